What follows belongs to an exercise in optimizing a design on an open flow for small area, a short achievable clock period and few clock cycles per item; a production flow would make more cautious choices. RTL that was checked went through simulation tests only; none was proved equivalent to the original. The runs stand in the order in which they began. Some may have run side by side, so a run need not build on the results above it, and the first need not be the original design. Some runs may be left out. An edit can pass the tests and still lose a function that they never use. For runs 2 to 9, 12 to 15, 18 to 20, 23 and 30, only the layout was checked, not whether the RTL still works.

==> design.v <==
module pkt_validator (
    input  wire        clk,
    input  wire        rst,
    input  wire        in_valid,
    output wire        in_ready,
    input  wire [31:0] in_data,
    input  wire        in_last,
    input  wire [1:0]  in_count,
    output reg         res_valid,
    output reg  [2:0]  res_err,
    output reg  [5:0]  res_vmask,
    output reg  [2:0]  res_cause,
    output reg  [15:0] res_crc_calc,
    output reg  [15:0] res_crc_read,
    output reg  [10:0] res_apid,
    output reg  [13:0] res_seq,
    output reg  [16:0] res_plen,
    output reg  [7:0]  res_stype,
    output reg  [7:0]  res_ssub,
    output reg  [7:0]  res_dest,
    output reg  [47:0] res_time
);
    localparam [16:0] IBUF_CAP = 17'd65542;
    localparam [16:0] CNT_SAT  = 17'd65543;
    localparam [2:0] ERR_NONE      = 3'd0;
    localparam [2:0] ERR_INVALID   = 3'd1;
    localparam [2:0] ERR_MALFORMED = 3'd4;
    localparam [1:0] S_IDLE = 2'd0;    
    localparam [1:0] S_BYTE = 2'd1;    
    localparam [1:0] S_FIN  = 2'd2;    
    function [15:0] crc_table;
        input [7:0] idx;
        reg [15:0] k [0:7];
        integer b;
        begin
            k[0] = 16'h1021; k[1] = 16'h2042; k[2] = 16'h4084; k[3] = 16'h8108;
            k[4] = 16'h1231; k[5] = 16'h2462; k[6] = 16'h48C4; k[7] = 16'h9188;
            crc_table = 16'h0000;
            for (b = 0; b < 8; b = b + 1)
                if (idx[b])
                    crc_table = crc_table ^ k[b];
        end
    endfunction
    function [15:0] crc_step;
        input [15:0] s;
        input [7:0]  d;
        begin
            crc_step = {s[7:0], 8'h00} ^ crc_table(s[15:8] ^ d);
        end
    endfunction
    reg  [1:0]  state;
    reg  [31:0] beat;         
    reg         beat_last;    
    reg  [1:0]  beat_top;     
    reg  [1:0]  lane;         
    reg  [16:0] cnt;          
    reg  [7:0]  hdr [0:15];   
    reg  [15:0] crc;          
    reg  [15:0] crc_rd;       
    integer i;
    wire [7:0]  cur_byte = beat[31 - 8*lane -: 8];
    wire        lane_end = (lane == beat_top);
    wire [16:0] plen_now = (cnt == 17'd5) ? ({1'b0, hdr[4], cur_byte} + 17'd7)
                                          : ({1'b0, hdr[4], hdr[5]} + 17'd7);
    wire        past_len = (cnt >= 17'd5);
    wire        in_crc   = !past_len || (cnt + 17'd2 < plen_now);
    assign in_ready = (state == S_IDLE) ||
                      (state == S_BYTE && lane_end && !beat_last);
    wire accept = in_valid && in_ready;
    always @(posedge clk) begin
        if (rst) begin
            state     <= S_IDLE;
            lane      <= 2'd0;
            cnt       <= 17'd0;
            crc       <= 16'hFFFF;
            crc_rd    <= 16'h0000;
            res_valid <= 1'b0;
        end else begin
            res_valid <= 1'b0;
            if (accept) begin
                beat      <= in_data;
                beat_last <= in_last;
                beat_top  <= in_last ? in_count : 2'd3;
            end
            case (state)
                S_IDLE: begin
                    lane <= 2'd0;
                    if (accept)
                        state <= S_BYTE;
                end
                S_BYTE: begin
                    if (cnt < 17'd16)
                        hdr[cnt[3:0]] <= cur_byte;
                    if (in_crc)
                        crc <= crc_step(crc, cur_byte);
                    if (past_len && cnt + 17'd2 == plen_now)
                        crc_rd[15:8] <= cur_byte;
                    if (past_len && cnt + 17'd1 == plen_now)
                        crc_rd[7:0] <= cur_byte;
                    if (cnt != CNT_SAT)
                        cnt <= cnt + 17'd1;
                    if (lane_end) begin
                        lane <= 2'd0;
                        if (beat_last)
                            state <= S_FIN;
                        else if (!accept)
                            state <= S_IDLE;
                    end else begin
                        lane <= lane + 2'd1;
                    end
                end
                S_FIN: begin
                    res_valid <= 1'b1;
                    state     <= S_IDLE;
                    cnt       <= 17'd0;
                    crc       <= 16'hFFFF;
                    crc_rd    <= 16'h0000;
                end
                default: state <= S_IDLE;
            endcase
        end
    end
    wire [16:0] plen  = {1'b0, hdr[4], hdr[5]} + 17'd7;
    wire        short = (cnt < plen);
    wire [5:0]  vmask;
    assign vmask[0] = short;
    assign vmask[1] = (hdr[0][7:5] != 3'd0);
    assign vmask[2] = hdr[0][4];
    assign vmask[3] = !hdr[0][3];
    assign vmask[4] = (hdr[2][7:6] != 2'b11);
    assign vmask[5] = !short && (crc != crc_rd);
    always @(posedge clk) begin
        if (state == S_FIN) begin
            if (cnt < 17'd7 || cnt > IBUF_CAP) begin
                res_err      <= ERR_INVALID;
                res_vmask    <= 6'd0;
                res_cause    <= 3'd0;
                res_crc_calc <= 16'd0;
                res_crc_read <= 16'd0;
                res_apid     <= 11'd0;
                res_seq      <= 14'd0;
                res_plen     <= 17'd0;
                res_stype    <= 8'd0;
                res_ssub     <= 8'd0;
                res_dest     <= 8'd0;
                res_time     <= 48'd0;
            end else begin
                res_err   <= (vmask != 6'd0) ? ERR_MALFORMED : ERR_NONE;
                res_vmask <= vmask;
                res_cause <= 3'd0;
                for (i = 5; i >= 0; i = i - 1)
                    if (vmask[i])
                        res_cause <= i[2:0];
                res_crc_calc <= short ? 16'd0 : crc;
                res_crc_read <= short ? 16'd0 : crc_rd;
                res_apid     <= {hdr[0][2:0], hdr[1]};
                res_seq      <= {hdr[2][5:0], hdr[3]};
                res_plen     <= plen;
                res_stype    <= (cnt >= 17'd8)  ? hdr[7] : 8'd0;
                res_ssub     <= (cnt >= 17'd9)  ? hdr[8] : 8'd0;
                res_dest     <= (cnt >= 17'd10) ? hdr[9] : 8'd0;
                res_time     <= (cnt >= 17'd16) ? {hdr[10], hdr[11], hdr[12],
                                                   hdr[13], hdr[14], hdr[15]}
                                                : 48'd0;
            end
        end
    end
endmodule
==> run.sh <==
#!/bin/bash
# synth_recipe.tcl (not shown) runs the flow's synth.tcl, then flattens the netlist and writes it again
# the make line also repeats each setting of config.mk as NAME=value (left out here)
make -C /OpenROAD-flow-scripts/flow DESIGN_CONFIG=/design/flow/config.mk WORK_HOME=/design/flow/orfs CLKGATE_MAP_FILE= SYNTH_SCRIPT=/design/flow/synth_recipe.tcl finish
==> config.mk <==
export PLATFORM = sky130hd
export DESIGN_NAME = pkt_validator
export DESIGN_NICKNAME = pkt_validator
export VERILOG_FILES = /design/flow/design.v
export SDC_FILE = /design/flow/constraint.sdc
export NUM_CORES = 4
export LEC_CHECK = 0
export CAP_MARGIN = 20
export CORE_MARGIN = 2
export CORE_UTILIZATION = 40
export PLACE_DENSITY = 0.6
export SLEW_MARGIN = 20
==> constraint.sdc <==
create_clock -name core_clock -period 5.0 [get_ports {clk}]
set_input_delay 1.0000 -clock core_clock [delete_from_list [all_inputs] [get_ports {clk}]]
set_output_delay 1.0000 -clock core_clock [all_outputs]
set_load 0.01 [all_outputs]
==> results of run 1 <==
## cells by family after synthesis
kind of cell    synth area share, %
simple gates                  15.28
flops                         64.79
compound gates                5.632
xor+xnor                      6.664
buf+inv                       2.079
fa+ha+maj                     3.491
mux                           2.040
other cells                 0.02325
## final timing paths
kind	to	slack (ns)	cells after the start
worst max register to register	crc_rd[13]	0.39	20
worst min register to register	res_dest[5]	0.50	1
worst max-delay path	crc_rd[13]	0.39	20
worst min-delay path	res_dest[5]	0.50	1
## worst register-to-register path, cell delays in order (launching register included)
cell and delay [ns]:
dfxtp_1 0.38, inv_1 0.09, ha_4 0.34, buf_6 0.19
or4bb_1 0.43, o221ai_2 0.13, inv_1 0.13, ha_1 0.26
inv_1 0.11, o22ai_2 0.14, o41ai_4 0.37, xor2_2 0.19
inv_1 0.06, ha_1 0.27, and4_1 0.24, nand4_1 0.10
or4_1 0.39, nor3_1 0.15, buf_4 0.24, mux2i_1 0.21
nor2_1 0.06
## flip-flops by register name, summed over array words and instances (netlist names), 8 cells and up
name	cells
cnt	17
res_ssub	8
res_dest	8
crc_rd	16
res_time	48
res_crc_calc	16
res_plen	17
hdr	120
crc	16
res_apid	11
res_stype	8
beat	32
res_seq	14
res_crc_read	16
## what timing repair did
action                                  CTS  global route
hold buffers                              0             0
resized for setup                         0             8
setup buffers                             0             1
endpoints found under the setup margin    0            24
## cell type report
cell class	count	area, um2	share of cell area [%]
flip-flops and latches	366	10450	51.76
multi-input cells	775	5459	27.04
repair buffers	239	2305	11.42
clock buffers	41	983.4	4.871
well taps	525	656.9	3.254
clock inverters	28	257.7	1.277
inverters	19	76.32	0.3781
## layer usage
metal	GRT usage (%)	part of all wire, %	vias up
met3	2.609	5.4	54
met5	0	0	-
met2	32.22	48	302
met1	27.17	44	5031
met4	5.409	2.1	0
li1	-	-	4898
## metrics by stage
stage | cell area (um2) | utilization, % | setup slack [ns] | cells | hold slack (ns)
after floorplan | 16160 | - | 0.004082 | 1223 | 0.4714
after global placement | 18870 | 47.50 | 0.1706 | 1923 | 0.4994
after detailed placement | 18870 | 47.50 | 0.09544 | 1923 | 0.5014
after CTS | 20120 | 50.63 | 0.08220 | 1992 | 0.5070
after global routing | 20190 | 50.81 | 0.09544 | 1993 | 0.5203
final | 20190 | 50.81 | 0.3925 | 1993 | 0.5031
## cells in the final DEF (no fill, tap or decap), drive strengths merged, types with 5 or more instances in the layout
cell,count
nor3,38
a211oi,6
a31oi,8
nand3,14
clkdlybuf4s50,196
ha,45
a21oi,37
or3,10
nor2,92
nand2b,11
and2,105
and3,41
xnor2,67
nand4,18
edfxtp,312
clkinv,22
nor2b,9
dfxtp,54
o21ai,27
nand2,64
xor2,47
mux2i,28
inv,19
a21o,7
o221ai,5
buf,43
clkbuf,41
nor4,11
o21a,13
==> results.sh, run 1 <==
export IMPL_grt_pass1_wl_mm=61.64
export IMPL_cts_tree="done"
export IMPL_end_kind="flip-flop"
export IMPL_core_area_um2=39730
export IMPL_synth_cell_type_count=75
export IMPL_vias_per_cell=5.161
export IMPL_grt_overflow=0
export IMPL_syn_to_final_growth_pct=25.17
export IMPL_worst_pin_slew_ns=1.054
export IMPL_synth_top_cell_area_share_pct=58.09
export IMPL_antenna_found_initial=0
export IMPL_syn_num_nets=1306
export IMPL_cp_required_ns=5.40
export IMPL_path_cells="inv_1 -> ha_4 -> buf_6 -> or4bb_1 -> o221ai_2 -> inv_1 -> ha_1 -> inv_1 -> o22ai_2 -> o41ai_4 -> xor2_2 -> inv_1 -> ha_1 -> and4_1 -> nand4_1 -> or4_1 -> nor3_1 -> buf_4 -> mux2i_1 -> nor2_1"
export IMPL_ys_seq_elements=366
export IMPL_fp_dieH_um=204.8
export IMPL_drive_gt1_share_pct=9.196
export IMPL_clkSlewWorstSetupHoldPaths_ns=0.06
export IMPL_gp_congestion=0.9493
export IMPL_dr_pass1_iters=5
export IMPL_path_common_cell="inv_1"
export IMPL_cp_start_kind="flip-flop"
export IMPL_vias=10290
export IMPL_timing_final_crit_share_pct=92.15
export IMPL_slowest_stage="or4bb_1"
export IMPL_grt_pass1_vias=10020
export IMPL_grtUsageTotal_pct=19.56
export IMPL_synth_ff_type="edfxtp_1"
export IMPL_die_w_um=204.8
export IMPL_drv_slew=0
export IMPL_wl_per_cell_um=20.50
export IMPL_routed_wl_mm=40.85
export IMPL_synth_top_cell_by_area="edfxtp_1"
export IMPL_hp_class="reg2reg"
export IMPL_post_synth_cell_area_avg_um2=13.19
export IMPL_rows=73
export IMPL_drc=0
export IMPL_clkSinkCount=366
export IMPL_yosysWarnings=2
export IMPL_grt_max_degree=104
export IMPL_syn_area_um2=16130
export IMPL_clock_latency_ns=0.54
export IMPL_period_minus_slack_ns=4.608
export IMPL_finalSetupViolCount=0
export IMPL_synthArstFlopShare_pct=0
export IMPL_cp_startpoint="lane[1]"
export IMPL_cts_root_buf="clkbuf_16"
export IMPL_cpPeakStageDelay_ns=0.42
export IMPL_fin_tns_setup_ns=0
export IMPL_worst_path_dominant_cell_family="simple AND/OR/NAND/NOR gates"
export IMPL_n_antenna_cell=0
export IMPL_cp_max_fo=18
export IMPL_start_util_pct=40.59
export IMPL_drtAntennaViolNets=0
export IMPL_yosys_top_cells_count="312 x edfxtp_1, 105 x and2_1, 92 x nor2_1"
export IMPL_fin_skew_ns=0.02056
export IMPL_max_slew_margin_pct=29.75
export IMPL_hpwl_mm=28.28
export IMPL_worst_setup_path_type="reg2reg"
export IMPL_cts_max_path_buffers=3
export IMPL_fmax_ghz=0.2170
export IMPL_synth_seq_area_share_pct=64.79
export IMPL_h_tree_depth=2
export IMPL_portBuffers=196
export IMPL_cts_made_buffers=38
export IMPL_boundaryPins=198
export IMPL_synth_edf_count=312
export IMPL_maxCapViolCount=0
export IMPL_fillerInstances=3410
export IMPL_die_area_um2=41940
export IMPL_hold_start="hdr[9][5]"
export IMPL_drt_iter0_markers=736
export IMPL_syn_inst=1223
export IMPL_nets=1522
export IMPL_hold_viol_final=0
export IMPL_status="timing/DRC/antenna clean"
export IMPL_arrival_ns=5.01
export IMPL_yosysMostFrequentCell="edfxtp_1"
export IMPL_r2r_start="lane[1]"
export IMPL_critPathBufInv=6
export IMPL_synth_area_top_cells="edfxtp_1 58%, dfxtp_1 6.7%, and2_1 4.1%"
export IMPL_rsz0062_at_grt="no"
Testbench counts, summed over its fixed seeds: cycles 442,274, packets 1,280.
Power of run 1 is not shown: the default activity estimate is doubtful for this run.
==> run 2: changes to the inputs <==
==> design.v (replaced) <==
module pkt_validator (
    input  wire        clk,
    input  wire        rst,
    input  wire        in_valid,
    output wire        in_ready,
    input  wire [31:0] in_data,
    input  wire        in_last,
    input  wire [1:0]  in_count,
    output reg         res_valid,
    output reg  [2:0]  res_err,
    output wire [5:0]  res_vmask,
    output reg  [2:0]  res_cause,
    output wire [15:0] res_crc_calc,
    output wire [15:0] res_crc_read,
    output wire [10:0] res_apid,
    output wire [13:0] res_seq,
    output wire [16:0] res_plen,
    output wire [7:0]  res_stype,
    output wire [7:0]  res_ssub,
    output wire [7:0]  res_dest,
    output wire [47:0] res_time
);
    function [15:0] crc_table;
        input [7:0] idx;
        reg [15:0] k [0:7];
        integer b;
        begin
            k[0] = 16'h1021; k[1] = 16'h2042; k[2] = 16'h4084; k[3] = 16'h8108;
            k[4] = 16'h1231; k[5] = 16'h2462; k[6] = 16'h48C4; k[7] = 16'h9188;
            crc_table = 16'h0000;
            for (b = 0; b < 8; b = b + 1)
                if (idx[b])
                    crc_table = crc_table ^ k[b];
        end
    endfunction
    function [15:0] crc_step;
        input [15:0] s;
        input [7:0]  d;
        begin
            crc_step = {s[7:0], 8'h00} ^ crc_table(s[15:8] ^ d);
        end
    endfunction
    reg  pend;                
    assign in_ready = !pend;
    wire acc = in_valid && !pend;
    wire [7:0] byte0 = in_data[31:24];
    wire [7:0] byte1 = in_data[23:16];
    wire [7:0] byte2 = in_data[15:8];
    wire [7:0] byte3 = in_data[7:0];
    wire ok1 = !in_last || (in_count >= 2'd1);
    wire ok2 = !in_last || (in_count >= 2'd2);
    wire ok3 = !in_last || (in_count == 2'd3);
    reg         first;        
    reg  [14:0] bc;           
    reg  [14:0] remb;         
    reg  [1:0]  rl;           
    reg  [15:0] crc;          
    reg  [15:0] crc_rd;       
    reg         got_lo;       
    reg         f_ver, f_type, f_dfh, f_seg;
    reg  [2:0]  apid_hi;
    reg  [7:0]  apid_lo;
    reg  [5:0]  seq_hi;
    reg  [7:0]  seq_lo;
    reg  [16:0] plen_r;
    reg  [7:0]  stype_r, ssub_r, dest_r;
    reg  [47:0] time_r;
    reg         r_ok;         
    reg         r_ge8, r_ge9, r_ge10, r_ge16;
    reg         r_vm5;        
    wire bc_hi0 = (bc[14:2] == 13'd0);
    wire is_b1  = bc_hi0 && (bc[1:0] == 2'd1);
    wire is_b2  = bc_hi0 && (bc[1:0] == 2'd2);
    wire is_b3  = bc_hi0 && (bc[1:0] == 2'd3);
    wire bc_sat = bc[14] && bc[1];           
    wire [15:0] lfield = in_data[31:16];
    wire        lf_big = (lfield[15:2] != 14'd0) || (lfield[1:0] == 2'd3);
    wire remb_neg  = remb[14];
    wire remb_zero = (remb == 15'd0);
    wire remb_m1   = (remb == 15'h7FFF);
    reg        full;          
    reg        part;          
    reg  [1:0] p;
    reg        lo0;           
    always @(*) begin
        full = 1'b0; part = 1'b0; p = 2'd0; lo0 = 1'b0;
        if (first) begin
            full = 1'b1;
        end else if (is_b1) begin
            full = lf_big;
            part = !lf_big;
            p    = lfield[1:0] + 2'd1;
        end else begin
            full = !remb_neg && !remb_zero;
            part = remb_zero;
            p    = rl;
            lo0  = remb_m1 && (rl == 2'd3) && !got_lo;
        end
    end
    wire [15:0] crc_in = first ? 16'hFFFF : crc;
    wire [15:0] s1 = crc_step(crc_in, byte0);
    wire [15:0] s2 = crc_step(s1, byte1);
    wire [15:0] s3 = crc_step(s2, byte2);
    wire [15:0] s4 = crc_step(s3, byte3);
    reg  [15:0] crc_part;
    always @(*) begin
        if (part)
            case (p)
                2'd0: crc_part = crc_in;
                2'd1: crc_part = s1;
                2'd2: crc_part = s2;
                default: crc_part = s3;
            endcase
        else
            crc_part = crc_in;
    end
    wire [15:0] crc_nx = full ? s4 : crc_part;
    reg  [7:0] hi_b;
    reg  [7:0] lo_b;
    reg        lo_ok;
    always @(*) begin
        case (p)
            2'd0: begin hi_b = byte0; lo_b = byte1; lo_ok = ok1; end
            2'd1: begin hi_b = byte1; lo_b = byte2; lo_ok = ok2; end
            2'd2: begin hi_b = byte2; lo_b = byte3; lo_ok = ok3; end
            default: begin hi_b = byte3; lo_b = byte0; lo_ok = 1'b0; end
        endcase
    end
    wire lo_here = part && (p != 2'd3);
    wire ge2 = !bc_hi0 || bc[1];
    wire ge3 = !bc_hi0 || (bc[1:0] == 2'd3);
    wire ge4 = !bc_hi0;
    wire l_ge7  = ge2 || (is_b1 && in_count >= 2'd2);
    wire l_big  = bc_sat || (bc[14] && bc[0] && in_count >= 2'd2);
    wire l_ge8  = ge2 || (is_b1 && in_count == 2'd3);
    wire l_ge10 = ge3 || (is_b2 && in_count >= 2'd1);
    wire l_ge16 = ge4 || (is_b3 && in_count == 2'd3);
    always @(posedge clk) begin
        if (rst) begin
            first     <= 1'b1;
            bc        <= 15'd0;
            pend      <= 1'b0;
            res_valid <= 1'b0;
        end else begin
            pend      <= acc && in_last;
            res_valid <= pend;
            if (acc) begin
                first <= in_last;
                if (in_last)
                    bc <= 15'd0;
                else if (!bc_sat)
                    bc <= bc + 15'd1;
            end
        end
    end
    always @(posedge clk) begin
        if (acc) begin
            crc <= crc_nx;
            if (part)
                crc_rd[15:8] <= hi_b;
            if (lo_here)
                crc_rd[7:0] <= lo_b;
            else if (lo0)
                crc_rd[7:0] <= byte0;
            if (first)
                got_lo <= 1'b0;
            else if ((lo_here && lo_ok) || lo0)
                got_lo <= 1'b1;
            if (is_b1) begin
                remb <= {1'b0, lfield[15:2]} - {14'd0, !lfield[1] || !lfield[0]};
                rl   <= lfield[1:0] + 2'd1;
            end else if (!remb_neg) begin
                remb <= remb - 15'd1;
            end
            if (first) begin
                f_ver   <= (byte0[7:5] != 3'd0);
                f_type  <= byte0[4];
                f_dfh   <= !byte0[3];
                apid_hi <= byte0[2:0];
                apid_lo <= byte1;
                f_seg   <= (byte2[7:6] != 2'b11);
                seq_hi  <= byte2[5:0];
                seq_lo  <= byte3;
            end
            if (is_b1) begin
                plen_r  <= {1'b0, lfield} + 17'd7;
                stype_r <= byte3;
            end
            if (is_b2) begin
                ssub_r  <= byte0;
                dest_r  <= byte1;
                time_r[47:32] <= {byte2, byte3};
            end
            if (is_b3)
                time_r[31:0] <= in_data;
            if (in_last) begin
                r_ok   <= l_ge7 && !l_big;
                r_ge8  <= l_ge8;
                r_ge9  <= ge2;
                r_ge10 <= l_ge10;
                r_ge16 <= l_ge16;
            end
        end
    end
    wire       short = !got_lo;
    wire [4:0] vm_lo = {f_seg, f_dfh, f_type, f_ver, short};
    wire       crc_bad = !short && (crc != crc_rd);
    always @(posedge clk) begin
        if (pend) begin
            r_vm5 <= r_ok && crc_bad;
            if (!r_ok)
                res_err <= 3'd1;
            else if (vm_lo != 5'd0 || crc_bad)
                res_err <= 3'd4;
            else
                res_err <= 3'd0;
            if (!r_ok)         res_cause <= 3'd0;
            else if (vm_lo[0]) res_cause <= 3'd0;
            else if (vm_lo[1]) res_cause <= 3'd1;
            else if (vm_lo[2]) res_cause <= 3'd2;
            else if (vm_lo[3]) res_cause <= 3'd3;
            else if (vm_lo[4]) res_cause <= 3'd4;
            else if (crc_bad)  res_cause <= 3'd5;
            else               res_cause <= 3'd0;
        end
    end
    wire ok_crc = r_ok && !short;
    assign res_vmask    = {r_vm5, r_ok ? vm_lo : 5'd0};
    assign res_crc_calc = ok_crc ? crc : 16'd0;
    assign res_crc_read = ok_crc ? crc_rd : 16'd0;
    assign res_apid     = r_ok ? {apid_hi, apid_lo} : 11'd0;
    assign res_seq      = r_ok ? {seq_hi, seq_lo} : 14'd0;
    assign res_plen     = r_ok ? plen_r : 17'd0;
    assign res_stype    = (r_ok && r_ge8)  ? stype_r : 8'd0;
    assign res_ssub     = (r_ok && r_ge9)  ? ssub_r  : 8'd0;
    assign res_dest     = (r_ok && r_ge10) ? dest_r  : 8'd0;
    assign res_time     = (r_ok && r_ge16) ? time_r  : 48'd0;
endmodule
==> run 2 against run 1 <==
Clock-buffer cell count fell by 22. Via count down 11%. Hold slack better by 0.026 ns. Cell count shrank 17%. Worst setup slack better by 0.17 ns.
==> results.sh, run 2 <==
export IMPL_cp_required_ns=5.17
export IMPL_fp_dieH_um=174.6
export IMPL_top_layer="met4"
export IMPL_die_w_um=174.6
export IMPL_grt_pass1_wl_mm=56.68
export IMPL_cts_tree="done"
export IMPL_cts_made_buffers=17
export IMPL_drive_gt1_share_pct=8.849
export IMPL_ctsHoldBuffers=0
export IMPL_clkSlewWorstSetupHoldPaths_ns=0.08
export IMPL_r2r_start="bc[3]"
export IMPL_cpPeakStageDelay_ns=0.61
export IMPL_fin_skew_ns=0.01234
export IMPL_fin_tns_setup_ns=0
export IMPL_grtUsageTotal_pct=25.02
export IMPL_hold_viol_final=0
export IMPL_slowest_stage="ha_1"
export IMPL_route_met2_wl_mm=17.35
export IMPL_layout_commonest_cell="clkdlybuf4s50_1"
export IMPL_largest_reg_flops=48
export IMPL_met3_length_mm=3.096
export IMPL_path_cells="or4_1 -> nor4_1 -> nand4_1 -> buf_4 -> o21ai_0 -> nand2_1 -> ha_1 -> a21oi_1 -> nor2_1 -> a221o_1 -> a211oi_1 -> a211oi_1 -> a21oi_1 -> a21oi_1"
export IMPL_drc=0
export IMPL_grt_max_degree=82
export IMPL_synth_edf_count=179
export IMPL_whs_path_depth=2
export IMPL_route_layer_met1_wl_mm=16.57
export IMPL_gp_congestion=0.9257
export IMPL_cts_root_buf="clkbuf_16"
export IMPL_cp_max_fo=36
export IMPL_hp_class="reg2reg"
export IMPL_synth_cell_type_count=61
export IMPL_dr_pass1_iters=9
export IMPL_yosysWarnings=5
export IMPL_drtAntennaViolNets=0
export IMPL_routed_wl_mm=37.98
export IMPL_syn_inst=1084
export IMPL_drv_slew=0
export IMPL_fmax_ghz=0.2256
export IMPL_cts_resized=0
export IMPL_drt_iter0_markers=864
export IMPL_boundaryPins=198
export IMPL_dp_cells=1630
export IMPL_die_area_um2=30500
export IMPL_hold_end="bc[6]"
export IMPL_hold_start="bc[6]"
export IMPL_worst_pin_slew_ns=1.127
export IMPL_start_util_pct=40.58
export IMPL_instances_no_fill=1661
export IMPL_synth_seq_area_share_pct=49.24
export IMPL_wl_per_cell_um=22.86
export IMPL_synth_top_cell_area_share_pct=46.15
export IMPL_antenna_found_initial=0
export IMPL_synth_top_cell_by_area="edfxtp_1"
export IMPL_grt_overflow=0
export IMPL_maxCapViolCount=0
export IMPL_final_cell_mix="196 x clkdlybuf4s50_1, 179 x edfxtp_1, 107 x and3_1"
export IMPL_yosysMostFrequentCell="edfxtp_1"
export IMPL_syn_to_final_growth_pct=26.64
export IMPL_max_slew_margin_pct=24.89
export IMPL_synth_area_top_cells="edfxtp_1 46%, xnor2_1 7.7%, and3_1 5.7%"
export IMPL_timing_final_crit_share_pct=88.65
export IMPL_worst_setup_path_type="reg2reg"
export IMPL_h_tree_depth=4
export IMPL_clock_latency_ns=0.44
export IMPL_hpwl_mm=27.80
export IMPL_syn_num_nets=1136
export IMPL_grt_pass1_vias=8689
export IMPL_rows=62
export IMPL_arrival_ns=4.60
export IMPL_cts_max_path_buffers=2
export IMPL_vias_per_cell=5.486
export IMPL_synthArstFlopShare_pct=0
export IMPL_synth_ff_type="edfxtp_1"
export IMPL_nets=1317
export IMPL_syn_area_um2=11650
export IMPL_path_common_cell="a21oi_1"
export IMPL_clkSinkCount=197
export IMPL_ys_seq_elements=197
export IMPL_cts_setup_buffers=0
export IMPL_reg2reg_slack_ns=0.57
export IMPL_status="timing/DRC/antenna clean"
export IMPL_n_antenna_cell=0
export IMPL_yosys_top_cells_count="179 x edfxtp_1, 107 x and3_1, 103 x xnor2_1"
export IMPL_post_synth_cell_area_avg_um2=10.74
export IMPL_period_minus_slack_ns=4.433
export IMPL_finalSetupViolCount=0
export IMPL_core_area_um2=28700
export IMPL_cp_start_kind="flip-flop"
export IMPL_r2r_end="crc[10]"
export IMPL_portBuffers=196
export IMPL_rsz0062_at_grt="no"
export IMPL_vias=9112
export IMPL_reg2reg_depth=14
export IMPL_end_kind="flip-flop"
==> run 2: cell count changes after synthesis, moves of 17 or more <==
cell      change
clkbuf_1     +18
xnor2_1      +36
a222oi_1     +17
dfxtp_1      -36
edfxtp_1    -133
nor3_1       -22
ha_1         -31
mux2i_1      -21
and2_1       -59
and3_1       +66
==> run 2: logic make-up (layout without fill, tap and decap cells) <==
kind of cell	Yosys count	after routing	synth area share (%)
DFF	197	197	49.24
xor gates and xnor gates	184	184	17.55
buffers and inverters	111	304	3.878
muxes	10	10	0.9883
AOI/OAI and AO/OA	161	161	8.927
other	1	1	0.03220
adders and majority gates	14	14	1.504
and+or+nand+nor	406	406	17.88
==> run 2: critical path: cells and delay by family (launching register included) <==
family / cells / cell delay (ns)
adders and majority gates: 1 / 0.61
DFF: 1 / 0.35
buffers and inverters: 1 / 0.28
and+or+nand+nor: 5 / 1.36
AOI/OAI and AO/OA: 7 / 1.52
==> run 2: through the flow <==
step                      utilization [%]  area [um2]  hold WS [ns]  worst slack [ns]
after global placement              49.30       14150        0.4800           0.08440
after detailed placement            49.30       14150        0.5226            0.1723
after CTS                           51.39       14750        0.5336            0.5221
after floorplan                         -       11650        0.4618            0.9847
final                               51.39       14750        0.5293            0.5674
after global routing                51.39       14750        0.5882            0.2287
==> run 2: layout make-up <==
cell class / instances / area (um2)
Fill cell: 2587 / 13950
Sequential cell: 197 / 5736
Multi-Input combinational cell: 776 / 5470
Timing Repair Buffer: 246 / 2362
Tap cell: 384 / 480.5
Clock buffer: 19 / 432.9
Clock inverter: 12 / 167.7
Inverter: 27 / 101.3
==> run 2: worst max path at each step <==
stage               cells after the start  endpoint        start
finish                                 14   crc[10]        bc[3]
global route                           14   crc[10]        bc[3]
CTS                                    14   crc[10]        bc[3]
detailed placement                     12   crc[12]  in_data[30]
global placement                       12   crc[12]  in_data[30]
floorplan                              10   crc[12]  in_data[28]
==> run 2: routing by layer <==
layer / GRT usage (%) / up-vias
li1: - / 4229
met1: 34.51 / 4413
met2: 39.71 / 415
met3: 4.961 / 55
met4: 8.090 / 0
met5: 0 / -
Power of run 2 is not shown: the default activity estimate is doubtful for this run.
==> run 3: changes to the inputs <==
--- a/config.mk
+++ b/config.mk
@@ -6,7 +6,9 @@
 export NUM_CORES = 4
 export LEC_CHECK = 0
+export ABC_CLOCK_PERIOD_IN_PS = 2500
 export CAP_MARGIN = 20
 export CORE_MARGIN = 2
 export CORE_UTILIZATION = 40
 export PLACE_DENSITY = 0.6
+export SETUP_SLACK_MARGIN = 2.5
 export SLEW_MARGIN = 20
==> run 3 against run 2 <==
Critical endpoint is now crc_rd[14]. Hold slack improved by 0.0042 ns. First-iteration DRC count grew 81%. Global-route usage increased by 5.9 points. Still clean on timing, DRC and antenna.
==> results.sh, run 3 <==
export IMPL_synth_seq_area_share_pct=49.24
export IMPL_yosysMostFrequentCell="edfxtp_1"
export IMPL_vias=11000
export IMPL_multi_input_area_um2=7393
export IMPL_core_area_um2=28700
export IMPL_dr_pass1_iters=7
export IMPL_worst_path_dominant_cell_family="compound AO/OA/AOI/OAI gates"
export IMPL_syn_inst=1084
export IMPL_instances_no_fill=1856
export IMPL_reg2reg_depth=14
export IMPL_synth_comb_area_leader="simple AND/OR/NAND/NOR gates"
export IMPL_syn_to_final_growth_pct=67.41
export IMPL_synthArstFlopShare_pct=0
export IMPL_fin_skew_ns=0.02229
export IMPL_cts_made_buffers=17
export IMPL_path_cells="or4_4 -> nor4_4 -> nand4_1 -> buf_12 -> buf_6 -> a21oi_4 -> inv_2 -> nand2_4 -> inv_4 -> ha_4 -> buf_6 -> buf_12 -> a222oi_1 -> a21oi_1"
export IMPL_grt_pass1_wl_mm=69.32
export IMPL_yosysWarnings=5
export IMPL_rsz0062_at_grt="yes"
export IMPL_n_antenna_cell=0
export IMPL_drc=0
export IMPL_clkSinkCount=197
export IMPL_worst_setup_path_type="reg2reg"
export IMPL_clock_latency_ns=0.46
export IMPL_ys_seq_elements=197
export IMPL_yosys_area_share_xor_xnor_pct=17.55
export IMPL_synth_ff_type="edfxtp_1"
export IMPL_dp_slack_ns=0.4935
export IMPL_grt_pass1_vias=10340
export IMPL_slowest_stage="a222oi_1"
export IMPL_status="timing/DRC/antenna clean"
export IMPL_die_w_um=174.6
export IMPL_maxCapViolCount=0
export IMPL_synth_cell_type_count=61
export IMPL_cts_max_path_buffers=2
export IMPL_syn_num_nets=1136
export IMPL_boundaryPins=198
export IMPL_max_slew_margin_pct=30.68
export IMPL_h_tree_depth=4
export IMPL_register_area_um2=5746
export IMPL_whs_path_depth=2
export IMPL_end_kind="flip-flop"
export IMPL_antenna_found_initial=0
export IMPL_cp_required_ns=5.18
export IMPL_fp_dieH_um=174.6
export IMPL_layout_commonest_cell="buf_6"
export IMPL_critPathBufInv=6
export IMPL_grtUsageTotal_pct=30.91
export IMPL_hold_end="bc[6]"
export IMPL_drtAntennaViolNets=0
export IMPL_finalSetupViolCount=0
export IMPL_synth_edf_count=179
export IMPL_synth_compound_area_share_pct=8.927
export IMPL_hp_class="reg2reg"
export IMPL_fillerInstances=1881
export IMPL_worst_pin_slew_ns=1.040
export IMPL_wl_per_cell_um=26.99
export IMPL_ctsHoldBuffers=0
export IMPL_reg2reg_slack_ns=1.14
export IMPL_fin_tns_setup_ns=0
export IMPL_drt_iter0_markers=1563
export IMPL_timing_final_crit_share_pct=77.25
export IMPL_vias_per_cell=5.929
export IMPL_fmax_ghz=0.2589
export IMPL_portBuffers=196
export IMPL_yosys_top_cells_count="179 x edfxtp_1, 107 x and3_1, 103 x xnor2_1"
export IMPL_synthMuxAreaShare_pct=0.9883
export IMPL_synth_top_cell_by_area="edfxtp_1"
export IMPL_hpwl_mm=27.62
export IMPL_dp_cells=1614
export IMPL_cts_root_buf="clkbuf_16"
export IMPL_r2r_end="crc_rd[14]"
export IMPL_final_cell_mix="207 x buf_6, 179 x edfxtp_1, 116 x buf_4"
export IMPL_hold_viol_final=0
export IMPL_synth_fa_ha_area_share_pct=1.504
export IMPL_r2r_start="bc[5]"
export IMPL_synth_area_top_cells="edfxtp_1 46%, xnor2_1 7.7%, and3_1 5.7%"
export IMPL_cts_tree="done"
export IMPL_cpPeakStageDelay_ns=0.89
export IMPL_die_area_um2=30500
export IMPL_syn_area_um2=11650
export IMPL_setup_slack_ns=1.138
export IMPL_rows=62
export IMPL_largest_reg_flops=48
export IMPL_grt_max_degree=49
export IMPL_drv_slew=0
export IMPL_hold_start="bc[6]"
export IMPL_period_minus_slack_ns=3.862
export IMPL_synth_top_cell_area_share_pct=46.15
export IMPL_cp_max_fo=6
export IMPL_routed_wl_mm=50.10
export IMPL_clkSlewWorstSetupHoldPaths_ns=0.08
export IMPL_arrival_ns=4.04
export IMPL_fin_util_pct=67.93
export IMPL_grt_overflow=0
export IMPL_cp_start_kind="flip-flop"
export IMPL_nets=1511
export IMPL_yosys_area_share_simple_pct=17.88
export IMPL_drive_gt1_share_pct=52.79
export IMPL_gp_congestion=0.9729
export IMPL_start_util_pct=40.58
export IMPL_post_synth_cell_area_avg_um2=10.74
[run 3: cell count changes in the layout (fill, tap and decap cells not counted), moves of 19 or more]
cell             change
and2_1              -45
and2_4              +45
and3_1             -103
and3_4             +103
buf_12              +27
buf_16              +19
buf_4               +68
buf_6              +207
buf_8               +22
clkdlybuf4s50_1    -171
o21ai_0             -21
xnor2_1             -37
xnor2_2             +22
[run 3: stage by stage]
stage          instance area [um2]  hold WS (ns)
4_1_cts                      17810        0.5349
3_5_place_dp                 14290        0.5075
6_report                     19500        0.5335
5_1_grt                      19500        0.5589
3_3_place_gp                 14290        0.4916
2_1_floorplan                12140        0.4684
[run 3: routing by layer]
metal / vias to the layer above / share of wire, % / global-route usage [%]
met2: 766 / 46 / 48.86
met3: 191 / 10 / 6.440
met1: 5401 / 38 / 41.29
met4: 0 / 5.4 / 13.44
li1: 4646 / - / -
met5: - / 0 / 0
[run 3: kinds of logic (layout without fill, tap and decap cells)]
family	after synthesis	count (layout)
compound gates	161	161
xor+xnor	184	184
fa+ha+maj	14	14
buf+inv	111	496
flops	197	197
mux	10	10
other cells	1	1
simple gates	406	409
[run 3: area by class of cell]
type | count | share of cell area, %
Clock buffer | 17 | 2.182
Inverter | 27 | 0.7251
Timing Repair inverter | 1 | 0.04492
Timing Repair Buffer | 436 | 26.01
Tap cell | 384 | 2.464
Clock inverter | 15 | 1.187
Sequential cell | 197 | 29.47
Multi-Input combinational cell | 779 | 37.92
[run 3: worst max-delay path by stage]
stage / from / to / slack, ns / cells after the start
5_1_grt: bc[5] / crc_rd[14] / 1.09 / 14
4_1_cts: crc[7] / crc[12] / 1.63 / 10
3_3_place_gp: in_data[31] / crc[12] / 0.56 / 10
6_report: bc[5] / crc_rd[14] / 1.14 / 14
3_5_place_dp: in_data[31] / crc[12] / 0.49 / 10
2_1_floorplan: in_data[25] / crc[13] / 1.36 / 11
[run 3: repair_timing]
item,CTS,global route
endpoints found under the setup margin,340,286
pin swaps,98,58
resized for setup,1035,298
gates cloned,24,0
hold endpoints to repair,0,0
setup buffers,147,39
[run 3: worst min-delay path, delay by kind of cell, from the launching register on]
kind / cells / cell delay (ns)
flops: 1 / 0.36
compound gates: 1 / 0.05
simple gates: 1 / 0.08
Power of run 3 is not shown: the default activity estimate is doubtful for this run.
==> run 4: changes to the inputs <==
==> design.v (replaced) <==
module pkt_validator (
    input  wire        clk,
    input  wire        rst,
    input  wire        in_valid,
    output wire        in_ready,
    input  wire [31:0] in_data,
    input  wire        in_last,
    input  wire [1:0]  in_count,
    output reg         res_valid,
    output wire [2:0]  res_err,
    output wire [5:0]  res_vmask,
    output reg  [2:0]  res_cause,
    output wire [15:0] res_crc_calc,
    output wire [15:0] res_crc_read,
    output wire [10:0] res_apid,
    output wire [13:0] res_seq,
    output wire [16:0] res_plen,
    output wire [7:0]  res_stype,
    output wire [7:0]  res_ssub,
    output wire [7:0]  res_dest,
    output wire [47:0] res_time
);
    function [15:0] crc_table;
        input [7:0] idx;
        reg [15:0] k [0:7];
        integer b;
        begin
            k[0] = 16'h1021; k[1] = 16'h2042; k[2] = 16'h4084; k[3] = 16'h8108;
            k[4] = 16'h1231; k[5] = 16'h2462; k[6] = 16'h48C4; k[7] = 16'h9188;
            crc_table = 16'h0000;
            for (b = 0; b < 8; b = b + 1)
                if (idx[b])
                    crc_table = crc_table ^ k[b];
        end
    endfunction
    function [15:0] crc_step;
        input [15:0] s;
        input [7:0]  d;
        begin
            crc_step = {s[7:0], 8'h00} ^ crc_table(s[15:8] ^ d);
        end
    endfunction
    function [15:0] t2;
        input [15:0] x;
        begin
            t2[0] = x[0] ^ x[4] ^ x[8] ^ x[11] ^ x[12];
            t2[1] = x[1] ^ x[5] ^ x[9] ^ x[12] ^ x[13];
            t2[2] = x[2] ^ x[6] ^ x[10] ^ x[13] ^ x[14];
            t2[3] = x[3] ^ x[7] ^ x[11] ^ x[14] ^ x[15];
            t2[4] = x[4] ^ x[8] ^ x[12] ^ x[15];
            t2[5] = x[0] ^ x[4] ^ x[5] ^ x[8] ^ x[9] ^ x[11] ^ x[12] ^ x[13];
            t2[6] = x[1] ^ x[5] ^ x[6] ^ x[9] ^ x[10] ^ x[12] ^ x[13] ^ x[14];
            t2[7] = x[2] ^ x[6] ^ x[7] ^ x[10] ^ x[11] ^ x[13] ^ x[14] ^ x[15];
            t2[8] = x[3] ^ x[7] ^ x[8] ^ x[11] ^ x[12] ^ x[14] ^ x[15];
            t2[9] = x[4] ^ x[8] ^ x[9] ^ x[12] ^ x[13] ^ x[15];
            t2[10] = x[5] ^ x[9] ^ x[10] ^ x[13] ^ x[14];
            t2[11] = x[6] ^ x[10] ^ x[11] ^ x[14] ^ x[15];
            t2[12] = x[0] ^ x[4] ^ x[7] ^ x[8] ^ x[15];
            t2[13] = x[1] ^ x[5] ^ x[8] ^ x[9];
            t2[14] = x[2] ^ x[6] ^ x[9] ^ x[10];
            t2[15] = x[3] ^ x[7] ^ x[10] ^ x[11];
        end
    endfunction
    function [15:0] t22;
        input [15:0] x;
        begin
            t22[0] = x[3] ^ x[4] ^ x[6] ^ x[10] ^ x[11] ^ x[12];
            t22[1] = x[4] ^ x[5] ^ x[7] ^ x[11] ^ x[12] ^ x[13];
            t22[2] = x[5] ^ x[6] ^ x[8] ^ x[12] ^ x[13] ^ x[14];
            t22[3] = x[6] ^ x[7] ^ x[9] ^ x[13] ^ x[14] ^ x[15];
            t22[4] = x[0] ^ x[7] ^ x[8] ^ x[10] ^ x[14] ^ x[15];
            t22[5] = x[0] ^ x[1] ^ x[3] ^ x[4] ^ x[6] ^ x[8] ^ x[9] ^ x[10] ^ x[12] ^ x[15];
            t22[6] = x[1] ^ x[2] ^ x[4] ^ x[5] ^ x[7] ^ x[9] ^ x[10] ^ x[11] ^ x[13];
            t22[7] = x[2] ^ x[3] ^ x[5] ^ x[6] ^ x[8] ^ x[10] ^ x[11] ^ x[12] ^ x[14];
            t22[8] = x[0] ^ x[3] ^ x[4] ^ x[6] ^ x[7] ^ x[9] ^ x[11] ^ x[12] ^ x[13] ^ x[15];
            t22[9] = x[0] ^ x[1] ^ x[4] ^ x[5] ^ x[7] ^ x[8] ^ x[10] ^ x[12] ^ x[13] ^ x[14];
            t22[10] = x[0] ^ x[1] ^ x[2] ^ x[5] ^ x[6] ^ x[8] ^ x[9] ^ x[11] ^ x[13] ^ x[14] ^ x[15];
            t22[11] = x[1] ^ x[2] ^ x[3] ^ x[6] ^ x[7] ^ x[9] ^ x[10] ^ x[12] ^ x[14] ^ x[15];
            t22[12] = x[0] ^ x[2] ^ x[6] ^ x[7] ^ x[8] ^ x[12] ^ x[13] ^ x[15];
            t22[13] = x[0] ^ x[1] ^ x[3] ^ x[7] ^ x[8] ^ x[9] ^ x[13] ^ x[14];
            t22[14] = x[1] ^ x[2] ^ x[4] ^ x[8] ^ x[9] ^ x[10] ^ x[14] ^ x[15];
            t22[15] = x[2] ^ x[3] ^ x[5] ^ x[9] ^ x[10] ^ x[11] ^ x[15];
        end
    endfunction
    reg         pend0;        
    assign in_ready = !pend0;
    wire acc = in_valid && !pend0;
    reg  [31:0] d_r;
    reg         l_r;
    reg  [1:0]  c_r;
    reg         v_r;
    always @(posedge clk) begin
        d_r <= pend0 ? 32'd0 : in_data;    
        l_r <= in_last;
        c_r <= in_count;
        if (rst) begin
            v_r   <= 1'b0;
            pend0 <= 1'b0;
        end else begin
            v_r   <= acc;
            pend0 <= acc && in_last;
        end
    end
    wire [7:0] byte0 = d_r[31:24];
    wire [7:0] byte1 = d_r[23:16];
    wire [7:0] byte2 = d_r[15:8];
    wire [7:0] byte3 = d_r[7:0];
    wire ok1 = !l_r || (c_r != 2'd0);
    wire ok2 = !l_r || c_r[1];
    wire ok3 = !l_r || (c_r == 2'd3);
    reg         first;        
    reg         b1, b2, b3;   
    reg  [14:0] bc;           
    reg         c_pos;        
    reg         c_zero;       
    reg         c_m1;         
    reg  [13:0] remb;
    reg  [1:0]  rl;
    reg  [15:0] crc;          
    reg  [15:0] crc_rd;       
    reg         got_lo;       
    reg         f_ver, f_type, f_dfh, f_seg;
    reg  [2:0]  apid_hi;
    reg  [7:0]  apid_lo;
    reg  [5:0]  seq_hi;
    reg  [7:0]  seq_lo;
    reg  [16:0] plen_r;
    reg  [7:0]  stype_r, ssub_r, dest_r;
    reg  [47:0] time_r;
    reg         r_ok, r_g8, r_g9, r_g10, r_g16;
    reg         pend1;
    reg         r_vm5;
    reg         err_inv, err_mal;
    wire ge2 = !first && !b1;                 
    wire ge3 = ge2 && !b2;
    wire ge4 = ge3 && !b3;
    wire [15:0] lfield = d_r[31:16];
    wire        lf_hi3 = (lfield[15:3] == 13'd0);
    wire        lf_hi0 = lf_hi3 && !lfield[2];
    wire        lf_big = !lf_hi0 || (lfield[1:0] == 2'd3);     
    wire u4 = first || (b1 && lf_big) || (ge2 && c_pos);
    wire u1 = (b1 && lf_hi0 && lfield[1:0] == 2'd0) || (ge2 && c_zero && rl == 2'd1);
    wire u2 = (b1 && lf_hi0 && lfield[1:0] == 2'd1) || (ge2 && c_zero && rl == 2'd2);
    wire u3 = (b1 && lf_hi0 && lfield[1:0] == 2'd2) || (ge2 && c_zero && rl == 2'd3);
    wire sel4 = v_r && u4;
    wire sel1 = v_r && u1;
    wire sel2 = v_r && u2;
    wire sel3 = v_r && u3;
    wire sel0 = v_r && !(u4 || u1 || u2 || u3);
    wire [15:0] crc_in = crc | {16{first}};
    wire [15:0] x  = crc_in ^ d_r[31:16];
    wire [15:0] s1 = crc_step(crc_in, byte0);
    wire [15:0] s2 = t2(x);
    wire [15:0] s3 = crc_step(s2, byte2);
    wire [15:0] s4 = t22(x) ^ t2(d_r[15:0]);
    wire [15:0] crc_nx = ({16{sel4}} & s4) | ({16{sel3}} & s3) |
                         ({16{sel2}} & s2) | ({16{sel1}} & s1) |
                         ({16{sel0}} & crc);
    wire h0  = ge2 && c_zero && (rl == 2'd0);
    wire h1  = u1;
    wire h2  = u2;
    wire h3  = u3;
    wire lo0 = ge2 && c_m1 && (rl == 2'd3) && !got_lo;
    wire [7:0] hi_b = ({8{h0}} & byte0) | ({8{h1}} & byte1) |
                      ({8{h2}} & byte2) | ({8{h3}} & byte3);
    wire [7:0] lo_b = ({8{lo0}} & byte0) | ({8{h0}} & byte1) |
                      ({8{h1}} & byte2) | ({8{h2}} & byte3);
    wire hi_here = h0 || h1 || h2 || h3;
    wire lo_here = h0 || h1 || h2 || lo0;
    wire lo_seen = (h0 && ok1) || (h1 && ok2) || (h2 && ok3) || lo0;
    wire bc_sat = bc[14] && bc[1];           
    wire l_big  = bc_sat || (bc[14] && bc[0] && c_r[1]);
    wire l_ge7  = ge2 || (b1 && c_r[1]);
    wire l_ge8  = ge2 || (b1 && c_r == 2'd3);
    wire l_ge10 = ge3 || (b2 && c_r != 2'd0);
    wire l_ge16 = ge4 || (b3 && c_r == 2'd3);
    wire l_ok   = l_ge7 && !l_big;
    always @(posedge clk) begin
        if (rst) begin
            first     <= 1'b1;
            b1        <= 1'b0;
            b2        <= 1'b0;
            b3        <= 1'b0;
            bc        <= 15'd0;
            pend1     <= 1'b0;
            res_valid <= 1'b0;
        end else begin
            pend1     <= v_r && l_r;
            res_valid <= pend1;
            if (v_r) begin
                first <= l_r;
                b1    <= first && !l_r;
                b2    <= b1 && !l_r;
                b3    <= b2 && !l_r;
                if (l_r)
                    bc <= 15'd0;
                else if (!bc_sat)
                    bc <= bc + 15'd1;
            end
        end
    end
    wire clr_ok  = pend1 && !r_ok;
    wire clr_crc = pend1 && !(r_ok && got_lo);
    always @(posedge clk) begin
        if (v_r || clr_crc)
            crc <= crc_nx;
        if ((v_r && hi_here) || clr_crc)
            crc_rd[15:8] <= hi_b;
        if ((v_r && lo_here) || clr_crc)
            crc_rd[7:0] <= lo_b;
        if ((v_r && first) || clr_ok) begin
            apid_hi <= byte0[2:0];
            apid_lo <= byte1;
            seq_hi  <= byte2[5:0];
            seq_lo  <= byte3;
        end
        if ((v_r && b1) || clr_ok)
            plen_r  <= {1'b0, lfield} + 17'd7;
        if ((v_r && b1) || (pend1 && !r_g8))
            stype_r <= byte3;
        if ((v_r && b2) || (pend1 && !r_g9))
            ssub_r  <= byte0;
        if ((v_r && b2) || (pend1 && !r_g10))
            dest_r  <= byte1;
        if ((v_r && b2) || (pend1 && !r_g16))
            time_r[47:32] <= {byte2, byte3};
        if ((v_r && b3) || (pend1 && !r_g16))
            time_r[31:0] <= d_r;
        if (v_r) begin
            if (first)
                got_lo <= 1'b0;
            else if (lo_seen)
                got_lo <= 1'b1;
            if (b1) begin
                remb   <= lfield[15:2] - {13'd0, !(lfield[1] && lfield[0])};
                rl     <= lfield[1:0] + 2'd1;
                c_pos  <= !lf_hi3 || (lfield[2:0] == 3'd7);
                c_zero <= lf_hi3 && (lfield[2:0] >= 3'd3) && (lfield[2:0] != 3'd7);
                c_m1   <= lf_hi3 && (lfield[2:0] <= 3'd2);
            end else if (c_pos) begin
                remb   <= remb - 14'd1;
                c_pos  <= (remb != 14'd1);
                c_zero <= (remb == 14'd1);
            end else if (c_zero) begin
                c_zero <= 1'b0;
                c_m1   <= 1'b1;
            end
            if (first) begin
                f_ver   <= (byte0[7:5] != 3'd0);
                f_type  <= byte0[4];
                f_dfh   <= !byte0[3];
                f_seg   <= (byte2[7:6] != 2'b11);
            end
            if (l_r) begin
                r_ok  <= l_ok;
                r_g8  <= l_ok && l_ge8;
                r_g9  <= l_ok && ge2;
                r_g10 <= l_ok && l_ge10;
                r_g16 <= l_ok && l_ge16;
            end
        end
    end
    wire [4:0] vm_lo   = {f_seg, f_dfh, f_type, f_ver, !got_lo};
    wire       crc_bad = got_lo && (crc != crc_rd);
    always @(posedge clk) begin
        if (pend1) begin
            r_vm5   <= r_ok && crc_bad;
            err_inv <= !r_ok;
            err_mal <= r_ok && (vm_lo != 5'd0 || crc_bad);
            if (!r_ok)         res_cause <= 3'd0;
            else if (vm_lo[0]) res_cause <= 3'd0;
            else if (vm_lo[1]) res_cause <= 3'd1;
            else if (vm_lo[2]) res_cause <= 3'd2;
            else if (vm_lo[3]) res_cause <= 3'd3;
            else if (vm_lo[4]) res_cause <= 3'd4;
            else if (crc_bad)  res_cause <= 3'd5;
            else               res_cause <= 3'd0;
        end
    end
    assign res_err      = {err_mal, 1'b0, err_inv};
    assign res_vmask    = {r_vm5, r_ok ? vm_lo : 5'd0};
    assign res_crc_calc = crc;
    assign res_crc_read = crc_rd;
    assign res_apid     = {apid_hi, apid_lo};
    assign res_seq      = {seq_hi, seq_lo};
    assign res_plen     = {plen_r[16:3], r_ok ? plen_r[2:0] : 3'd0};
    assign res_stype    = stype_r;
    assign res_ssub     = ssub_r;
    assign res_dest     = dest_r;
    assign res_time     = time_r;
endmodule
--- a/config.mk
+++ b/config.mk
@@ -6,9 +6,7 @@
 export NUM_CORES = 4
 export LEC_CHECK = 0
-export ABC_CLOCK_PERIOD_IN_PS = 2500
 export CAP_MARGIN = 20
 export CORE_MARGIN = 2
 export CORE_UTILIZATION = 40
 export PLACE_DENSITY = 0.6
-export SETUP_SLACK_MARGIN = 2.5
 export SLEW_MARGIN = 20
==> run 4 against run 3 <==
Synthesized cell count shrank 0.46%. Register-to-register slack gained 0.45 ns. Routed wire length shrank 23%. Critical path type unchanged. Highest routed layer unchanged.
==> results.sh, run 4 <==
export IMPL_n_antenna_cell=0
export IMPL_synth_cell_type_count=67
export IMPL_end_kind="flip-flop"
export IMPL_largest_reg_flops=48
export IMPL_vias=8795
export IMPL_cts_resized=0
export IMPL_maxCapViolCount=0
export IMPL_hp_class="reg2reg"
export IMPL_drive_gt1_share_pct=7.803
export IMPL_portBuffers=196
export IMPL_yosys_area_share_xor_xnor_pct=22.80
export IMPL_fin_area_um2=15690
export IMPL_cts_max_path_buffers=3
export IMPL_worst_setup_path_type="reg2reg"
export IMPL_clkSlewWorstSetupHoldPaths_ns=0.07
export IMPL_vias_per_cell=5.305
export IMPL_synth_compound_area_share_pct=7.254
export IMPL_max_slew_margin_pct=27.49
export IMPL_start_util_pct=40.38
export IMPL_finalSetupViolCount=0
export IMPL_instances_no_fill=1658
export IMPL_syn_inst=1079
export IMPL_syn_num_nets=1129
export IMPL_nets=1286
export IMPL_fp_dieH_um=182.0
export IMPL_rsz0062_at_grt="no"
export IMPL_core_area_um2=31390
export IMPL_drtAntennaViolNets=0
export IMPL_cp_max_fo=33
export IMPL_boundaryPins=198
export IMPL_yosysWarnings=3
export IMPL_hpwl_mm=27.45
export IMPL_rows=65
export IMPL_fin_skew_ns=0.02421
export IMPL_synthArstFlopShare_pct=0
export IMPL_cts_setup_buffers=0
export IMPL_syn_area_um2=12680
export IMPL_synth_area_top_cells="edfxtp_1 43%, xnor2_1 11%, dfxtp_1 9.2%"
export IMPL_grt_max_degree=38
export IMPL_dp_slack_ns=1.683
export IMPL_h_tree_depth=1
export IMPL_cts_tree="done"
export IMPL_place_area_um2=14770
export IMPL_synth_seq_area_share_pct=52.03
export IMPL_timing_final_crit_share_pct=68.16
export IMPL_fmax_ghz=0.2934
export IMPL_gp_congestion=0.9276
export IMPL_drv_slew=0
export IMPL_synth_top_cell_area_share_pct=42.87
export IMPL_synth_ff_type="edfxtp_1"
export IMPL_routed_wl_mm=38.35
export IMPL_cts_made_buffers=26
export IMPL_clkSinkCount=239
export IMPL_die_w_um=182.0
export IMPL_yosys_area_share_simple_pct=11.64
export IMPL_setup_slack_ns=1.592
export IMPL_yosys_top_cells_count="181 x edfxtp_1, 163 x xnor2_1, 94 x nor2_1"
export IMPL_antenna_found_initial=0
export IMPL_dr_pass1_iters=5
export IMPL_synthMuxAreaShare_pct=0.2369
export IMPL_drt_iter0_markers=824
export IMPL_cp_required_ns=5.29
export IMPL_post_synth_cell_area_avg_um2=11.75
export IMPL_dp_cells=1610
export IMPL_drc=0
export IMPL_grt_overflow=0
export IMPL_grtUsageTotal_pct=22.88
export IMPL_fillerInstances=2816
export IMPL_clock_latency_ns=0.55
export IMPL_fin_tns_setup_ns=0
export IMPL_synth_fa_ha_area_share_pct=1.184
export IMPL_period_minus_slack_ns=3.408
export IMPL_cp_start_kind="flip-flop"
export IMPL_arrival_ns=3.69
export IMPL_final_cell_mix="196 x clkdlybuf4s50_1, 181 x edfxtp_1, 163 x xnor2_1"
export IMPL_worst_pin_slew_ns=1.080
export IMPL_grt_pass1_vias=8874
export IMPL_yosysMostFrequentCell="edfxtp_1"
export IMPL_hold_viol_final=0
export IMPL_grt_pass1_wl_mm=56.72
export IMPL_synth_top_cell_by_area="edfxtp_1"
export IMPL_wl_per_cell_um=23.13
export IMPL_layout_commonest_cell="clkdlybuf4s50_1"
export IMPL_status="timing/DRC/antenna clean"
export IMPL_synth_edf_count=181
export IMPL_die_area_um2=33130
export IMPL_syn_to_final_growth_pct=23.78
export IMPL_cts_root_buf="clkbuf_16"
export IMPL_ys_seq_elements=239
export IMPL_synth_comb_area_leader="XOR/XNOR gates"
export IMPL_ctsHoldBuffers=0
-- run 4: changes by cell type in the layout (fill, tap and decap cells not counted), sizes merged, moves of 37 or more --
cell	previous run	this run
and3	107	6
buf	396	21
xor2	55	92
clkdlybuf4s50	25	196
and2	46	8
dfxtp	18	58
xnor2	110	172
-- run 4: per-layer routing --
layer	part of all wire, %	track usage, %	vias to the layer above
met4	3.8	8.290	0
met5	0	0	-
met3	6.5	3.530	84
met1	41	29.07	4309
met2	48	39.57	378
li1	-	-	4024
-- run 4: kinds of logic after synthesis --
family | after synthesis
muxes | 3
DFF | 239
other | 1
AOI/OAI and AO/OA | 129
buffers and inverters | 111
and+or+nand+nor | 299
adders and majority gates | 12
xor gates and xnor gates | 285
-- run 4: cell type report --
class	count	area [um2]	area share [%]
flip-flops and latches	239	6596	42.04
multi-input cells	729	5469	34.85
repair buffers	217	2120	13.51
clock buffers	31	689.4	4.394
well taps	402	503.0	3.205
clock inverters	17	227.7	1.451
inverters	23	86.33	0.5502
-- run 4: final timing paths --
check / depth (start not counted) / endpoint / start / slack (ns)
max: 9 / crc[8] / first / 1.59
min: 2 / bc[5] / bc[5] / 0.49
max reg2reg: 9 / crc[8] / first / 1.59
min reg2reg: 2 / bc[5] / bc[5] / 0.49
-- run 4: worst max-delay path, cell delays in order (launching register included) --
cell and delay, ns:
dfxtp_1 0.62, buf_4 0.45, nor2_1 0.13, xor2_1 0.41
xnor3_1 0.50, xnor2_1 0.27, xnor2_1 0.17, xnor2_1 0.10
a222oi_1 0.34, o21ai_0 0.15
-- run 4: through the flow --
stage                     hold WS [ns]  util (%)
final                           0.4912     49.98
after global routing            0.5314     49.98
after CTS                       0.4928     49.98
after detailed placement        0.4784     47.06
after global placement          0.4668     47.06
after floorplan                 0.4202         -
Power of run 4 is not shown: the default activity estimate is doubtful for this run.
==> run 5: changes to the inputs <==
--- a/design.v
+++ b/design.v
@@ -153,5 +153,5 @@
     wire [15:0] s2 = t2(x);
     wire [15:0] s3 = crc_step(s2, byte2);
-    wire [15:0] s4 = t22(x) ^ t2(d_r[15:0]);
+    wire [15:0] s4 = t2(s2 ^ d_r[15:0]);
     wire [15:0] crc_nx = ({16{sel4}} & s4) | ({16{sel3}} & s3) |
                          ({16{sel2}} & s2) | ({16{sel1}} & s1) |
==> run 5 against run 4 <==
Critical path depth is 1 lower. Global-route usage is 1.6 points lower. Still clean. Final area is 4.1% lower. First-iteration DRC count is 0.36% higher. Die area is 5.1% lower. Cell count is 5.6% lower. Area after synthesis is 5.2% lower. Fmax is 12% lower. Highest routed layer unchanged. Via count is 6.9% lower.
==> results.sh, run 5 <==
export IMPL_cts_resized=0
export IMPL_fin_util_pct=50.76
export IMPL_drtAntennaViolNets=0
export IMPL_cts_setup_buffers=0
export IMPL_gp_congestion=0.9044
export IMPL_rows=63
export IMPL_route_layer_met1_wl_mm=15.07
export IMPL_grt_pass1_vias=7921
export IMPL_grtUsageTotal_pct=21.29
export IMPL_hold_start="bc[5]"
export IMPL_wl_per_cell_um=21.71
export IMPL_cts_made_buffers=25
export IMPL_synth_area_top_cells="edfxtp_1 45%, dfxtp_1 9.7%, xnor2_1 8.2%"
export IMPL_syn_num_nets=1041
export IMPL_path_cells="buf_4 -> nor2_1 -> xnor2_1 -> xor3_2 -> xnor2_4 -> xor2_4 -> xnor3_1 -> a221o_1"
export IMPL_period_minus_slack_ns=3.869
export IMPL_start_util_pct=40.55
export IMPL_clkSinkCount=239
export IMPL_yosysWarnings=3
export IMPL_route_met2_wl_mm=15.07
export IMPL_r2r_end="crc[6]"
export IMPL_dr_pass1_iters=7
export IMPL_final_cell_mix="196 x clkdlybuf4s50_1, 181 x edfxtp_1, 113 x xnor2_1"
export IMPL_reg2reg_depth=8
export IMPL_core_area_um2=29640
export IMPL_die_w_um=177.3
export IMPL_routed_wl_mm=33.98
export IMPL_grt_max_degree=44
export IMPL_arrival_ns=4.13
export IMPL_clock_latency_ns=0.52
export IMPL_drv_slew=0
export IMPL_max_slew_margin_pct=27.55
export IMPL_instances_no_fill=1565
export IMPL_synth_top_cell_area_share_pct=45.22
export IMPL_grt_pass1_wl_mm=49.76
export IMPL_syn_to_final_growth_pct=25.17
export IMPL_syn_inst=991
export IMPL_whs_path_depth=2
export IMPL_largest_reg_flops=48
export IMPL_cp_max_fo=23
export IMPL_synth_seq_area_share_pct=54.88
export IMPL_ctsHoldBuffers=0
export IMPL_die_area_um2=31450
export IMPL_clkSlewWorstSetupHoldPaths_ns=0.07
export IMPL_cp_start_kind="flip-flop"
export IMPL_finalSetupViolCount=0
export IMPL_vias_per_cell=5.232
export IMPL_synthArstFlopShare_pct=0
export IMPL_antenna_found_initial=0
export IMPL_drt_iter0_markers=827
export IMPL_fin_skew_ns=0.01438
export IMPL_syn_area_um2=12020
export IMPL_maxCapViolCount=0
export IMPL_fin_tns_setup_ns=0
export IMPL_hold_viol_final=0
export IMPL_hpwl_mm=24.44
export IMPL_rsz0062_at_grt="no"
export IMPL_synth_edf_count=181
export IMPL_hold_end="bc[5]"
export IMPL_fmax_ghz=0.2584
export IMPL_dp_cells=1521
export IMPL_status="timing/DRC/antenna clean"
export IMPL_hp_class="reg2reg"
export IMPL_yosysMostFrequentCell="edfxtp_1"
export IMPL_worst_setup_path_type="reg2reg"
export IMPL_top_layer="met4"
export IMPL_slowest_stage="dfxtp_1"
export IMPL_drive_gt1_share_pct=6.723
export IMPL_worst_pin_slew_ns=1.079
export IMPL_cts_tree="done"
export IMPL_boundaryPins=198
export IMPL_synth_cell_type_count=63
export IMPL_cp_required_ns=5.26
export IMPL_portBuffers=196
export IMPL_cpPeakStageDelay_ns=0.94
export IMPL_cts_max_path_buffers=3
export IMPL_ys_seq_elements=239
export IMPL_nets=1208
export IMPL_fillerInstances=2622
export IMPL_yosys_top_cells_count="181 x edfxtp_1, 113 x xnor2_1, 94 x nor2_1"
export IMPL_fp_dieH_um=177.3
export IMPL_timing_final_crit_share_pct=77.39
export IMPL_h_tree_depth=1
export IMPL_post_synth_cell_area_avg_um2=12.13
export IMPL_drc=0
export IMPL_end_kind="flip-flop"
export IMPL_n_antenna_cell=0
export IMPL_layout_commonest_cell="clkdlybuf4s50_1"
export IMPL_reg2reg_slack_ns=1.13
export IMPL_grt_overflow=0
export IMPL_synth_ff_type="edfxtp_1"
export IMPL_r2r_start="first"
export IMPL_synth_top_cell_by_area="edfxtp_1"
export IMPL_met3_length_mm=3.204
export IMPL_vias=8188
export IMPL_cts_root_buf="clkbuf_16"
run 5: cell count changes in the layout (fill, tap and decap cells not counted), moves of 4 or more:
cell,before,now
a221o_1,9,4
xnor3_1,15,20
a221oi_1,0,5
a22o_1,11,0
a22oi_1,14,18
xnor2_1,163,113
xor3_1,1,6
xor2_1,90,62
nor2_2,6,2
buf_4,21,14
nand3_1,12,19
run 5: layout make-up:
cell class	count	area, um2	share of cell area [%]
Timing Repair Buffer	210	2067	13.74
Inverter	24	90.09	0.5988
Tap cell	390	488.0	3.244
Multi-Input combinational cell	658	4962	32.98
Sequential cell	239	6596	43.85
Clock inverter	15	180.2	1.198
Clock buffer	29	660.6	4.391
run 5: logic make-up (layout without fill, tap and decap cells):
family,Yosys count,after routing,share of synthesized area (%)
AND/OR/NAND/NOR,300,300,11.82
flip-flops,239,239,54.88
AO/OA/AOI/OAI,123,123,7.131
buffers and inverters,94,278,3.945
adder cells (fa/ha/maj),12,12,1.249
XOR/XNOR,219,219,20.70
multiplexers,3,3,0.2499
other,1,1,0.03120
run 5: how the worst max path moves through the flow:
| stage | start | end | slack [ns] | cells after the start |
|---|---|---|---|---|
| 5_1_grt | first | crc[6] | 0.88 | 8 |
| 4_1_cts | first | crc[6] | 1.16 | 8 |
| 3_5_place_dp | first | crc[6] | 1.17 | 8 |
| 3_3_place_gp | first | crc[6] | 1.33 | 8 |
| 2_1_floorplan | crc[13] | crc[6] | 1.87 | 9 |
| 6_report | first | crc[6] | 1.13 | 8 |
run 5: stage by stage:
stage,cell area [um2],setup slack [ns],hold slack [ns]
floorplan,12020,1.872,0.4202
global placement,14200,1.327,0.4666
detailed placement,14200,1.172,0.4842
CTS,15040,1.163,0.4954
global route,15040,0.8778,0.5182
finish,15040,1.131,0.4907
run 5: per-layer routing:
layer	vias up	track usage [%]
met3	48	4.049
met5	-	0
met4	0	5.362
met1	3935	30.97
li1	3793	-
met2	412	32.78
run 5: critical path, delay by kind of cell (launching register included):
kind | cells | cell delay, ns
xor gates and xnor gates | 5 | 1.94
AOI/OAI and AO/OA | 1 | 0.31
and+or+nand+nor | 1 | 0.08
buffers and inverters | 1 | 0.34
DFF | 1 | 0.94
Power of run 5 is not shown: the default activity estimate is doubtful for this run.
==> run 6: changes to the inputs <==
--- a/design.v
+++ b/design.v
@@ -153,5 +153,5 @@
     wire [15:0] s2 = t2(x);
     wire [15:0] s3 = crc_step(s2, byte2);
-    wire [15:0] s4 = t2(s2 ^ d_r[15:0]);
+    wire [15:0] s4 = t22(x) ^ t2(d_r[15:0]);
     wire [15:0] crc_nx = ({16{sel4}} & s4) | ({16{sel3}} & s3) |
                          ({16{sel2}} & s2) | ({16{sel1}} & s1) |
--- a/config.mk
+++ b/config.mk
@@ -10,3 +10,4 @@
 export CORE_UTILIZATION = 40
 export PLACE_DENSITY = 0.6
+export SETUP_SLACK_MARGIN = 2.5
 export SLEW_MARGIN = 20
==> run 6 against run 5 <==
Still clean on timing, DRC and antenna. Critical path depth is 1 higher. Global-route usage rose by 2.8 points. Fmax is 42% higher. Hold slack worse by 0.0064 ns. Routed wire length up 22%. Utilization grew 7.2 points. Synthesized cell count grew 8.9%. Largest cell class unchanged.
==> results.sh, run 6 <==
export IMPL_clkSlewWorstSetupHoldPaths_ns=0.07
export IMPL_cts_made_buffers=26
export IMPL_antenna_found_initial=0
export IMPL_synth_edf_count=181
export IMPL_synth_fa_ha_area_share_pct=1.184
export IMPL_rsz0062_at_grt="yes"
export IMPL_grt_pass1_wl_mm=59.84
export IMPL_die_area_um2=33130
export IMPL_synth_compound_area_share_pct=7.254
export IMPL_cts_max_path_buffers=3
export IMPL_clock_latency_ns=0.55
export IMPL_dp_cells=1612
export IMPL_gp_congestion=0.9291
export IMPL_cp_max_fo=4
export IMPL_grtUsageTotal_pct=24.13
export IMPL_worst_pin_slew_ns=1.094
export IMPL_ys_seq_elements=239
export IMPL_critPathBufInv=1
export IMPL_post_synth_cell_area_avg_um2=11.75
export IMPL_yosysWarnings=3
export IMPL_grt_max_degree=37
export IMPL_hp_class="reg2reg"
export IMPL_multi_input_area_um2=6481
export IMPL_reg2reg_slack_ns=2.28
export IMPL_status="timing/DRC/antenna clean"
export IMPL_drt_iter0_markers=1001
export IMPL_cp_start_kind="flip-flop"
export IMPL_syn_to_final_growth_pct=43.44
export IMPL_yosys_top_cells_count="181 x edfxtp_1, 163 x xnor2_1, 94 x nor2_1"
export IMPL_syn_num_nets=1129
export IMPL_synth_top_cell_area_share_pct=42.87
export IMPL_grt_pass1_vias=9397
export IMPL_yosys_area_share_xor_xnor_pct=22.80
export IMPL_n_antenna_cell=0
export IMPL_grt_overflow=0
export IMPL_drc=0
export IMPL_clkSinkCount=239
export IMPL_yosysMostFrequentCell="edfxtp_1"
export IMPL_core_area_um2=31390
export IMPL_layout_commonest_cell="edfxtp_1"
export IMPL_cts_root_buf="clkbuf_16"
export IMPL_fp_dieH_um=182.0
export IMPL_syn_area_um2=12680
export IMPL_drv_slew=0
export IMPL_timing_final_crit_share_pct=54.31
export IMPL_finalSetupViolCount=0
export IMPL_max_slew_margin_pct=26.58
export IMPL_synthMuxAreaShare_pct=0.2369
export IMPL_slowest_stage="edfxtp_1"
export IMPL_cp_required_ns=5.30
export IMPL_vias=9726
export IMPL_synth_cell_type_count=67
export IMPL_synth_comb_area_leader="XOR/XNOR gates"
export IMPL_vias_per_cell=5.350
export IMPL_drive_gt1_share_pct=28.88
export IMPL_wl_per_cell_um=22.83
export IMPL_instances_no_fill=1818
export IMPL_fillerInstances=2549
export IMPL_path_common_cell="xnor2_2"
export IMPL_cp_startpoint="crc[11]"
export IMPL_drtAntennaViolNets=0
export IMPL_start_util_pct=40.38
export IMPL_hold_start="bc[5]"
export IMPL_die_w_um=182.0
export IMPL_synth_seq_area_share_pct=52.03
export IMPL_syn_inst=1079
export IMPL_h_tree_depth=1
export IMPL_period_minus_slack_ns=2.715
export IMPL_ctsHoldBuffers=0
export IMPL_fmax_ghz=0.3683
export IMPL_maxCapViolCount=0
export IMPL_cts_tree="done"
export IMPL_synthArstFlopShare_pct=0
export IMPL_arrival_ns=3.01
export IMPL_path_cells="buf_6 -> xnor2_2 -> nor2_2 -> xnor2_2 -> xnor3_2 -> xnor3_1 -> a22oi_1 -> o221ai_1 -> a22o_1"
export IMPL_routed_wl_mm=41.50
export IMPL_synth_top_cell_by_area="edfxtp_1"
export IMPL_portBuffers=196
export IMPL_fin_tns_setup_ns=0
export IMPL_rows=65
export IMPL_synth_ff_type="edfxtp_1"
export IMPL_dr_pass1_iters=7
export IMPL_yosys_area_share_simple_pct=11.64
export IMPL_register_area_um2=6650
export IMPL_nets=1446
export IMPL_worst_path_dominant_cell_family="XOR/XNOR gates"
export IMPL_r2r_start="crc[11]"
export IMPL_worst_setup_path_type="reg2reg"
export IMPL_synth_area_top_cells="edfxtp_1 43%, xnor2_1 11%, dfxtp_1 9.2%"
export IMPL_cpPeakStageDelay_ns=0.42
export IMPL_fin_skew_ns=0.01446
export IMPL_hold_viol_final=0
export IMPL_final_cell_mix="181 x edfxtp_1, 159 x clkdlybuf4s50_1, 140 x buf_4"
export IMPL_hpwl_mm=27.26
export IMPL_largest_reg_flops=48
export IMPL_end_kind="flip-flop"
export IMPL_boundaryPins=198
==> run 6: cell count changes after synthesis, sizes merged, moves of 6 or more <==
cell,before,now
xor2,66,92
clkbuf,29,23
xnor2,124,172
a22o,0,11
buf,41,65
nand3,19,12
==> run 6: cell families after synthesis <==
kind of cell             after synthesis
flip-flops                           239
AO/OA/AOI/OAI                        129
XOR/XNOR                             285
buffers and inverters                111
adder cells (fa/ha/maj)               12
multiplexers                           3
other                                  1
AND/OR/NAND/NOR                      299
==> run 6: per-stage QoR <==
stage	setup WS [ns]	utilization, %	hold WS, ns	cell area [um2]
2_1_floorplan	2.436	-	0.4202	12720
3_3_place_gp	1.664	47.21	0.4681	14820
3_5_place_dp	1.678	47.21	0.4709	14820
4_1_cts	2.347	54.79	0.4865	17200
5_1_grt	2.214	57.92	0.5137	18180
6_report	2.285	57.92	0.4842	18180
==> run 6: metal layers <==
metal  vias up  wire [um]  track usage, %
met2       521      19720           40.87
met3       126       3249           3.931
met1      4728      16530           30.99
met5         -          0               0
li1       4351          -               -
met4         0       2005           9.452
==> run 6: timing repair <==
action	in CTS	in global routing
setup buffers	103	49
cloned	2	4
resized for setup	194	117
endpoints found under the setup margin	86	55
pin swaps	37	53
==> run 6: path summary, 6_finish.rpt <==
path                                to  cells past startpoint
worst max-delay path            crc[3]                      9
worst min-delay path             bc[5]                      2
worst max register to register  crc[3]                      9
worst min register to register   bc[5]                      2
==> run 6: cell type report <==
| cell class | instances | area share, % |
|---|---|---|
| Tap cell | 402 | 2.766 |
| Clock buffer | 35 | 4.273 |
| Multi-Input combinational cell | 731 | 35.64 |
| Sequential cell | 239 | 36.57 |
| Timing Repair Buffer | 375 | 19.66 |
| Inverter | 23 | 0.4885 |
| Clock inverter | 13 | 0.5986 |
==> run 6: tightest hold or removal path, cell delays in order, from the launching register on <==
cell and delay [ns]:
dfxtp_1 0.31, o21ai_0 0.07, a21oi_1 0.06
Power of run 6 is not shown: the default activity estimate is doubtful for this run.
==> run 7: changes to the inputs <==
--- a/config.mk
+++ b/config.mk
@@ -10,4 +10,4 @@
 export CORE_UTILIZATION = 40
 export PLACE_DENSITY = 0.6
-export SETUP_SLACK_MARGIN = 2.5
+export SETUP_SLACK_MARGIN = 2.0
 export SLEW_MARGIN = 20
==> run 7 against run 6 <==
First-iteration DRC count fell by 25%. Global-route usage decreased by 1.2 points. Cell count is 7.5% lower. Still clean on timing, DRC and antenna. Routed wire length decreased by 7.5%.
==> results.sh, run 7 <==
export IMPL_status="timing/DRC/antenna clean"
export IMPL_die_area_um2=33130
export IMPL_cp_max_fo=8
export IMPL_n_antenna_cell=0
export IMPL_rows=65
export IMPL_syn_inst=1079
export IMPL_ys_seq_elements=239
export IMPL_yosysWarnings=3
export IMPL_routed_wl_mm=38.40
export IMPL_synthArstFlopShare_pct=0
export IMPL_start_util_pct=40.38
export IMPL_slowest_stage="edfxtp_1"
export IMPL_post_synth_cell_area_avg_um2=11.75
export IMPL_synth_top_cell_by_area="edfxtp_1"
export IMPL_cts_made_buffers=26
export IMPL_whs_path_depth=2
export IMPL_clkSinkCount=239
export IMPL_fin_skew_ns=0.02248
export IMPL_critPathBufInv=1
export IMPL_cts_max_path_buffers=3
export IMPL_route_layer_met1_wl_mm=15.69
export IMPL_h_tree_depth=1
export IMPL_nets=1309
export IMPL_synth_seq_area_share_pct=52.03
export IMPL_drv_slew=0
export IMPL_cts_root_buf="clkbuf_16"
export IMPL_worst_pin_slew_ns=1.075
export IMPL_met3_length_mm=2.468
export IMPL_grt_max_degree=38
export IMPL_fin_tns_setup_ns=0
export IMPL_core_area_um2=31390
export IMPL_grt_pass1_vias=8913
export IMPL_antenna_found_initial=0
export IMPL_maxCapViolCount=0
export IMPL_hold_viol_final=0
export IMPL_clkSlewWorstSetupHoldPaths_ns=0.07
export IMPL_r2r_end="crc[6]"
export IMPL_syn_num_nets=1129
export IMPL_grtUsageTotal_pct=22.88
export IMPL_dr_pass1_iters=8
export IMPL_hold_start="bc[5]"
export IMPL_grt_overflow=0
export IMPL_drt_iter0_markers=746
export IMPL_gp_congestion=0.9276
export IMPL_largest_reg_flops=48
export IMPL_worst_setup_path_type="reg2out"
export IMPL_clock_latency_ns=0.55
export IMPL_finalSetupViolCount=0
export IMPL_r2r_start="d_r[25]"
export IMPL_top_layer="met4"
export IMPL_timing_final_crit_share_pct=59.29
export IMPL_yosysMostFrequentCell="edfxtp_1"
export IMPL_drtAntennaViolNets=0
export IMPL_layout_commonest_cell="clkdlybuf4s50_1"
export IMPL_final_cell_mix="196 x clkdlybuf4s50_1, 181 x edfxtp_1, 154 x xnor2_1"
export IMPL_fmax_ghz=0.3373
export IMPL_hpwl_mm=27.45
export IMPL_syn_to_final_growth_pct=26.38
export IMPL_reg2reg_depth=8
export IMPL_worst_path_dominant_cell_family="flip-flops"
export IMPL_drive_gt1_share_pct=11.81
export IMPL_path_cells="clkdlybuf4s50_1"
export IMPL_synth_top_cell_area_share_pct=42.87
export IMPL_portBuffers=196
export IMPL_arrival_ns=1.96
export IMPL_cp_start_kind="flip-flop"
export IMPL_route_met2_wl_mm=18.47
export IMPL_wl_per_cell_um=22.84
export IMPL_boundaryPins=198
export IMPL_hp_class="reg2reg"
export IMPL_fp_dieH_um=182.0
export IMPL_hold_end="bc[5]"
export IMPL_synth_area_top_cells="edfxtp_1 43%, xnor2_1 11%, dfxtp_1 9.2%"
export IMPL_period_minus_slack_ns=2.965
export IMPL_synth_cell_type_count=67
export IMPL_vias=8859
export IMPL_grt_pass1_wl_mm=56.60
export IMPL_fillerInstances=2788
export IMPL_synth_ff_type="edfxtp_1"
export IMPL_die_w_um=182.0
export IMPL_cts_tree="done"
export IMPL_synth_edf_count=181
export IMPL_end_kind="output port"
export IMPL_cpPeakStageDelay_ns=0.74
export IMPL_instances_no_fill=1681
export IMPL_vias_per_cell=5.270
export IMPL_dp_cells=1610
export IMPL_ctsHoldBuffers=0
export IMPL_yosys_top_cells_count="181 x edfxtp_1, 163 x xnor2_1, 94 x nor2_1"
export IMPL_reg2reg_slack_ns=2.04
export IMPL_syn_area_um2=12680
export IMPL_drc=0
export IMPL_rsz0062_at_grt="yes"
export IMPL_max_slew_margin_pct=27.83
export IMPL_cp_required_ns=4.00
run 7: cell counts after synthesis:
Identical to the previous run, type by type.
run 7: metal layers:
layer	track usage, %	vias up
met1	28.95	4313
met3	3.811	98
met4	10.42	0
li1	-	4066
met2	38.50	382
met5	0	-
run 7: logic make-up (layout without fill, tap and decap cells):
logic type,count (synthesis),after routing,share of synthesized area (%)
simple gates,299,299,11.64
xor+xnor,285,285,22.80
flops,239,239,52.03
compound gates,129,129,7.254
buf+inv,111,311,4.826
fa+ha+maj,12,12,1.184
mux,3,3,0.2369
other cells,1,1,0.02958
run 7: final cells by class:
class	count	area, um2	share of cell area, %
sequential	239	6609	41.25
multi-input combinational	729	5589	34.88
timing repair buffer	240	2317	14.46
clock buffer	31	689.4	4.303
tap	402	503.0	3.139
clock inverter	17	227.7	1.421
inverter	23	86.33	0.5389
run 7: metrics by stage:
step	hold slack, ns	utilization (%)	worst slack [ns]	instance area, um2
global placement	0.4668	47.06	1.690	14770
floorplan	0.4202	-	2.326	12680
detailed placement	0.4784	47.06	1.683	14770
global route	0.5314	51.04	1.948	16020
finish	0.4906	51.04	2.035	16020
CTS	0.4928	50.23	1.944	15770
run 7: how the worst max path moves through the flow:
stage	from	cells after the start	to
after CTS	d_r[24]	8	crc[6]
after global routing	d_r[25]	8	crc[6]
final	crc[8]	1	res_crc_calc[8]
after floorplan	crc[10]	9	crc[3]
after global placement	first	8	crc[3]
after detailed placement	first	8	crc[3]
run 7: timing repair:
item / CTS / global route
hold endpoints to repair: 0 / 0
pin swaps: 2 / 1
setup buffers: 2 / 21
endpoints found under the setup margin: 22 / 33
gates resized for setup: 17 / 18
Power of run 7 is not shown: the default activity estimate is doubtful for this run.
==> run 8: changes to the inputs <==
--- a/design.v
+++ b/design.v
@@ -154,7 +154,7 @@
     wire [15:0] s3 = crc_step(s2, byte2);
     wire [15:0] s4 = t22(x) ^ t2(d_r[15:0]);
-    wire [15:0] crc_nx = ({16{sel4}} & s4) | ({16{sel3}} & s3) |
-                         ({16{sel2}} & s2) | ({16{sel1}} & s1) |
-                         ({16{sel0}} & crc);
+    wire [15:0] pv = ({16{sel3}} & s3) | ({16{sel2}} & s2) |
+                     ({16{sel1}} & s1) | ({16{sel0}} & crc);
+    wire [15:0] crc_nx = sel4 ? s4 : pv;
     wire h0  = ge2 && c_zero && (rl == 2'd0);
     wire h1  = u1;
==> run 8 against run 7 <==
Still clean on timing, DRC and antenna. Via count grew 5.1%. Non-clock buffer count grew 20. Sequential share of layout area shrank 1.7 points. Critical endpoint is now crc[6]. Critical path depth grew 6. Die area grew 3.4%.
==> results.sh, run 8 <==
export IMPL_status="timing/DRC/antenna clean"
export IMPL_cp_start_kind="flip-flop"
export IMPL_finalSetupViolCount=0
export IMPL_drv_slew=0
export IMPL_fp_dieH_um=185.1
export IMPL_die_w_um=185.1
export IMPL_n_antenna_cell=0
export IMPL_fmax_ghz=0.3386
export IMPL_synthMuxAreaShare_pct=0.3051
export IMPL_syn_inst=1124
export IMPL_routed_wl_mm=41.15
export IMPL_synth_top_cell_area_share_pct=41.41
export IMPL_syn_to_final_growth_pct=27.19
export IMPL_post_synth_cell_area_avg_um2=11.68
export IMPL_gp_congestion=0.8986
export IMPL_die_area_um2=34280
export IMPL_rows=66
export IMPL_cts_max_path_buffers=3
export IMPL_hold_viol_final=0
export IMPL_synth_cell_type_count=74
export IMPL_grt_overflow=0
export IMPL_reg2reg_depth=7
export IMPL_r2r_end="crc[6]"
export IMPL_max_slew_margin_pct=37.30
export IMPL_drtAntennaViolNets=0
export IMPL_hp_class="reg2reg"
export IMPL_cts_root_buf="clkbuf_16"
export IMPL_path_cells="buf_4 -> xnor2_2 -> xnor3_2 -> xor2_1 -> xor3_2 -> and3_1 -> o32a_1"
export IMPL_nets=1370
export IMPL_cpPeakStageDelay_ns=0.53
export IMPL_syn_num_nets=1174
export IMPL_yosysMostFrequentCell="xnor2_1"
export IMPL_yosys_area_share_xor_xnor_pct=24.23
export IMPL_grt_max_degree=41
export IMPL_drc=0
export IMPL_timing_final_crit_share_pct=59.07
export IMPL_synth_fa_ha_area_share_pct=1.144
export IMPL_cts_tree="done"
export IMPL_grt_pass1_wl_mm=59.73
export IMPL_r2r_start="d_r[21]"
export IMPL_cts_made_buffers=27
export IMPL_ctsHoldBuffers=0
export IMPL_end_kind="flip-flop"
export IMPL_syn_area_um2=13120
export IMPL_fin_tns_setup_ns=0
export IMPL_layout_commonest_cell="clkdlybuf4s50_1"
export IMPL_drive_gt1_share_pct=11.33
export IMPL_wl_per_cell_um=23.08
export IMPL_hpwl_mm=28.98
export IMPL_yosysWarnings=3
export IMPL_arrival_ns=3.25
export IMPL_synth_ff_type="edfxtp_1"
export IMPL_fin_skew_ns=0.02022
export IMPL_worst_pin_slew_ns=0.9382
export IMPL_largest_reg_flops=48
export IMPL_vias=9312
export IMPL_slowest_stage="xnor3_2"
export IMPL_synth_area_top_cells="edfxtp_1 41%, xnor2_1 12%, dfxtp_1 8.8%"
export IMPL_whs_path_depth=2
export IMPL_maxCapViolCount=0
export IMPL_portBuffers=196
export IMPL_fin_util_pct=51.43
export IMPL_clkSlewWorstSetupHoldPaths_ns=0.07
export IMPL_cp_required_ns=5.30
export IMPL_ys_seq_elements=239
export IMPL_yosys_area_share_simple_pct=11.14
export IMPL_clkSinkCount=239
export IMPL_vias_per_cell=5.223
export IMPL_grt_pass1_vias=9291
export IMPL_core_area_um2=32450
export IMPL_h_tree_depth=1
export IMPL_hold_end="bc[13]"
export IMPL_synthArstFlopShare_pct=0
export IMPL_dr_pass1_iters=5
export IMPL_synth_seq_area_share_pct=50.26
export IMPL_start_util_pct=40.44
export IMPL_drt_iter0_markers=706
export IMPL_synth_edf_count=181
export IMPL_period_minus_slack_ns=2.954
export IMPL_synth_top_cell_by_area="edfxtp_1"
export IMPL_antenna_found_initial=0
export IMPL_grtUsageTotal_pct=23.77
export IMPL_cp_max_fo=14
export IMPL_hold_ws_ns=0.4835
export IMPL_worst_setup_path_type="reg2reg"
export IMPL_boundaryPins=198
export IMPL_rsz0062_at_grt="yes"
export IMPL_synth_comb_area_leader="XOR/XNOR gates"
export IMPL_synth_compound_area_share_pct=8.008
export IMPL_clock_latency_ns=0.56
export IMPL_final_cell_mix="196 x clkdlybuf4s50_1, 181 x edfxtp_1, 177 x xnor2_1"
export IMPL_hold_start="bc[13]"
export IMPL_reg2reg_slack_ns=2.05
export IMPL_fillerInstances=2902
export IMPL_yosys_top_cells_count="184 x xnor2_1, 181 x edfxtp_1, 96 x nor2_1"
run 8: cell types whose count changed after synthesis, sizes merged, moves of 6 or more:
cell    delta
a221o      +7
a22oi      +6
xor3       +7
buf       -14
a222oi    -10
nand2     -21
clkbuf    +19
xnor2     +17
o21ai      +7
run 8: stage by stage:
stage | std cells | setup WS (ns) | instance area, um2
3_5_place_dp | 1694 | 1.384 | 15290
5_1_grt | 1783 | 1.975 | 16690
6_report | 1783 | 2.046 | 16690
3_3_place_gp | 1694 | 1.588 | 15290
2_1_floorplan | 1124 | 2.138 | 13120
4_1_cts | 1761 | 1.962 | 16390
run 8: worst max-delay path: cells and delay by family (launching register included):
kind,cells,cell delay (ns)
compound gates,1,0.34
xor+xnor,4,1.50
buf+inv,1,0.31
flops,1,0.35
simple gates,1,0.18
run 8: worst max-delay path by stage:
stage	slack, ns	start	end
final	2.05	d_r[21]	crc[6]
after global routing	1.97	first	crc[12]
after CTS	1.96	d_r[30]	crc[7]
after detailed placement	1.38	d_r[26]	crc[2]
after global placement	1.59	d_r[26]	crc[2]
after floorplan	2.14	crc[9]	crc[6]
run 8: layer usage:
| metal | part of all wire, % | wire length (um) | vias up | GRT usage, % |
|---|---|---|---|---|
| li1 | - | - | 4278 | - |
| met5 | 0 | 0 | - | 0 |
| met3 | 5.5 | 2264 | 86 | 3.303 |
| met2 | 49 | 20340 | 361 | 40.91 |
| met4 | 3.6 | 1462 | 0 | 8.825 |
| met1 | 42 | 17090 | 4587 | 30.47 |
run 8: logic make-up (layout without fill, tap and decap cells):
group / Yosys count / in the layout
other cells: 1 / 1
buf+inv: 120 / 337
fa+ha+maj: 12 / 12
mux: 4 / 4
simple gates: 292 / 292
compound gates: 150 / 150
xor+xnor: 306 / 306
flops: 239 / 239
run 8: timing repair:
item	4_1_cts	5_1_grt
cloned	0	1
setup buffers	17	21
pin swaps	4	3
setup endpoints to repair	27	36
resized for setup	15	22
run 8: final cells by class:
| type | instances | area, um2 | area share [%] |
|---|---|---|---|
| inverters | 27 | 101.3 | 0.6071 |
| flip-flops and latches | 239 | 6605 | 39.57 |
| clock buffers | 38 | 768.2 | 4.602 |
| multi-input cells | 765 | 6047 | 36.23 |
| clock inverters | 12 | 112.6 | 0.6746 |
| well taps | 442 | 553.0 | 3.313 |
| repair buffers | 260 | 2505 | 15.01 |
Power of run 8 is not shown: the default activity estimate is doubtful for this run.
==> run 9: changes to the inputs <==
==> flow/run.sh (new file) <==
#!/bin/bash
# The standard layout, with small buffers on the ports.
set -euo pipefail
bash standard.sh finish "BUFFER_PORTS_ARGS=-buffer_cell sky130_fd_sc_hd__buf_1" > standard.log 2>&1
==> standard.sh (new file) <==
#!/bin/bash
# synth_recipe.tcl (not shown) runs the flow's synth.tcl, then flattens the netlist and writes it again
# the make line also repeats each setting of config.mk as NAME=value (left out here)
make -C /OpenROAD-flow-scripts/flow DESIGN_CONFIG=/design/flow/config.mk WORK_HOME=/design/flow/orfs CLKGATE_MAP_FILE= SYNTH_SCRIPT=/design/flow/synth_recipe.tcl "${@:-finish}"
removed: run.sh
==> run 9 against run 8 <==
Sequential share of layout area increased by 3.7 points. Fmax decreased by 1.5%. Hold slack improved by 0.010 ns. Largest cell class unchanged. Cell count down 0.73%. Highest routed layer unchanged.
==> results.sh, run 9 <==
export IMPL_drt_iter0_markers=796
export IMPL_synth_top_cell_by_area="edfxtp_1"
export IMPL_status="timing/DRC/antenna clean"
export IMPL_synth_area_top_cells="edfxtp_1 41%, xnor2_1 12%, dfxtp_1 8.8%"
export IMPL_path_cells="nor2_4 -> xnor2_4 -> xnor3_2 -> xor3_1 -> xor3_2 -> and3_1 -> o32a_1"
export IMPL_drc=0
export IMPL_drtAntennaViolNets=0
export IMPL_cts_made_buffers=26
export IMPL_setup_slack_ns=2.002
export IMPL_end_kind="flip-flop"
export IMPL_cpPeakStageDelay_ns=0.55
export IMPL_gp_congestion=0.9026
export IMPL_largest_reg_flops=48
export IMPL_max_slew_margin_pct=39.31
export IMPL_rsz0062_at_grt="yes"
export IMPL_maxCapViolCount=0
export IMPL_syn_area_um2=13120
export IMPL_die_area_um2=34280
export IMPL_cts_max_path_buffers=3
export IMPL_antenna_found_initial=0
export IMPL_wl_per_cell_um=22.29
export IMPL_layout_commonest_cell="buf_1"
export IMPL_grt_overflow=0
export IMPL_cts_root_buf="clkbuf_16"
export IMPL_cp_max_fo=6
export IMPL_final_cell_mix="196 x buf_1, 181 x edfxtp_1, 180 x xnor2_1"
export IMPL_h_tree_depth=1
export IMPL_finalSetupViolCount=0
export IMPL_cp_required_ns=5.31
export IMPL_period_minus_slack_ns=2.998
export IMPL_ys_seq_elements=239
export IMPL_n_antenna_cell=0
export IMPL_synth_fa_ha_area_share_pct=1.144
export IMPL_cp_start_kind="flip-flop"
export IMPL_grt_pass1_vias=9033
export IMPL_boundaryPins=198
export IMPL_worst_setup_path_type="reg2reg"
export IMPL_grt_pass1_wl_mm=58.19
export IMPL_syn_inst=1124
export IMPL_synth_compound_area_share_pct=8.008
export IMPL_dr_pass1_iters=5
export IMPL_clkSlewWorstSetupHoldPaths_ns=0.08
export IMPL_worst_pin_slew_ns=0.9081
export IMPL_synth_edf_count=181
export IMPL_synth_comb_area_leader="XOR/XNOR gates"
export IMPL_synthArstFlopShare_pct=0
export IMPL_nets=1358
export IMPL_clock_latency_ns=0.56
export IMPL_ctsHoldBuffers=0
export IMPL_yosys_top_cells_count="184 x xnor2_1, 181 x edfxtp_1, 96 x nor2_1"
export IMPL_start_util_pct=40.44
export IMPL_drv_slew=0
export IMPL_synth_ff_type="edfxtp_1"
export IMPL_arrival_ns=3.31
export IMPL_rows=66
export IMPL_syn_num_nets=1174
export IMPL_fin_tns_setup_ns=0
export IMPL_slowest_stage="edfxtp_1"
export IMPL_vias_per_cell=5.269
export IMPL_hold_viol_final=0
export IMPL_routed_wl_mm=39.46
export IMPL_yosys_area_share_xor_xnor_pct=24.23
export IMPL_syn_to_final_growth_pct=16.53
export IMPL_drive_gt1_share_pct=10.39
export IMPL_fmax_ghz=0.3336
export IMPL_hp_class="reg2reg"
export IMPL_clkSinkCount=239
export IMPL_synth_cell_type_count=74
export IMPL_fin_skew_ns=0.01365
export IMPL_core_area_um2=32450
export IMPL_fp_dieH_um=185.1
export IMPL_yosysWarnings=3
export IMPL_die_w_um=185.1
export IMPL_grt_max_degree=39
export IMPL_cts_tree="done"
export IMPL_yosys_area_share_simple_pct=11.14
export IMPL_post_synth_cell_area_avg_um2=11.68
export IMPL_fillerInstances=3042
export IMPL_yosysMostFrequentCell="xnor2_1"
export IMPL_synth_top_cell_area_share_pct=41.41
export IMPL_vias=9327
export IMPL_synth_seq_area_share_pct=50.26
export IMPL_portBuffers=196
export IMPL_synthMuxAreaShare_pct=0.3051
export IMPL_grtUsageTotal_pct=22.92
export IMPL_dp_slack_ns=1.387
export IMPL_timing_final_crit_share_pct=59.95
export IMPL_hpwl_mm=28.31
run 9: metrics by stage:
stage	std cells	instance area [um2]	hold WS [ns]	utilization [%]
3_5_place_dp	1694	14060	0.4816	43.32
4_1_cts	1750	15060	0.4912	46.41
2_1_floorplan	1124	13120	0.4237	-
6_report	1770	15290	0.4935	47.12
5_1_grt	1770	15290	0.5217	47.12
3_3_place_gp	1694	14060	0.4657	43.32
run 9: per-layer routing:
metal,track usage [%],share of wire (%),vias up
met2,39.36,49,372
met1,30.06,41,4610
met4,6.540,3.0,0
met3,3.480,6.6,79
met5,0,0,-
li1,-,-,4266
run 9: logic make-up (layout without fill, tap and decap cells):
logic type | count (synthesis) | in the layout
other | 1 | 1
and+or+nand+nor | 292 | 292
muxes | 4 | 4
DFF | 239 | 239
buffers and inverters | 120 | 324
adders and majority gates | 12 | 12
xor gates and xnor gates | 306 | 306
AOI/OAI and AO/OA | 150 | 150
run 9: area by class of cell:
cell class                      instances  area, um2  share of cell area, %
Clock inverter                         13      157.7                  1.031
Clock buffer                           35      694.4                  4.541
Inverter                               27      101.3                 0.6627
Multi-Input combinational cell        765       6020                  39.36
Timing Repair Buffer                  249       1152                  7.535
Tap cell                              442      553.0                  3.616
Sequential cell                       239       6615                  43.25
run 9: path summary, 6_finish.rpt:
| check | cells past startpoint | slack [ns] | to | startpoint |
|---|---|---|---|---|
| hold reg to reg | 2 | 0.49 | bc[13] | bc[13] |
| hold / removal | 2 | 0.49 | bc[13] | bc[13] |
| setup reg to reg | 7 | 2.00 | crc[6] | crc[15] |
| setup / recovery | 7 | 2.00 | crc[6] | crc[15] |
run 9: what timing repair did:
| action | CTS | global route |
|---|---|---|
| gates resized for setup | 16 | 17 |
| pin swaps | 3 | 4 |
| endpoints found under the setup margin | 26 | 29 |
| endpoints found under the hold margin | 0 | 0 |
| setup buffers | 8 | 20 |
run 9: critical path: cells and delay by family (launching register included):
family	cells	cell delay, ns
and+or+nand+nor	2	0.27
DFF	1	0.55
AOI/OAI and AO/OA	1	0.34
xor gates and xnor gates	4	1.60
Power of run 9 is not shown: the default activity estimate is doubtful for this run.
==> run 10: changes to the inputs <==
--- a/design.v
+++ b/design.v
@@ -21,24 +21,4 @@
     output wire [47:0] res_time
 );
-    function [15:0] crc_table;
-        input [7:0] idx;
-        reg [15:0] k [0:7];
-        integer b;
-        begin
-            k[0] = 16'h1021; k[1] = 16'h2042; k[2] = 16'h4084; k[3] = 16'h8108;
-            k[4] = 16'h1231; k[5] = 16'h2462; k[6] = 16'h48C4; k[7] = 16'h9188;
-            crc_table = 16'h0000;
-            for (b = 0; b < 8; b = b + 1)
-                if (idx[b])
-                    crc_table = crc_table ^ k[b];
-        end
-    endfunction
-    function [15:0] crc_step;
-        input [15:0] s;
-        input [7:0]  d;
-        begin
-            crc_step = {s[7:0], 8'h00} ^ crc_table(s[15:8] ^ d);
-        end
-    endfunction
     function [15:0] t2;
         input [15:0] x;
@@ -83,22 +63,42 @@
         end
     endfunction
-    reg         pend0;        
-    assign in_ready = !pend0;
-    wire acc = in_valid && !pend0;
+    function [15:0] tinv;
+        input [15:0] x;
+        begin
+            tinv[0] = x[3] ^ x[8];
+            tinv[1] = x[4] ^ x[9];
+            tinv[2] = x[0] ^ x[5] ^ x[10];
+            tinv[3] = x[1] ^ x[6] ^ x[11];
+            tinv[4] = x[0] ^ x[2] ^ x[7] ^ x[12];
+            tinv[5] = x[1] ^ x[13];
+            tinv[6] = x[2] ^ x[14];
+            tinv[7] = x[3] ^ x[15];
+            tinv[8] = x[0] ^ x[4];
+            tinv[9] = x[0] ^ x[1] ^ x[5];
+            tinv[10] = x[1] ^ x[2] ^ x[6];
+            tinv[11] = x[2] ^ x[3] ^ x[7];
+            tinv[12] = x[4];
+            tinv[13] = x[0] ^ x[5];
+            tinv[14] = x[1] ^ x[6];
+            tinv[15] = x[2] ^ x[7];
+        end
+    endfunction
+    reg         stall;        
+    assign in_ready = !stall;
+    wire acc = in_valid && !stall;
     reg  [31:0] d_r;
     reg         l_r;
     reg  [1:0]  c_r;
     reg         v_r;
-    always @(posedge clk) begin
-        d_r <= pend0 ? 32'd0 : in_data;    
+    reg         lz_r;         
+    always @(posedge clk) begin
+        d_r <= stall ? 32'd0 : in_data;    
+        lz_r <= stall || (in_data[31:18] == 14'd0);
         l_r <= in_last;
         c_r <= in_count;
-        if (rst) begin
-            v_r   <= 1'b0;
-            pend0 <= 1'b0;
-        end else begin
-            v_r   <= acc;
-            pend0 <= acc && in_last;
-        end
+        if (rst)
+            v_r <= 1'b0;
+        else
+            v_r <= acc;
     end
     wire [7:0] byte0 = d_r[31:24];
@@ -118,4 +118,5 @@
     reg  [1:0]  rl;
     reg  [15:0] crc;          
+    reg  [1:0]  kc;           
     reg  [15:0] crc_rd;       
     reg         got_lo;       
@@ -129,7 +130,8 @@
     reg  [47:0] time_r;
     reg         r_ok, r_g8, r_g9, r_g10, r_g16;
-    reg         pend1;
+    reg         fin;          
     reg         r_vm5;
     reg         err_inv, err_mal;
+    reg         pend1;
     wire ge2 = !first && !b1;                 
     wire ge3 = ge2 && !b2;
@@ -137,5 +139,5 @@
     wire [15:0] lfield = d_r[31:16];
     wire        lf_hi3 = (lfield[15:3] == 13'd0);
-    wire        lf_hi0 = lf_hi3 && !lfield[2];
+    wire        lf_hi0 = lz_r;
     wire        lf_big = !lf_hi0 || (lfield[1:0] == 2'd3);     
     wire u4 = first || (b1 && lf_big) || (ge2 && c_pos);
@@ -143,19 +145,14 @@
     wire u2 = (b1 && lf_hi0 && lfield[1:0] == 2'd1) || (ge2 && c_zero && rl == 2'd2);
     wire u3 = (b1 && lf_hi0 && lfield[1:0] == 2'd2) || (ge2 && c_zero && rl == 2'd3);
-    wire sel4 = v_r && u4;
-    wire sel1 = v_r && u1;
-    wire sel2 = v_r && u2;
-    wire sel3 = v_r && u3;
-    wire sel0 = v_r && !(u4 || u1 || u2 || u3);
+    wire h0 = ge2 && c_zero && (rl == 2'd0);
+    wire [31:0] dm = {byte0,
+                      byte1 & {8{u4 || u3 || u2}},
+                      byte2 & {8{u4 || u3}},
+                      byte3 & {8{u4}}};
     wire [15:0] crc_in = crc | {16{first}};
-    wire [15:0] x  = crc_in ^ d_r[31:16];
-    wire [15:0] s1 = crc_step(crc_in, byte0);
-    wire [15:0] s2 = t2(x);
-    wire [15:0] s3 = crc_step(s2, byte2);
-    wire [15:0] s4 = t22(x) ^ t2(d_r[15:0]);
-    wire [15:0] pv = ({16{sel3}} & s3) | ({16{sel2}} & s2) |
-                     ({16{sel1}} & s1) | ({16{sel0}} & crc);
-    wire [15:0] crc_nx = sel4 ? s4 : pv;
-    wire h0  = ge2 && c_zero && (rl == 2'd0);
+    wire [15:0] s4 = t22(crc_in ^ dm[31:16]) ^ t2(dm[15:0]);
+    wire step4 = v_r && (first || b1 || (ge2 && (c_pos || (c_zero && rl != 2'd0))));
+    wire undo  = !step4 && (kc != 2'd0);
+    wire [15:0] crc_nx = step4 ? s4 : undo ? tinv(crc) : 16'd0;
     wire h1  = u1;
     wire h2  = u2;
@@ -166,6 +163,6 @@
     wire [7:0] lo_b = ({8{lo0}} & byte0) | ({8{h0}} & byte1) |
                       ({8{h1}} & byte2) | ({8{h2}} & byte3);
-    wire hi_here = h0 || h1 || h2 || h3;
-    wire lo_here = h0 || h1 || h2 || lo0;
+    wire hi_here = b1 || (ge2 && c_zero);
+    wire lo_here = b1 || (ge2 && c_zero) || lo0;
     wire lo_seen = (h0 && ok1) || (h1 && ok2) || (h2 && ok3) || lo0;
     wire bc_sat = bc[14] && bc[1];           
@@ -176,4 +173,9 @@
     wire l_ge16 = ge4 || (b3 && c_r == 2'd3);
     wire l_ok   = l_ge7 && !l_big;
+    wire [1:0] kc_nx = (step4 && u1) ? 2'd3 :
+                       (step4 && u2) ? 2'd2 :
+                       (step4 && u3) ? 2'd1 :
+                       undo          ? kc - 2'd1 : kc;
+    wire fin_nx = (v_r && l_r) || (fin && kc != 2'd0);
     always @(posedge clk) begin
         if (rst) begin
@@ -183,8 +185,14 @@
             b3        <= 1'b0;
             bc        <= 15'd0;
+            kc        <= 2'd0;
+            fin       <= 1'b0;
             pend1     <= 1'b0;
+            stall     <= 1'b0;
             res_valid <= 1'b0;
         end else begin
-            pend1     <= v_r && l_r;
+            kc        <= kc_nx;
+            fin       <= fin_nx;
+            pend1     <= fin_nx && (kc_nx == 2'd0);
+            stall     <= (acc && in_last) || (fin_nx && kc_nx != 2'd0);
             res_valid <= pend1;
             if (v_r) begin
@@ -203,5 +211,5 @@
     wire clr_crc = pend1 && !(r_ok && got_lo);
     always @(posedge clk) begin
-        if (v_r || clr_crc)
+        if (step4 || undo || clr_crc)
             crc <= crc_nx;
         if ((v_r && hi_here) || clr_crc)
--- a/config.mk
+++ b/config.mk
@@ -10,4 +10,4 @@
 export CORE_UTILIZATION = 40
 export PLACE_DENSITY = 0.6
-export SETUP_SLACK_MARGIN = 2.0
+export SETUP_SLACK_MARGIN = 2.4
 export SLEW_MARGIN = 20
==> run 10 against run 9 <==
Sequential share of layout area up 3.0 points. Clock skew increased by 0.0015 ns. Global-route usage down 1.1 points. Final area shrank 5.4%. Area after synthesis fell by 9.3%. Die area shrank 9.1%. Clock-buffer cell count stayed put. First-iteration DRC count is 2.9% lower.
==> results.sh, run 10 <==
export IMPL_yosys_top_cells_count="181 x edfxtp_1, 142 x xnor2_1, 111 x nand2_1"
export IMPL_rows=63
export IMPL_reg2reg_slack_ns=2.24
export IMPL_drv_slew=0
export IMPL_clkSinkCount=243
export IMPL_syn_inst=1048
export IMPL_synth_compound_area_share_pct=6.524
export IMPL_antenna_found_initial=0
export IMPL_largest_reg_flops=48
export IMPL_hold_viol_final=0
export IMPL_fin_area_um2=14470
export IMPL_yosys_area_share_simple_pct=13.25
export IMPL_drt_iter0_markers=773
export IMPL_start_util_pct=40.40
export IMPL_cp_max_fo=5
export IMPL_die_w_um=176.5
export IMPL_cp_required_ns=5.28
export IMPL_grt_pass1_vias=8371
export IMPL_n_antenna_cell=0
export IMPL_place_area_um2=12940
export IMPL_end_kind="flip-flop"
export IMPL_gp_congestion=0.8745
export IMPL_synth_area_top_cells="edfxtp_1 46%, xnor2_1 10%, dfxtp_1 10%"
export IMPL_drc=0
export IMPL_synth_cell_type_count=66
export IMPL_hold_start="bc[5]"
export IMPL_grt_overflow=0
export IMPL_ys_seq_elements=243
export IMPL_maxCapViolCount=0
export IMPL_arrival_ns=3.04
export IMPL_worst_pin_slew_ns=1.045
export IMPL_whs_path_depth=2
export IMPL_wl_per_cell_um=20.79
export IMPL_hold_end="bc[5]"
export IMPL_clkSlewWorstSetupHoldPaths_ns=0.06
export IMPL_layout_commonest_cell="buf_1"
export IMPL_worst_setup_path_type="reg2reg"
export IMPL_fp_dieH_um=176.5
export IMPL_syn_num_nets=1099
export IMPL_yosysMostFrequentCell="edfxtp_1"
export IMPL_yosysWarnings=1
export IMPL_fmax_ghz=0.3619
export IMPL_synth_top_cell_by_area="edfxtp_1"
export IMPL_cts_tree="done"
export IMPL_drtAntennaViolNets=0
export IMPL_synthMuxAreaShare_pct=1.156
export IMPL_vias=8670
export IMPL_status="timing/DRC/antenna clean"
export IMPL_nets=1306
export IMPL_syn_area_um2=11910
export IMPL_grt_pass1_wl_mm=51.42
export IMPL_drive_gt1_share_pct=13.41
export IMPL_cp_start_kind="flip-flop"
export IMPL_core_area_um2=29480
export IMPL_routed_wl_mm=34.62
export IMPL_finalSetupViolCount=0
export IMPL_fin_skew_ns=0.01518
export IMPL_synth_comb_area_leader="XOR/XNOR gates"
export IMPL_synth_top_cell_area_share_pct=45.64
export IMPL_r2r_end="crc[6]"
export IMPL_timing_final_crit_share_pct=55.27
export IMPL_fin_tns_setup_ns=0
export IMPL_ctsHoldBuffers=0
export IMPL_syn_to_final_growth_pct=21.53
export IMPL_grt_max_degree=36
export IMPL_portBuffers=196
export IMPL_boundaryPins=198
export IMPL_die_area_um2=31170
export IMPL_cts_made_buffers=26
export IMPL_reg2reg_depth=11
export IMPL_synthArstFlopShare_pct=0
export IMPL_hpwl_mm=24.20
export IMPL_clock_latency_ns=0.54
export IMPL_r2r_start="d_r[16]"
export IMPL_h_tree_depth=1
export IMPL_synth_edf_count=181
export IMPL_dr_pass1_iters=6
export IMPL_final_cell_mix="196 x buf_1, 181 x edfxtp_1, 126 x xnor2_1"
export IMPL_post_synth_cell_area_avg_um2=11.36
export IMPL_max_slew_margin_pct=29.85
export IMPL_cts_max_path_buffers=3
export IMPL_yosys_area_share_xor_xnor_pct=17.57
export IMPL_rsz0062_at_grt="yes"
export IMPL_vias_per_cell=5.207
export IMPL_hp_class="reg2reg"
export IMPL_period_minus_slack_ns=2.763
export IMPL_synth_seq_area_share_pct=56.06
export IMPL_grtUsageTotal_pct=21.83
export IMPL_synth_ff_type="edfxtp_1"
export IMPL_cts_root_buf="clkbuf_16"
export IMPL_synth_fa_ha_area_share_pct=1.450
run 10: changes by cell type in the layout (fill, tap and decap cells not counted), moves of 8 or more:
cell / change
a22o_1: -10
nand2_1: +40
a222oi_1: +16
a221o_1: -16
xor2_1: -11
xnor2_1: -54
xnor2_2: +8
xnor3_1: -13
nor2_1: -12
a22oi_1: -19
run 10: kinds of logic (layout without fill, tap and decap cells):
kind of cell,count (synthesis),count (layout)
buffers and inverters,104,329
adder cells (fa/ha/maj),14,14
AND/OR/NAND/NOR,329,330
flip-flops,243,243
XOR/XNOR,227,227
other,1,1
AO/OA/AOI/OAI,117,118
multiplexers,13,13
run 10: metal layers:
layer,global-route usage [%],routed length (um),part of all wire [%]
met4,8.471,1376,4.0
met5,0,0,0
met1,29.36,14630,42
met2,35.66,16340,47
met3,3.187,2282,6.6
run 10: worst max-delay path by stage:
stage | slack, ns | depth (start not counted) | endpoint | startpoint
2_1_floorplan | 2.40 | 11 | crc[6] | d_r[17]
6_report | 2.24 | 11 | crc[6] | d_r[16]
3_5_place_dp | 1.91 | 9 | crc[5] | first
5_1_grt | 2.17 | 11 | crc[6] | d_r[16]
3_3_place_gp | 1.98 | 9 | crc[5] | d_r[17]
4_1_cts | 2.32 | 10 | crc[7] | d_r[17]
run 10: what timing repair did:
item / in CTS / in global routing
setup endpoints to repair: 36 / 30
pin swaps: 21 / 27
gates resized for setup: 35 / 36
setup buffers: 17 / 22
gates cloned: 2 / 0
run 10: metrics by stage:
| stage | cells | worst slack [ns] | hold slack, ns | util (%) |
|---|---|---|---|---|
| floorplan | 1048 | 2.405 | 0.4237 | - |
| global placement | 1576 | 1.985 | 0.4647 | 43.91 |
| detailed placement | 1576 | 1.908 | 0.4865 | 43.91 |
| CTS | 1643 | 2.316 | 0.4941 | 47.88 |
| global route | 1665 | 2.173 | 0.5149 | 49.09 |
| finish | 1665 | 2.237 | 0.4877 | 49.09 |
run 10: worst max-delay path, cell delays in order (launching register included):
cell and delay [ns]:
dfxtp_4 0.43, clkinvlp_4 0.14, ha_4 0.18, o211ai_1 0.19
buf_4 0.19, o211ai_4 0.12, nand2_2 0.15, xnor2_4 0.14
xnor3_2 0.51, xnor2_4 0.17, xnor2_1 0.22, o21ai_1 0.08
run 10: cell type report:
type                       instances  area, um2
fill                            2668      15010
clock buffer                      35      777.0
tap                              390      488.0
multi-input combinational        703       5125
sequential                       243       6691
inverter                          27      115.1
clock inverter                    13      81.33
timing repair buffer             254       1195
Testbench counts for the RTL of run 10, summed over its fixed seeds: cycles 113,228, packets 1,280.
Power of run 10 is not shown: the default activity estimate is doubtful for this run.
==> run 11: changes to the inputs <==
--- a/config.mk
+++ b/config.mk
@@ -10,4 +10,4 @@
 export CORE_UTILIZATION = 40
 export PLACE_DENSITY = 0.6
-export SETUP_SLACK_MARGIN = 2.4
+export SETUP_SLACK_MARGIN = 2.0
 export SLEW_MARGIN = 20
==> run 11 against run 10 <==
Final area fell by 3.4%. Routed wire length shrank 1.2%. Area after synthesis stayed put. Sequential cell count did not move. Global-route usage down 0.42 points. Fmax shrank 4.9%. Cell count fell by 1.9%. Hold slack improved by 0.016 ns. Critical path depth shrank 2. Critical endpoint is now crc[7].
==> results.sh, run 11 <==
export IMPL_status="timing/DRC/antenna clean"
export IMPL_n_antenna_cell=0
export IMPL_nets=1275
export IMPL_maxCapViolCount=0
export IMPL_cp_start_kind="flip-flop"
export IMPL_cts_made_buffers=25
export IMPL_dr_pass1_iters=6
export IMPL_die_w_um=176.5
export IMPL_synth_cell_type_count=66
export IMPL_worst_pin_slew_ns=0.9690
export IMPL_largest_reg_flops=48
export IMPL_clkSinkCount=243
export IMPL_cp_required_ns=5.26
export IMPL_portBuffers=196
export IMPL_finalSetupViolCount=0
export IMPL_post_synth_cell_area_avg_um2=11.36
export IMPL_core_area_um2=29480
export IMPL_yosysWarnings=1
export IMPL_period_minus_slack_ns=2.907
export IMPL_syn_area_um2=11910
export IMPL_cts_tree="done"
export IMPL_synthArstFlopShare_pct=0
export IMPL_syn_to_final_growth_pct=17.44
export IMPL_timing_final_crit_share_pct=58.14
export IMPL_synth_seq_area_share_pct=56.06
export IMPL_grt_max_degree=37
export IMPL_yosys_top_cells_count="181 x edfxtp_1, 142 x xnor2_1, 111 x nand2_1"
export IMPL_yosysMostFrequentCell="edfxtp_1"
export IMPL_crit_path_end="crc[7]"
export IMPL_grt_pass1_wl_mm=50.03
export IMPL_h_tree_depth=1
export IMPL_synth_area_top_cells="edfxtp_1 46%, xnor2_1 10%, dfxtp_1 10%"
export IMPL_fp_dieH_um=176.5
export IMPL_met3_length_mm=2.437
export IMPL_worst_setup_path_type="reg2reg"
export IMPL_final_cell_mix="196 x buf_1, 181 x edfxtp_1, 136 x xnor2_1"
export IMPL_fmax_ghz=0.3440
export IMPL_route_layer_met1_wl_mm=14.41
export IMPL_ys_seq_elements=243
export IMPL_fin_tns_setup_ns=0
export IMPL_route_met2_wl_mm=16.00
export IMPL_hold_viol_final=0
export IMPL_hp_class="reg2reg"
export IMPL_drv_slew=0
export IMPL_drt_iter0_markers=885
export IMPL_syn_inst=1048
export IMPL_clkSlewWorstSetupHoldPaths_ns=0.06
export IMPL_synth_edf_count=181
export IMPL_top_layer="met4"
export IMPL_synth_top_cell_area_share_pct=45.64
export IMPL_r2r_start="d_r[17]"
export IMPL_die_area_um2=31170
export IMPL_antenna_found_initial=1
export IMPL_worst_path_dominant_cell_family="XOR/XNOR gates"
export IMPL_end_kind="flip-flop"
export IMPL_cpPeakStageDelay_ns=0.43
export IMPL_drc=0
export IMPL_grt_pass1_vias=8047
export IMPL_vias=8529
export IMPL_cts_root_buf="clkbuf_16"
export IMPL_r2r_end="crc[7]"
export IMPL_start_util_pct=40.40
export IMPL_wl_per_cell_um=20.94
export IMPL_reg2reg_depth=9
export IMPL_slowest_stage="dfxtp_4"
export IMPL_syn_num_nets=1099
export IMPL_path_cells="ha_2 -> and4bb_2 -> nor2_1 -> mux2_2 -> mux2i_1 -> xor2_1 -> xnor2_1 -> xnor2_1 -> o21ai_0"
export IMPL_layout_commonest_cell="buf_1"
export IMPL_rows=63
export IMPL_drtAntennaViolNets=0
export IMPL_arrival_ns=3.17
export IMPL_cp_startpoint="d_r[17]"
export IMPL_grtUsageTotal_pct=21.40
export IMPL_vias_per_cell=5.223
export IMPL_cp_max_fo=12
export IMPL_critPathBufInv=0
export IMPL_path_common_cell="xnor2_1"
export IMPL_synth_top_cell_by_area="edfxtp_1"
export IMPL_routed_wl_mm=34.19
export IMPL_clock_latency_ns=0.53
export IMPL_gp_congestion=0.9043
export IMPL_hpwl_mm=24.44
export IMPL_max_slew_margin_pct=34.96
export IMPL_rsz0062_at_grt="yes"
export IMPL_cp_depth=9
export IMPL_cts_max_path_buffers=3
export IMPL_fin_skew_ns=0.01394
export IMPL_boundaryPins=198
export IMPL_drive_gt1_share_pct=7.804
export IMPL_reg2reg_slack_ns=2.09
export IMPL_grt_overflow=0
export IMPL_fin_util_pct=47.44
export IMPL_synth_ff_type="edfxtp_1"
## run 11: area by class of cell
| type | count | area (um2) |
|---|---|---|
| Fill cell | 2723 | 15490 |
| Sequential cell | 243 | 6684 |
| Multi-Input combinational cell | 702 | 4876 |
| Timing Repair Buffer | 225 | 960.9 |
| Clock buffer | 36 | 738.2 |
| Tap cell | 390 | 488.0 |
| Clock inverter | 10 | 133.9 |
| Inverter | 27 | 105.1 |
## run 11: logic make-up after synthesis
group | Yosys count | synth area share (%)
AO/OA/AOI/OAI | 117 | 6.524
XOR/XNOR | 227 | 17.57
adder cells (fa/ha/maj) | 14 | 1.450
buffers and inverters | 104 | 3.961
flip-flops | 243 | 56.06
multiplexers | 13 | 1.156
other | 1 | 0.03149
AND/OR/NAND/NOR | 329 | 13.25
## run 11: worst reg2reg max path, stage by stage, from the launching register on
cell and delay (ns):
dfxtp_4 0.43, ha_2 0.24, and4bb_2 0.31, nor2_1 0.31
mux2_2 0.39, mux2i_1 0.21, xor2_1 0.36, xnor2_1 0.18
xnor2_1 0.13, o21ai_0 0.08
## run 11: worst min path at each step
stage	from	end	slack, ns	depth (start not counted)
after global routing	in_count[1]	c_r[1]	0.55	1
after floorplan	d_r[27]	ssub_r[3]	0.42	0
after global placement	bc[5]	bc[5]	0.46	2
after detailed placement	bc[5]	bc[5]	0.49	2
after CTS	bc[5]	bc[5]	0.50	2
final	bc[7]	bc[7]	0.50	2
## run 11: metal layers
layer	vias up	GRT usage, %
met1	4133	28.93
met3	76	3.101
li1	3940	-
met4	0	7.817
met2	380	35.04
met5	-	0
## run 11: per-stage QoR
| stage | instances | cell area [um2] | hold slack, ns | setup WS, ns |
|---|---|---|---|---|
| 2_1_floorplan | 1048 | 11910 | 0.4237 | 2.128 |
| 3_3_place_gp | 1577 | 12920 | 0.4644 | 1.791 |
| 3_5_place_dp | 1577 | 12920 | 0.4879 | 1.685 |
| 4_1_cts | 1626 | 13850 | 0.4992 | 1.963 |
| 5_1_grt | 1633 | 13990 | 0.5458 | 2.001 |
| 6_report | 1633 | 13990 | 0.5040 | 2.093 |
## run 11: timing repair
| action | CTS | global route |
|---|---|---|
| setup endpoints to repair | 14 | 29 |
| hold endpoints to repair | 0 | 0 |
| gates resized for setup | 7 | 14 |
| setup buffers | 3 | 6 |
| pin swaps | 2 | 4 |
| hold buffers | 0 | 0 |
| cloned | 0 | 1 |
Power of run 11 is not shown: the default activity estimate is doubtful for this run.
==> run 12: changes to the inputs <==
--- a/design.v
+++ b/design.v
@@ -92,7 +92,8 @@
     reg         v_r;
     reg         lz_r;         
+    wire        in_lz;
     always @(posedge clk) begin
         d_r <= stall ? 32'd0 : in_data;    
-        lz_r <= stall || (in_data[31:18] == 14'd0);
+        lz_r <= stall || in_lz;
         l_r <= in_last;
         c_r <= in_count;
@@ -146,8 +147,24 @@
     wire u3 = (b1 && lf_hi0 && lfield[1:0] == 2'd2) || (ge2 && c_zero && rl == 2'd3);
     wire h0 = ge2 && c_zero && (rl == 2'd0);
+    wire        first_n  = v_r ? l_r : first;
+    wire        b1_n     = v_r ? (first && !l_r) : b1;
+    wire        ge2_n    = !first_n && !b1_n;
+    wire        c_zero_n = !v_r ? c_zero :
+                           b1   ? (lf_hi3 && (lfield[2:0] >= 3'd3) && (lfield[2:0] != 3'd7)) :
+                           c_pos ? (remb == 14'd1) :
+                           1'b0;
+    wire [1:0]  rl_n     = (v_r && b1) ? lfield[1:0] + 2'd1 : rl;
+    wire        zk_n     = ge2_n && c_zero_n;
+    assign      in_lz    = (in_data[31:18] == 14'd0);
+    reg         kill1, kill2, kill3;
+    always @(posedge clk) begin
+        kill1 <= (b1_n && in_lz && in_data[17:16] == 2'd0) || (zk_n && rl_n == 2'd1);
+        kill2 <= (b1_n && in_lz && !in_data[17]) || (zk_n && (rl_n == 2'd1 || rl_n == 2'd2));
+        kill3 <= (b1_n && in_lz && !(in_data[17] && in_data[16])) || (zk_n && rl_n != 2'd0);
+    end
     wire [31:0] dm = {byte0,
-                      byte1 & {8{u4 || u3 || u2}},
-                      byte2 & {8{u4 || u3}},
-                      byte3 & {8{u4}}};
+                      byte1 & {8{!kill1}},
+                      byte2 & {8{!kill2}},
+                      byte3 & {8{!kill3}}};
     wire [15:0] crc_in = crc | {16{first}};
     wire [15:0] s4 = t22(crc_in ^ dm[31:16]) ^ t2(dm[15:0]);
@@ -173,8 +190,6 @@
     wire l_ge16 = ge4 || (b3 && c_r == 2'd3);
     wire l_ok   = l_ge7 && !l_big;
-    wire [1:0] kc_nx = (step4 && u1) ? 2'd3 :
-                       (step4 && u2) ? 2'd2 :
-                       (step4 && u3) ? 2'd1 :
-                       undo          ? kc - 2'd1 : kc;
+    wire [1:0] kc_nx = (v_r && kill3) ? {kill2, kill1 || !kill2} :
+                       undo           ? kc - 2'd1 : kc;
     wire fin_nx = (v_r && l_r) || (fin && kc != 2'd0);
     always @(posedge clk) begin
--- a/config.mk
+++ b/config.mk
@@ -10,4 +10,4 @@
 export CORE_UTILIZATION = 40
 export PLACE_DENSITY = 0.6
-export SETUP_SLACK_MARGIN = 2.0
+export SETUP_SLACK_MARGIN = 2.7
 export SLEW_MARGIN = 20
==> run 12 against run 11 <==
Largest cell class unchanged. Sequential share of layout area is 1.8 points lower. Clock skew hardly changed. Cell count is 0.80% higher. Clock-buffer cell count is 6 lower. Sequential cell count is 3 higher.
==> results.sh, run 12 <==
export IMPL_synth_comb_area_leader="XOR/XNOR gates"
export IMPL_fmax_ghz=0.4117
export IMPL_period_minus_slack_ns=2.429
export IMPL_post_synth_cell_area_avg_um2=11.85
export IMPL_synth_cell_type_count=63
export IMPL_drtAntennaViolNets=0
export IMPL_fillerInstances=2729
export IMPL_cts_made_buffers=27
export IMPL_clock_latency_ns=0.53
export IMPL_synth_area_top_cells="edfxtp_1 45%, dfxtp_1 11%, xnor2_1 9.4%"
export IMPL_layout_commonest_cell="buf_1"
export IMPL_synth_compound_area_share_pct=5.777
export IMPL_syn_inst=1018
export IMPL_clkSlewWorstSetupHoldPaths_ns=0.06
export IMPL_grt_max_degree=43
export IMPL_setup_slack_ns=2.571
export IMPL_ys_seq_elements=246
export IMPL_synth_top_cell_by_area="edfxtp_1"
export IMPL_synth_ff_type="edfxtp_1"
export IMPL_vias=8515
export IMPL_grt_pass1_wl_mm=49.22
export IMPL_routed_wl_mm=33.92
export IMPL_cts_tree="done"
export IMPL_r2r_end="got_lo"
export IMPL_fin_skew_ns=0.01381
export IMPL_fp_dieH_um=177.7
export IMPL_synthMuxAreaShare_pct=0.3319
export IMPL_final_cell_mix="187 x buf_1, 180 x edfxtp_1, 114 x xnor2_1"
export IMPL_fin_tns_setup_ns=0
export IMPL_die_area_um2=31560
export IMPL_core_area_um2=29640
export IMPL_yosys_top_cells_count="180 x edfxtp_1, 130 x xnor2_1, 101 x nor2_1"
export IMPL_reg2reg_slack_ns=2.69
export IMPL_drt_iter0_markers=1027
export IMPL_syn_area_um2=12060
export IMPL_end_kind="output port"
export IMPL_synthArstFlopShare_pct=0
export IMPL_dp_cells=1548
export IMPL_gp_congestion=0.8907
export IMPL_synth_edf_count=180
export IMPL_synth_fa_ha_area_share_pct=1.556
export IMPL_instances_no_fill=1646
export IMPL_cp_start_kind="flip-flop"
export IMPL_whs_path_depth=2
export IMPL_hp_class="reg2reg"
export IMPL_yosys_area_share_simple_pct=13.77
export IMPL_syn_num_nets=1071
export IMPL_grt_pass1_vias=7882
export IMPL_yosysWarnings=1
export IMPL_max_slew_margin_pct=37.54
export IMPL_drive_gt1_share_pct=15.84
export IMPL_syn_to_final_growth_pct=21.99
export IMPL_grt_overflow=0
export IMPL_reg2reg_depth=6
export IMPL_clkSinkCount=246
export IMPL_r2r_start="c_zero"
export IMPL_rows=63
export IMPL_dp_slack_ns=2.128
export IMPL_arrival_ns=1.43
export IMPL_finalSetupViolCount=0
export IMPL_hold_end="lz_r"
export IMPL_status="timing/DRC/antenna clean"
export IMPL_cts_root_buf="clkbuf_16"
export IMPL_antenna_found_initial=1
export IMPL_drc=0
export IMPL_timing_final_crit_share_pct=48.58
export IMPL_dr_pass1_iters=8
export IMPL_n_antenna_cell=0
export IMPL_portBuffers=196
export IMPL_vias_per_cell=5.173
export IMPL_hold_start="stall"
export IMPL_cts_max_path_buffers=3
export IMPL_yosys_area_share_xor_xnor_pct=18.74
export IMPL_cp_max_fo=3
export IMPL_hpwl_mm=24.29
export IMPL_grtUsageTotal_pct=20.93
export IMPL_maxCapViolCount=0
export IMPL_synth_top_cell_area_share_pct=44.80
export IMPL_worst_setup_path_type="reg2out"
export IMPL_rsz0062_at_grt="yes"
export IMPL_synth_seq_area_share_pct=55.76
export IMPL_wl_per_cell_um=20.61
export IMPL_start_util_pct=40.70
export IMPL_largest_reg_flops=48
export IMPL_die_w_um=177.7
export IMPL_yosysMostFrequentCell="edfxtp_1"
export IMPL_nets=1288
export IMPL_boundaryPins=198
export IMPL_worst_pin_slew_ns=0.9346
export IMPL_drv_slew=0
export IMPL_h_tree_depth=1
export IMPL_cp_required_ns=4.00
export IMPL_hold_viol_final=0
-- run 12: metrics by stage --
stage | instance area, um2 | hold WS (ns) | util, %
after floorplan | 12080 | 0.4202 | -
after global routing | 14720 | 0.5034 | 49.65
after CTS | 14300 | 0.4737 | 48.24
final | 14720 | 0.4725 | 49.65
after global placement | 13060 | 0.4599 | 44.07
after detailed placement | 13060 | 0.4629 | 44.07
-- run 12: layout make-up --
class / instances / area [um2] / area share [%]
clock buffers: 30 / 686.9 / 4.668
clock inverters: 20 / 221.5 / 1.505
inverters: 26 / 97.59 / 0.6632
multi-input cells: 671 / 5135 / 34.89
flip-flops and latches: 246 / 6773 / 46.02
well taps: 390 / 488.0 / 3.316
repair buffers: 263 / 1315 / 8.936
-- run 12: repair_timing --
| item | in CTS | in global routing |
|---|---|---|
| pin swaps | 6 | 11 |
| hold buffers | 0 | 0 |
| gates resized for setup | 54 | 55 |
| setup endpoints to repair | 71 | 49 |
| setup buffers | 20 | 28 |
-- run 12: cell families after synthesis --
kind of cell / Yosys count
xor gates and xnor gates: 213
DFF: 246
and+or+nand+nor: 334
muxes: 4
AOI/OAI and AO/OA: 104
other: 1
adders and majority gates: 15
buffers and inverters: 101
-- run 12: critical path, cell delays in order, from the launching register on --
cell and delay (ns):
edfxtp_1 0.48, buf_6 0.18, and2_4 0.13, buf_6 0.12
-- run 12: layer usage --
layer | wire (um) | GRT usage, % | vias up
li1 | - | - | 3968
met1 | 14220 | 28.28 | 4120
met2 | 16050 | 34.90 | 354
met3 | 2632 | 2.935 | 73
met4 | 1013 | 6.455 | 0
met5 | 0 | 0 | -
-- run 12: how the worst max path moves through the flow --
| stage | cells past startpoint | endpoint | from | slack (ns) |
|---|---|---|---|---|
| after floorplan | 7 | crc[5] | crc[4] | 2.70 |
| after global placement | 3 | crc_rd[2] | v_r | 2.28 |
| after detailed placement | 3 | crc_rd[6] | v_r | 2.13 |
| after CTS | 3 | res_plen[0] | r_ok | 2.54 |
| after global routing | 3 | res_vmask[1] | r_ok | 2.51 |
| final | 3 | res_plen[2] | r_ok | 2.57 |
Power of run 12 is not shown: the default activity estimate is doubtful for this run.
==> run 13: changes to the inputs <==
--- a/config.mk
+++ b/config.mk
@@ -10,4 +10,4 @@
 export CORE_UTILIZATION = 40
 export PLACE_DENSITY = 0.6
-export SETUP_SLACK_MARGIN = 2.7
+export SETUP_SLACK_MARGIN = 2.4
 export SLEW_MARGIN = 20
==> run 13 against run 12 <==
Register-to-register slack got worse by 0.25 ns. Routed wire length fell by 0.30%. Sequential cell count unchanged. Die area unchanged. Final area is 4.8% lower. First-iteration DRC count is 11% lower.
==> results.sh, run 13 <==
export IMPL_r2r_start="first"
export IMPL_largest_reg_flops=48
export IMPL_synth_ff_type="edfxtp_1"
export IMPL_cts_tree="done"
export IMPL_dr_pass1_iters=7
export IMPL_cpPeakStageDelay_ns=0.49
export IMPL_vias=8316
export IMPL_cp_required_ns=5.40
export IMPL_finalSetupViolCount=0
export IMPL_rsz0062_at_grt="yes"
export IMPL_ys_seq_elements=246
export IMPL_end_kind="flip-flop"
export IMPL_drv_slew=0
export IMPL_route_layer_met1_wl_mm=14.69
export IMPL_wl_per_cell_um=21.15
export IMPL_drtAntennaViolNets=0
export IMPL_arrival_ns=2.96
export IMPL_boundaryPins=198
export IMPL_drive_gt1_share_pct=8.023
export IMPL_hpwl_mm=24.33
export IMPL_gp_congestion=0.8876
export IMPL_rows=63
export IMPL_synth_top_cell_by_area="edfxtp_1"
export IMPL_fin_skew_ns=0.01164
export IMPL_synth_cell_type_count=63
export IMPL_maxCapViolCount=0
export IMPL_slowest_stage="xnor3_1"
export IMPL_synthMuxAreaShare_pct=0.3319
export IMPL_reg2reg_slack_ns=2.44
export IMPL_synth_fa_ha_area_share_pct=1.556
export IMPL_r2r_end="crc[5]"
export IMPL_final_cell_mix="196 x buf_1, 180 x edfxtp_1, 130 x xnor2_1"
export IMPL_h_tree_depth=1
export IMPL_path_common_cell="xnor3_1"
export IMPL_synth_top_cell_area_share_pct=44.80
export IMPL_synth_comb_area_leader="XOR/XNOR gates"
export IMPL_yosys_area_share_xor_xnor_pct=18.74
export IMPL_top_layer="met4"
export IMPL_whs_path_depth=2
export IMPL_cts_made_buffers=27
export IMPL_synth_area_top_cells="edfxtp_1 45%, dfxtp_1 11%, xnor2_1 9.4%"
export IMPL_synth_seq_area_share_pct=55.76
export IMPL_met3_length_mm=2.454
export IMPL_core_area_um2=29640
export IMPL_cts_max_path_buffers=3
export IMPL_clkSlewWorstSetupHoldPaths_ns=0.06
export IMPL_grt_pass1_wl_mm=49.00
export IMPL_cts_root_buf="clkbuf_16"
export IMPL_synth_edf_count=180
export IMPL_antenna_found_initial=0
export IMPL_grt_overflow=0
export IMPL_route_met2_wl_mm=15.55
export IMPL_yosys_top_cells_count="180 x edfxtp_1, 130 x xnor2_1, 101 x nor2_1"
export IMPL_critPathBufInv=1
export IMPL_syn_area_um2=12060
export IMPL_reg2reg_depth=7
export IMPL_hp_class="reg2reg"
export IMPL_clkSinkCount=246
export IMPL_hold_viol_final=0
export IMPL_die_w_um=177.7
export IMPL_drc=0
export IMPL_grt_pass1_vias=7777
export IMPL_drt_iter0_markers=915
export IMPL_worst_path_dominant_cell_family="XOR/XNOR gates"
export IMPL_post_synth_cell_area_avg_um2=11.85
export IMPL_vias_per_cell=5.201
export IMPL_path_cells="buf_6 -> nor2_2 -> xnor2_1 -> xnor3_1 -> xnor3_2 -> xnor3_1 -> o21ai_1"
export IMPL_fp_dieH_um=177.7
export IMPL_syn_inst=1018
export IMPL_nets=1241
export IMPL_hold_end="lz_r"
export IMPL_syn_to_final_growth_pct=16.15
export IMPL_fin_tns_setup_ns=0
export IMPL_yosysWarnings=1
export IMPL_worst_pin_slew_ns=1.095
export IMPL_max_slew_margin_pct=26.48
export IMPL_routed_wl_mm=33.82
export IMPL_ctsHoldBuffers=0
export IMPL_cp_start_kind="flip-flop"
export IMPL_portBuffers=196
export IMPL_syn_num_nets=1071
export IMPL_period_minus_slack_ns=2.556
export IMPL_layout_commonest_cell="buf_1"
export IMPL_status="timing/DRC/antenna clean"
export IMPL_synthArstFlopShare_pct=0
export IMPL_fmax_ghz=0.3912
export IMPL_cp_max_fo=24
export IMPL_grt_max_degree=34
export IMPL_hold_start="stall"
export IMPL_start_util_pct=40.70
export IMPL_worst_setup_path_type="reg2reg"
export IMPL_fin_util_pct=47.28
export IMPL_yosysMostFrequentCell="edfxtp_1"
export IMPL_die_area_um2=31560
export IMPL_yosys_area_share_simple_pct=13.77
export IMPL_timing_final_crit_share_pct=51.13
export IMPL_clock_latency_ns=0.54
export IMPL_n_antenna_cell=0
export IMPL_synth_compound_area_share_pct=5.777
export IMPL_grtUsageTotal_pct=21.03
run 13: cell counts after synthesis:
No cell type changed its count.
run 13: worst min-delay path: stages, from the launching register on:
cell and delay (ns):
dfxtp_1 0.33, inv_1 0.06, nand2_1 0.05
run 13: worst max path at each step:
stage | start | end | slack (ns) | cells after the start
2_1_floorplan | first | apid_hi[0] | 2.50 | 5
3_3_place_gp | v_r | crc_rd[2] | 2.25 | 3
3_5_place_dp | v_r | crc_rd[5] | 2.12 | 3
4_1_cts | first | crc[5] | 2.31 | 7
5_1_grt | first | crc[5] | 2.29 | 7
6_report | first | crc[5] | 2.44 | 7
run 13: timing repair:
| item | 4_1_cts | 5_1_grt |
|---|---|---|
| setup endpoints to repair | 19 | 25 |
| setup buffers | 2 | 0 |
| resized for setup | 3 | 14 |
run 13: logic make-up (layout without fill, tap and decap cells):
logic type / after synthesis / count (layout)
buffers and inverters: 101 / 292
multiplexers: 4 / 4
AO/OA/AOI/OAI: 104 / 104
AND/OR/NAND/NOR: 334 / 334
adder cells (fa/ha/maj): 15 / 15
other: 1 / 1
flip-flops: 246 / 246
XOR/XNOR: 213 / 213
run 13: final cells by class:
class                      count  area, um2
clock inverter                19      203.9
timing repair buffer         216      889.6
clock buffer                  31      710.7
inverter                      26      97.59
multi-input combinational    671       4883
sequential                   246       6739
tap                          390      488.0
fill                        2819      15630
run 13: routing by layer:
metal  GRT usage (%)  vias to the layer above
met5               0                        -
met4           7.309                        0
met3           2.785                       67
met2           33.67                      366
met1           29.38                     4011
li1                -                     3872
run 13: stage by stage:
stage	instances	hold slack (ns)	setup WS (ns)	instance area, um2
after floorplan	1018	0.4202	2.500	12070
after global placement	1546	0.4487	2.247	13040
after detailed placement	1546	0.4519	2.116	13040
after CTS	1598	0.4672	2.312	13980
after global routing	1599	0.5142	2.287	14010
final	1599	0.4592	2.444	14010
Power of run 13 is not shown: the default activity estimate is doubtful for this run.
==> run 14: changes to the inputs <==
--- a/design.v
+++ b/design.v
@@ -132,5 +132,5 @@
     reg         r_ok, r_g8, r_g9, r_g10, r_g16;
     reg         fin;          
-    reg         r_vm5;
+    reg         r_vm5, r_short;
     reg         err_inv, err_mal;
     reg         pend1;
@@ -141,9 +141,4 @@
     wire        lf_hi3 = (lfield[15:3] == 13'd0);
     wire        lf_hi0 = lz_r;
-    wire        lf_big = !lf_hi0 || (lfield[1:0] == 2'd3);     
-    wire u4 = first || (b1 && lf_big) || (ge2 && c_pos);
-    wire u1 = (b1 && lf_hi0 && lfield[1:0] == 2'd0) || (ge2 && c_zero && rl == 2'd1);
-    wire u2 = (b1 && lf_hi0 && lfield[1:0] == 2'd1) || (ge2 && c_zero && rl == 2'd2);
-    wire u3 = (b1 && lf_hi0 && lfield[1:0] == 2'd2) || (ge2 && c_zero && rl == 2'd3);
     wire h0 = ge2 && c_zero && (rl == 2'd0);
     wire        first_n  = v_r ? l_r : first;
@@ -172,7 +167,7 @@
     wire undo  = !step4 && (kc != 2'd0);
     wire [15:0] crc_nx = step4 ? s4 : undo ? tinv(crc) : 16'd0;
-    wire h1  = u1;
-    wire h2  = u2;
-    wire h3  = u3;
+    wire h1  = kill1;
+    wire h2  = kill2 && !kill1;
+    wire h3  = kill3 && !kill2;
     wire lo0 = ge2 && c_m1 && (rl == 2'd3) && !got_lo;
     wire [7:0] hi_b = ({8{h0}} & byte0) | ({8{h1}} & byte1) |
@@ -233,4 +228,8 @@
             crc_rd[7:0] <= lo_b;
         if ((v_r && first) || clr_ok) begin
+            f_ver   <= (byte0[7:5] != 3'd0);
+            f_type  <= byte0[4];
+            f_dfh   <= !byte0[3] && v_r;
+            f_seg   <= (byte2[7:6] != 2'b11) && v_r;
             apid_hi <= byte0[2:0];
             apid_lo <= byte1;
@@ -239,5 +238,5 @@
         end
         if ((v_r && b1) || clr_ok)
-            plen_r  <= {1'b0, lfield} + 17'd7;
+            plen_r  <= ({1'b0, lfield} + 17'd7) & {14'h3FFF, {3{v_r}}};
         if ((v_r && b1) || (pend1 && !r_g8))
             stype_r <= byte3;
@@ -269,10 +268,4 @@
                 c_m1   <= 1'b1;
             end
-            if (first) begin
-                f_ver   <= (byte0[7:5] != 3'd0);
-                f_type  <= byte0[4];
-                f_dfh   <= !byte0[3];
-                f_seg   <= (byte2[7:6] != 2'b11);
-            end
             if (l_r) begin
                 r_ok  <= l_ok;
@@ -289,4 +282,5 @@
         if (pend1) begin
             r_vm5   <= r_ok && crc_bad;
+            r_short <= r_ok && !got_lo;
             err_inv <= !r_ok;
             err_mal <= r_ok && (vm_lo != 5'd0 || crc_bad);
@@ -302,10 +296,10 @@
     end
     assign res_err      = {err_mal, 1'b0, err_inv};
-    assign res_vmask    = {r_vm5, r_ok ? vm_lo : 5'd0};
+    assign res_vmask    = {r_vm5, f_seg, f_dfh, f_type, f_ver, r_short};
     assign res_crc_calc = crc;
     assign res_crc_read = crc_rd;
     assign res_apid     = {apid_hi, apid_lo};
     assign res_seq      = {seq_hi, seq_lo};
-    assign res_plen     = {plen_r[16:3], r_ok ? plen_r[2:0] : 3'd0};
+    assign res_plen     = plen_r;
     assign res_stype    = stype_r;
     assign res_ssub     = ssub_r;
--- a/config.mk
+++ b/config.mk
@@ -10,4 +10,4 @@
 export CORE_UTILIZATION = 40
 export PLACE_DENSITY = 0.6
-export SETUP_SLACK_MARGIN = 2.4
+export SETUP_SLACK_MARGIN = 2.7
 export SLEW_MARGIN = 20
==> run 14 against run 13 <==
Still clean on timing, DRC and antenna. Final area is 4.7% higher. Sequential share of layout area fell by 1.8 points. Register-to-register slack better by 0.15 ns. Worst setup slack gained 0.15 ns. Via count is 4.5% higher. Die area is 0.79% higher. Critical path type unchanged. Highest routed layer unchanged.
==> results.sh, run 14 <==
export IMPL_gp_congestion=0.8740
export IMPL_syn_area_um2=12160
export IMPL_hold_viol_final=0
export IMPL_status="timing/DRC/antenna clean"
export IMPL_drv_slew=0
export IMPL_synth_seq_area_share_pct=55.39
export IMPL_post_synth_cell_area_avg_um2=12.11
export IMPL_drive_gt1_share_pct=15.86
export IMPL_synth_top_cell_area_share_pct=44.69
export IMPL_grt_pass1_vias=8181
export IMPL_synth_cell_type_count=65
export IMPL_clock_latency_ns=0.54
export IMPL_nets=1285
export IMPL_final_cell_mix="194 x buf_1, 181 x edfxtp_1, 99 x xnor2_1"
export IMPL_syn_to_final_growth_pct=20.59
export IMPL_cp_required_ns=5.30
export IMPL_cpPeakStageDelay_ns=0.50
export IMPL_layout_commonest_cell="buf_1"
export IMPL_hpwl_mm=25.34
export IMPL_portBuffers=196
export IMPL_grtUsageTotal_pct=22.75
export IMPL_clkSlewWorstSetupHoldPaths_ns=0.06
export IMPL_cts_max_path_buffers=3
export IMPL_antenna_found_initial=0
export IMPL_h_tree_depth=1
export IMPL_hp_class="reg2reg"
export IMPL_max_slew_margin_pct=37.05
export IMPL_synthArstFlopShare_pct=0
export IMPL_grt_max_degree=42
export IMPL_die_area_um2=31810
export IMPL_cts_root_buf="clkbuf_16"
export IMPL_drtAntennaViolNets=0
export IMPL_synth_comb_area_leader="XOR/XNOR gates"
export IMPL_die_w_um=178.4
export IMPL_drt_iter0_markers=798
export IMPL_rsz0062_at_grt="yes"
export IMPL_syn_inst=1004
export IMPL_syn_num_nets=1055
export IMPL_path_cells="xnor2_2 -> nor2_4 -> xnor3_1 -> xnor2_2 -> xnor3_1 -> a21o_1"
export IMPL_clkSinkCount=246
export IMPL_routed_wl_mm=36.60
export IMPL_slowest_stage="edfxtp_1"
export IMPL_synth_top_cell_by_area="edfxtp_1"
export IMPL_synth_compound_area_share_pct=6.008
export IMPL_boundaryPins=198
export IMPL_fillerInstances=2687
export IMPL_vias=8689
export IMPL_synth_ff_type="edfxtp_1"
export IMPL_vias_per_cell=5.282
export IMPL_largest_reg_flops=48
export IMPL_rows=63
export IMPL_synth_area_top_cells="edfxtp_1 45%, dfxtp_1 11%, xnor2_1 7.6%"
export IMPL_yosysWarnings=1
export IMPL_synth_fa_ha_area_share_pct=1.337
export IMPL_fp_dieH_um=178.4
export IMPL_grt_pass1_wl_mm=52.80
export IMPL_yosys_area_share_xor_xnor_pct=18.96
export IMPL_synthMuxAreaShare_pct=0.2469
export IMPL_end_kind="flip-flop"
export IMPL_dr_pass1_iters=6
export IMPL_n_antenna_cell=0
export IMPL_yosysMostFrequentCell="edfxtp_1"
export IMPL_worst_setup_path_type="reg2reg"
export IMPL_cp_start_kind="flip-flop"
export IMPL_register_area_um2=6785
export IMPL_cts_tree="done"
export IMPL_cp_max_fo=3
export IMPL_yosys_top_cells_count="181 x edfxtp_1, 106 x xnor2_1, 91 x nor2_1"
export IMPL_core_area_um2=29800
export IMPL_start_util_pct=40.82
export IMPL_cts_made_buffers=27
export IMPL_yosys_area_share_simple_pct=14.00
export IMPL_fin_tns_setup_ns=0
export IMPL_wl_per_cell_um=22.25
export IMPL_arrival_ns=2.70
export IMPL_fin_skew_ns=0.01006
export IMPL_worst_pin_slew_ns=0.9379
export IMPL_ctsHoldBuffers=0
export IMPL_synth_edf_count=181
export IMPL_timing_final_crit_share_pct=48.09
export IMPL_grt_overflow=0
export IMPL_reg2reg_slack_ns=2.60
export IMPL_period_minus_slack_ns=2.404
export IMPL_maxCapViolCount=0
export IMPL_multi_input_area_um2=5125
export IMPL_fmax_ghz=0.4159
export IMPL_ys_seq_elements=246
export IMPL_finalSetupViolCount=0
export IMPL_drc=0
## run 14: worst max-delay path: cells and delay by family (launching register included)
family	cells	cell delay, ns
DFF	1	0.50
AOI/OAI and AO/OA	1	0.18
and+or+nand+nor	1	0.10
xor gates and xnor gates	4	1.40
## run 14: worst paths after layout
path,startpoint,endpoint,cells after the start
setup / recovery,crc[1],crc[6],6
hold / removal,d_r[12],time_r[12],0
setup reg to reg,crc[1],crc[6],6
hold reg to reg,d_r[12],time_r[12],0
## run 14: area by class of cell
type | count | share of cell area (%)
clock inverter | 9 | 0.5546
timing repair inverter | 1 | 0.03413
timing repair buffer | 268 | 9.095
clock buffer | 41 | 5.034
inverter | 27 | 0.7423
sequential | 246 | 46.27
tap | 390 | 3.327
multi-input combinational | 663 | 34.95
## run 14: repair_timing
item	in CTS	in global routing
setup endpoints to repair	77	32
gates cloned	2	1
pin swaps	11	11
resized for setup	42	39
setup buffers	37	14
## run 14: metrics by stage
| step | hold WS [ns] | area (um2) | setup WS, ns | utilization, % | cells |
|---|---|---|---|---|---|
| 2_1_floorplan | 0.4202 | 12170 | 2.709 | - | 1004 |
| 3_3_place_gp | 0.4664 | 13160 | 2.084 | 44.16 | 1541 |
| 3_5_place_dp | 0.4802 | 13160 | 1.966 | 44.16 | 1541 |
| 4_1_cts | 0.4898 | 14400 | 2.563 | 48.32 | 1630 |
| 5_1_grt | 0.4965 | 14670 | 2.543 | 49.22 | 1645 |
| 6_report | 0.4847 | 14670 | 2.596 | 49.22 | 1645 |
## run 14: per-layer routing
metal | global-route usage, % | share of wire, % | wire, um
met5 | 0 | 0 | 0
met3 | 3.261 | 7.8 | 2843
met4 | 6.775 | 2.9 | 1043
met1 | 30.24 | 40 | 14790
met2 | 38.63 | 49 | 17920
## run 14: cells by family after synthesis
| family | Yosys count |
|---|---|
| and+or+nand+nor | 331 |
| AOI/OAI and AO/OA | 108 |
| DFF | 246 |
| muxes | 3 |
| xor gates and xnor gates | 206 |
| other | 1 |
| buffers and inverters | 96 |
| adders and majority gates | 13 |
Power of run 14 is not shown: the default activity estimate is doubtful for this run.
==> run 15: changes to the inputs <==
--- a/config.mk
+++ b/config.mk
@@ -9,4 +9,5 @@
 export CORE_MARGIN = 2
 export CORE_UTILIZATION = 40
+export CTS_BUF_LIST = sky130_fd_sc_hd__clkbuf_4 sky130_fd_sc_hd__clkbuf_8
 export PLACE_DENSITY = 0.6
 export SETUP_SLACK_MARGIN = 2.7
==> run 15 against run 14 <==
Still clean on timing, DRC and antenna. Final area grew 1.6%. Sequential share of layout area decreased by 0.70 points. Hold slack better by 0.0023 ns. Sequential cell count is the same. Worst setup slack better by 0.054 ns. First-iteration DRC count shrank 2.9%. Clock skew increased by 0.013 ns. Largest cell class unchanged.
==> results.sh, run 15 <==
export IMPL_status="timing/DRC/antenna clean"
export IMPL_rsz0062_at_grt="yes"
export IMPL_routed_wl_mm=36.68
export IMPL_period_minus_slack_ns=2.351
export IMPL_yosysMostFrequentCell="edfxtp_1"
export IMPL_core_area_um2=29800
export IMPL_cts_max_path_buffers=3
export IMPL_grt_overflow=0
export IMPL_end_kind="output port"
export IMPL_portBuffers=196
export IMPL_clkSlewWorstSetupHoldPaths_ns=0.06
export IMPL_yosysWarnings=1
export IMPL_worst_pin_slew_ns=0.9488
export IMPL_drt_iter0_markers=775
export IMPL_clkSinkCount=246
export IMPL_vias=8810
export IMPL_synthArstFlopShare_pct=0
export IMPL_n_antenna_cell=0
export IMPL_final_cell_mix="193 x buf_1, 181 x edfxtp_1, 96 x xnor2_1"
export IMPL_r2r_start="crc[2]"
export IMPL_syn_inst=1004
export IMPL_cts_tree="done"
export IMPL_boundaryPins=198
export IMPL_fp_dieH_um=178.4
export IMPL_hpwl_mm=25.34
export IMPL_vias_per_cell=5.247
export IMPL_cts_root_buf="clkbuf_8"
export IMPL_clock_latency_ns=0.57
export IMPL_syn_num_nets=1055
export IMPL_synth_edf_count=181
export IMPL_drv_slew=0
export IMPL_hold_ws_ns=0.4870
export IMPL_fillerInstances=2672
export IMPL_syn_to_final_growth_pct=22.54
export IMPL_post_synth_cell_area_avg_um2=12.11
export IMPL_rows=63
export IMPL_arrival_ns=1.35
export IMPL_wl_per_cell_um=21.85
export IMPL_gp_congestion=0.8740
export IMPL_drive_gt1_share_pct=19.86
export IMPL_largest_reg_flops=48
export IMPL_maxCapViolCount=0
export IMPL_h_tree_depth=2
export IMPL_syn_area_um2=12160
export IMPL_synth_cell_type_count=65
export IMPL_synth_area_top_cells="edfxtp_1 45%, dfxtp_1 11%, xnor2_1 7.6%"
export IMPL_grtUsageTotal_pct=22.76
export IMPL_grt_max_degree=42
export IMPL_cp_required_ns=4.00
export IMPL_layout_commonest_cell="buf_1"
export IMPL_slowest_stage="edfxtp_1"
export IMPL_fin_tns_setup_ns=0
export IMPL_synth_top_cell_by_area="edfxtp_1"
export IMPL_hp_class="reg2reg"
export IMPL_start_util_pct=40.82
export IMPL_register_area_um2=6792
export IMPL_cpPeakStageDelay_ns=0.49
export IMPL_synth_top_cell_area_share_pct=44.69
export IMPL_antenna_found_initial=0
export IMPL_grt_pass1_vias=8353
export IMPL_hold_end="time_r[12]"
export IMPL_cts_made_buffers=42
export IMPL_synth_seq_area_share_pct=55.39
export IMPL_synth_ff_type="edfxtp_1"
export IMPL_die_w_um=178.4
export IMPL_grt_pass1_wl_mm=52.54
export IMPL_fin_skew_ns=0.02327
export IMPL_max_slew_margin_pct=36.32
export IMPL_ys_seq_elements=246
export IMPL_hold_viol_final=0
export IMPL_timing_final_crit_share_pct=47.02
export IMPL_reg2reg_depth=6
export IMPL_finalSetupViolCount=0
export IMPL_fmax_ghz=0.4254
export IMPL_reg2reg_slack_ns=2.65
export IMPL_yosys_top_cells_count="181 x edfxtp_1, 106 x xnor2_1, 91 x nor2_1"
export IMPL_drc=0
export IMPL_multi_input_area_um2=5147
export IMPL_cp_start_kind="flip-flop"
export IMPL_die_area_um2=31810
export IMPL_drtAntennaViolNets=0
export IMPL_dr_pass1_iters=8
export IMPL_path_cells="buf_4 -> buf_1"
export IMPL_whs_path_depth=0
export IMPL_r2r_end="crc[6]"
export IMPL_worst_setup_path_type="reg2out"
export IMPL_hold_start="d_r[12]"
export IMPL_worst_path_dominant_cell_family="flip-flops"
export IMPL_cp_max_fo=3
export IMPL_critPathBufInv=2
export IMPL_nets=1306
==> run 15: cell types whose count changed in the layout (fill, tap and decap cells not counted), moves of 3 or more <==
cell       delta
clkbuf_8     +46
clkbuf_16    -27
clkbuf_4     +22
clkbuf_1     -13
buf_6         +6
xnor2_1       -3
xnor2_2       +3
==> run 15: repair_timing <==
| item | in CTS | in global routing |
|---|---|---|
| cloned | 1 | 1 |
| hold endpoints to repair | 0 | 0 |
| setup buffers | 41 | 17 |
| setup endpoints to repair | 106 | 25 |
| hold buffers | 0 | 0 |
| pin swaps | 11 | 18 |
| gates resized for setup | 46 | 52 |
==> run 15: per-stage QoR <==
stage,util [%],std cells,instance area [um2],setup WS [ns]
6_report,50.02,1679,14900,2.649
5_1_grt,50.02,1679,14900,2.599
4_1_cts,48.89,1661,14570,2.559
3_5_place_dp,44.16,1541,13160,1.966
3_3_place_gp,44.16,1541,13160,2.084
2_1_floorplan,-,1004,12170,2.709
==> run 15: worst max path at each step <==
stage / start / endpoint / cells past startpoint
4_1_cts: first / crc[6] / 7
3_5_place_dp: first / crc[6] / 7
3_3_place_gp: first / crc[2] / 6
2_1_floorplan: crc[8] / crc[2] / 6
6_report: crc[1] / res_crc_calc[1] / 2
5_1_grt: crc[2] / crc[6] / 6
==> run 15: routing by layer <==
metal	GRT usage [%]	vias to the layer above	wire [um]
met5	0	-	0
met4	7.961	0	1307
met3	3.943	86	2616
met2	37.98	406	17680
met1	29.89	4312	15070
li1	-	4006	-
==> run 15: final cells by class <==
class	instances	area share [%]
Timing Repair Buffer	275	9.479
Multi-Input combinational cell	662	34.54
Tap cell	390	3.274
Clock buffer	69	5.449
Clock inverter	9	0.9235
Sequential cell	246	45.57
Inverter	27	0.7304
Timing Repair inverter	1	0.03358
==> run 15: kinds of logic (layout without fill, tap and decap cells) <==
logic type               Yosys count  in the layout  share of synthesized area, %
XOR/XNOR                         206            206                         18.96
flip-flops                       246            246                         55.39
buffers and inverters             96            381                         4.023
adder cells (fa/ha/maj)           13             13                         1.337
multiplexers                       3              3                        0.2469
AND/OR/NAND/NOR                  331            331                         14.00
other                              1              1                       0.03083
AO/OA/AOI/OAI                    108            108                         6.008
==> run 15: worst reg2reg max path, cell delays in order, from the launching register on <==
cell and delay (ns):
edfxtp_1 0.51, xnor2_2 0.20, nor2_4 0.10, xnor3_2 0.48, xnor2_2 0.22, xnor3_1 0.43, a21o_1 0.18
Power of run 15 is not shown: the default activity estimate is doubtful for this run.
==> run 16: changes to the inputs <==
--- a/design.v
+++ b/design.v
@@ -280,5 +280,5 @@
     wire       crc_bad = got_lo && (crc != crc_rd);
     always @(posedge clk) begin
-        if (pend1) begin
+        begin
             r_vm5   <= r_ok && crc_bad;
             r_short <= r_ok && !got_lo;
--- a/config.mk
+++ b/config.mk
@@ -9,5 +9,4 @@
 export CORE_MARGIN = 2
 export CORE_UTILIZATION = 40
-export CTS_BUF_LIST = sky130_fd_sc_hd__clkbuf_4 sky130_fd_sc_hd__clkbuf_8
 export PLACE_DENSITY = 0.6
 export SETUP_SLACK_MARGIN = 2.7
==> run 16 against run 15 <==
Routed wire length decreased by 2.0%. Largest cell class unchanged. Register-to-register slack improved by 0.04 ns. Utilization increased by 0.61 points. Still clean. Worst setup slack got worse by 0.0029 ns. Critical path depth unchanged. Non-clock buffer count decreased by 2. Die area decreased by 3.2%. Fmax decreased by 0.12%.
==> results.sh, run 16 <==
export IMPL_r2r_start="d_r[22]"
export IMPL_fillerInstances=2618
export IMPL_layout_commonest_cell="buf_1"
export IMPL_yosysMostFrequentCell="edfxtp_1"
export IMPL_syn_to_final_growth_pct=24.16
export IMPL_vias=8571
export IMPL_drive_gt1_share_pct=15.99
export IMPL_synth_area_top_cells="edfxtp_1 44%, dfxtp_1 12%, xnor2_1 8.3%"
export IMPL_worst_setup_path_type="reg2out"
export IMPL_clock_latency_ns=0.57
export IMPL_post_synth_cell_area_avg_um2=11.83
export IMPL_hpwl_mm=24.66
export IMPL_boundaryPins=198
export IMPL_nets=1286
export IMPL_h_tree_depth=1
export IMPL_vias_per_cell=5.223
export IMPL_status="timing/DRC/antenna clean"
export IMPL_multi_input_area_um2=4945
export IMPL_cts_made_buffers=28
export IMPL_clkSlewWorstSetupHoldPaths_ns=0.06
export IMPL_cts_max_path_buffers=3
export IMPL_drv_slew=0
export IMPL_rsz0062_at_grt="yes"
export IMPL_cts_tree="done"
export IMPL_fin_skew_ns=0.02829
export IMPL_fp_dieH_um=175.5
export IMPL_reg2reg_slack_ns=2.69
export IMPL_synth_top_cell_area_share_pct=44.41
export IMPL_synth_top_cell_by_area="edfxtp_1"
export IMPL_register_area_um2=6728
export IMPL_syn_num_nets=1046
export IMPL_max_slew_margin_pct=40.82
export IMPL_synth_seq_area_share_pct=56.66
export IMPL_synth_cell_type_count=59
export IMPL_hold_viol_final=0
export IMPL_arrival_ns=1.35
export IMPL_period_minus_slack_ns=2.354
export IMPL_hp_class="reg2reg"
export IMPL_final_cell_mix="194 x buf_1, 174 x edfxtp_1, 96 x xnor2_1"
export IMPL_start_util_pct=40.77
export IMPL_cts_root_buf="clkbuf_16"
export IMPL_finalSetupViolCount=0
export IMPL_reg2reg_depth=7
export IMPL_grt_max_degree=35
export IMPL_grt_pass1_wl_mm=52.20
export IMPL_fmax_ghz=0.4248
export IMPL_antenna_found_initial=0
export IMPL_yosys_top_cells_count="174 x edfxtp_1, 111 x xnor2_1, 90 x nor2_1"
export IMPL_syn_inst=995
export IMPL_r2r_end="crc[5]"
export IMPL_core_area_um2=28860
export IMPL_portBuffers=196
export IMPL_gp_congestion=0.9256
export IMPL_drc=0
export IMPL_dr_pass1_iters=7
export IMPL_timing_final_crit_share_pct=47.08
export IMPL_ys_seq_elements=246
export IMPL_maxCapViolCount=0
export IMPL_synthArstFlopShare_pct=0
export IMPL_drt_iter0_markers=825
export IMPL_clkSinkCount=246
export IMPL_grtUsageTotal_pct=22.79
export IMPL_cp_required_ns=4.00
export IMPL_grt_pass1_vias=8278
export IMPL_crit_path_end="res_crc_calc[2]"
export IMPL_cp_start_kind="flip-flop"
export IMPL_wl_per_cell_um=21.91
export IMPL_synth_ff_type="edfxtp_1"
export IMPL_cp_max_fo=3
export IMPL_worst_pin_slew_ns=0.8877
export IMPL_rows=62
export IMPL_end_kind="output port"
export IMPL_cp_startpoint="crc[2]"
export IMPL_fin_tns_setup_ns=0
export IMPL_yosysWarnings=1
export IMPL_largest_reg_flops=48
export IMPL_syn_area_um2=11770
export IMPL_die_area_um2=30800
export IMPL_routed_wl_mm=35.96
export IMPL_synth_edf_count=174
export IMPL_ctsHoldBuffers=0
export IMPL_drtAntennaViolNets=0
export IMPL_die_w_um=175.5
export IMPL_grt_overflow=0
export IMPL_n_antenna_cell=0
## run 16: critical path, cell delays in order, from the launching register on
cell      delay [ns]
edfxtp_1        0.52
buf_6           0.17
buf_1           0.12
## run 16: final cells by class
class / instances / area share, %
flip-flops and latches: 246 / 46.05
multi-input cells: 658 / 33.85
repair buffers: 273 / 9.541
clock buffers: 32 / 4.967
well taps: 384 / 3.289
clock inverters: 20 / 1.516
inverters: 28 / 0.7879
## run 16: worst min-delay path by stage
stage	slack, ns	start	endpoint	cells after the start
2_1_floorplan	0.42	d_r[27]	ssub_r[3]	0
3_3_place_gp	0.47	bc[13]	bc[13]	2
3_5_place_dp	0.48	bc[13]	bc[13]	2
4_1_cts	0.48	bc[13]	bc[13]	2
5_1_grt	0.50	bc[12]	bc[12]	2
6_report	0.49	bc[13]	bc[13]	2
## run 16: routing by layer
| metal | routed length (um) | share of wire, % | vias to the layer above | GRT usage [%] |
|---|---|---|---|---|
| li1 | - | - | 3956 | - |
| met1 | 14290 | 40 | 4206 | 28.24 |
| met2 | 18220 | 51 | 338 | 40.37 |
| met3 | 2229 | 6.2 | 71 | 3.571 |
| met4 | 1221 | 3.4 | 0 | 8.092 |
| met5 | 0 | 0 | - | 0 |
## run 16: repair_timing
action	4_1_cts	5_1_grt
setup endpoints to repair	128	44
setup buffers	29	30
pin swaps	11	8
cloned	3	0
resized for setup	53	34
## run 16: cells by family after synthesis
group	share of synthesized area, %
XOR/XNOR	18.44
flip-flops	56.66
buffers and inverters	3.541
AO/OA/AOI/OAI	6.029
adder cells (fa/ha/maj)	1.382
AND/OR/NAND/NOR	13.75
other	0.03187
multiplexers	0.1701
## run 16: stage by stage
step | util, % | hold slack, ns | std cells | area [um2] | setup WS [ns]
global placement | 44.45 | 0.4666 | 1526 | 12830 | 2.031
global route | 50.62 | 0.4999 | 1641 | 14610 | 2.625
floorplan | - | 0.4202 | 995 | 11780 | 2.709
CTS | 49.42 | 0.4850 | 1611 | 14260 | 2.605
detailed placement | 44.49 | 0.4757 | 1527 | 12840 | 1.951
finish | 50.62 | 0.4857 | 1641 | 14610 | 2.646
Testbench counts for the RTL of run 16, summed over its fixed seeds: cycles 113,228, packets 1,280.
Power of run 16 is not shown: the default activity estimate is doubtful for this run.
==> run 17: changes to the inputs <==
--- a/config.mk
+++ b/config.mk
@@ -9,4 +9,6 @@
 export CORE_MARGIN = 2
 export CORE_UTILIZATION = 40
+export CTS_CLUSTER_DIAMETER = 80
+export CTS_CLUSTER_SIZE = 30
 export PLACE_DENSITY = 0.6
 export SETUP_SLACK_MARGIN = 2.7
==> run 17 against run 16 <==
Still clean. Cell count is 2.1% lower. Sequential share of layout area is 1.5 points higher. Routed wire length is 1.6% lower. Via count is 2.2% lower.
==> results.sh, run 17 <==
export IMPL_die_area_um2=30800
export IMPL_clkSlewWorstSetupHoldPaths_ns=0.10
export IMPL_hp_class="reg2reg"
export IMPL_hold_viol_final=0
export IMPL_yosysWarnings=1
export IMPL_wl_per_cell_um=22.03
export IMPL_status="timing/DRC/antenna clean"
export IMPL_synth_top_cell_by_area="edfxtp_1"
export IMPL_h_tree_depth=1
export IMPL_synth_area_top_cells="edfxtp_1 44%, dfxtp_1 12%, xnor2_1 8.3%"
export IMPL_yosysMostFrequentCell="edfxtp_1"
export IMPL_ys_seq_elements=246
export IMPL_worst_setup_path_type="reg2out"
export IMPL_yosys_top_cells_count="174 x edfxtp_1, 111 x xnor2_1, 90 x nor2_1"
export IMPL_routed_wl_mm=35.38
export IMPL_grt_pass1_vias=8034
export IMPL_antenna_found_initial=0
export IMPL_start_util_pct=40.77
export IMPL_synthArstFlopShare_pct=0
export IMPL_cts_root_buf="clkbuf_16"
export IMPL_cp_required_ns=4.00
export IMPL_hpwl_mm=24.66
export IMPL_multi_input_area_um2=4951
export IMPL_clock_latency_ns=0.51
export IMPL_n_antenna_cell=0
export IMPL_fin_util_pct=48.98
export IMPL_syn_inst=995
export IMPL_nets=1265
export IMPL_layout_commonest_cell="buf_1"
export IMPL_syn_to_final_growth_pct=20.13
export IMPL_vias=8382
export IMPL_dr_pass1_iters=10
export IMPL_cp_max_fo=3
export IMPL_cts_max_path_buffers=3
export IMPL_max_slew_margin_pct=40.55
export IMPL_grt_pass1_wl_mm=51.16
export IMPL_syn_area_um2=11770
export IMPL_gp_congestion=0.9256
export IMPL_timing_final_crit_share_pct=46.79
export IMPL_synth_top_cell_area_share_pct=44.41
export IMPL_cts_tree="done"
export IMPL_portBuffers=196
export IMPL_finalSetupViolCount=0
export IMPL_die_w_um=175.5
export IMPL_ctsHoldBuffers=0
export IMPL_grt_max_degree=35
export IMPL_fin_skew_ns=0.02256
export IMPL_worst_pin_slew_ns=0.8916
export IMPL_synth_ff_type="edfxtp_1"
export IMPL_syn_num_nets=1046
export IMPL_register_area_um2=6726
export IMPL_clkSinkCount=246
export IMPL_grtUsageTotal_pct=22.39
export IMPL_drc=0
export IMPL_drive_gt1_share_pct=13.99
export IMPL_synth_cell_type_count=59
export IMPL_fp_dieH_um=175.5
export IMPL_arrival_ns=1.34
export IMPL_boundaryPins=198
export IMPL_core_area_um2=28860
export IMPL_largest_reg_flops=48
export IMPL_maxCapViolCount=0
export IMPL_end_kind="output port"
export IMPL_vias_per_cell=5.219
export IMPL_drv_slew=0
export IMPL_drtAntennaViolNets=0
export IMPL_synth_seq_area_share_pct=56.66
export IMPL_rsz0062_at_grt="yes"
export IMPL_fin_tns_setup_ns=0
export IMPL_rows=62
export IMPL_fillerInstances=2637
export IMPL_synth_edf_count=174
export IMPL_final_cell_mix="195 x buf_1, 174 x edfxtp_1, 95 x xnor2_1"
export IMPL_fmax_ghz=0.4275
export IMPL_instances_no_fill=1606
export IMPL_cp_start_kind="flip-flop"
export IMPL_drt_iter0_markers=759
export IMPL_cts_made_buffers=14
export IMPL_post_synth_cell_area_avg_um2=11.83
export IMPL_grt_overflow=0
export IMPL_dp_cells=1527
export IMPL_period_minus_slack_ns=2.339
==> run 17: changes by cell type in the layout (fill, tap and decap cells not counted), moves of 3 or more <==
| cell | delta |
|---|---|
| clkinvlp_4 | -5 |
| clkinv_1 | -3 |
| clkinv_2 | -5 |
| clkbuf_16 | -13 |
| buf_4 | -5 |
==> run 17: path summary, 6_finish.rpt <==
| check | startpoint | slack (ns) | endpoint | cells past startpoint |
|---|---|---|---|---|
| hold reg to reg | bc[9] | 0.49 | bc[9] | 2 |
| hold / removal | bc[9] | 0.49 | bc[9] | 2 |
| setup / recovery | crc[1] | 2.66 | res_crc_calc[1] | 2 |
| setup reg to reg | d_r[14] | 2.71 | crc[11] | 6 |
==> run 17: cells by family (layout without fill, tap and decap cells) <==
group                      after synthesis  in the layout  synth area share [%]
and+or+nand+nor                        328            328                 13.75
DFF                                    246            246                 56.66
xor gates and xnor gates               203            203                 18.44
AOI/OAI and AO/OA                      109            111                 6.029
buffers and inverters                   93            318                 3.541
adders and majority gates               13             13                 1.382
muxes                                    2              2                0.1701
other                                    1              1               0.03187
==> run 17: final cells by class <==
cell class | instances | share of cell area [%]
Sequential cell | 246 | 47.59
Clock buffer | 16 | 2.682
Timing Repair Buffer | 266 | 9.454
Clock inverter | 8 | 1.045
Tap cell | 384 | 3.399
Inverter | 28 | 0.8055
Multi-Input combinational cell | 658 | 35.03
==> run 17: repair_timing <==
item                                    in CTS  in global routing
gates cloned                                 3                  0
setup buffers                               26                 26
hold endpoints to repair                     0                  0
endpoints found under the setup margin     123                 26
gates resized for setup                     52                 37
pin swaps                                   12                 12
==> run 17: routing by layer <==
metal,vias up,share of wire [%],GRT usage (%)
met2,319,50,39.47
met1,4114,41,28.26
met5,-,0,0
li1,3883,-,-
met3,66,5.9,3.268
met4,0,3.8,7.507
==> run 17: per-stage QoR <==
step	cell area, um2	setup slack, ns	hold WS [ns]
detailed placement	12840	1.951	0.4757
finish	14130	2.661	0.4911
global route	14130	2.627	0.5083
global placement	12830	2.031	0.4666
floorplan	11780	2.709	0.4202
CTS	13810	2.627	0.4924
==> run 17: worst max-delay path: stages, from the launching register on <==
cell and delay, ns:
edfxtp_1 0.53, buf_4 0.20, buf_1 0.12
Power of run 17 is not shown: the default activity estimate is doubtful for this run.
==> run 18: changes to the inputs <==
--- a/design.v
+++ b/design.v
@@ -117,4 +117,6 @@
     reg         c_m1;         
     reg  [13:0] remb;
+    reg         re;
+    wire        remb_one = re ? (remb == 14'd2) : (remb == 14'd1);
     reg  [1:0]  rl;
     reg  [15:0] crc;          
@@ -147,5 +149,5 @@
     wire        c_zero_n = !v_r ? c_zero :
                            b1   ? (lf_hi3 && (lfield[2:0] >= 3'd3) && (lfield[2:0] != 3'd7)) :
-                           c_pos ? (remb == 14'd1) :
+                           c_pos ? remb_one :
                            1'b0;
     wire [1:0]  rl_n     = (v_r && b1) ? lfield[1:0] + 2'd1 : rl;
@@ -255,5 +257,6 @@
                 got_lo <= 1'b1;
             if (b1) begin
-                remb   <= lfield[15:2] - {13'd0, !(lfield[1] && lfield[0])};
+                remb   <= lfield[15:2];
+                re     <= !(lfield[1] && lfield[0]);
                 rl     <= lfield[1:0] + 2'd1;
                 c_pos  <= !lf_hi3 || (lfield[2:0] == 3'd7);
@@ -262,6 +265,6 @@
             end else if (c_pos) begin
                 remb   <= remb - 14'd1;
-                c_pos  <= (remb != 14'd1);
-                c_zero <= (remb == 14'd1);
+                c_pos  <= !remb_one;
+                c_zero <= remb_one;
             end else if (c_zero) begin
                 c_zero <= 1'b0;
--- a/config.mk
+++ b/config.mk
@@ -8,8 +8,8 @@
 export CAP_MARGIN = 20
 export CORE_MARGIN = 2
-export CORE_UTILIZATION = 40
+export CORE_UTILIZATION = 55
 export CTS_CLUSTER_DIAMETER = 80
 export CTS_CLUSTER_SIZE = 30
-export PLACE_DENSITY = 0.6
+export PLACE_DENSITY = 0.75
 export SETUP_SLACK_MARGIN = 2.7
 export SLEW_MARGIN = 20
==> run 18 against run 17 <==
Worst setup slack lost 0.041 ns. Routed wire length decreased by 7.9%. Register-to-register slack worse by 0.09 ns. Cell count fell by 8.8%. Sequential share of layout area increased by 1.8 points.
==> results.sh, run 18 <==
export IMPL_cts_tree="done"
export IMPL_worst_pin_slew_ns=0.8143
export IMPL_boundaryPins=198
export IMPL_die_area_um2=22410
export IMPL_fmax_ghz=0.4201
export IMPL_grtUsageTotal_pct=28.50
export IMPL_yosysMostFrequentCell="edfxtp_1"
export IMPL_critPathBufInv=1
export IMPL_arrival_ns=2.62
export IMPL_rows=53
export IMPL_wl_per_cell_um=22.27
export IMPL_core_area_um2=20960
export IMPL_layout_commonest_cell="buf_1"
export IMPL_vias=8403
export IMPL_clkSlewWorstSetupHoldPaths_ns=0.10
export IMPL_routed_wl_mm=32.60
export IMPL_drtAntennaViolNets=0
export IMPL_ctsHoldBuffers=0
export IMPL_synth_ff_type="edfxtp_1"
export IMPL_synth_top_cell_area_share_pct=45.01
export IMPL_worst_path_dominant_cell_family="XOR/XNOR gates"
export IMPL_grt_overflow=0
export IMPL_antenna_found_initial=0
export IMPL_fin_area_um2=13710
export IMPL_vias_per_cell=5.740
export IMPL_drv_slew=0
export IMPL_end_kind="flip-flop"
export IMPL_largest_reg_flops=48
export IMPL_period_minus_slack_ns=2.380
export IMPL_maxCapViolCount=0
export IMPL_hp_class="reg2reg"
export IMPL_die_w_um=149.7
export IMPL_grt_pass1_wl_mm=46.88
export IMPL_gp_congestion=0.9223
export IMPL_cpPeakStageDelay_ns=0.54
export IMPL_cp_max_fo=4
export IMPL_synth_seq_area_share_pct=57.36
export IMPL_cp_start_kind="flip-flop"
export IMPL_rsz0062_at_grt="yes"
export IMPL_drc=0
export IMPL_drive_gt1_share_pct=14.13
export IMPL_path_cells="buf_4 -> xnor2_1 -> nor2_1 -> xnor2_1 -> xnor3_2 -> xnor2_1 -> o21ai_0"
export IMPL_cts_made_buffers=14
export IMPL_final_cell_mix="196 x buf_1, 175 x edfxtp_1, 104 x xnor2_1"
export IMPL_h_tree_depth=1
export IMPL_synth_top_cell_by_area="edfxtp_1"
export IMPL_synth_edf_count=175
export IMPL_slowest_stage="xnor3_2"
export IMPL_start_util_pct=55.71
export IMPL_fin_skew_ns=0.03399
export IMPL_ys_seq_elements=247
export IMPL_grt_pass1_vias=7863
export IMPL_yosys_top_cells_count="175 x edfxtp_1, 118 x xnor2_1, 86 x nor2_1"
export IMPL_hold_viol_final=0
export IMPL_portBuffers=196
export IMPL_finalSetupViolCount=0
export IMPL_clock_latency_ns=0.52
export IMPL_grt_max_degree=44
export IMPL_cp_required_ns=5.24
export IMPL_dr_pass1_iters=6
export IMPL_synth_cell_type_count=58
export IMPL_fp_dieH_um=149.7
export IMPL_worst_setup_path_type="reg2reg"
export IMPL_syn_num_nets=1018
export IMPL_place_area_um2=12510
export IMPL_syn_to_final_growth_pct=17.39
export IMPL_status="timing/DRC/antenna clean"
export IMPL_drt_iter0_markers=883
export IMPL_nets=1229
export IMPL_yosysWarnings=1
export IMPL_cts_max_path_buffers=3
export IMPL_clkSinkCount=247
export IMPL_syn_area_um2=11670
export IMPL_path_common_cell="xnor2_1"
export IMPL_max_slew_margin_pct=45.71
export IMPL_syn_inst=970
export IMPL_hpwl_mm=22.21
export IMPL_cts_root_buf="clkbuf_16"
export IMPL_synth_area_top_cells="edfxtp_1 45%, dfxtp_1 12%, xnor2_1 8.9%"
export IMPL_n_antenna_cell=0
export IMPL_post_synth_cell_area_avg_um2=12.04
export IMPL_synthArstFlopShare_pct=0
export IMPL_timing_final_crit_share_pct=47.61
export IMPL_fin_tns_setup_ns=0
run 18: final timing paths:
path	startpoint	depth (start not counted)	endpoint	slack [ns]
hold reg to reg	bc[8]	2	bc[8]	0.50
setup / recovery	crc[4]	7	crc[0]	2.62
hold / removal	bc[8]	2	bc[8]	0.50
setup reg to reg	crc[4]	7	crc[0]	2.62
run 18: cell type report:
| type | count | area [um2] |
|---|---|---|
| inverters | 26 | 105.1 |
| well taps | 275 | 344.1 |
| repair buffers | 262 | 1269 |
| fillers | 1571 | 7249 |
| clock buffers | 16 | 357.8 |
| flip-flops and latches | 247 | 6764 |
| repair inverters | 1 | 5.005 |
| clock inverters | 8 | 112.6 |
| multi-input cells | 629 | 4748 |
run 18: worst reg2reg max path, cell delays in order, from the launching register on:
cell      delay (ns)
edfxtp_1        0.52
buf_4           0.22
xnor2_1         0.21
nor2_1          0.08
xnor2_1         0.27
xnor3_2         0.54
xnor2_1         0.20
o21ai_0         0.10
run 18: metal layers:
| layer | track usage (%) | part of all wire (%) |
|---|---|---|
| met1 | 37.57 | 39 |
| met2 | 47.11 | 47 |
| met3 | 4.604 | 9.1 |
| met4 | 12.17 | 4.2 |
| met5 | 0 | 0 |
run 18: repair_timing:
item | CTS | global route
cloned | 1 | 1
gates resized for setup | 53 | 31
setup endpoints to repair | 89 | 44
pin swaps | 7 | 11
setup buffers | 33 | 21
run 18: kinds of logic (layout without fill, tap and decap cells):
family          after synthesis  in the layout  share of synthesized area, %
compound gates              111            111                         6.248
simple gates                310            310                         13.10
other cells                   1              1                       0.03212
mux                           4              4                        0.3430
fa+ha+maj                    10             10                         1.072
xor+xnor                    193            193                         18.07
flops                       247            247                         57.36
buf+inv                      94            313                         3.783
run 18: through the flow:
step | std cells | hold WS (ns) | worst slack, ns | util, %
final | 1464 | 0.4960 | 2.620 | 65.40
after global routing | 1464 | 0.5196 | 2.595 | 65.40
after CTS | 1442 | 0.4946 | 2.517 | 63.96
after detailed placement | 1384 | 0.4791 | 2.123 | 59.71
after global placement | 1384 | 0.4663 | 2.142 | 59.71
after floorplan | 970 | 0.4202 | 2.707 | -
Power of run 18 is not shown: the default activity estimate is doubtful for this run.
==> run 19: changes to the inputs <==
--- a/config.mk
+++ b/config.mk
@@ -8,8 +8,8 @@
 export CAP_MARGIN = 20
 export CORE_MARGIN = 2
-export CORE_UTILIZATION = 55
+export CORE_UTILIZATION = 40
 export CTS_CLUSTER_DIAMETER = 80
 export CTS_CLUSTER_SIZE = 30
-export PLACE_DENSITY = 0.75
+export PLACE_DENSITY = 0.6
 export SETUP_SLACK_MARGIN = 2.7
 export SLEW_MARGIN = 20
==> run 19 against run 18 <==
Still clean on timing, DRC and antenna. First-iteration DRC count increased by 23%. Clock skew increased by 0.0014 ns. Clock-buffer cell count unchanged. Hold slack got worse by 0.0064 ns. Critical path type unchanged. Largest cell class unchanged. Highest routed layer is now met5.
==> results.sh, run 19 <==
export IMPL_synth_edf_count=175
export IMPL_final_cell_mix="192 x buf_1, 175 x edfxtp_1, 103 x xnor2_1"
export IMPL_max_slew_margin_pct=32.98
export IMPL_start_util_pct=40.68
export IMPL_die_w_um=174.8
export IMPL_grt_max_degree=44
export IMPL_cts_max_path_buffers=3
export IMPL_drt_iter0_markers=1088
export IMPL_h_tree_depth=1
export IMPL_register_area_um2=6761
export IMPL_vias_per_cell=5.199
export IMPL_post_synth_cell_area_avg_um2=12.04
export IMPL_antenna_found_initial=1
export IMPL_rows=62
export IMPL_synth_seq_area_share_pct=57.36
export IMPL_timing_final_crit_share_pct=48.31
export IMPL_fmax_ghz=0.4140
export IMPL_syn_num_nets=1018
export IMPL_die_area_um2=30570
export IMPL_syn_area_um2=11670
export IMPL_clkSlewWorstSetupHoldPaths_ns=0.11
export IMPL_top_usage_layer="met2"
export IMPL_use_met2_pct=33.71
export IMPL_clock_latency_ns=0.51
export IMPL_status="timing/DRC/antenna clean"
export IMPL_multi_input_area_um2=4791
export IMPL_synth_cell_type_count=58
export IMPL_syn_inst=970
export IMPL_hp_class="reg2reg"
export IMPL_syn_to_final_growth_pct=20.54
export IMPL_drc=0
export IMPL_cts_made_buffers=14
export IMPL_fin_tns_setup_ns=0
export IMPL_hpwl_mm=23.56
export IMPL_layout_commonest_cell="buf_1"
export IMPL_largest_reg_flops=48
export IMPL_grt_use_met3_pct=4.417
export IMPL_reg2reg_slack_ns=2.58
export IMPL_drv_slew=0
export IMPL_clkSinkCount=247
export IMPL_fin_skew_ns=0.03539
export IMPL_yosysWarnings=1
export IMPL_ctsHoldBuffers=0
export IMPL_fillerInstances=2605
export IMPL_cts_root_buf="clkbuf_16"
export IMPL_routed_wl_mm=34.34
export IMPL_yosysMostFrequentCell="edfxtp_1"
export IMPL_hold_viol_final=0
export IMPL_worst_setup_path_type="reg2reg"
export IMPL_grt_pass1_vias=7651
export IMPL_dr_pass1_iters=9
export IMPL_nets=1239
export IMPL_period_minus_slack_ns=2.415
export IMPL_gp_congestion=0.9136
export IMPL_ys_seq_elements=247
export IMPL_fp_dieH_um=174.8
export IMPL_cp_start_kind="flip-flop"
export IMPL_end_kind="flip-flop"
export IMPL_drtAntennaViolNets=0
export IMPL_cts_tree="done"
export IMPL_cp_max_fo=3
export IMPL_rsz0062_at_grt="yes"
export IMPL_drive_gt1_share_pct=15.18
export IMPL_cp_required_ns=5.26
export IMPL_maxCapViolCount=0
export IMPL_wl_per_cell_um=21.68
export IMPL_vias=8235
export IMPL_grt_pass1_wl_mm=48.68
export IMPL_use_met1_pct=30.05
export IMPL_synth_area_top_cells="edfxtp_1 45%, dfxtp_1 12%, xnor2_1 8.9%"
export IMPL_core_area_um2=28700
export IMPL_portBuffers=196
export IMPL_grtUsageTotal_pct=21.40
export IMPL_grt_overflow=0
export IMPL_hold_ws_ns=0.4896
export IMPL_worst_pin_slew_ns=1.005
export IMPL_synth_ff_type="edfxtp_1"
export IMPL_synth_top_cell_area_share_pct=45.01
export IMPL_yosys_top_cells_count="175 x edfxtp_1, 118 x xnor2_1, 86 x nor2_1"
export IMPL_synthArstFlopShare_pct=0
export IMPL_finalSetupViolCount=0
export IMPL_arrival_ns=2.67
export IMPL_synth_top_cell_by_area="edfxtp_1"
export IMPL_boundaryPins=198
## run 19: cell counts after synthesis
Identical to the previous run, type by type.
## run 19: per-layer routing
| layer | up-vias | part of all wire, % |
|---|---|---|
| li1 | 3794 | - |
| met1 | 3968 | 43 |
| met2 | 414 | 45 |
| met3 | 57 | 9.1 |
| met4 | 2 | 2.7 |
| met5 | - | 0.16 |
## run 19: layout make-up
| cell class | count | share of cell area, % |
|---|---|---|
| multi-input combinational | 630 | 34.04 |
| timing repair buffer | 271 | 10.14 |
| antenna | 1 | 0.01778 |
| inverter | 26 | 0.7468 |
| tap | 384 | 3.414 |
| clock buffer | 16 | 2.543 |
| timing repair inverter | 1 | 0.03556 |
| sequential | 247 | 48.04 |
| clock inverter | 8 | 1.014 |
## run 19: path summary, 6_finish.rpt
check | start | to | cells after the start
min reg2reg | bc[13] | bc[13] | 2
max reg2reg | crc[5] | crc[10] | 6
min | bc[13] | bc[13] | 2
max | crc[5] | crc[10] | 6
## run 19: cells by family after synthesis
family / after synthesis / synth area share [%]
and+or+nand+nor: 310 / 13.10
DFF: 247 / 57.36
xor gates and xnor gates: 193 / 18.07
AOI/OAI and AO/OA: 111 / 6.248
buffers and inverters: 94 / 3.783
adders and majority gates: 10 / 1.072
muxes: 4 / 0.3430
other: 1 / 0.03212
## run 19: stage by stage
stage | instances | setup WS (ns) | area, um2 | util (%)
2_1_floorplan | 970 | 2.707 | 11690 | -
3_3_place_gp | 1498 | 2.152 | 12690 | 44.22
3_5_place_dp | 1498 | 2.016 | 12700 | 44.23
4_1_cts | 1566 | 2.507 | 13710 | 47.78
5_1_grt | 1584 | 2.521 | 14070 | 49.03
6_report | 1584 | 2.585 | 14070 | 49.03
## run 19: repair_timing
item | in CTS | in global routing
setup buffers | 42 | 15
gates resized for setup | 57 | 53
pin swaps | 13 | 13
gates cloned | 2 | 2
endpoints found under the setup margin | 111 | 56
## run 19: worst max-delay path: stages, from the launching register on
cell and delay, ns:
edfxtp_1 0.51, xnor2_1 0.18, nor2_2 0.18, xnor3_1 0.39, xnor3_1 0.37, xnor3_1 0.36, o21a_1 0.18
Power of run 19 is not shown: the default activity estimate is doubtful for this run.
==> run 20: changes to the inputs <==
--- a/design.v
+++ b/design.v
@@ -118,5 +118,5 @@
     reg  [13:0] remb;
     reg         re;
-    wire        remb_one = re ? (remb == 14'd2) : (remb == 14'd1);
+    reg         remb_one;     
     reg  [1:0]  rl;
     reg  [15:0] crc;          
@@ -259,4 +259,5 @@
                 remb   <= lfield[15:2];
                 re     <= !(lfield[1] && lfield[0]);
+                remb_one <= (lfield[1] && lfield[0]) ? (lfield[15:2] == 14'd1) : (lfield[15:2] == 14'd2);
                 rl     <= lfield[1:0] + 2'd1;
                 c_pos  <= !lf_hi3 || (lfield[2:0] == 3'd7);
@@ -265,4 +266,5 @@
             end else if (c_pos) begin
                 remb   <= remb - 14'd1;
+                remb_one <= re ? (remb == 14'd3) : (remb == 14'd2);
                 c_pos  <= !remb_one;
                 c_zero <= remb_one;
==> run 20 against run 19 <==
Register-to-register slack better by 0.11 ns. Hold slack better by 0.0048 ns. Still clean on timing, DRC and antenna. Final area increased by 2.5%. Utilization decreased by 0.089 points. Largest cell class unchanged. Synthesized cell count grew 2.6%. Critical path type is now reg2out.
==> results.sh, run 20 <==
export IMPL_drc=0
export IMPL_largest_reg_flops=48
export IMPL_syn_inst=995
export IMPL_h_tree_depth=1
export IMPL_synth_ff_type="edfxtp_1"
export IMPL_fmax_ghz=0.4314
export IMPL_use_met1_pct=29.22
export IMPL_arrival_ns=1.32
export IMPL_gp_congestion=0.9014
export IMPL_final_cell_mix="195 x buf_1, 176 x edfxtp_1, 113 x xnor2_1"
export IMPL_cp_start_kind="flip-flop"
export IMPL_synth_seq_area_share_pct=56.32
export IMPL_start_util_pct=40.51
export IMPL_fin_tns_setup_ns=0
export IMPL_synth_fa_ha_area_share_pct=1.048
export IMPL_worst_pin_slew_ns=1.049
export IMPL_worst_setup_path_type="reg2out"
export IMPL_dr_pass1_iters=5
export IMPL_yosys_top_cells_count="176 x edfxtp_1, 123 x xnor2_1, 85 x nor2_1"
export IMPL_boundaryPins=198
export IMPL_syn_to_final_growth_pct=20.82
export IMPL_cts_made_buffers=14
export IMPL_cts_max_path_buffers=3
export IMPL_drive_gt1_share_pct=17.08
export IMPL_routed_wl_mm=34.03
export IMPL_synth_comb_area_leader="XOR/XNOR gates"
export IMPL_cp_required_ns=4.00
export IMPL_yosysMostFrequentCell="edfxtp_1"
export IMPL_end_kind="output port"
export IMPL_clkSlewWorstSetupHoldPaths_ns=0.11
export IMPL_grt_pass1_vias=7609
export IMPL_drv_slew=0
export IMPL_grt_use_met3_pct=3.630
export IMPL_wl_per_cell_um=20.77
export IMPL_drt_iter0_markers=1010
export IMPL_period_minus_slack_ns=2.318
export IMPL_use_met2_pct=32.83
export IMPL_layout_commonest_cell="buf_1"
export IMPL_syn_num_nets=1043
export IMPL_synthMuxAreaShare_pct=0.1676
export IMPL_rows=63
export IMPL_vias_per_cell=5.145
export IMPL_core_area_um2=29480
export IMPL_clkSinkCount=248
export IMPL_die_area_um2=31250
export IMPL_post_synth_cell_area_avg_um2=12.00
export IMPL_place_area_um2=12950
export IMPL_yosysWarnings=1
export IMPL_synth_cell_type_count=58
export IMPL_grt_max_degree=46
export IMPL_fin_skew_ns=0.04739
export IMPL_hp_class="reg2reg"
export IMPL_drtAntennaViolNets=0
export IMPL_synth_compound_area_share_pct=5.532
export IMPL_grt_overflow=0
export IMPL_die_w_um=176.8
export IMPL_yosys_area_share_simple_pct=13.83
export IMPL_cts_tree="done"
export IMPL_grtUsageTotal_pct=20.87
export IMPL_antenna_found_initial=1
export IMPL_cts_root_buf="clkbuf_16"
export IMPL_fin_area_um2=14430
export IMPL_fin_util_pct=48.94
export IMPL_timing_final_crit_share_pct=46.36
export IMPL_synth_edf_count=176
export IMPL_finalSetupViolCount=0
export IMPL_synth_top_cell_area_share_pct=44.25
export IMPL_vias=8428
export IMPL_syn_area_um2=11940
export IMPL_fp_dieH_um=176.8
export IMPL_nets=1287
export IMPL_rsz0062_at_grt="yes"
export IMPL_synthArstFlopShare_pct=0
export IMPL_cp_max_fo=4
export IMPL_hpwl_mm=23.79
export IMPL_ys_seq_elements=248
export IMPL_status="timing/DRC/antenna clean"
export IMPL_synth_area_top_cells="edfxtp_1 44%, dfxtp_1 12%, xnor2_1 9.0%"
export IMPL_synth_top_cell_by_area="edfxtp_1"
export IMPL_yosys_area_share_xor_xnor_pct=19.12
export IMPL_hold_viol_final=0
export IMPL_portBuffers=196
export IMPL_top_usage_layer="met2"
export IMPL_maxCapViolCount=0
export IMPL_clock_latency_ns=0.51
export IMPL_reg2reg_slack_ns=2.69
export IMPL_grt_pass1_wl_mm=48.33
export IMPL_max_slew_margin_pct=29.57
run 20: cell count changes after synthesis, sizes merged, moves of 3 or more:
cell / before / now
nor2b: 52 / 56
nor2: 87 / 90
and3: 4 / 7
nor3: 17 / 22
buf: 37 / 43
xnor3: 26 / 29
nor4: 13 / 10
or3: 12 / 17
a21o: 11 / 7
nand3: 11 / 16
xnor2: 124 / 133
run 20: metrics by stage:
step / setup slack [ns] / cells / hold WS (ns)
6_report: 2.682 / 1638 / 0.4944
5_1_grt: 2.651 / 1638 / 0.5128
4_1_cts: 2.703 / 1585 / 0.4977
3_5_place_dp: 2.001 / 1530 / 0.4821
3_3_place_gp: 2.041 / 1530 / 0.4681
2_1_floorplan: 2.763 / 995 / 0.4202
run 20: worst max-delay path, cell delays in order, from the launching register on:
cell and delay (ns):
edfxtp_1 0.50, buf_4 0.20, buf_1 0.12
run 20: metal layers:
layer	vias to the layer above	wire (um)
li1	3909	-
met1	4090	14440
met2	369	15710
met3	60	2850
met4	0	1026
met5	-	0
run 20: what timing repair did:
item | in CTS | in global routing
gates cloned | 1 | 1
setup buffers | 30 | 51
hold buffers | 0 | 0
resized for setup | 53 | 53
pin swaps | 4 | 22
endpoints found under the setup margin | 92 | 34
run 20: cell families after synthesis:
kind of cell | Yosys count
AO/OA/AOI/OAI | 103
buffers and inverters | 97
adder cells (fa/ha/maj) | 10
XOR/XNOR | 204
multiplexers | 2
flip-flops | 248
AND/OR/NAND/NOR | 330
other | 1
run 20: cell type report:
cell class | instances | area (um2)
clock inverters | 7 | 93.84
diodes | 1 | 2.502
multi-input cells | 650 | 4930
well taps | 390 | 488.0
fillers | 2621 | 15050
inverters | 25 | 95.09
flip-flops and latches | 248 | 6808
repair buffers | 300 | 1629
clock buffers | 17 | 382.9
run 20: path summary, 6_finish.rpt:
path / from / endpoint / depth (start not counted)
max reg2reg: crc[15] / crc[10] / 6
min reg2reg: bc[12] / bc[12] / 2
min: bc[12] / bc[12] / 2
max: crc[2] / res_crc_calc[2] / 2
Power of run 20 is not shown: the default activity estimate is doubtful for this run.
==> run 21: changes to the inputs <==
--- a/design.v
+++ b/design.v
@@ -168,5 +168,9 @@
     wire step4 = v_r && (first || b1 || (ge2 && (c_pos || (c_zero && rl != 2'd0))));
     wire undo  = !step4 && (kc != 2'd0);
-    wire [15:0] crc_nx = step4 ? s4 : undo ? tinv(crc) : 16'd0;
+    wire clr_ok  = pend1 && !r_ok;
+    wire clr_crc = pend1 && !(r_ok && got_lo);
+    wire        hold  = !step4 && !undo && !clr_crc;
+    wire [15:0] crc_nx = ({16{step4}} & s4) | ({16{undo}} & tinv(crc)) |
+                         ({16{hold}} & crc);
     wire h1  = kill1;
     wire h2  = kill2 && !kill1;
@@ -220,9 +224,6 @@
         end
     end
-    wire clr_ok  = pend1 && !r_ok;
-    wire clr_crc = pend1 && !(r_ok && got_lo);
     always @(posedge clk) begin
-        if (step4 || undo || clr_crc)
-            crc <= crc_nx;
+        crc <= crc_nx;
         if ((v_r && hi_here) || clr_crc)
             crc_rd[15:8] <= hi_b;
--- a/config.mk
+++ b/config.mk
@@ -12,4 +12,4 @@
 export CTS_CLUSTER_SIZE = 30
 export PLACE_DENSITY = 0.6
-export SETUP_SLACK_MARGIN = 2.7
+export SETUP_SLACK_MARGIN = 3.0
 export SLEW_MARGIN = 20
==> run 21 against run 20 <==
Register-to-register slack improved by 0.21 ns. Critical path depth fell by 1. Synthesized cell count rose by 2.7%. First-iteration DRC count fell by 5.9%. Routed wire length rose by 2.2%. Global-route usage rose by 1.2 points. Via count rose by 0.98%. Sequential cell count did not move. Non-clock buffer count fell by 4. Sequential share of layout area fell by 1.2 points. Die area fell by 3.5%. Critical endpoint is now res_crc_read[13]. Largest cell class unchanged. Highest routed layer unchanged.
==> results.sh, run 21 <==
export IMPL_rsz0062_at_grt="yes"
export IMPL_grt_pass1_wl_mm=50.19
export IMPL_vias=8511
export IMPL_synth_top_cell_by_area="edfxtp_1"
export IMPL_cts_root_buf="clkbuf_16"
export IMPL_clkSlewWorstSetupHoldPaths_ns=0.11
export IMPL_worst_setup_path_type="reg2out"
export IMPL_arrival_ns=1.14
export IMPL_max_slew_margin_pct=40.50
export IMPL_die_w_um=173.7
export IMPL_synth_edf_count=160
export IMPL_fillerInstances=2560
export IMPL_layout_commonest_cell="edfxtp_1"
export IMPL_clock_latency_ns=0.50
export IMPL_drt_iter0_markers=950
export IMPL_h_tree_depth=1
export IMPL_portBuffers=196
export IMPL_boundaryPins=198
export IMPL_ys_seq_elements=248
export IMPL_yosysMostFrequentCell="xnor2_1"
export IMPL_yosys_top_cells_count="162 x xnor2_1, 160 x edfxtp_1, 108 x nor2_1"
export IMPL_hold_viol_final=0
export IMPL_finalSetupViolCount=0
export IMPL_cp_max_fo=2
export IMPL_cp_start_kind="flip-flop"
export IMPL_rows=62
export IMPL_grtUsageTotal_pct=22.07
export IMPL_grt_pass1_vias=8271
export IMPL_end_kind="output port"
export IMPL_drive_gt1_share_pct=30.96
export IMPL_slowest_stage="edfxtp_1"
export IMPL_worst_pin_slew_ns=0.8904
export IMPL_synth_ff_type="edfxtp_1"
export IMPL_die_area_um2=30150
export IMPL_fin_skew_ns=0.03605
export IMPL_routed_wl_mm=34.76
export IMPL_fin_tns_setup_ns=0
export IMPL_ctsHoldBuffers=0
export IMPL_cpPeakStageDelay_ns=0.49
export IMPL_syn_to_final_growth_pct=26.93
export IMPL_status="timing/DRC/antenna clean"
export IMPL_largest_reg_flops=48
export IMPL_drc=0
export IMPL_clkSinkCount=248
export IMPL_hpwl_mm=23.25
export IMPL_fin_area_um2=14610
export IMPL_dr_pass1_iters=10
export IMPL_timing_final_crit_share_pct=42.85
export IMPL_hp_class="reg2reg"
export IMPL_synth_area_top_cells="edfxtp_1 42%, dfxtp_1 15%, xnor2_1 12%"
export IMPL_cts_max_path_buffers=3
export IMPL_fmax_ghz=0.4668
export IMPL_synthArstFlopShare_pct=0
export IMPL_core_area_um2=28550
export IMPL_yosysWarnings=1
export IMPL_antenna_found_initial=0
export IMPL_place_area_um2=12460
export IMPL_syn_area_um2=11510
export IMPL_cts_made_buffers=15
export IMPL_path_cells="buf_1"
export IMPL_syn_inst=1022
export IMPL_synth_cell_type_count=57
export IMPL_drv_slew=0
export IMPL_critPathBufInv=1
export IMPL_synth_top_cell_area_share_pct=41.73
export IMPL_period_minus_slack_ns=2.142
export IMPL_grt_overflow=0
export IMPL_dp_cells=1537
export IMPL_cts_tree="done"
export IMPL_worst_path_dominant_cell_family="flip-flops"
export IMPL_instances_no_fill=1650
export IMPL_start_util_pct=40.33
export IMPL_drtAntennaViolNets=0
export IMPL_maxCapViolCount=0
export IMPL_fp_dieH_um=173.7
export IMPL_cp_required_ns=4.00
export IMPL_post_synth_cell_area_avg_um2=11.26
export IMPL_nets=1306
export IMPL_wl_per_cell_um=21.07
export IMPL_final_cell_mix="160 x edfxtp_1, 132 x xnor2_1, 96 x nor2_1"
export IMPL_grt_max_degree=44
export IMPL_n_antenna_cell=0
export IMPL_synth_seq_area_share_pct=57.04
export IMPL_vias_per_cell=5.158
export IMPL_gp_congestion=0.8469
export IMPL_syn_num_nets=1070
## run 21: changes by cell type in the layout (fill, tap and decap cells not counted), sizes merged, moves of 16 or more
| cell | change |
|---|---|
| xnor2 | +33 |
| clkbuf | +85 |
| dfxtp | +16 |
| edfxtp | -16 |
| xnor3 | -26 |
| nor2 | +18 |
| buf | -87 |
| or3 | -16 |
## run 21: layer usage
layer	vias up	track usage [%]	wire [um]
li1	3947	-	-
met1	4107	28.51	14220
met2	379	36.45	16610
met3	78	4.627	2673
met4	0	8.648	1256
met5	-	0	0
## run 21: kinds of logic (layout without fill, tap and decap cells)
family | count (synthesis) | in the layout | share of synthesized area, %
and+or+nand+nor | 320 | 320 | 13.21
DFF | 248 | 248 | 57.04
xor gates and xnor gates | 220 | 220 | 17.37
AOI/OAI and AO/OA | 115 | 116 | 6.695
buffers and inverters | 103 | 346 | 4.141
adders and majority gates | 10 | 10 | 1.087
muxes | 5 | 5 | 0.4348
other | 1 | 1 | 0.03257
## run 21: final cells by class
type	count	area (um2)	share of cell area (%)
Clock buffer	19	400.4	2.740
Clock inverter	6	75.07	0.5137
Inverter	25	100.1	0.6850
Multi-Input combinational cell	672	4927	33.72
Sequential cell	248	6713	45.94
Tap cell	384	480.5	3.288
Timing Repair Buffer	296	1917	13.12
## run 21: final timing paths
check        startpoint               end  slack, ns  depth (start not counted)
min reg2reg         fin               fin       0.52                          2
min                 fin               fin       0.52                          2
max          crc_rd[13]  res_crc_read[13]       2.86                          1
max reg2reg     d_r[20]            crc[6]       2.90                          8
## run 21: metrics by stage
stage | util, % | setup slack, ns | hold WS (ns)
6_report | 51.19 | 2.858 | 0.5244
3_5_place_dp | 43.64 | 2.115 | 0.4865
3_3_place_gp | 43.64 | 2.130 | 0.4922
5_1_grt | 51.19 | 2.836 | 0.5342
4_1_cts | 48.56 | 2.858 | 0.5045
2_1_floorplan | - | 2.919 | 0.4202
## run 21: repair_timing
item,in CTS,in global routing
gates cloned,2,1
endpoints found under the setup margin,317,206
endpoints found under the hold margin,0,0
setup buffers,59,26
gates resized for setup,179,172
pin swaps,16,16
Testbench counts for the RTL of run 21, summed over its fixed seeds: cycles 113,228, packets 1,280.
Power of run 21 is not shown: the default activity estimate is doubtful for this run.
==> run 22: changes to the inputs <==
--- a/config.mk
+++ b/config.mk
@@ -12,4 +12,4 @@
 export CTS_CLUSTER_SIZE = 30
 export PLACE_DENSITY = 0.6
-export SETUP_SLACK_MARGIN = 3.0
+export SETUP_SLACK_MARGIN = 2.7
 export SLEW_MARGIN = 20
==> run 22 against run 21 <==
Clock-buffer cell count shrank 1. Register-to-register slack lost 0.19 ns. Critical path depth grew 7. Fmax shrank 6.5%. Critical endpoint is now crc[6]. Worst setup slack lost 0.15 ns. Die area is the same. Sequential cell count is the same. Synthesized cell count is the same. Highest routed layer unchanged. Still clean. Routed wire length shrank 7.1%. Cell count shrank 4.3%.
==> results.sh, run 22 <==
export IMPL_fp_dieH_um=173.7
export IMPL_fin_skew_ns=0.03010
export IMPL_grt_max_degree=44
export IMPL_synth_cell_type_count=57
export IMPL_die_w_um=173.7
export IMPL_cts_tree="done"
export IMPL_boundaryPins=198
export IMPL_routed_wl_mm=32.31
export IMPL_synth_seq_area_share_pct=57.04
export IMPL_hold_end="err_inv"
export IMPL_finalSetupViolCount=0
export IMPL_grtUsageTotal_pct=21.09
export IMPL_hold_viol_final=0
export IMPL_r2r_end="crc[6]"
export IMPL_cts_root_buf="clkbuf_16"
export IMPL_cp_required_ns=5.39
export IMPL_hp_class="reg2reg"
export IMPL_portBuffers=196
export IMPL_start_util_pct=40.33
export IMPL_period_minus_slack_ns=2.291
export IMPL_synth_top_cell_by_area="edfxtp_1"
export IMPL_drc=0
export IMPL_syn_area_um2=11510
export IMPL_core_area_um2=28550
export IMPL_rows=62
export IMPL_drtAntennaViolNets=0
export IMPL_synthArstFlopShare_pct=0
export IMPL_timing_final_crit_share_pct=45.81
export IMPL_ctsHoldBuffers=0
export IMPL_die_area_um2=30150
export IMPL_yosysWarnings=1
export IMPL_drv_slew=0
export IMPL_vias=7948
export IMPL_synth_edf_count=160
export IMPL_whs_path_depth=1
export IMPL_grt_overflow=0
export IMPL_top_layer="met4"
export IMPL_status="timing/DRC/antenna clean"
export IMPL_layout_commonest_cell="buf_1"
export IMPL_fmax_ghz=0.4365
export IMPL_nets=1234
export IMPL_ys_seq_elements=248
export IMPL_antenna_found_initial=0
export IMPL_grt_pass1_vias=7813
export IMPL_largest_reg_flops=48
export IMPL_vias_per_cell=5.034
export IMPL_met3_length_mm=2.234
export IMPL_synth_area_top_cells="edfxtp_1 42%, dfxtp_1 15%, xnor2_1 12%"
export IMPL_n_antenna_cell=0
export IMPL_yosysMostFrequentCell="xnor2_1"
export IMPL_synth_ff_type="edfxtp_1"
export IMPL_cts_max_path_buffers=3
export IMPL_clkSinkCount=248
export IMPL_syn_num_nets=1070
export IMPL_post_synth_cell_area_avg_um2=11.26
export IMPL_syn_to_final_growth_pct=15.24
export IMPL_grt_pass1_wl_mm=48.58
export IMPL_dr_pass1_iters=9
export IMPL_h_tree_depth=1
export IMPL_reg2reg_depth=8
export IMPL_cts_made_buffers=15
export IMPL_arrival_ns=2.68
export IMPL_end_kind="flip-flop"
export IMPL_cp_max_fo=16
export IMPL_final_cell_mix="196 x buf_1, 160 x edfxtp_1, 159 x xnor2_1"
export IMPL_reg2reg_slack_ns=2.71
export IMPL_cp_start_kind="flip-flop"
export IMPL_fillerInstances=2704
export IMPL_max_slew_margin_pct=43.14
export IMPL_clkSlewWorstSetupHoldPaths_ns=0.11
export IMPL_route_layer_met1_wl_mm=13.67
export IMPL_wl_per_cell_um=20.46
export IMPL_route_met2_wl_mm=15.40
export IMPL_gp_congestion=0.8697
export IMPL_worst_setup_path_type="reg2reg"
export IMPL_r2r_start="kill1"
export IMPL_yosys_top_cells_count="162 x xnor2_1, 160 x edfxtp_1, 108 x nor2_1"
export IMPL_hold_start="r_ok"
export IMPL_synth_top_cell_area_share_pct=41.73
export IMPL_drive_gt1_share_pct=8.117
export IMPL_fin_tns_setup_ns=0
export IMPL_worst_pin_slew_ns=0.8509
export IMPL_clock_latency_ns=0.51
export IMPL_drt_iter0_markers=1107
export IMPL_hpwl_mm=23.29
export IMPL_maxCapViolCount=0
export IMPL_rsz0062_at_grt="yes"
export IMPL_syn_inst=1022
[run 22: cell families (layout without fill, tap and decap cells)]
group / count (synthesis) / count (layout) / share of synthesized area, %
buffers and inverters: 103 / 276 / 4.141
AOI/OAI and AO/OA: 115 / 115 / 6.695
other: 1 / 1 / 0.03257
muxes: 5 / 5 / 0.4348
adders and majority gates: 10 / 10 / 1.087
xor gates and xnor gates: 220 / 220 / 17.37
DFF: 248 / 248 / 57.04
and+or+nand+nor: 320 / 320 / 13.21
[run 22: worst max path at each step]
stage          start         end  slack (ns)  cells after the start
6_report       kill1      crc[6]        2.71                      8
3_5_place_dp      b1       pend1        2.04                      8
3_3_place_gp      b1       pend1        2.11                      8
5_1_grt        kill1      crc[6]        2.66                      8
2_1_floorplan    v_r  apid_hi[0]        2.78                      4
4_1_cts           b1       pend1        2.65                      8
[run 22: stage by stage]
stage          cells  worst slack [ns]  hold WS [ns]  utilization [%]  cell area [um2]
6_report        1579             2.709        0.5054            46.47            13270
5_1_grt         1579             2.657        0.5308            46.47            13270
4_1_cts         1572             2.654        0.4990            45.95            13120
3_5_place_dp    1546             2.044        0.4795            43.93            12540
3_3_place_gp    1545             2.110        0.4877            43.84            12510
2_1_floorplan   1022             2.777        0.4202                -            11520
[run 22: cell type report]
class / instances / area [um2] / share of cell area [%]
multi-input cells: 671 / 4546 / 34.26
inverters: 25 / 97.59 / 0.7356
well taps: 384 / 480.5 / 3.622
repair buffers: 225 / 1016 / 7.658
flip-flops and latches: 248 / 6600 / 49.75
clock buffers: 18 / 386.6 / 2.914
clock inverters: 8 / 140.1 / 1.056
[run 22: critical path, stage by stage (launching register included)]
cell,delay (ns)
dfxtp_4,0.37
buf_12,0.14
and2b_4,0.28
xnor2_2,0.13
xnor2_2,0.15
xnor3_2,0.50
xnor2_2,0.16
xnor2_1,0.13
a221o_1,0.30
[run 22: what timing repair did]
action / 4_1_cts / 5_1_grt
cloned: 0 / 1
pin swaps: 1 / 3
hold endpoints to repair: 0 / 0
setup endpoints to repair: 31 / 33
resized for setup: 25 / 21
setup buffers: 0 / 6
[run 22: per-layer routing]
metal  vias up  GRT usage, %
li1       3805             -
met1      3801         27.88
met2       288         34.83
met3        54         4.452
met4         0         6.583
met5         -             0
Power of run 22 is not shown: the default activity estimate is doubtful for this run.
==> run 23: changes to the inputs <==
--- a/design.v
+++ b/design.v
@@ -164,13 +164,13 @@
                       byte2 & {8{!kill2}},
                       byte3 & {8{!kill3}}};
-    wire [15:0] crc_in = crc | {16{first}};
-    wire [15:0] s4 = t22(crc_in ^ dm[31:16]) ^ t2(dm[15:0]);
+    wire [15:0] s4 = t22(crc ^ dm[31:16]) ^ t2(dm[15:0]);
     wire step4 = v_r && (first || b1 || (ge2 && (c_pos || (c_zero && rl != 2'd0))));
     wire undo  = !step4 && (kc != 2'd0);
     wire clr_ok  = pend1 && !r_ok;
     wire clr_crc = pend1 && !(r_ok && got_lo);
-    wire        hold  = !step4 && !undo && !clr_crc;
+    wire        cinit = res_valid || rst;
+    wire        hold  = !step4 && !undo && !clr_crc && !cinit;
     wire [15:0] crc_nx = ({16{step4}} & s4) | ({16{undo}} & tinv(crc)) |
-                         ({16{hold}} & crc);
+                         ({16{hold}} & crc) | {16{cinit}};
     wire h1  = kill1;
     wire h2  = kill2 && !kill1;
@@ -210,5 +210,5 @@
             fin       <= fin_nx;
             pend1     <= fin_nx && (kc_nx == 2'd0);
-            stall     <= (acc && in_last) || (fin_nx && kc_nx != 2'd0);
+            stall     <= (acc && in_last) || fin_nx;
             res_valid <= pend1;
             if (v_r) begin
==> run 23 against run 22 <==
Non-clock buffer count shrank 9. Register-to-register slack gained 0.08 ns. Sequential share of layout area grew 0.13 points. Hold slack lost 0.016 ns. Critical endpoint is now res_crc_calc[4].
==> results.sh, run 23 <==
export IMPL_status="timing/DRC/antenna clean"
export IMPL_clock_latency_ns=0.51
export IMPL_rows=62
export IMPL_cts_tree="done"
export IMPL_cpPeakStageDelay_ns=0.52
export IMPL_dr_pass1_iters=9
export IMPL_boundaryPins=198
export IMPL_slowest_stage="dfxtp_2"
export IMPL_clkSinkCount=248
export IMPL_grtUsageTotal_pct=20.73
export IMPL_grt_overflow=0
export IMPL_vias_per_cell=5.092
export IMPL_synth_top_cell_area_share_pct=41.63
export IMPL_fp_dieH_um=173.9
export IMPL_yosysMostFrequentCell="edfxtp_1"
export IMPL_clkSlewWorstSetupHoldPaths_ns=0.11
export IMPL_synth_ff_type="edfxtp_1"
export IMPL_grt_max_degree=43
export IMPL_r2r_end="crc[8]"
export IMPL_hp_class="reg2reg"
export IMPL_max_slew_margin_pct=41.33
export IMPL_yosysWarnings=1
export IMPL_timing_final_crit_share_pct=44.81
export IMPL_cts_made_buffers=14
export IMPL_fin_tns_setup_ns=0
export IMPL_n_antenna_cell=0
export IMPL_worst_setup_path_type="reg2out"
export IMPL_maxCapViolCount=0
export IMPL_crit_path_end="res_crc_calc[4]"
export IMPL_die_area_um2=30230
export IMPL_path_cells="buf_1"
export IMPL_synth_seq_area_share_pct=56.90
export IMPL_syn_inst=959
export IMPL_final_cell_mix="195 x buf_1, 160 x edfxtp_1, 120 x xnor2_1"
export IMPL_hold_start="r_ok"
export IMPL_antenna_found_initial=0
export IMPL_syn_num_nets=1007
export IMPL_end_kind="output port"
export IMPL_cp_required_ns=4.00
export IMPL_cp_startpoint="crc[4]"
export IMPL_fin_skew_ns=0.01957
export IMPL_worst_path_dominant_cell_family="flip-flops"
export IMPL_cts_max_path_buffers=3
export IMPL_finalSetupViolCount=0
export IMPL_synth_edf_count=160
export IMPL_start_util_pct=40.43
export IMPL_fillerInstances=2703
export IMPL_drive_gt1_share_pct=10.04
export IMPL_hpwl_mm=23.24
export IMPL_fmax_ghz=0.4463
export IMPL_syn_area_um2=11540
export IMPL_rsz0062_at_grt="yes"
export IMPL_die_w_um=173.9
export IMPL_post_synth_cell_area_avg_um2=12.03
export IMPL_drc=0
export IMPL_vias=7735
export IMPL_arrival_ns=1.24
export IMPL_layout_commonest_cell="buf_1"
export IMPL_wl_per_cell_um=20.83
export IMPL_drv_slew=0
export IMPL_syn_to_final_growth_pct=14.89
export IMPL_reg2reg_slack_ns=2.79
export IMPL_drt_iter0_markers=804
export IMPL_cp_depth=1
export IMPL_cp_max_fo=8
export IMPL_largest_reg_flops=48
export IMPL_yosys_top_cells_count="160 x edfxtp_1, 123 x xnor2_1, 88 x dfxtp_1"
export IMPL_nets=1175
export IMPL_gp_congestion=0.8356
export IMPL_h_tree_depth=1
export IMPL_period_minus_slack_ns=2.241
export IMPL_synthArstFlopShare_pct=0
export IMPL_hold_viol_final=0
export IMPL_cts_root_buf="clkbuf_16"
export IMPL_r2r_start="kill1"
export IMPL_routed_wl_mm=31.64
export IMPL_grt_pass1_wl_mm=47.26
export IMPL_core_area_um2=28550
export IMPL_synth_top_cell_by_area="edfxtp_1"
export IMPL_ys_seq_elements=248
export IMPL_drtAntennaViolNets=0
export IMPL_reg2reg_depth=7
export IMPL_critPathBufInv=1
export IMPL_grt_pass1_vias=7588
export IMPL_portBuffers=196
export IMPL_synth_area_top_cells="edfxtp_1 42%, dfxtp_1 15%, xnor2_1 9.3%"
export IMPL_worst_pin_slew_ns=0.8780
export IMPL_synth_cell_type_count=62
export IMPL_cp_start_kind="flip-flop"
-- run 23: changes by cell type in the layout (fill, tap and decap cells not counted), moves of 8 or more --
cell,previous run,this run
a221oi_1,1,16
dfxtp_2,24,32
nor2_1,106,73
xnor2_1,159,120
dfxtp_1,63,54
a22oi_1,14,2
buf_4,25,17
xnor3_1,2,14
o21ai_1,3,12
xnor2_4,0,9
-- run 23: layout make-up --
class | count | area (um2) | share of cell area [%]
Tap cell | 384 | 480.5 | 3.624
Multi-Input combinational cell | 616 | 4641 | 35.00
Sequential cell | 248 | 6614 | 49.88
Clock buffer | 17 | 382.9 | 2.888
Inverter | 31 | 116.4 | 0.8776
Timing Repair Buffer | 216 | 920.9 | 6.945
Clock inverter | 7 | 103.9 | 0.7832
-- run 23: through the flow --
step                      std cells  hold WS, ns  setup slack [ns]  cell area [um2]  utilization, %
after floorplan                 959       0.4202             2.707            11550               -
final                          1519       0.4893             2.759            13260           46.45
after global placement         1492       0.4585             2.298            12570           44.04
after detailed placement       1492       0.4785             2.252            12570           44.04
after global routing           1519       0.5150             2.649            13260           46.45
after CTS                      1516       0.4952             2.624            13130           46.00
-- run 23: what timing repair did --
item	CTS	global route
gates resized for setup	31	25
setup endpoints to repair	69	29
setup buffers	0	2
hold buffers	0	0
cloned	0	1
pin swaps	0	1
-- run 23: worst min path at each step --
stage          cells after the start  slack [ns]         to
2_1_floorplan                      0        0.42  ssub_r[5]
3_3_place_gp                       0        0.46  ssub_r[6]
3_5_place_dp                       1        0.48    err_inv
4_1_cts                            1        0.50    err_inv
5_1_grt                            0        0.52  ssub_r[6]
6_report                           1        0.49    err_inv
-- run 23: routing by layer --
metal | part of all wire (%) | up-vias | routed length [um] | track usage, %
met4 | 3.9 | 0 | 1246 | 8.333
met1 | 41 | 3761 | 12970 | 26.34
met2 | 49 | 263 | 15600 | 35.46
met5 | 0 | - | 0 | 0
met3 | 5.7 | 56 | 1818 | 3.224
li1 | - | 3655 | - | -
-- run 23: kinds of logic (layout without fill, tap and decap cells) --
kind of cell	Yosys count	after routing	synth area share, %
AOI/OAI and AO/OA	119	119	6.960
xor gates and xnor gates	201	201	18.97
buffers and inverters	95	271	3.794
other	1	1	0.03249
adders and majority gates	10	10	1.084
muxes	4	4	0.3578
DFF	248	248	56.90
and+or+nand+nor	281	281	11.90
Power of run 23 is not shown: the default activity estimate is doubtful for this run.
==> run 24: changes to the inputs <==
--- a/design.v
+++ b/design.v
@@ -91,9 +91,6 @@
     reg  [1:0]  c_r;
     reg         v_r;
-    reg         lz_r;         
-    wire        in_lz;
     always @(posedge clk) begin
         d_r <= stall ? 32'd0 : in_data;    
-        lz_r <= stall || in_lz;
         l_r <= in_last;
         c_r <= in_count;
@@ -142,5 +139,4 @@
     wire [15:0] lfield = d_r[31:16];
     wire        lf_hi3 = (lfield[15:3] == 13'd0);
-    wire        lf_hi0 = lz_r;
     wire h0 = ge2 && c_zero && (rl == 2'd0);
     wire        first_n  = v_r ? l_r : first;
@@ -153,5 +149,5 @@
     wire [1:0]  rl_n     = (v_r && b1) ? lfield[1:0] + 2'd1 : rl;
     wire        zk_n     = ge2_n && c_zero_n;
-    assign      in_lz    = (in_data[31:18] == 14'd0);
+    wire        in_lz    = (in_data[31:18] == 14'd0);
     reg         kill1, kill2, kill3;
     always @(posedge clk) begin
--- a/config.mk
+++ b/config.mk
@@ -8,8 +8,8 @@
 export CAP_MARGIN = 20
 export CORE_MARGIN = 2
-export CORE_UTILIZATION = 40
+export CORE_UTILIZATION = 50
 export CTS_CLUSTER_DIAMETER = 80
 export CTS_CLUSTER_SIZE = 30
-export PLACE_DENSITY = 0.6
+export PLACE_DENSITY = 0.7
 export SETUP_SLACK_MARGIN = 2.7
 export SLEW_MARGIN = 20
==> run 24 against run 23 <==
Still clean on timing, DRC and antenna. Hold slack got worse by 0.022 ns. Clock skew about the same. Fmax decreased by 1.8%. Critical path depth did not move. Critical endpoint is now res_crc_calc[11].
==> results.sh, run 24 <==
export IMPL_status="timing/DRC/antenna clean"
export IMPL_grt_overflow=0
export IMPL_portBuffers=196
export IMPL_fin_skew_ns=0.01963
export IMPL_wl_per_cell_um=21.54
export IMPL_cp_required_ns=4.00
export IMPL_n_antenna_cell=0
export IMPL_synth_edf_count=160
export IMPL_syn_to_final_growth_pct=13.33
export IMPL_die_w_um=154.6
export IMPL_timing_final_crit_share_pct=45.65
export IMPL_routed_wl_mm=30.30
export IMPL_synth_comb_area_leader="XOR/XNOR gates"
export IMPL_yosys_area_share_xor_xnor_pct=17.85
export IMPL_grt_max_degree=42
export IMPL_ctsHoldBuffers=0
export IMPL_fp_dieH_um=154.6
export IMPL_boundaryPins=198
export IMPL_h_tree_depth=1
export IMPL_fin_tns_setup_ns=0
export IMPL_grt_pass1_vias=7601
export IMPL_yosys_area_share_simple_pct=12.44
export IMPL_end_kind="output port"
export IMPL_ys_seq_elements=248
export IMPL_drive_gt1_share_pct=8.556
export IMPL_cp_max_fo=5
export IMPL_maxCapViolCount=0
export IMPL_synth_compound_area_share_pct=6.884
export IMPL_fmax_ghz=0.4381
export IMPL_fin_area_um2=12850
export IMPL_synth_fa_ha_area_share_pct=1.103
export IMPL_yosysMostFrequentCell="edfxtp_1"
export IMPL_slowest_stage="dfxtp_1"
export IMPL_cts_max_path_buffers=3
export IMPL_reg2reg_depth=6
export IMPL_layout_commonest_cell="buf_1"
export IMPL_fillerInstances=1879
export IMPL_drc=0
export IMPL_period_minus_slack_ns=2.283
export IMPL_drv_slew=0
export IMPL_r2r_start="kill3"
export IMPL_hold_end="ssub_r[3]"
export IMPL_synthArstFlopShare_pct=0
export IMPL_max_slew_margin_pct=33.44
export IMPL_synth_area_top_cells="edfxtp_1 42%, dfxtp_1 16%, xnor2_1 8.8%"
export IMPL_synth_cell_type_count=58
export IMPL_gp_congestion=0.9295
export IMPL_grt_pass1_wl_mm=45.27
export IMPL_hp_class="reg2reg"
export IMPL_worst_pin_slew_ns=0.9918
export IMPL_cp_start_kind="flip-flop"
export IMPL_r2r_end="crc[9]"
export IMPL_vias_per_cell=5.618
export IMPL_synthMuxAreaShare_pct=0.3640
export IMPL_core_area_um2=22430
export IMPL_rsz0062_at_grt="yes"
export IMPL_hold_viol_final=0
export IMPL_drtAntennaViolNets=0
export IMPL_register_area_um2=6616
export IMPL_synth_top_cell_area_share_pct=42.36
export IMPL_antenna_found_initial=1
export IMPL_instances_no_fill=1407
export IMPL_synth_top_cell_by_area="edfxtp_1"
export IMPL_path_cells="buf_1"
export IMPL_whs_path_depth=0
export IMPL_final_cell_mix="196 x buf_1, 160 x edfxtp_1, 109 x xnor2_1"
export IMPL_dp_cells=1379
export IMPL_place_area_um2=12220
export IMPL_cts_root_buf="clkbuf_16"
export IMPL_dr_pass1_iters=7
export IMPL_grtUsageTotal_pct=24.98
export IMPL_yosys_top_cells_count="160 x edfxtp_1, 114 x xnor2_1, 88 x dfxtp_1"
export IMPL_synth_seq_area_share_pct=57.89
export IMPL_nets=1164
export IMPL_clkSinkCount=248
export IMPL_rows=55
export IMPL_worst_setup_path_type="reg2out"
export IMPL_syn_inst=955
export IMPL_clkSlewWorstSetupHoldPaths_ns=0.11
export IMPL_multi_input_area_um2=4471
export IMPL_hpwl_mm=21.22
export IMPL_post_synth_cell_area_avg_um2=11.88
export IMPL_cpPeakStageDelay_ns=0.55
export IMPL_finalSetupViolCount=0
export IMPL_arrival_ns=1.28
export IMPL_clock_latency_ns=0.49
export IMPL_reg2reg_slack_ns=2.79
export IMPL_synth_ff_type="edfxtp_1"
export IMPL_grt_use_met3_pct=4.091
export IMPL_use_met2_pct=42.30
export IMPL_use_met1_pct=32.64
export IMPL_cts_tree="done"
export IMPL_syn_num_nets=1003
export IMPL_largest_reg_flops=48
export IMPL_fin_util_pct=57.29
export IMPL_critPathBufInv=1
export IMPL_hold_start="d_r[27]"
export IMPL_syn_area_um2=11340
export IMPL_vias=7905
export IMPL_start_util_pct=50.56
export IMPL_cts_made_buffers=13
export IMPL_top_usage_layer="met2"
export IMPL_yosysWarnings=1
export IMPL_drt_iter0_markers=700
export IMPL_die_area_um2=23900
export IMPL_worst_path_dominant_cell_family="flip-flops"
## run 24: cell count changes in the layout (fill, tap and decap cells not counted), sizes merged, moves of 3 or more
cell / change
a221oi: -4
and3: +5
clkbuf: -4
inv: -13
nand2: +9
nand4: -4
nor3: -3
o21ai: -4
xnor2: -16
xor2: +9
## run 24: per-layer routing
layer	vias to the layer above	part of all wire, %
met1	3842	40
met4	2	3.9
met5	-	0.036
met3	72	7.5
met2	373	49
li1	3616	-
## run 24: worst max-delay path by stage
stage / slack, ns / depth (start not counted) / from / to
6_report: 2.72 / 1 / crc[11] / res_crc_calc[11]
5_1_grt: 2.69 / 6 / kill1 / crc[0]
4_1_cts: 2.70 / 1 / crc[5] / res_crc_calc[5]
3_5_place_dp: 2.42 / 6 / d_r[25] / crc[15]
3_3_place_gp: 2.47 / 6 / kill1 / crc[0]
2_1_floorplan: 2.88 / 6 / crc[9] / crc[15]
## run 24: area by class of cell
class | instances | share of cell area [%]
sequential | 248 | 51.47
multi-input combinational | 616 | 34.78
timing repair buffer | 214 | 6.775
tap | 285 | 2.774
clock buffer | 15 | 2.589
clock inverter | 6 | 0.9053
inverter | 23 | 0.7009
## run 24: stage by stage
| stage | setup WS (ns) | hold slack [ns] |
|---|---|---|
| 6_report | 2.717 | 0.4670 |
| 5_1_grt | 2.689 | 0.4914 |
| 4_1_cts | 2.701 | 0.4760 |
| 3_5_place_dp | 2.417 | 0.4572 |
| 3_3_place_gp | 2.475 | 0.4478 |
| 2_1_floorplan | 2.881 | 0.4202 |
## run 24: what timing repair did
item	CTS	global route
resized for setup	27	21
pin swaps	0	2
setup buffers	4	3
endpoints found under the setup margin	64	20
## run 24: cell families (layout without fill, tap and decap cells)
logic type      after synthesis  count (layout)
simple gates                291             291
flops                       248             248
xor+xnor                    195             195
compound gates              115             115
buf+inv                      91             258
fa+ha+maj                    10              10
mux                           4               4
other cells                   1               1
Testbench counts for the RTL of run 24, summed over its fixed seeds: cycles 114,500, packets 1,280.
Power of run 24 is not shown: the default activity estimate is doubtful for this run.
==> run 25: changes to the inputs <==
==> flow/run.sh (replaced) <==
#!/bin/bash
# The standard layout, with small buffers on the ports and a clock tree
# built without dummy loads. make's output goes to standard.log; each ORFS
# step keeps its own log under orfs/logs.
set -euo pipefail
bash standard.sh finish \
  "BUFFER_PORTS_ARGS=-buffer_cell sky130_fd_sc_hd__buf_1" \
  "CTS_ARGS=-sink_clustering_enable -repair_clock_nets -sink_clustering_size 30 -sink_clustering_max_diameter 80 -dont_use_dummy_load" \
  > standard.log 2>&1
--- a/config.mk
+++ b/config.mk
@@ -8,8 +8,8 @@
 export CAP_MARGIN = 20
 export CORE_MARGIN = 2
-export CORE_UTILIZATION = 50
+export CORE_UTILIZATION = 40
 export CTS_CLUSTER_DIAMETER = 80
 export CTS_CLUSTER_SIZE = 30
-export PLACE_DENSITY = 0.7
+export PLACE_DENSITY = 0.6
 export SETUP_SLACK_MARGIN = 2.7
 export SLEW_MARGIN = 20
==> run 25 against run 24 <==
Area after synthesis stayed put. Synthesized cell count stayed put. First-iteration DRC count is 18% higher. Fmax is 1.2% higher. Sequential share of layout area is 0.53 points lower. Non-clock buffer count is 6 higher. Still clean on timing, DRC and antenna. Global-route usage is 3.8 points lower. Hold slack better by 0.021 ns. Worst setup slack better by 0.026 ns. Highest routed layer is now met4. Largest cell class unchanged. Final area is 1.0% higher. Sequential cell count stayed put. Cell count is 6.5% higher.
==> results.sh, run 25 <==
export IMPL_core_area_um2=27860
export IMPL_grt_pass1_vias=7488
export IMPL_synth_ff_type="edfxtp_1"
export IMPL_die_area_um2=29720
export IMPL_end_kind="output port"
export IMPL_worst_setup_path_type="reg2out"
export IMPL_grtUsageTotal_pct=21.16
export IMPL_rsz0062_at_grt="yes"
export IMPL_syn_num_nets=1003
export IMPL_clkSinkCount=248
export IMPL_max_slew_margin_pct=33.76
export IMPL_wl_per_cell_um=20.91
export IMPL_synth_area_top_cells="edfxtp_1 42%, dfxtp_1 16%, xnor2_1 8.8%"
export IMPL_dp_slack_ns=2.363
export IMPL_yosysWarnings=1
export IMPL_synth_top_cell_area_share_pct=42.36
export IMPL_hold_viol_final=0
export IMPL_final_cell_mix="196 x buf_1, 160 x edfxtp_1, 107 x xnor2_1"
export IMPL_period_minus_slack_ns=2.257
export IMPL_cp_start_kind="flip-flop"
export IMPL_cts_tree="done"
export IMPL_hpwl_mm=22.17
export IMPL_timing_final_crit_share_pct=45.13
export IMPL_grt_pass1_wl_mm=46.49
export IMPL_yosysMostFrequentCell="edfxtp_1"
export IMPL_die_w_um=172.4
export IMPL_synth_edf_count=160
export IMPL_crit_path_end="res_crc_calc[12]"
export IMPL_grt_overflow=0
export IMPL_vias_per_cell=5.122
export IMPL_drive_gt1_share_pct=8.564
export IMPL_fin_tns_setup_ns=0
export IMPL_drc=0
export IMPL_gp_congestion=0.8753
export IMPL_grt_max_degree=43
export IMPL_post_synth_cell_area_avg_um2=11.88
export IMPL_worst_path_dominant_cell_family="flip-flops"
export IMPL_ys_seq_elements=248
export IMPL_r2r_start="crc_rd[5]"
export IMPL_layout_commonest_cell="buf_1"
export IMPL_dr_pass1_iters=8
export IMPL_rows=61
export IMPL_synthArstFlopShare_pct=0
export IMPL_reg2reg_depth=6
export IMPL_critPathBufInv=1
export IMPL_maxCapViolCount=0
export IMPL_nets=1171
export IMPL_path_cells="buf_1"
export IMPL_fp_dieH_um=172.4
export IMPL_start_util_pct=40.71
export IMPL_status="timing/DRC/antenna clean"
export IMPL_drv_slew=0
export IMPL_vias=7678
export IMPL_fin_skew_ns=0.04117
export IMPL_syn_area_um2=11340
export IMPL_syn_to_final_growth_pct=14.46
export IMPL_cp_depth=1
export IMPL_drtAntennaViolNets=0
export IMPL_reg2reg_slack_ns=2.75
export IMPL_cts_max_path_buffers=3
export IMPL_cp_required_ns=4.00
export IMPL_syn_inst=955
export IMPL_drt_iter0_markers=823
export IMPL_portBuffers=196
export IMPL_slowest_stage="dfxtp_1"
export IMPL_arrival_ns=1.26
export IMPL_synth_cell_type_count=58
export IMPL_hp_class="reg2reg"
export IMPL_finalSetupViolCount=0
export IMPL_synth_top_cell_by_area="edfxtp_1"
export IMPL_fmax_ghz=0.4432
export IMPL_boundaryPins=198
export IMPL_cp_startpoint="crc[12]"
export IMPL_routed_wl_mm=31.35
export IMPL_synth_seq_area_share_pct=57.89
export IMPL_cts_made_buffers=14
export IMPL_cts_root_buf="clkbuf_16"
export IMPL_clkSlewWorstSetupHoldPaths_ns=0.11
export IMPL_worst_pin_slew_ns=0.9912
export IMPL_setup_slack_ns=2.743
export IMPL_h_tree_depth=1
export IMPL_n_antenna_cell=0
export IMPL_cpPeakStageDelay_ns=0.55
export IMPL_antenna_found_initial=0
export IMPL_largest_reg_flops=48
export IMPL_yosys_top_cells_count="160 x edfxtp_1, 114 x xnor2_1, 88 x dfxtp_1"
export IMPL_r2r_end="res_cause[0]"
export IMPL_cp_max_fo=5
export IMPL_clock_latency_ns=0.51
==> run 25: worst min path at each step <==
| stage | start | to | slack, ns | cells after the start |
|---|---|---|---|---|
| 2_1_floorplan | d_r[27] | ssub_r[3] | 0.42 | 0 |
| 3_3_place_gp | bc[5] | bc[5] | 0.46 | 2 |
| 3_5_place_dp | r_ok | err_inv | 0.48 | 1 |
| 4_1_cts | r_ok | err_inv | 0.49 | 1 |
| 5_1_grt | r_ok | err_inv | 0.54 | 1 |
| 6_report | r_ok | err_inv | 0.49 | 1 |
==> run 25: metrics by stage <==
stage               util [%]  cell area [um2]  cells  hold WS (ns)
floorplan                  -            11350    955        0.4202
global placement       44.44            12380   1477        0.4629
detailed placement     44.44            12380   1477        0.4801
CTS                    46.12            12850   1496        0.4945
global route           46.60            12980   1499        0.5396
finish                 46.60            12980   1499        0.4881
==> run 25: repair_timing <==
item	CTS	global route
gates resized for setup	26	28
gates cloned	1	0
hold buffers	0	0
setup buffers	4	3
setup endpoints to repair	53	37
pin swaps	0	1
==> run 25: cell type report <==
| cell class | instances | area (um2) |
|---|---|---|
| multi-input cells | 616 | 4494 |
| well taps | 378 | 473.0 |
| flip-flops and latches | 248 | 6614 |
| inverters | 23 | 90.09 |
| repair buffers | 220 | 960.9 |
| fillers | 2563 | 14880 |
| clock buffers | 14 | 350.3 |
==> run 25: kinds of logic after synthesis <==
logic type,synth area share [%]
buffers and inverters,3.431
DFF,57.89
adders and majority gates,1.103
muxes,0.3640
xor gates and xnor gates,17.85
other,0.03306
AOI/OAI and AO/OA,6.884
and+or+nand+nor,12.44
==> run 25: layer usage <==
layer / vias up / wire (um) / track usage [%] / part of all wire, %
li1: 3613 / - / - / -
met1: 3741 / 12820 / 27.10 / 41
met2: 268 / 15290 / 36.56 / 49
met3: 56 / 2244 / 3.937 / 7.2
met4: 0 / 992 / 6.065 / 3.2
met5: - / 0 / 0 / 0
Power of run 25 is not shown: the default activity estimate is doubtful for this run.
==> run 26: changes to the inputs <==
==> flow/run.sh (replaced) <==
#!/bin/bash
# The standard layout, with small buffers on the ports.
set -euo pipefail
bash standard.sh finish "BUFFER_PORTS_ARGS=-buffer_cell sky130_fd_sc_hd__buf_1" > standard.log 2>&1
--- a/config.mk
+++ b/config.mk
@@ -8,8 +8,8 @@
 export CAP_MARGIN = 20
 export CORE_MARGIN = 2
-export CORE_UTILIZATION = 40
+export CORE_UTILIZATION = 50
 export CTS_CLUSTER_DIAMETER = 80
 export CTS_CLUSTER_SIZE = 30
-export PLACE_DENSITY = 0.6
-export SETUP_SLACK_MARGIN = 2.7
+export PLACE_DENSITY = 0.7
+export SETUP_SLACK_MARGIN = 2.8
 export SLEW_MARGIN = 20
==> run 26 against run 25 <==
Still clean on timing, DRC and antenna. Global-route usage up 3.8 points. Cell count is 5.9% lower. Sequential share of layout area is 0.34 points higher. Worst setup slack gained 0.049 ns. Critical path depth unchanged. Register-to-register slack improved by 0.14 ns. Synthesized cell count did not move. Highest routed layer is now met5.
==> results.sh, run 26 <==
export IMPL_max_slew_margin_pct=32.74
export IMPL_clkSinkCount=248
export IMPL_clock_latency_ns=0.49
export IMPL_largest_reg_flops=48
export IMPL_core_area_um2=22430
export IMPL_synth_edf_count=160
export IMPL_rows=55
export IMPL_synth_area_top_cells="edfxtp_1 42%, dfxtp_1 16%, xnor2_1 8.8%"
export IMPL_cts_made_buffers=13
export IMPL_finalSetupViolCount=0
export IMPL_fmax_ghz=0.4530
export IMPL_cp_max_fo=5
export IMPL_yosysMostFrequentCell="edfxtp_1"
export IMPL_worst_path_dominant_cell_family="flip-flops"
export IMPL_cpPeakStageDelay_ns=0.48
export IMPL_dr_pass1_iters=8
export IMPL_synth_top_cell_by_area="edfxtp_1"
export IMPL_boundaryPins=198
export IMPL_synth_seq_area_share_pct=57.89
export IMPL_register_area_um2=6665
export IMPL_yosys_top_cells_count="160 x edfxtp_1, 114 x xnor2_1, 88 x dfxtp_1"
export IMPL_syn_area_um2=11340
export IMPL_portBuffers=196
export IMPL_n_antenna_cell=0
export IMPL_vias=7886
export IMPL_status="timing/DRC/antenna clean"
export IMPL_timing_final_crit_share_pct=44.15
export IMPL_nets=1168
export IMPL_gp_congestion=0.9295
export IMPL_syn_num_nets=1003
export IMPL_fin_skew_ns=0.02021
export IMPL_hp_class="reg2reg"
export IMPL_fin_tns_setup_ns=0
export IMPL_grt_pass1_wl_mm=45.33
export IMPL_wl_per_cell_um=21.51
export IMPL_drt_iter0_markers=770
export IMPL_ctsHoldBuffers=0
export IMPL_place_area_um2=12220
export IMPL_syn_inst=955
export IMPL_fp_dieH_um=154.6
export IMPL_grt_max_degree=42
export IMPL_fillerInstances=1858
export IMPL_die_w_um=154.6
export IMPL_drive_gt1_share_pct=10.12
export IMPL_fin_area_um2=13000
export IMPL_syn_to_final_growth_pct=14.58
export IMPL_cp_start_kind="flip-flop"
export IMPL_die_area_um2=23900
export IMPL_ys_seq_elements=248
export IMPL_rsz0062_at_grt="yes"
export IMPL_final_cell_mix="196 x buf_1, 160 x edfxtp_1, 107 x xnor2_1"
export IMPL_drtAntennaViolNets=0
export IMPL_worst_setup_path_type="reg2out"
export IMPL_synth_ff_type="edfxtp_1"
export IMPL_drv_slew=0
export IMPL_critPathBufInv=1
export IMPL_h_tree_depth=1
export IMPL_grtUsageTotal_pct=24.99
export IMPL_hpwl_mm=21.22
export IMPL_layout_commonest_cell="buf_1"
export IMPL_end_kind="output port"
export IMPL_synth_cell_type_count=58
export IMPL_drc=0
export IMPL_cts_tree="done"
export IMPL_cp_required_ns=4.00
export IMPL_routed_wl_mm=30.36
export IMPL_multi_input_area_um2=4534
export IMPL_clkSlewWorstSetupHoldPaths_ns=0.10
export IMPL_maxCapViolCount=0
export IMPL_yosysWarnings=1
export IMPL_post_synth_cell_area_avg_um2=11.88
export IMPL_synth_top_cell_area_share_pct=42.36
export IMPL_worst_pin_slew_ns=1.002
export IMPL_grt_pass1_vias=7629
export IMPL_antenna_found_initial=1
export IMPL_vias_per_cell=5.589
export IMPL_period_minus_slack_ns=2.208
export IMPL_arrival_ns=1.21
export IMPL_synthArstFlopShare_pct=0
export IMPL_hold_viol_final=0
export IMPL_slowest_stage="dfxtp_2"
export IMPL_path_cells="buf_1"
export IMPL_cts_max_path_buffers=3
export IMPL_cts_root_buf="clkbuf_16"
export IMPL_grt_overflow=0
export IMPL_start_util_pct=50.56
==> run 26: cell counts after synthesis <==
No cell type changed its count.
==> run 26: path summary, 6_finish.rpt <==
path              from          endpoint  slack [ns]  depth (start not counted)
min reg2reg    d_r[27]         ssub_r[3]        0.47                          0
min            d_r[27]         ssub_r[3]        0.47                          0
max reg2reg  crc_rd[4]      res_cause[0]        2.89                          6
max            crc[11]  res_crc_calc[11]        2.79                          1
==> run 26: cell families after synthesis <==
group                      Yosys count  share of synthesized area (%)
xor gates and xnor gates           195                          17.85
and+or+nand+nor                    291                          12.44
muxes                                4                         0.3640
adders and majority gates           10                          1.103
DFF                                248                          57.89
other                                1                        0.03306
AOI/OAI and AO/OA                  115                          6.884
buffers and inverters               91                          3.431
==> run 26: area by class of cell <==
class,instances,area share [%]
inverter,23,0.6932
clock inverter,6,0.8954
tap,285,2.744
clock buffer,15,2.561
multi-input combinational,616,34.89
timing repair buffer,218,6.932
sequential,248,51.29
==> run 26: timing repair <==
action,CTS,global route
endpoints found under the hold margin,0,0
setup buffers,7,4
pin swaps,1,3
resized for setup,47,34
setup endpoints to repair,76,59
==> run 26: per-layer routing <==
metal	GRT usage, %	wire length, um	vias up
met3	4.175	2306	58
met2	42.60	15090	388
met4	8.951	996	2
met5	0	13	-
li1	-	-	3627
met1	32.40	11940	3811
==> run 26: per-stage QoR <==
step           std cells  hold WS, ns  worst slack [ns]  util (%)
6_report            1411       0.4711             2.792     57.93
5_1_grt             1411       0.4914             2.780     57.93
4_1_cts             1407       0.4759             2.791     57.17
3_5_place_dp        1379       0.4572             2.417     54.47
3_3_place_gp        1379       0.4478             2.475     54.46
2_1_floorplan        955       0.4202             2.881         -
Power of run 26 is not shown: the default activity estimate is doubtful for this run.
==> run 27: changes to the inputs <==
--- a/config.mk
+++ b/config.mk
@@ -8,8 +8,8 @@
 export CAP_MARGIN = 20
 export CORE_MARGIN = 2
-export CORE_UTILIZATION = 50
+export CORE_UTILIZATION = 40
 export CTS_CLUSTER_DIAMETER = 80
 export CTS_CLUSTER_SIZE = 30
-export PLACE_DENSITY = 0.7
-export SETUP_SLACK_MARGIN = 2.8
+export PLACE_DENSITY = 0.6
+export SETUP_SLACK_MARGIN = 2.9
 export SLEW_MARGIN = 20
==> run 27 against run 26 <==
Non-clock buffer count up 50. Clock-buffer cell count up 1. Via count up 2.9%. Routed wire length up 7.9%.
==> results.sh, run 27 <==
export IMPL_status="timing/DRC/antenna clean"
export IMPL_maxCapViolCount=0
export IMPL_r2r_start="d_r[20]"
export IMPL_fin_skew_ns=0.02299
export IMPL_worst_pin_slew_ns=0.8717
export IMPL_timing_final_crit_share_pct=43.64
export IMPL_yosysWarnings=1
export IMPL_core_area_um2=27860
export IMPL_fin_tns_setup_ns=0
export IMPL_n_antenna_cell=0
export IMPL_synth_seq_area_share_pct=57.89
export IMPL_rows=61
export IMPL_worst_path_dominant_cell_family="flip-flops"
export IMPL_cp_startpoint="crc_rd[12]"
export IMPL_grtUsageTotal_pct=21.76
export IMPL_clkSinkCount=248
export IMPL_antenna_found_initial=0
export IMPL_wl_per_cell_um=21.02
export IMPL_synth_cell_type_count=58
export IMPL_synth_area_top_cells="edfxtp_1 42%, dfxtp_1 16%, xnor2_1 8.8%"
export IMPL_largest_reg_flops=48
export IMPL_fp_dieH_um=172.4
export IMPL_syn_to_final_growth_pct=22.46
export IMPL_path_cells="clkbuf_2"
export IMPL_synthArstFlopShare_pct=0
export IMPL_h_tree_depth=1
export IMPL_portBuffers=196
export IMPL_end_kind="output port"
export IMPL_cts_root_buf="clkbuf_16"
export IMPL_fillerInstances=2528
export IMPL_cpPeakStageDelay_ns=0.50
export IMPL_dr_pass1_iters=7
export IMPL_yosys_top_cells_count="160 x edfxtp_1, 114 x xnor2_1, 88 x dfxtp_1"
export IMPL_syn_num_nets=1003
export IMPL_grt_pass1_vias=7751
export IMPL_gp_congestion=0.9157
export IMPL_vias=8112
export IMPL_hold_start="d_r[24]"
export IMPL_drtAntennaViolNets=0
export IMPL_drt_iter0_markers=869
export IMPL_cp_required_ns=4.00
export IMPL_boundaryPins=198
export IMPL_routed_wl_mm=32.75
export IMPL_grt_pass1_wl_mm=47.70
export IMPL_syn_inst=955
export IMPL_syn_area_um2=11340
export IMPL_drc=0
export IMPL_clock_latency_ns=0.51
export IMPL_cp_max_fo=2
export IMPL_drv_slew=0
export IMPL_reg2reg_slack_ns=2.95
export IMPL_drive_gt1_share_pct=19.15
export IMPL_max_slew_margin_pct=41.75
export IMPL_final_cell_mix="160 x edfxtp_1, 159 x buf_1, 102 x xnor2_1"
export IMPL_yosysMostFrequentCell="edfxtp_1"
export IMPL_rsz0062_at_grt="yes"
export IMPL_arrival_ns=1.18
export IMPL_hpwl_mm=23.02
export IMPL_ctsHoldBuffers=0
export IMPL_post_synth_cell_area_avg_um2=11.88
export IMPL_register_area_um2=6694
export IMPL_period_minus_slack_ns=2.182
export IMPL_synth_top_cell_by_area="edfxtp_1"
export IMPL_synth_top_cell_area_share_pct=42.36
export IMPL_cp_start_kind="flip-flop"
export IMPL_slowest_stage="edfxtp_1"
export IMPL_cts_tree="done"
export IMPL_grt_overflow=0
export IMPL_start_util_pct=40.71
export IMPL_cts_max_path_buffers=3
export IMPL_fmax_ghz=0.4583
export IMPL_multi_input_area_um2=4684
export IMPL_nets=1220
export IMPL_die_area_um2=29720
export IMPL_layout_commonest_cell="edfxtp_1"
export IMPL_finalSetupViolCount=0
export IMPL_die_w_um=172.4
export IMPL_grt_max_degree=42
export IMPL_worst_setup_path_type="reg2out"
export IMPL_hold_viol_final=0
export IMPL_vias_per_cell=5.207
export IMPL_hp_class="reg2reg"
export IMPL_clkSlewWorstSetupHoldPaths_ns=0.11
export IMPL_synth_ff_type="edfxtp_1"
export IMPL_ys_seq_elements=248
export IMPL_synth_edf_count=160
export IMPL_cts_made_buffers=15
export IMPL_critPathBufInv=1
[run 27: final timing paths]
| check | endpoint | depth (start not counted) |
|---|---|---|
| min reg2reg | apid_hi[0] | 0 |
| max reg2reg | crc[0] | 6 |
| min | apid_hi[0] | 0 |
| max | res_crc_read[12] | 1 |
[run 27: final cells by class]
class | instances | share of cell area, %
Clock inverter | 9 | 0.9729
Inverter | 23 | 0.6486
Multi-Input combinational cell | 616 | 33.73
Tap cell | 378 | 3.405
Sequential cell | 248 | 48.19
Timing Repair Buffer | 268 | 10.32
Clock buffer | 16 | 2.729
[run 27: per-stage QoR]
step | worst slack [ns] | instances | area, um2 | util (%) | hold slack, ns
2_1_floorplan | 2.917 | 955 | 11350 | - | 0.4202
3_3_place_gp | 2.457 | 1481 | 12410 | 44.55 | 0.4429
3_5_place_dp | 2.343 | 1481 | 12410 | 44.55 | 0.4538
4_1_cts | 2.790 | 1538 | 13470 | 48.37 | 0.4974
5_1_grt | 2.789 | 1558 | 13890 | 49.86 | 0.5226
6_report | 2.818 | 1558 | 13890 | 49.86 | 0.4913
[run 27: cell families (layout without fill, tap and decap cells)]
kind of cell | Yosys count | after routing | synth area share [%]
simple gates | 291 | 291 | 12.44
mux | 4 | 4 | 0.3640
compound gates | 115 | 115 | 6.884
fa+ha+maj | 10 | 10 | 1.103
buf+inv | 91 | 316 | 3.431
other cells | 1 | 1 | 0.03306
xor+xnor | 195 | 195 | 17.85
flops | 248 | 248 | 57.89
[run 27: layer usage]
layer	GRT usage [%]	wire, um	part of all wire (%)	vias to the layer above
met1	27.26	13010	40	3979
met2	38.23	16210	49	323
met5	0	0	0	-
li1	-	-	-	3732
met4	6.650	1151	3.5	0
met3	3.937	2377	7.3	78
[run 27: timing repair]
action	CTS	global route
pin swaps	2	11
setup endpoints to repair	102	97
gates resized for setup	95	79
setup buffers	32	20
Power of run 27 is not shown: the default activity estimate is doubtful for this run.
==> run 28: changes to the inputs <==
==> flow/run.sh (replaced) <==
#!/bin/bash
# The standard layout, with small buffers on the ports and a clock tree
# built without dummy loads. make's output goes to standard.log; each ORFS
# step keeps its own log under orfs/logs.
set -euo pipefail
bash standard.sh finish \
  "BUFFER_PORTS_ARGS=-buffer_cell sky130_fd_sc_hd__buf_1" \
  "CTS_ARGS=-sink_clustering_enable -repair_clock_nets -sink_clustering_size 30 -sink_clustering_max_diameter 80 -dont_use_dummy_load" \
  > standard.log 2>&1
--- a/config.mk
+++ b/config.mk
@@ -12,4 +12,4 @@
 export CTS_CLUSTER_SIZE = 30
 export PLACE_DENSITY = 0.6
-export SETUP_SLACK_MARGIN = 2.9
+export SETUP_SLACK_MARGIN = 2.8
 export SLEW_MARGIN = 20
==> run 28 against run 27 <==
Still clean on timing, DRC and antenna. First-iteration DRC count fell by 3.2%. Clock-buffer cell count fell by 2. Register-to-register slack got worse by 0.17 ns. Via count fell by 4.9%. Hold slack got worse by 0.0024 ns. Fmax fell by 1.5%. Routed wire length fell by 3.2%. Critical path depth rose by 5. Final area fell by 5.5%. Sequential share of layout area rose by 2.4 points. Highest routed layer unchanged.
==> results.sh, run 28 <==
export IMPL_fmax_ghz=0.4513
export IMPL_clkSinkCount=248
export IMPL_syn_inst=955
export IMPL_layout_commonest_cell="buf_1"
export IMPL_drv_slew=0
export IMPL_synth_ff_type="edfxtp_1"
export IMPL_yosys_top_cells_count="160 x edfxtp_1, 114 x xnor2_1, 88 x dfxtp_1"
export IMPL_h_tree_depth=1
export IMPL_grt_pass1_vias=7522
export IMPL_fin_skew_ns=0.04109
export IMPL_rsz0062_at_grt="yes"
export IMPL_largest_reg_flops=48
export IMPL_drc=0
export IMPL_clock_latency_ns=0.51
export IMPL_drtAntennaViolNets=0
export IMPL_hold_start="r_ok"
export IMPL_vias_per_cell=5.134
export IMPL_synth_cell_type_count=58
export IMPL_slowest_stage="nor4_1"
export IMPL_wl_per_cell_um=21.09
export IMPL_yosys_area_share_xor_xnor_pct=17.85
export IMPL_path_cells="xor2_1 -> nor4_1 -> nand4_1 -> a31oi_1 -> nor2_1 -> o21ba_2"
export IMPL_hold_viol_final=0
export IMPL_synth_comb_area_leader="XOR/XNOR gates"
export IMPL_hp_class="reg2reg"
export IMPL_fp_dieH_um=172.4
export IMPL_core_area_um2=27860
export IMPL_cp_start_kind="flip-flop"
export IMPL_synthMuxAreaShare_pct=0.3640
export IMPL_finalSetupViolCount=0
export IMPL_rows=61
export IMPL_cts_tree="done"
export IMPL_grt_pass1_wl_mm=46.93
export IMPL_gp_congestion=0.8753
export IMPL_yosysMostFrequentCell="edfxtp_1"
export IMPL_cp_max_fo=4
export IMPL_antenna_found_initial=0
export IMPL_worst_path_dominant_cell_family="simple AND/OR/NAND/NOR gates"
export IMPL_syn_area_um2=11340
export IMPL_period_minus_slack_ns=2.216
export IMPL_clkSlewWorstSetupHoldPaths_ns=0.11
export IMPL_arrival_ns=2.63
export IMPL_ys_seq_elements=248
export IMPL_portBuffers=196
export IMPL_worst_setup_path_type="reg2reg"
export IMPL_max_slew_margin_pct=34.52
export IMPL_worst_pin_slew_ns=0.9798
export IMPL_drive_gt1_share_pct=10.84
export IMPL_cts_made_buffers=14
export IMPL_die_area_um2=29720
export IMPL_grtUsageTotal_pct=21.36
export IMPL_synth_top_cell_area_share_pct=42.36
export IMPL_dr_pass1_iters=7
export IMPL_synth_edf_count=160
export IMPL_yosys_area_share_simple_pct=12.44
export IMPL_synth_area_top_cells="edfxtp_1 42%, dfxtp_1 16%, xnor2_1 8.8%"
export IMPL_die_w_um=172.4
export IMPL_critPathBufInv=0
export IMPL_end_kind="flip-flop"
export IMPL_final_cell_mix="193 x buf_1, 160 x edfxtp_1, 103 x xnor2_1"
export IMPL_routed_wl_mm=31.70
export IMPL_synth_top_cell_by_area="edfxtp_1"
export IMPL_timing_final_crit_share_pct=44.32
export IMPL_cpPeakStageDelay_ns=0.54
export IMPL_syn_to_final_growth_pct=15.74
export IMPL_grt_max_degree=43
export IMPL_cts_root_buf="clkbuf_16"
export IMPL_r2r_start="crc_rd[5]"
export IMPL_synth_seq_area_share_pct=57.89
export IMPL_maxCapViolCount=0
export IMPL_syn_num_nets=1003
export IMPL_grt_overflow=0
export IMPL_start_util_pct=40.71
export IMPL_vias=7717
export IMPL_cp_startpoint="crc_rd[5]"
export IMPL_synth_fa_ha_area_share_pct=1.103
export IMPL_fin_tns_setup_ns=0
export IMPL_cts_max_path_buffers=3
export IMPL_boundaryPins=198
export IMPL_status="timing/DRC/antenna clean"
export IMPL_hpwl_mm=22.17
export IMPL_nets=1175
export IMPL_drt_iter0_markers=841
export IMPL_synthArstFlopShare_pct=0
export IMPL_n_antenna_cell=0
export IMPL_cp_required_ns=5.41
export IMPL_post_synth_cell_area_avg_um2=11.88
export IMPL_synth_compound_area_share_pct=6.884
export IMPL_yosysWarnings=1
-- run 28: changes by cell type in the layout (fill, tap and decap cells not counted), moves of 16 or more --
cell,delta
dfxtp_4,-16
buf_4,-43
buf_1,+34
clkbuf_2,-17
-- run 28: final cells by class --
type	instances	area, um2
Fill cell	2550	14730
Sequential cell	248	6645
Multi-Input combinational cell	616	4562
Timing Repair Buffer	224	1007
Tap cell	378	473.0
Clock buffer	14	350.3
Inverter	23	90.09
-- run 28: what timing repair did --
action                     4_1_cts  5_1_grt
pin swaps                        1        1
setup buffers                    7        4
resized for setup               54       35
hold buffers                     0        0
gates cloned                     1        0
setup endpoints to repair       76       33
-- run 28: through the flow --
step	hold WS [ns]	util (%)	instances	cell area, um2	setup slack [ns]
floorplan	0.4202	-	955	11350	2.881
global placement	0.4629	44.44	1477	12380	2.415
detailed placement	0.4801	44.44	1477	12380	2.363
CTS	0.4945	46.51	1499	12960	2.739
global route	0.5357	47.12	1503	13130	2.734
finish	0.4888	47.12	1503	13130	2.784
-- run 28: worst reg2reg max path, delay by kind of cell, from the launching register on --
kind,cells,cell delay [ns]
AOI/OAI and AO/OA,2,0.47
DFF,1,0.48
and+or+nand+nor,3,0.99
xor gates and xnor gates,1,0.19
-- run 28: worst paths after layout --
check	to	slack, ns	cells past startpoint
worst max-delay path	res_cause[0]	2.78	6
worst min-delay path	err_inv	0.49	1
worst max register to register	res_cause[0]	2.78	6
worst min register to register	err_inv	0.49	1
-- run 28: cell families (layout without fill, tap and decap cells) --
kind of cell             count (synthesis)  in the layout
AO/OA/AOI/OAI                          115            115
XOR/XNOR                               195            195
adder cells (fa/ha/maj)                 10             10
buffers and inverters                   91            261
flip-flops                             248            248
multiplexers                             4              4
other                                    1              1
AND/OR/NAND/NOR                        291            291
-- run 28: per-layer routing --
layer,share of wire [%],vias to the layer above,GRT usage [%],routed length [um]
met5,0,-,0,0
met4,2.7,0,6.467,862
met3,7.6,52,4.005,2418
met2,49,283,37.08,15620
met1,40,3751,27.05,12800
li1,-,3631,-,-
Power of run 28 is not shown: the default activity estimate is doubtful for this run.
==> run 29: changes to the inputs <==
==> flow/run.sh (replaced) <==
#!/bin/bash
# The standard layout, with small buffers on the ports.
set -euo pipefail
bash standard.sh finish "BUFFER_PORTS_ARGS=-buffer_cell sky130_fd_sc_hd__buf_1" > standard.log 2>&1
==> run 29 against run 28 <==
Still clean on timing, DRC and antenna. Critical path type is now reg2out. Area after synthesis stayed put. Die area did not move. Utilization up 0.63 points. Final area increased by 1.3%. Register-to-register slack better by 0.096 ns.
==> results.sh, run 29 <==
export IMPL_rsz0062_at_grt="yes"
export IMPL_synth_top_cell_by_area="edfxtp_1"
export IMPL_routed_wl_mm=31.77
export IMPL_synth_comb_area_leader="XOR/XNOR gates"
export IMPL_yosys_area_share_xor_xnor_pct=17.85
export IMPL_hpwl_mm=22.17
export IMPL_whs_path_depth=1
export IMPL_max_slew_margin_pct=34.51
export IMPL_synth_ff_type="edfxtp_1"
export IMPL_end_kind="output port"
export IMPL_antenna_found_initial=0
export IMPL_slowest_stage="edfxtp_1"
export IMPL_syn_to_final_growth_pct=17.29
export IMPL_maxCapViolCount=0
export IMPL_fin_tns_setup_ns=0
export IMPL_drtAntennaViolNets=0
export IMPL_gp_congestion=0.8753
export IMPL_drt_iter0_markers=820
export IMPL_grt_max_degree=43
export IMPL_core_area_um2=27860
export IMPL_clkSinkCount=248
export IMPL_instances_no_fill=1517
export IMPL_final_cell_mix="190 x buf_1, 160 x edfxtp_1, 104 x xnor2_1"
export IMPL_ctsHoldBuffers=0
export IMPL_timing_final_crit_share_pct=43.78
export IMPL_fp_dieH_um=172.4
export IMPL_cts_max_path_buffers=3
export IMPL_wl_per_cell_um=20.94
export IMPL_synth_seq_area_share_pct=57.89
export IMPL_grt_overflow=0
export IMPL_synth_edf_count=160
export IMPL_fin_skew_ns=0.02220
export IMPL_synth_cell_type_count=58
export IMPL_grtUsageTotal_pct=21.34
export IMPL_cts_tree="done"
export IMPL_portBuffers=196
export IMPL_reg2reg_depth=7
export IMPL_dp_cells=1477
export IMPL_yosys_top_cells_count="160 x edfxtp_1, 114 x xnor2_1, 88 x dfxtp_1"
export IMPL_yosysWarnings=1
export IMPL_finalSetupViolCount=0
export IMPL_boundaryPins=198
export IMPL_syn_inst=955
export IMPL_cts_root_buf="clkbuf_16"
export IMPL_vias_per_cell=5.144
export IMPL_r2r_end="res_cause[0]"
export IMPL_dr_pass1_iters=10
export IMPL_status="timing/DRC/antenna clean"
export IMPL_yosys_area_share_simple_pct=12.44
export IMPL_vias=7804
export IMPL_n_antenna_cell=0
export IMPL_drc=0
export IMPL_fmax_ghz=0.4569
export IMPL_clkSlewWorstSetupHoldPaths_ns=0.11
export IMPL_synth_area_top_cells="edfxtp_1 42%, dfxtp_1 16%, xnor2_1 8.8%"
export IMPL_critPathBufInv=1
export IMPL_h_tree_depth=1
export IMPL_worst_path_dominant_cell_family="flip-flops"
export IMPL_grt_pass1_wl_mm=46.89
export IMPL_ys_seq_elements=248
export IMPL_synthMuxAreaShare_pct=0.3640
export IMPL_r2r_start="crc_rd[5]"
export IMPL_synth_top_cell_area_share_pct=42.36
export IMPL_nets=1179
export IMPL_worst_pin_slew_ns=0.9800
export IMPL_die_w_um=172.4
export IMPL_synth_fa_ha_area_share_pct=1.103
export IMPL_hp_class="reg2reg"
export IMPL_cp_required_ns=4.00
export IMPL_drive_gt1_share_pct=11.94
export IMPL_hold_end="err_inv"
export IMPL_clock_latency_ns=0.51
export IMPL_layout_commonest_cell="buf_1"
export IMPL_worst_setup_path_type="reg2out"
export IMPL_period_minus_slack_ns=2.189
export IMPL_die_area_um2=29720
export IMPL_yosysMostFrequentCell="edfxtp_1"
export IMPL_syn_area_um2=11340
export IMPL_arrival_ns=1.19
export IMPL_synth_compound_area_share_pct=6.884
export IMPL_largest_reg_flops=48
export IMPL_cts_made_buffers=14
export IMPL_grt_pass1_vias=7564
export IMPL_rows=61
export IMPL_hold_start="r_ok"
export IMPL_syn_num_nets=1003
export IMPL_reg2reg_slack_ns=2.88
export IMPL_hold_viol_final=0
export IMPL_post_synth_cell_area_avg_um2=11.88
export IMPL_synthArstFlopShare_pct=0
export IMPL_cpPeakStageDelay_ns=0.50
export IMPL_cp_start_kind="flip-flop"
export IMPL_drv_slew=0
export IMPL_path_cells="clkbuf_2"
export IMPL_start_util_pct=40.71
export IMPL_cp_max_fo=2
[run 29: kinds of logic after synthesis]
kind of cell               count (synthesis)
buffers and inverters                     91
and+or+nand+nor                          291
xor gates and xnor gates                 195
AOI/OAI and AO/OA                        115
other                                      1
adders and majority gates                 10
muxes                                      4
DFF                                      248
[run 29: per-layer routing]
metal	vias to the layer above	track usage (%)	share of wire (%)
met1	3833	27.12	41
met5	-	0	0
met4	0	6.357	2.9
li1	3650	-	-
met2	268	36.90	49
met3	53	4.120	6.9
[run 29: final cells by class]
cell class / count / area [um2]
clock buffer: 15 / 375.4
clock inverter: 9 / 121.4
fill: 2535 / 14560
inverter: 23 / 90.09
multi-input combinational: 616 / 4547
sequential: 248 / 6649
tap: 378 / 473.0
timing repair buffer: 228 / 1047
[run 29: timing repair]
action,4_1_cts,5_1_grt
setup buffers,8,7
gates cloned,1,0
endpoints found under the hold margin,0,0
resized for setup,57,34
endpoints found under the setup margin,83,55
pin swaps,1,0
[run 29: through the flow]
stage / utilization (%) / area (um2) / hold WS, ns / setup WS (ns)
2_1_floorplan: - / 11350 / 0.4202 / 2.881
3_3_place_gp: 44.44 / 12380 / 0.4629 / 2.415
3_5_place_dp: 44.44 / 12380 / 0.4801 / 2.363
4_1_cts: 47.07 / 13110 / 0.4950 / 2.755
5_1_grt: 47.75 / 13300 / 0.5357 / 2.749
6_report: 47.75 / 13300 / 0.4896 / 2.811
[run 29: how the worst max path moves through the flow]
stage                    from         endpoint  slack (ns)  cells past startpoint
CTS                   d_r[23]           crc[4]        2.76                      6
global route          d_r[29]           crc[8]        2.75                      6
floorplan              crc[9]          crc[15]        2.88                      6
detailed placement        v_r           crc[4]        2.36                      5
finish              crc_rd[0]  res_crc_read[0]        2.81                      1
global placement        kill1           crc[0]        2.41                      7
Power of run 29 is not shown: the default activity estimate is doubtful for this run.
==> run 30: changes to the inputs <==
--- a/design.v
+++ b/design.v
@@ -85,5 +85,6 @@
     endfunction
     reg         stall;        
-    assign in_ready = !stall;
+    reg         ready;        
+    assign in_ready = ready;
     wire acc = in_valid && !stall;
     reg  [31:0] d_r;
@@ -201,4 +202,5 @@
             pend1     <= 1'b0;
             stall     <= 1'b0;
+            ready     <= 1'b1;
             res_valid <= 1'b0;
         end else begin
@@ -207,4 +209,5 @@
             pend1     <= fin_nx && (kc_nx == 2'd0);
             stall     <= (acc && in_last) || fin_nx;
+            ready     <= !((acc && in_last) || fin_nx);
             res_valid <= pend1;
             if (v_r) begin
==> run 30 against run 29 <==
Area after synthesis is 2.1% higher. Via count grew 0.70%. Utilization shrank 0.82 points. Still clean. Worst setup slack better by 0.012 ns. Die area rose by 2.0%. Critical path type unchanged. Largest cell class unchanged. Synthesized cell count up 0.31%.
==> results.sh, run 30 <==
export IMPL_hold_start="bc[5]"
export IMPL_timing_final_crit_share_pct=43.53
export IMPL_top_usage_layer="met2"
export IMPL_reg2reg_depth=8
export IMPL_cts_made_buffers=14
export IMPL_grt_overflow=0
export IMPL_syn_to_final_growth_pct=16.04
export IMPL_synth_ff_type="edfxtp_1"
export IMPL_gp_congestion=0.8803
export IMPL_cp_required_ns=4.00
export IMPL_post_synth_cell_area_avg_um2=12.08
export IMPL_synth_area_top_cells="edfxtp_1 42%, dfxtp_1 15%, xnor2_1 8.4%"
export IMPL_r2r_start="d_r[31]"
export IMPL_synth_edf_count=160
export IMPL_synth_comb_area_leader="XOR/XNOR gates"
export IMPL_cpPeakStageDelay_ns=0.50
export IMPL_r2r_end="crc[12]"
export IMPL_synth_top_cell_area_share_pct=41.50
export IMPL_fillerInstances=2647
export IMPL_vias_per_cell=5.153
export IMPL_die_area_um2=30320
export IMPL_nets=1181
export IMPL_drc=0
export IMPL_drive_gt1_share_pct=11.74
export IMPL_status="timing/DRC/antenna clean"
export IMPL_syn_area_um2=11580
export IMPL_arrival_ns=1.18
export IMPL_synth_cell_type_count=58
export IMPL_synthMuxAreaShare_pct=0.3566
export IMPL_synth_compound_area_share_pct=6.517
export IMPL_core_area_um2=28630
export IMPL_yosysWarnings=1
export IMPL_ys_seq_elements=249
export IMPL_portBuffers=196
export IMPL_largest_reg_flops=48
export IMPL_yosys_top_cells_count="160 x edfxtp_1, 111 x xnor2_1, 89 x dfxtp_1"
export IMPL_layout_commonest_cell="buf_1"
export IMPL_grt_pass1_wl_mm=47.76
export IMPL_syn_num_nets=1006
export IMPL_cts_root_buf="clkbuf_16"
export IMPL_rows=62
export IMPL_fin_skew_ns=0.03195
export IMPL_worst_path_dominant_cell_family="flip-flops"
export IMPL_use_met1_pct=27.42
export IMPL_fmax_ghz=0.4595
export IMPL_rsz0062_at_grt="yes"
export IMPL_hold_viol_final=0
export IMPL_end_kind="output port"
export IMPL_hp_class="reg2reg"
export IMPL_antenna_found_initial=0
export IMPL_drt_iter0_markers=759
export IMPL_worst_pin_slew_ns=0.7937
export IMPL_clkSlewWorstSetupHoldPaths_ns=0.11
export IMPL_grt_max_degree=45
export IMPL_clkSinkCount=249
export IMPL_whs_path_depth=2
export IMPL_wl_per_cell_um=21.04
export IMPL_ctsHoldBuffers=0
export IMPL_synth_seq_area_share_pct=56.89
export IMPL_cts_tree="done"
export IMPL_cts_max_path_buffers=3
export IMPL_die_w_um=174.1
export IMPL_maxCapViolCount=0
export IMPL_use_met2_pct=36.01
export IMPL_dr_pass1_iters=7
export IMPL_finalSetupViolCount=0
export IMPL_start_util_pct=40.44
export IMPL_fin_tns_setup_ns=0
export IMPL_slowest_stage="edfxtp_1"
export IMPL_grt_pass1_vias=7527
export IMPL_synthArstFlopShare_pct=0
export IMPL_synth_top_cell_by_area="edfxtp_1"
export IMPL_hpwl_mm=22.84
export IMPL_hold_end="bc[5]"
export IMPL_routed_wl_mm=32.08
export IMPL_boundaryPins=198
export IMPL_reg2reg_slack_ns=2.87
export IMPL_drtAntennaViolNets=0
export IMPL_grtUsageTotal_pct=20.82
export IMPL_h_tree_depth=1
export IMPL_fp_dieH_um=174.1
export IMPL_clock_latency_ns=0.51
export IMPL_synth_fa_ha_area_share_pct=1.081
export IMPL_vias=7859
export IMPL_yosys_area_share_simple_pct=12.15
export IMPL_cp_max_fo=2
export IMPL_period_minus_slack_ns=2.176
export IMPL_cp_start_kind="flip-flop"
export IMPL_yosysMostFrequentCell="edfxtp_1"
export IMPL_path_cells="buf_1"
export IMPL_critPathBufInv=1
export IMPL_drv_slew=0
export IMPL_max_slew_margin_pct=46.96
export IMPL_n_antenna_cell=0
export IMPL_worst_setup_path_type="reg2out"
export IMPL_grt_use_met3_pct=3.128
export IMPL_final_cell_mix="194 x buf_1, 160 x edfxtp_1, 105 x xnor2_1"
export IMPL_syn_inst=958
export IMPL_yosys_area_share_xor_xnor_pct=19.36
## run 30: cell types whose count changed after synthesis, moves of 3 or more
| cell | previous run | this run |
|---|---|---|
| a21oi_1 | 22 | 18 |
| xnor2_4 | 0 | 5 |
| xor2_1 | 55 | 52 |
| nor3_1 | 14 | 18 |
| nand2_1 | 85 | 78 |
| clkbuf_1 | 46 | 37 |
| xnor2_1 | 114 | 111 |
| xnor3_1 | 17 | 21 |
| and3_1 | 7 | 4 |
| xnor2_2 | 5 | 9 |
| buf_2 | 8 | 20 |
## run 30: final cells by class
type,count,area [um2],area share (%)
Inverter,22,86.33,0.6426
Multi-Input combinational cell,615,4708,35.05
Tap cell,384,480.5,3.576
Clock inverter,7,87.58,0.6520
Timing Repair Buffer,231,1047,7.795
Sequential cell,249,6663,49.59
Clock buffer,17,361.6,2.692
## run 30: worst max path at each step
stage,startpoint,endpoint,cells after the start
CTS,kill1,crc[13],7
global route,crc_rd[3],res_crc_read[3],1
finish,crc_rd[3],res_crc_read[3],1
detailed placement,rst,crc[5],6
floorplan,rst,crc[8],7
global placement,rst,crc[11],6
## run 30: metrics by stage
| step | worst slack [ns] | instances | util, % | cell area (um2) | hold WS (ns) |
|---|---|---|---|---|---|
| floorplan | 2.808 | 958 | - | 11600 | 0.4202 |
| global placement | 2.435 | 1483 | 44.02 | 12600 | 0.4689 |
| detailed placement | 2.382 | 1483 | 44.03 | 12600 | 0.4825 |
| CTS | 2.778 | 1512 | 46.21 | 13230 | 0.4977 |
| global route | 2.779 | 1525 | 46.93 | 13430 | 0.5096 |
| finish | 2.824 | 1525 | 46.93 | 13430 | 0.4938 |
## run 30: kinds of logic after synthesis
kind of cell,count (synthesis)
compound gates,110
simple gates,289
buf+inv,94
flops,249
fa+ha+maj,10
mux,4
xor+xnor,201
other cells,1
## run 30: metal layers
metal  wire length (um)  part of all wire [%]
met4                765                   2.4
met5                  0                     0
met2              15910                    50
met3               2323                   7.2
met1              13080                    41
## run 30: timing repair
action	in CTS	in global routing
gates cloned	0	0
resized for setup	50	27
setup buffers	5	12
setup endpoints to repair	83	29
pin swaps	2	8
Power of run 30 is not shown: the default activity estimate is doubtful for this run.
==> run 31: changes to the inputs <==
--- a/design.v
+++ b/design.v
@@ -85,6 +85,5 @@
     endfunction
     reg         stall;        
-    reg         ready;        
-    assign in_ready = ready;
+    assign in_ready = !stall;
     wire acc = in_valid && !stall;
     reg  [31:0] d_r;
@@ -202,5 +201,4 @@
             pend1     <= 1'b0;
             stall     <= 1'b0;
-            ready     <= 1'b1;
             res_valid <= 1'b0;
         end else begin
@@ -209,5 +207,4 @@
             pend1     <= fin_nx && (kc_nx == 2'd0);
             stall     <= (acc && in_last) || fin_nx;
-            ready     <= !((acc && in_last) || fin_nx);
             res_valid <= pend1;
             if (v_r) begin
--- a/config.mk
+++ b/config.mk
@@ -14,2 +14,3 @@
 export SETUP_SLACK_MARGIN = 2.8
 export SLEW_MARGIN = 20
+export TNS_END_PERCENT = 5
==> run 31 against run 30 <==
Critical path depth did not move. Via count shrank 1.4%. Synthesized cell count down 0.31%. Fmax down 5.2%. First-iteration DRC count grew 8.3%. Sequential share of layout area rose by 0.96 points.
==> results.sh, run 31 <==
export IMPL_synth_top_cell_by_area="edfxtp_1"
export IMPL_rsz0062_at_grt="yes"
export IMPL_whs_path_depth=1
export IMPL_clock_latency_ns=0.51
export IMPL_syn_num_nets=1003
export IMPL_end_kind="output port"
export IMPL_yosysWarnings=1
export IMPL_grt_max_degree=43
export IMPL_final_cell_mix="196 x buf_1, 160 x edfxtp_1, 108 x xnor2_1"
export IMPL_ctsHoldBuffers=0
export IMPL_largest_reg_flops=48
export IMPL_grt_pass1_wl_mm=46.20
export IMPL_cp_start_kind="flip-flop"
export IMPL_arrival_ns=1.30
export IMPL_clkSinkCount=248
export IMPL_layout_commonest_cell="buf_1"
export IMPL_post_synth_cell_area_avg_um2=11.88
export IMPL_fillerInstances=2579
export IMPL_cts_made_buffers=14
export IMPL_path_cells="buf_1"
export IMPL_cp_depth=1
export IMPL_antenna_found_initial=0
export IMPL_yosys_top_cells_count="160 x edfxtp_1, 114 x xnor2_1, 88 x dfxtp_1"
export IMPL_worst_path_dominant_cell_family="flip-flops"
export IMPL_die_w_um=172.4
export IMPL_boundaryPins=198
export IMPL_fp_dieH_um=172.4
export IMPL_drc=0
export IMPL_grt_pass1_vias=7512
export IMPL_n_antenna_cell=0
export IMPL_wl_per_cell_um=20.84
export IMPL_syn_inst=955
export IMPL_status="timing/DRC/antenna clean"
export IMPL_drt_iter0_markers=822
export IMPL_slowest_stage="dfxtp_1"
export IMPL_max_slew_margin_pct=33.87
export IMPL_worst_setup_path_type="reg2out"
export IMPL_fin_tns_setup_ns=0
export IMPL_yosysMostFrequentCell="edfxtp_1"
export IMPL_synth_area_top_cells="edfxtp_1 42%, dfxtp_1 16%, xnor2_1 8.8%"
export IMPL_gp_congestion=0.8753
export IMPL_cp_required_ns=4.00
export IMPL_hold_viol_final=0
export IMPL_drv_slew=0
export IMPL_synth_seq_area_share_pct=57.89
export IMPL_reg2reg_depth=6
export IMPL_synth_cell_type_count=58
export IMPL_synth_top_cell_area_share_pct=42.36
export IMPL_routed_wl_mm=31.43
export IMPL_start_util_pct=40.71
export IMPL_hp_class="reg2reg"
export IMPL_clkSlewWorstSetupHoldPaths_ns=0.11
export IMPL_syn_area_um2=11340
export IMPL_dr_pass1_iters=7
export IMPL_grt_overflow=0
export IMPL_cts_max_path_buffers=3
export IMPL_critPathBufInv=1
export IMPL_fin_skew_ns=0.02088
export IMPL_finalSetupViolCount=0
export IMPL_fmax_ghz=0.4355
export IMPL_cp_max_fo=5
export IMPL_vias_per_cell=5.139
export IMPL_synth_edf_count=160
export IMPL_die_area_um2=29720
export IMPL_rows=61
export IMPL_ys_seq_elements=248
export IMPL_drtAntennaViolNets=0
export IMPL_syn_to_final_growth_pct=15.29
export IMPL_portBuffers=196
export IMPL_period_minus_slack_ns=2.296
export IMPL_nets=1170
export IMPL_vias=7750
export IMPL_cpPeakStageDelay_ns=0.60
export IMPL_worst_pin_slew_ns=0.9896
export IMPL_timing_final_crit_share_pct=45.93
export IMPL_drive_gt1_share_pct=8.850
export IMPL_synthArstFlopShare_pct=0
export IMPL_cts_tree="done"
export IMPL_grtUsageTotal_pct=20.97
export IMPL_h_tree_depth=1
export IMPL_synth_ff_type="edfxtp_1"
export IMPL_hpwl_mm=22.17
export IMPL_cts_root_buf="clkbuf_16"
export IMPL_core_area_um2=27860
export IMPL_maxCapViolCount=0
[run 31: repair_timing]
| item | in CTS | in global routing |
|---|---|---|
| pin swaps | 0 | 1 |
| setup buffers | 4 | 2 |
| resized for setup | 27 | 20 |
| setup endpoints to repair | 83 | 69 |
| gates cloned | 0 | 1 |
| endpoints found under the hold margin | 0 | 0 |
[run 31: path summary, 6_finish.rpt]
path / slack (ns) / to / start
max: 2.70 / res_crc_calc[8] / crc[8]
min: 0.48 / err_inv / r_ok
max reg2reg: 2.74 / res_cause[0] / crc[5]
min reg2reg: 0.48 / err_inv / r_ok
[run 31: cells by family (layout without fill, tap and decap cells)]
group	Yosys count	count (layout)	share of synthesized area (%)
flops	248	248	57.89
mux	4	4	0.3640
simple gates	291	291	12.44
buf+inv	91	266	3.431
compound gates	115	115	6.884
other cells	1	1	0.03306
xor+xnor	195	195	17.85
fa+ha+maj	10	10	1.103
[run 31: routing by layer]
metal	track usage, %	routed length, um	up-vias	share of wire, %
met4	6.138	974	0	3.1
li1	-	-	3637	-
met5	0	0	-	0
met1	26.80	12970	3797	41
met3	4.166	2216	53	7.1
met2	36.05	15270	263	49
[run 31: layout make-up]
class | instances | area (um2) | share of cell area, %
inverter | 23 | 90.09 | 0.6889
tap | 378 | 473.0 | 3.617
clock inverter | 9 | 121.4 | 0.9281
multi-input combinational | 616 | 4463 | 34.13
clock buffer | 15 | 375.4 | 2.871
sequential | 248 | 6611 | 50.56
timing repair buffer | 219 | 942.2 | 7.205
[run 31: metrics by stage]
stage	std cells	setup slack, ns	cell area [um2]	hold slack [ns]	utilization, %
detailed placement	1477	2.363	12380	0.4801	44.44
global placement	1477	2.415	12380	0.4629	44.44
global route	1508	2.670	13080	0.5408	46.94
floorplan	955	2.881	11350	0.4202	-
CTS	1505	2.673	12960	0.4950	46.53
finish	1508	2.704	13080	0.4828	46.94
Testbench counts for the RTL of run 31, summed over its fixed seeds: cycles 114,500, packets 1,280.
Power of run 31 is not shown: the default activity estimate is doubtful for this run.
==> run 32: changes to the inputs <==
--- a/config.mk
+++ b/config.mk
@@ -12,5 +12,5 @@
 export CTS_CLUSTER_SIZE = 30
 export PLACE_DENSITY = 0.6
-export SETUP_SLACK_MARGIN = 2.8
+export SETUP_SLACK_MARGIN = 3.0
 export SLEW_MARGIN = 20
 export TNS_END_PERCENT = 5
==> run 32 against run 31 <==
Still clean. Clock skew rose by 0.0021 ns. Sequential cell count did not move. Register-to-register slack improved by 0.17 ns. Sequential share of layout area fell by 0.98 points. Synthesized cell count did not move. Clock-buffer cell count did not move. Hold slack improved by 0.0023 ns. First-iteration DRC count fell by 14%. Via count rose by 1.7%. Area after synthesis did not move. Critical path depth did not move. Critical path type unchanged.
==> results.sh, run 32 <==
export IMPL_status="timing/DRC/antenna clean"
export IMPL_path_cells="clkbuf_2"
export IMPL_fp_dieH_um=172.4
export IMPL_grt_pass1_vias=7602
export IMPL_fin_skew_ns=0.02295
export IMPL_start_util_pct=40.71
export IMPL_ctsHoldBuffers=0
export IMPL_post_synth_cell_area_avg_um2=11.88
export IMPL_vias=7882
export IMPL_worst_path_dominant_cell_family="flip-flops"
export IMPL_cts_max_path_buffers=3
export IMPL_boundaryPins=198
export IMPL_setup_slack_ns=2.809
export IMPL_layout_commonest_cell="buf_1"
export IMPL_syn_inst=955
export IMPL_timing_final_crit_share_pct=43.83
export IMPL_hp_class="reg2reg"
export IMPL_drtAntennaViolNets=0
export IMPL_fin_area_um2=13470
export IMPL_antenna_found_initial=0
export IMPL_period_minus_slack_ns=2.191
export IMPL_rsz0062_at_grt="yes"
export IMPL_die_w_um=172.4
export IMPL_nets=1187
export IMPL_grt_pass1_wl_mm=47.09
export IMPL_arrival_ns=1.19
export IMPL_synth_top_cell_by_area="edfxtp_1"
export IMPL_die_area_um2=29720
export IMPL_synth_seq_area_share_pct=57.89
export IMPL_dr_pass1_iters=10
export IMPL_synth_area_top_cells="edfxtp_1 42%, dfxtp_1 16%, xnor2_1 8.8%"
export IMPL_fmax_ghz=0.4564
export IMPL_cts_tree="done"
export IMPL_hpwl_mm=22.17
export IMPL_critPathBufInv=1
export IMPL_vias_per_cell=5.169
export IMPL_reg2reg_slack_ns=2.91
export IMPL_cp_start_kind="flip-flop"
export IMPL_maxCapViolCount=0
export IMPL_yosys_top_cells_count="160 x edfxtp_1, 114 x xnor2_1, 88 x dfxtp_1"
export IMPL_n_antenna_cell=0
export IMPL_end_kind="output port"
export IMPL_finalSetupViolCount=0
export IMPL_clkSinkCount=248
export IMPL_slowest_stage="edfxtp_1"
export IMPL_worst_setup_path_type="reg2out"
export IMPL_synthArstFlopShare_pct=0
export IMPL_clkSlewWorstSetupHoldPaths_ns=0.11
export IMPL_cts_made_buffers=14
export IMPL_synth_cell_type_count=58
export IMPL_yosysWarnings=1
export IMPL_fin_util_pct=48.34
export IMPL_ys_seq_elements=248
export IMPL_hold_viol_final=0
export IMPL_cp_max_fo=2
export IMPL_syn_num_nets=1003
export IMPL_drv_slew=0
export IMPL_place_area_um2=12380
export IMPL_h_tree_depth=1
export IMPL_worst_pin_slew_ns=0.9846
export IMPL_routed_wl_mm=31.99
export IMPL_portBuffers=196
export IMPL_fin_tns_setup_ns=0
export IMPL_synth_top_cell_area_share_pct=42.36
export IMPL_largest_reg_flops=48
export IMPL_synth_edf_count=160
export IMPL_max_slew_margin_pct=34.20
export IMPL_clock_latency_ns=0.51
export IMPL_cpPeakStageDelay_ns=0.50
export IMPL_cp_required_ns=4.00
export IMPL_grt_overflow=0
export IMPL_wl_per_cell_um=20.98
export IMPL_grtUsageTotal_pct=21.42
export IMPL_drive_gt1_share_pct=13.16
export IMPL_syn_to_final_growth_pct=18.73
export IMPL_grt_max_degree=43
export IMPL_cts_root_buf="clkbuf_16"
export IMPL_final_cell_mix="188 x buf_1, 160 x edfxtp_1, 104 x xnor2_1"
export IMPL_syn_area_um2=11340
export IMPL_dp_slack_ns=2.363
export IMPL_gp_congestion=0.8753
export IMPL_drt_iter0_markers=705
export IMPL_synth_ff_type="edfxtp_1"
export IMPL_drc=0
export IMPL_fillerInstances=2518
export IMPL_rows=61
export IMPL_yosysMostFrequentCell="edfxtp_1"
export IMPL_core_area_um2=27860
run 32: cell counts after synthesis:
No cell type changed its count.
run 32: cell families (layout without fill, tap and decap cells):
kind of cell,count (synthesis),count (layout),share of synthesized area [%]
xor+xnor,195,195,17.85
other cells,1,1,0.03306
simple gates,291,291,12.44
flops,248,248,57.89
compound gates,115,115,6.884
mux,4,4,0.3640
fa+ha+maj,10,10,1.103
buf+inv,91,283,3.431
run 32: per-stage QoR:
| step | hold slack, ns | cells |
|---|---|---|
| final | 0.4851 | 1525 |
| after global routing | 0.5407 | 1525 |
| after CTS | 0.4950 | 1510 |
| after detailed placement | 0.4801 | 1477 |
| after global placement | 0.4629 | 1477 |
| after floorplan | 0.4202 | 955 |
run 32: layer usage:
layer	GRT usage [%]	vias to the layer above	routed length, um
met1	27.10	3828	12890
li1	-	3674	-
met4	6.577	0	1129
met5	0	-	0
met3	4.143	66	2458
met2	37.08	314	15510
run 32: timing repair:
action | in CTS | in global routing
setup endpoints to repair | 257 | 212
cloned | 1 | 1
gates resized for setup | 86 | 28
pin swaps | 5 | 1
setup buffers | 8 | 14
run 32: cell type report:
type	instances	area, um2	share of cell area, %
sequential	248	6676	49.58
multi-input combinational	616	4571	33.94
timing repair buffer	236	1160	8.613
tap	378	473.0	3.512
clock buffer	15	375.4	2.787
clock inverter	9	121.4	0.9012
inverter	23	90.09	0.6690
run 32: final timing paths:
check,start,endpoint,depth (start not counted)
worst max-delay path,crc_rd[0],res_crc_read[0],1
worst min-delay path,r_ok,err_inv,1
worst max register to register,d_r[25],crc[15],6
worst min register to register,r_ok,err_inv,1
Power of run 32 is not shown: the default activity estimate is doubtful for this run.

## static timing again, ports no longer ideal
No port has a modelled driver above. Below, the same layouts with a new extraction and two added sets of constraints.
Step 1, drivers: a clkbuf_16 drives clk and a buf_2 each remaining input, both assumed.
Step 2 adds t to the input delays and takes it off the output delays; t is the mean of the earliest and latest rising clock arrival at the registers after step 1. Input paths then give back, and output paths get back, about the clock's delay inside the block.
Three values: no drivers, after step 1, after step 2; two values: the first two.
run	t, ns	setup slack, ns	worst slew at a driven data input, ns
run 1	0.581	0.392 / 0.392 / 0.392	0.06
run 2	0.483	0.567 / 0.567 / 0.125	0.07
run 3	0.504	1.138 / 1.138 / 0.843	0.10
run 4	0.593	1.592 / 1.592 / 1.592	0.05
run 5	0.559	1.131 / 1.131 / 1.131	0.04
run 6	0.587	2.285 / 2.285 / 2.285	0.06
run 7	0.591	2.035 / 1.985 / 2.038	0.05
run 8	0.601	2.046 / 2.000 / 2.046	0.06
run 9	0.597	2.002 / 2.002 / 2.002	0.06
run 10	0.583	2.237 / 2.237 / 2.237	0.05
run 11	0.569	2.093 / 2.093 / 2.093	0.07
run 12	0.576	2.571 / 2.522 / 2.421	0.06
run 13	0.585	2.444 / 2.444 / 2.444	0.04
run 14	0.584	2.596 / 2.596 / 2.514	0.06
run 15	0.601	2.649 / 2.603 / 2.546	0.06
run 16	0.605	2.646 / 2.596 / 2.504	0.06
run 17	0.551	2.661 / 2.610 / 2.502	0.06
run 18	0.547	2.620 / 2.620 / 2.620	0.06
run 19	0.548	2.585 / 2.585 / 2.585	0.08
run 20	0.543	2.682 / 2.626 / 2.604	0.09
run 21	0.528	2.858 / 2.812 / 2.630	0.06
run 22	0.545	2.709 / 2.685 / 2.572	0.05
run 23	0.549	2.759 / 2.710 / 2.417	0.06
run 24	0.524	2.717 / 2.672 / 2.485	0.06
run 25	0.536	2.743 / 2.698 / 2.435	0.05
run 26	0.526	2.792 / 2.746 / 2.489	0.06
run 27	0.542	2.818 / 2.770 / 2.623	0.05
run 28	0.540	2.784 / 2.775 / 2.437	0.06
run 29	0.550	2.811 / 2.764 / 2.428	0.06
run 30	0.538	2.824 / 2.778 / 2.572	0.05
run 31	0.548	2.704 / 2.657 / 2.444	0.06
run 32	0.548	2.809 / 2.763 / 2.621	0.06
After both steps setup and hold are still met in every run listed. For run 2, which loses most, drivers alone change the setup slack by 0.000 ns; drivers and shift together by -0.442 ns.
